Source: an optimization exercise on an open RTL-to-GDS flow (aim: small area). Production flows keep margins and buffers that such runs may drop.
At most, simulation tests tie the RTL to the original design; equivalence was not proved.
Runs are listed by start time; runs that overlapped did not see each other's results, and the first one shown may already differ from the original design.
Not every run is shown, and edits may drop behaviour that the tests do not exercise.
The RTL of runs 10 to 13 was laid out without a check of its function.
No driver is modelled on the clock port, so clocking that relies on it looks cheaper here than on a real chip.
No activity file was given, so power comes from the tool's default toggle rates.

<file path="flow/run.sh">
#!/bin/bash
# synth_recipe.tcl (not shown) runs the flow's synth.tcl, then flattens the netlist and writes it again
# the make line also repeats each setting of config.mk as NAME=value (left out here)
make -C /OpenROAD-flow-scripts/flow DESIGN_CONFIG=/design/flow/config.mk WORK_HOME=/design/flow/orfs CLKGATE_MAP_FILE= SYNTH_SCRIPT=/design/flow/synth_recipe.tcl finish
</file>
<file path="flow/config.mk">
export PLATFORM = sky130hd
export DESIGN_NAME = thermo8_cts
export DESIGN_NICKNAME = thermo8_cts
export VERILOG_FILES = /design/flow/design.v
export SDC_FILE = /design/flow/constraint.sdc
export NUM_CORES = 4
export LEC_CHECK = 0
export CAP_MARGIN = 20
export CORE_MARGIN = 2
export CORE_UTILIZATION = 40
export PLACE_DENSITY = 0.6
export SLEW_MARGIN = 20
</file>
<file path="flow/constraint.sdc">
create_clock -name core_clock -period 10.0 [get_ports {clk}]
set_input_delay 2.0000 -clock core_clock [delete_from_list [all_inputs] [get_ports {clk}]]
set_output_delay 2.0000 -clock core_clock [all_outputs]
set_load 0.01 [all_outputs]
</file>
<file path="flow/design.v">
module thermo8_cts (
    input  wire        clk,
    input  wire        rst,
    input  wire        cmd_valid,
    output wire        cmd_ready,
    input  wire [31:0] cmd_word,
    input  wire [31:0] cmd_x,
    output reg         rsp_valid,
    output wire [31:0] rsp_res,
    output wire [2:0]  rsp_err,
    output wire [7:0]  rsp_err_info,
    input  wire        alert_in,
    output wire        bus_req_valid,
    output reg  [2:0]  bus_req_kind,
    output reg  [7:0]  bus_req_byte,
    output reg         bus_req_ack,
    input  wire        bus_rsp_valid,
    input  wire [1:0]  bus_rsp_code,
    input  wire [7:0]  bus_rsp_data,
    output reg         settle_start,
    input  wire        settle_done
);
    localparam [2:0] K_START   = 3'd0,
                     K_RESTART = 3'd1,
                     K_STOP    = 3'd2,
                     K_WR      = 3'd3,
                     K_RD      = 3'd4;
    localparam [1:0] R_NACK    = 2'd1,
                     R_TIMEOUT = 2'd2;
    localparam [2:0] E_NONE    = 3'd0,
                     E_NACK    = 3'd1,
                     E_TIMEOUT = 3'd2,
                     E_WIDTH   = 3'd3,
                     E_ILLEGAL = 3'd4;
    localparam [7:0] OP_DECODE_TEMP   = 8'h01,
                     OP_DECODE_STATUS = 8'h02,
                     OP_ENCODE_LIMIT  = 8'h03,
                     OP_WRITE16       = 8'h10,
                     OP_WRITE8        = 8'h11,
                     OP_READ16        = 8'h12,
                     OP_READ8         = 8'h13,
                     OP_INIT          = 8'h20,
                     OP_GET_TEMP      = 8'h21,
                     OP_SET_RES       = 8'h22,
                     OP_SET_LIMIT     = 8'h23,
                     OP_ALERT_ENABLE  = 8'h24,
                     OP_GET_ALERT_PIN = 8'h25,
                     OP_GET_ALERT_ST  = 8'h26,
                     OP_SLEEP         = 8'h27,
                     OP_WAKEUP        = 8'h28,
                     OP_TCRIT_LOCK    = 8'h29,
                     OP_TCRIT_UNLOCK  = 8'h2A,
                     OP_WINDOW_LOCK   = 8'h2B,
                     OP_WINDOW_UNLOCK = 8'h2C,
                     OP_GET_MANUF_ID  = 8'h2D,
                     OP_GET_DEVICE_ID = 8'h2E;
    localparam [1:0] F_W16 = 2'd0,
                     F_W8  = 2'd1,
                     F_R16 = 2'd2,
                     F_R8  = 2'd3;
    localparam [2:0] P_IDLE     = 3'd0,
                     P_DISPATCH = 3'd1,
                     P_RUN      = 3'd2,
                     P_ABORT    = 3'd3,
                     P_SETTLE   = 3'd4;
    reg [2:0]  phase;
    reg [6:0]  sla;
    reg [2:0]  stat;
    reg        stat_v;
    reg [31:0] res;
    reg [2:0]  err;
    reg [7:0]  err_info;
    reg [31:0] cur_cw;
    reg [31:0] cur_x;
    reg        cur_alert;
    reg [3:0]  fi;
    reg        tn;
    reg [7:0]  rxh;
    reg [7:0]  rxl;
    reg [15:0] hold;
    reg [2:0]  abort_err;      
    reg [3:0]  abort_fi;       
    assign cmd_ready     = (phase == P_IDLE);
    assign rsp_res       = res;
    assign rsp_err       = err;
    assign rsp_err_info  = err_info;
    assign bus_req_valid = (phase == P_RUN) || (phase == P_ABORT);
    wire [7:0]  op     = cur_cw[7:0];
    wire [7:0]  fld_a  = cur_cw[15:8];
    wire [15:0] fld_d  = cur_cw[31:16];
    reg legal;
    always @(*) begin
        case (op)
            OP_DECODE_TEMP,
            OP_DECODE_STATUS: legal = (fld_a == 8'd0);
            OP_ENCODE_LIMIT:  legal = (fld_a == 8'd0) && (fld_d == 16'd0);
            OP_WRITE16:       legal = 1'b1;
            OP_WRITE8:        legal = (fld_d[15:8] == 8'd0);
            OP_READ16,
            OP_READ8:         legal = (fld_d == 16'd0);
            OP_INIT:          legal = (fld_a == 8'd0) && (fld_d[15:7] == 9'd0);
            OP_SET_RES:       legal = (fld_a == 8'd0) && (fld_d[15:2] == 14'd0);
            OP_SET_LIMIT:     legal = (fld_a[7:2] == 6'd0) && (fld_a[1:0] != 2'd3) &&
                                      (fld_d == 16'd0);
            OP_ALERT_ENABLE:  legal = (fld_a == 8'd0) && (fld_d[15:3] == 13'd0);
            OP_GET_TEMP,
            OP_GET_ALERT_PIN,
            OP_GET_ALERT_ST,
            OP_SLEEP,
            OP_WAKEUP,
            OP_TCRIT_LOCK,
            OP_TCRIT_UNLOCK,
            OP_WINDOW_LOCK,
            OP_WINDOW_UNLOCK,
            OP_GET_MANUF_ID,
            OP_GET_DEVICE_ID: legal = (fld_a == 8'd0) && (fld_d == 16'd0);
            default:          legal = 1'b0;
        endcase
    end
    wire reg_is_16 = (fld_a >= 8'h01) && (fld_a <= 8'h07);
    wire reg_is_8  = (fld_a == 8'h08);
    function [31:0] decode_temp;
        input [15:0] raw;
        reg   [12:0] mag;
        begin
            if (raw[12])
                mag = 13'd4096 - {1'b0, raw[11:0]};
            else
                mag = {1'b0, raw[11:0]};
            decode_temp = {13'd0, raw[15:13], 2'b00, raw[12], mag};
        end
    endfunction
    function [15:0] encode_limit;
        input [31:0] x;
        reg   [31:0] mag;
        reg   [31:0] n;
        begin
            if (x[31]) begin
                mag = (~x + 32'd1) >> 12;
                n   = ~mag + 32'd1;
            end else begin
                n   = x >> 12;
            end
            if (n[1:0] != 2'b00)
                n = n + 32'd1;
            encode_limit = n[15:0];
        end
    endfunction
    wire [15:0] limit_word = encode_limit(cur_x);
    wire [15:0] alert_cfg  = 16'h0019 | {13'd0, fld_d[2], 2'b00} | {5'd0, fld_d[1:0], 9'd0};
    reg [15:0] rmw_value;
    always @(*) begin
        case (op)
            OP_SLEEP:         rmw_value = hold | 16'h0100;
            OP_WAKEUP:        rmw_value = hold & 16'hFEFF;
            OP_TCRIT_LOCK:    rmw_value = hold | 16'h0080;
            OP_TCRIT_UNLOCK:  rmw_value = hold & 16'hFF7F;
            OP_WINDOW_LOCK:   rmw_value = hold | 16'h0040;
            default:          rmw_value = hold & 16'hFFBF;    
        endcase
    end
    wire is_rmw = (op >= OP_SLEEP) && (op <= OP_WINDOW_UNLOCK);
    wire is_settle_cmd = (op == OP_SLEEP) || (op == OP_WAKEUP);
    reg [1:0]  ftype;
    reg [7:0]  freg;
    reg [15:0] fval;
    always @(*) begin
        ftype = F_R16;
        freg  = 8'h00;
        fval  = 16'h0000;
        case (op)
            OP_WRITE16:       begin ftype = F_W16; freg = fld_a;  fval = fld_d; end
            OP_WRITE8:        begin ftype = F_W8;  freg = fld_a;  fval = {8'd0, fld_d[7:0]}; end
            OP_READ16:        begin ftype = F_R16; freg = fld_a;  end
            OP_READ8:         begin ftype = F_R8;  freg = fld_a;  end
            OP_GET_TEMP:      begin ftype = F_R16; freg = 8'h05;  end
            OP_SET_RES:       begin ftype = F_W8;  freg = 8'h08;  fval = {14'd0, fld_d[1:0]}; end
            OP_SET_LIMIT:     begin ftype = F_W16; freg = 8'h02 + {6'd0, fld_a[1:0]}; fval = limit_word; end
            OP_ALERT_ENABLE:  begin ftype = F_W16; freg = 8'h01;  fval = alert_cfg; end
            OP_GET_MANUF_ID:  begin ftype = F_R16; freg = 8'h06;  end
            OP_GET_DEVICE_ID: begin ftype = F_R16; freg = 8'h07;  end
            default: begin
                freg = 8'h01;
                if (tn) begin
                    ftype = F_W16;
                    fval  = rmw_value;
                end else begin
                    ftype = F_R16;
                end
            end
        endcase
    end
    reg [3:0] flen;
    always @(*) begin
        case (ftype)
            F_W16:   flen = 4'd6;
            F_W8:    flen = 4'd5;
            F_R16:   flen = 4'd8;
            default: flen = 4'd7;
        endcase
    end
    always @(*) begin
        bus_req_kind = K_STOP;
        bus_req_byte = 8'h00;
        bus_req_ack  = 1'b0;
        if (phase == P_RUN) begin
            case (fi)
                4'd0: bus_req_kind = K_START;
                4'd1: begin bus_req_kind = K_WR; bus_req_byte = {sla, 1'b0}; end
                4'd2: begin bus_req_kind = K_WR; bus_req_byte = freg; end
                4'd3: begin
                    if (ftype == F_W16) begin
                        bus_req_kind = K_WR; bus_req_byte = fval[15:8];
                    end else if (ftype == F_W8) begin
                        bus_req_kind = K_WR; bus_req_byte = fval[7:0];
                    end else begin
                        bus_req_kind = K_RESTART;
                    end
                end
                4'd4: begin
                    if (ftype == F_W16) begin
                        bus_req_kind = K_WR; bus_req_byte = fval[7:0];
                    end else if (ftype == F_W8) begin
                        bus_req_kind = K_STOP;
                    end else begin
                        bus_req_kind = K_WR; bus_req_byte = {sla, 1'b1};
                    end
                end
                4'd5: begin
                    if (ftype == F_R16) begin
                        bus_req_kind = K_RD; bus_req_ack = 1'b1;
                    end else if (ftype == F_R8) begin
                        bus_req_kind = K_RD; bus_req_ack = 1'b0;
                    end else begin
                        bus_req_kind = K_STOP;
                    end
                end
                4'd6: begin
                    if (ftype == F_R16) begin
                        bus_req_kind = K_RD; bus_req_ack = 1'b0;
                    end else begin
                        bus_req_kind = K_STOP;
                    end
                end
                default: bus_req_kind = K_STOP;
            endcase
        end
    end
    reg [31:0] ok_result;
    always @(*) begin
        case (op)
            OP_DECODE_TEMP:   ok_result = decode_temp(fld_d);
            OP_DECODE_STATUS: ok_result = {29'd0, fld_d[15:13]};
            OP_ENCODE_LIMIT:  ok_result = {16'd0, limit_word};
            OP_READ16,
            OP_GET_MANUF_ID,
            OP_GET_DEVICE_ID: ok_result = {16'd0, rxh, rxl};
            OP_READ8:         ok_result = {24'd0, rxl};
            OP_GET_TEMP:      ok_result = decode_temp({rxh, rxl});
            OP_GET_ALERT_PIN: ok_result = {31'd0, cur_alert};
            OP_GET_ALERT_ST:  ok_result = {28'd0, stat_v, stat};
            OP_INIT:          ok_result = 32'd0;
            default:          ok_result = {16'd0, fval};    
        endcase
    end
    wire is_immediate = (op == OP_DECODE_TEMP) || (op == OP_DECODE_STATUS) ||
                        (op == OP_ENCODE_LIMIT) || (op == OP_INIT) ||
                        (op == OP_GET_ALERT_PIN) || (op == OP_GET_ALERT_ST);
    wire width_bad = ((op == OP_WRITE16) || (op == OP_READ16)) ? !reg_is_16 :
                     ((op == OP_WRITE8)  || (op == OP_READ8))  ? !reg_is_8  : 1'b0;
    wire bus_hs  = bus_req_valid && bus_rsp_valid;
    wire is_last = (fi == flen - 4'd1);
    always @(posedge clk) begin
        if (rst) begin
            phase        <= P_IDLE;
            sla          <= 7'h18;
            stat         <= 3'd0;
            stat_v       <= 1'b0;
            res          <= 32'd0;
            err          <= E_NONE;
            err_info     <= 8'd0;
            cur_cw       <= 32'd0;
            cur_x        <= 32'd0;
            cur_alert    <= 1'b0;
            fi           <= 4'd0;
            tn           <= 1'b0;
            rxh          <= 8'd0;
            rxl          <= 8'd0;
            hold         <= 16'd0;
            abort_err    <= E_NONE;
            abort_fi     <= 4'd0;
            rsp_valid    <= 1'b0;
            settle_start <= 1'b0;
        end else begin
            rsp_valid    <= 1'b0;
            settle_start <= 1'b0;
            case (phase)
                P_IDLE: begin
                    if (cmd_valid) begin
                        cur_cw    <= cmd_word;
                        cur_x     <= cmd_x;
                        cur_alert <= alert_in;
                        err       <= E_NONE;
                        err_info  <= 8'd0;
                        fi        <= 4'd0;
                        tn        <= 1'b0;
                        phase     <= P_DISPATCH;
                    end
                end
                P_DISPATCH: begin
                    if (!legal) begin
                        res       <= 32'd0;
                        err       <= E_ILLEGAL;
                        rsp_valid <= 1'b1;
                        phase     <= P_IDLE;
                    end else if (width_bad) begin
                        res       <= 32'd0;
                        err       <= E_WIDTH;
                        rsp_valid <= 1'b1;
                        phase     <= P_IDLE;
                    end else if (is_immediate) begin
                        res       <= ok_result;
                        if (op == OP_INIT)
                            sla <= fld_d[6:0];
                        rsp_valid <= 1'b1;
                        phase     <= P_IDLE;
                    end else begin
                        phase     <= P_RUN;
                    end
                end
                P_RUN: begin
                    if (bus_hs) begin
                        if (bus_rsp_code == R_TIMEOUT ||
                            (bus_req_kind == K_WR && bus_rsp_code == R_NACK)) begin
                            if (is_last) begin
                                res       <= 32'd0;
                                err       <= E_TIMEOUT;
                                err_info  <= {3'b000, tn, fi};
                                rsp_valid <= 1'b1;
                                phase     <= P_IDLE;
                            end else begin
                                abort_err <= (bus_rsp_code == R_TIMEOUT) ? E_TIMEOUT : E_NACK;
                                abort_fi  <= fi;
                                phase     <= P_ABORT;
                            end
                        end else begin
                            if (bus_req_kind == K_RD) begin
                                if (bus_req_ack)
                                    rxh <= bus_rsp_data;
                                else
                                    rxl <= bus_rsp_data;
                            end
                            if (!is_last) begin
                                fi <= fi + 4'd1;
                            end else if (is_rmw && !tn) begin
                                hold <= {rxh, rxl};
                                tn   <= 1'b1;
                                fi   <= 4'd0;
                            end else if (is_settle_cmd) begin
                                settle_start <= 1'b1;
                                phase        <= P_SETTLE;
                            end else begin
                                res       <= ok_result;
                                if (op == OP_GET_TEMP) begin
                                    stat   <= rxh[7:5];
                                    stat_v <= 1'b1;
                                end
                                rsp_valid <= 1'b1;
                                phase     <= P_IDLE;
                            end
                        end
                    end
                end
                P_ABORT: begin
                    if (bus_hs) begin
                        res       <= 32'd0;
                        err       <= abort_err;
                        err_info  <= {3'b000, tn, abort_fi};
                        rsp_valid <= 1'b1;
                        phase     <= P_IDLE;
                    end
                end
                P_SETTLE: begin
                    if (settle_done) begin
                        res       <= ok_result;
                        rsp_valid <= 1'b1;
                        phase     <= P_IDLE;
                    end
                end
                default: phase <= P_IDLE;
            endcase
        end
    end
endmodule
</file>
==> results of run 1 <==
## flip-flops by register name, summed over array words and instances (netlist names), 5 cells and up
signal    count
rxl           8
err_info      5
cur_cw       32
rxh           8
hold         16
res          19
sla           7
cur_x        29
## path summary, 6_finish.rpt
path,to,start
max,bus_req_byte[7],cur_x[9]
max reg2reg,res[7],cur_x[9]
min reg2reg,err[0],err[0]
min,err[0],err[0]
## stage by stage
stage	hold WS (ns)	util	instances
2_1_floorplan	0.436	-	1275
3_3_place_gp	0.443	0.459	1617
3_5_place_dp	0.448	0.460	1618
4_1_cts	0.457	0.484	1650
5_1_grt	0.474	0.484	1650
6_report	0.452	0.484	1650
## cells in the final DEF, fill, tap and decap left out, drive strengths merged, types with 22 or more instances in the layout
cell type and instances:
mux2i 64, clkdlybuf4s50 118, clkbuf 22, inv 27, o21ai 68, xnor2 32, nor2 131, nand3 40
nor3 27, nand2 204, dfxtp 148, a21oi 115
## layer usage
layer | global-route usage | vias up | part of all wire
met2 | 0.382 | 393 | 0.43
met5 | 0 | - | 0
met1 | 0.368 | 4411 | 0.47
met3 | 0.0435 | 55 | 0.064
li1 | - | 4614 | -
met4 | 0.103 | 0 | 0.035
## cell type report
type,count,area (µm²)
Clock inverter,10,72.6
Timing Repair Buffer,126,1250
Multi-Input combinational cell,1000,6020
Fill cell,2386,12000
Inverter,25,93.8
Clock buffer,22,494
Tap cell,319,399
Sequential cell,148,2960
## cell families after synthesis
| family | after synthesis | synth area share |
|---|---|---|
| compound gates | 325 | 0.223 |
| fa+ha+maj | 11 | 0.0145 |
| simple gates | 542 | 0.282 |
| flops | 148 | 0.313 |
| other cells | 1 | 0.000396 |
| buf+inv | 127 | 0.0596 |
| xor+xnor | 42 | 0.0396 |
| mux | 64 | 0.0689 |
## power by group
part	total (mW)	internal [mW]	leakage [nW]	switching, mW
Clock	0.626	0.352	0.275	0.274
Combinational	0.440	0.163	2.45	0.277
Sequential	0.686	0.622	1.20	0.0643
Total	1.75	1.14	3.93	0.615
## worst max-delay path: cells and delay by family, from the launching register on
family / cells / cell delay [ns]
AND/OR/NAND/NOR: 6 / 2.59
AO/OA/AOI/OAI: 7 / 1.68
buffers and inverters: 1 / 0.59
adder cells (fa/ha/maj): 1 / 0.37
flip-flops: 1 / 0.33
XOR/XNOR: 1 / 0.19
==> impl_metrics.py, run 1 <==
metrics = {
    "synthesis": {
        "avgSynthCellArea_um2": 7.52,
        "yosysSeqAreaShare": 0.313,
        "synthesis.area_um2": 9480,
        "syn_inst": 1260,
        "netlist.area_leader.share": 0.313,
        "async_flop_share": 0,
        "yosys_warnings": 1,
        "ys_top_cells_by_area": "dfxtp_1 (31%), nand2_1 (8.1%), mux2i_1 (6.7%), a21oi_1 (6.0%), nor2_1 (5.1%)",
        "synth_seq_cells": 148,
        "synth.distinct_cells": 83,
        "synth_top_flop_cell": "dfxtp_1",
        "synth_edf_count": 0,
        "synth_commonest_cells": "nand2_1 (204), dfxtp_1 (148), nor2_1 (130)",
        "yosysMostFrequentCell": "nand2_1",
        "yosys.area.top_type": "dfxtp_1",
    },
    "setup_path": {
        "reg2reg_depth": 15,
        "r2r_slack_ns": 4.69,
        "crit_chain": "nor4_2 -> nand3_1 -> o21ai_0 -> o21ai_0 -> ha_1 -> nand2_1 -> a21oi_1 -> nor4b_1 -> o211ai_1 -> nor3b_1 -> nand3b_1 -> xnor2_1 -> o21ai_0 -> a31oi_1 -> o211ai_1 -> clkdlybuf4s50_1",
        "end_kind": "primary output",
        "critPathMostFrequentCell": "o21ai_0",
        "crit_slowest_cell": "nor4b_1",
        "worstSetupPathType": "reg -> out",
        "cp_max_fo": 13,
        "critPathRequiredTime_ns": 8.00,
        "crit_path_max_incr_delay_ns": 0.63,
        "cp.arrival_ns": 6.19,
        "crit_path_start_kind": "register",
    },
    "cells_and_area": {
        "design_area_um2": 11300,
        "nets": 1409,
        "drive_gt1_frac": 0.0571,
        "area_growth_pct": 19.2,
        "diodes": 0,
    },
    "placed_design": {
        "placed_cell_area_um2": 10700,
        "dpl.hpwl_um": 23700,
        "dp_slack_ns": 2.40,
        "globalplace.congestion": 1.02,
        "port_buffers": 119,
    },
    "sta": {
        "finalCritPeriodShare": 0.819,
        "tns_ns": 0,
        "hold_violations": 0,
        "fin_crit_ns": 8.19,
        "relSlewSlack": 0.289,
        "rsz0062_at_grt": "false",
        "setup_viol": 0,
        "tightest_slew_ns": 1.06,
        "fmax_ghz": 0.122,
        "slew_viol_final": 0,
        "setup_ws_ns": 1.81,
        "skew_ns": 0.0111,
    },
    "power_and_ir_drop": {
        "powerDensity_nw_per_um2": 155,
        "total_power_mw": 1.75,
        "leakagePower_nw": 3.93,
        "peakVddDrop_v": 0.0000889,
    },
    "clock_network": {
        "clockBufferDepth": 2,
        "cts_resized": 0,
        "post_cts_buffers": 0,
        "clk-insertion-delay-late_ns": 0.43,
        "numClockSinks": 148,
        "numCtsBuffers": 17,
        "htreeDepth": 4,
        "hold_buffers": 0,
        "clk_pin_slew_ns": 0.06,
        "cts-root-buf": "clkbuf_16",
        "tritoncts": "done",
    },
    "die": {
        "io_pins": 139,
        "fp.dieH_um": 158,
        "rows": 56,
        "core_area_um2": 23300,
        "initial_utilization": 0.406,
        "dieWidth_um": 158,
        "die-area_um2": 24900,
    },
    "grt": {
        "grt_use_total": 0.257,
        "grt_max_degree": 87,
        "grt_pass1_wl_um": 49700,
        "grt-ovfl-total": 0,
        "first_global_vias": 8704,
        "antenna_found_initial": 0,
    },
    "routing": {
        "vias_per_cell": 5.74,
        "num_vias": 9473,
        "dr.pass1.iters": 5,
        "drt-total-wl_um": 31900,
        "ant_nets": 0,
        "drc_errors": 0,
        "drt_iter0_markers": 813,
        "post_drt_wl_per_cell_um": 19.3,
    },
    "hold_path": {
        "holdPathStages": 2,
        "min_path_type": "reg -> reg",
    },
    "run_status": {
        "status": "finished clean",
    },
    "run": {
        "max-cap-violations": 0,
    },
}
==> inputs of run 2 (changes only) <==
==> flow/design.v (replaced) <==
module thermo8_cts (
    input  wire        clk,
    input  wire        rst,
    input  wire        cmd_valid,
    output wire        cmd_ready,
    input  wire [31:0] cmd_word,
    input  wire [31:0] cmd_x,
    output reg         rsp_valid,
    output wire [31:0] rsp_res,
    output wire [2:0]  rsp_err,
    output wire [7:0]  rsp_err_info,
    input  wire        alert_in,
    output wire        bus_req_valid,
    output reg  [2:0]  bus_req_kind,
    output reg  [7:0]  bus_req_byte,
    output wire        bus_req_ack,
    input  wire        bus_rsp_valid,
    input  wire [1:0]  bus_rsp_code,
    input  wire [7:0]  bus_rsp_data,
    output reg         settle_start,
    input  wire        settle_done
);
    localparam [2:0] K_START   = 3'd0,
                     K_RESTART = 3'd1,
                     K_STOP    = 3'd2,
                     K_WR      = 3'd3,
                     K_RD      = 3'd4;
    reg        run;        
    reg        settle;     
    reg [2:0]  err;        
    reg [2:0]  fi;         
    reg        tn;         
    reg        rd;         
    reg        rmw;        
    reg        dec;        
    reg [2:0]  rg;         
    reg [15:0] v;          
    reg [6:0]  sla;
    reg [2:0]  stat;
    reg        stat_v;
    assign cmd_ready     = !run && !settle;
    assign bus_req_valid = run;
    wire [7:0]  op = cmd_word[7:0];
    wire [7:0]  fa = cmd_word[15:8];
    wire [15:0] fd = cmd_word[31:16];
    wire a0   = (fa == 8'd0);
    wire d0   = (fd == 16'd0);
    wire hi0  = (op[7:6] == 2'b00);
    wire grp0 = hi0 && (op[5:4] == 2'b00);
    wire grp1 = hi0 && (op[5:4] == 2'b01);
    wire grp2 = hi0 && (op[5:4] == 2'b10);
    wire [3:0] lo = op[3:0];
    reg legal;
    always @(*) begin
        legal = 1'b0;
        if (grp0) begin
            case (lo)
                4'h1, 4'h2: legal = a0;
                4'h3:       legal = a0 && d0;
                default:    legal = 1'b0;
            endcase
        end else if (grp1) begin
            case (lo)
                4'h0:       legal = 1'b1;
                4'h1:       legal = (fd[15:8] == 8'd0);
                4'h2, 4'h3: legal = d0;
                default:    legal = 1'b0;
            endcase
        end else if (grp2) begin
            case (lo)
                4'h0:    legal = a0 && (fd[15:7] == 9'd0);
                4'h2:    legal = a0 && (fd[15:2] == 14'd0);
                4'h3:    legal = (fa[7:2] == 6'd0) && (fa[1:0] != 2'd3) && d0;
                4'h4:    legal = a0 && (fd[15:3] == 13'd0);
                4'hF:    legal = 1'b0;
                default: legal = a0 && d0;
            endcase
        end
    end
    wire width_bad = grp1 && (lo[3:2] == 2'b00) &&
                     (lo[0] ? (fa != 8'h08) : ((fa[7:3] != 5'd0) || (fa[2:0] == 3'd0)));
    wire c_status = grp0 && (lo == 4'h2);
    wire c_enc    = (grp0 && (lo == 4'h3)) || (grp2 && (lo == 4'h3));
    wire c_init   = grp2 && (lo == 4'h0);
    wire c_alert  = grp2 && (lo == 4'h4);
    wire c_pin    = grp2 && (lo == 4'h5);
    wire c_stat   = grp2 && (lo == 4'h6);
    wire c_rmw    = grp2 && (lo >= 4'h7) && (lo <= 4'hC);
    wire c_bus    = grp1 || (grp2 && (lo != 4'h0) && (lo != 4'h5) && (lo != 4'h6));
    wire [15:0] xm  = cmd_x[27:12];
    wire        xc  = cmd_x[31] && (cmd_x[11:0] != 12'd0);    
    wire [1:0]  xn  = xm[1:0] + {1'b0, xc};
    wire        xk  = xm[1] && (xm[0] || xc);
    wire [15:0] enc = {xm[15:2] + {13'd0, xk},
                       (xn == 2'd1) ? 2'd2 : (xn == 2'd2) ? 2'd3 : 2'd0};
    wire [15:0] v_acc =
        c_enc ? enc :
        (({16{!(c_init || c_status || c_alert)}} & fd) |
         {13'd0, {3{c_status}} & fd[15:13]} |
         {5'd0, {2{c_alert}} & fd[1:0], 4'd0, c_alert, c_alert, c_alert & fd[2], 1'b0, c_alert} |
         {12'd0, c_stat & stat_v, {3{c_stat}} & stat} |
         {15'd0, c_pin & alert_in});
    reg [2:0] rg_acc;
    always @(*) begin
        if (grp1)
            rg_acc = fa[2:0];
        else begin
            case (lo)
                4'h1:    rg_acc = 3'd5;
                4'h3:    rg_acc = 3'd2 + {1'b0, fa[1:0]};
                4'h4:    rg_acc = 3'd1;
                4'hD:    rg_acc = 3'd6;
                4'hE:    rg_acc = 3'd7;
                4'h2:    rg_acc = 3'd0;
                default: rg_acc = lo[2:0];
            endcase
        end
    end
    wire rd_acc  = (grp1 && lo[1]) || (grp2 && ((lo == 4'h1) || (lo == 4'hD) || (lo == 4'hE)));
    wire dec_acc = (grp0 || grp2) && (lo == 4'h1);
    wire is8   = !rmw && (rg == 3'd0);
    wire fr    = rmw ? !tn : rd;                   
    wire abort = (err != 3'd0);                    
    wire last  = fr ? (is8 ? (fi == 3'd6) : (fi == 3'd7))
                    : (is8 ? (fi == 3'd4) : (fi == 3'd5));
    wire [7:0] addr = is8 ? 8'h08 : rmw ? 8'h01 : {5'd0, rg};
    always @(*) begin
        bus_req_kind = K_STOP;
        bus_req_byte = v[7:0];
        if (!abort) begin
            case (fi)
                3'd0: bus_req_kind = K_START;
                3'd1: begin bus_req_kind = K_WR; bus_req_byte = {sla, 1'b0}; end
                3'd2: begin bus_req_kind = K_WR; bus_req_byte = addr; end
                3'd3: begin
                    bus_req_kind = fr ? K_RESTART : K_WR;
                    bus_req_byte = is8 ? v[7:0] : v[15:8];
                end
                3'd4: begin
                    bus_req_kind = (fr || !is8) ? K_WR : K_STOP;
                    bus_req_byte = fr ? {sla, 1'b1} : v[7:0];
                end
                3'd5: bus_req_kind = fr ? K_RD : K_STOP;
                3'd6: bus_req_kind = (fr && !is8) ? K_RD : K_STOP;
                default: bus_req_kind = K_STOP;
            endcase
        end
    end
    assign bus_req_ack = !is8 && !fi[1];
    wire is_wr  = (bus_req_kind == K_WR);
    wire is_rdk = (bus_req_kind == K_RD);
    wire fail   = bus_rsp_code[1] || (bus_rsp_code[0] && is_wr);
    wire m8 = (rg == 3'd7) || (rg == 3'd0);
    wire m7 = (rg == 3'd1) || (rg == 3'd2);
    wire m6 = (rg == 3'd3) || (rg == 3'd4);
    wire ms = rg[0];
    wire [11:0] neg = ~v[11:0] + 12'd1;
    wire [12:0] mag = v[12] ? {(v[11:0] == 12'd0), neg} : {1'b0, v[11:0]};
    wire [18:0] res = dec ? {v[15:13], 2'b00, v[12], mag} : {3'd0, v};
    assign rsp_res      = {13'd0, res & {19{err == 3'd0}}};
    assign rsp_err      = err;
    assign rsp_err_info = {3'b000, tn, 1'b0, fi};
    always @(posedge clk) begin
        rsp_valid    <= 1'b0;
        settle_start <= 1'b0;
        if (rst) begin
            run    <= 1'b0;
            settle <= 1'b0;
            sla    <= 7'h18;
            stat   <= 3'd0;
            stat_v <= 1'b0;
        end else if (run) begin
            if (bus_rsp_valid) begin
                if (abort) begin
                    run       <= 1'b0;
                    rsp_valid <= 1'b1;
                end else if (fail) begin
                    err <= bus_rsp_code[1] ? 3'd2 : 3'd1;
                    if (last) begin
                        run       <= 1'b0;
                        rsp_valid <= 1'b1;
                    end
                end else begin
                    if (is_rdk)
                        v <= {v[7:0], bus_rsp_data};
                    if (!last) begin
                        fi <= fi + 3'd1;
                    end else begin
                        fi <= 3'd0;
                        tn <= rmw && !tn;
                        if (rmw && !tn) begin
                            if (m8) v[8] <= ms;
                            if (m7) v[7] <= ms;
                            if (m6) v[6] <= ms;
                        end else if (rmw && m8) begin
                            run          <= 1'b0;
                            settle       <= 1'b1;
                            settle_start <= 1'b1;
                        end else begin
                            run       <= 1'b0;
                            rsp_valid <= 1'b1;
                            if (dec) begin
                                stat   <= v[15:13];
                                stat_v <= 1'b1;
                            end
                        end
                    end
                end
            end
        end else if (settle) begin
            if (settle_done && !settle_start) begin
                settle    <= 1'b0;
                rsp_valid <= 1'b1;
            end
        end else if (cmd_valid) begin
            err <= !legal ? 3'd4 : width_bad ? 3'd3 : 3'd0;
            fi  <= 3'd0;
            tn  <= 1'b0;
            rd  <= rd_acc;
            rmw <= c_rmw;
            dec <= dec_acc;
            rg  <= rg_acc;
            v   <= v_acc;
            if (legal && c_init)
                sla <= fd[6:0];
            if (legal && !width_bad && c_bus)
                run <= 1'b1;
            else
                rsp_valid <= 1'b1;
        end
    end
endmodule
==> impl_metrics.py, run 2 <==
metrics = {
    "run_status": {
        "status": "finished clean",
    },
    "hold_path": {
        "holdPathStages": 2,
        "min_path_type": "reg -> reg",
    },
    "setup_path": {
        "cp.depth": 9,
        "crit_path_max_incr_delay_ns": 0.59,
        "crit_chain": "inv_1 -> ha_1 -> or3_1 -> o211ai_1 -> a21oi_1 -> o21ai_1 -> nand2_1 -> o21ai_0 -> clkdlybuf4s50_1",
        "critPathBufInv": 2,
        "cp.arrival_ns": 3.41,
        "critPathTopFamily": "compound AO/OA/AOI/OAI gates",
        "reg2reg_depth": 7,
        "critPathRequiredTime_ns": 8.00,
        "end_kind": "primary output",
        "crit_slowest_cell": "o211ai_1",
        "crit_path_start_kind": "register",
        "cp_max_fo": 9,
        "worstSetupPathType": "reg -> out",
    },
    "power_and_ir_drop": {
        "pwr-share-clk": 0.302,
        "p_sw_frac": 0.280,
        "peakVddDrop_v": 0.0000582,
        "p_comb_frac": 0.241,
        "leakagePower_nw": 1.97,
        "powerDensity_nw_per_um2": 83.4,
        "seq_power_share": 0.457,
        "switchingPower_mw": 0.128,
        "total_power_mw": 0.459,
        "internal_power_mw": 0.330,
    },
    "synthesis": {
        "muxShareOfSynthArea": 0.0187,
        "netlist.area_leader.share": 0.207,
        "synth_edf_count": 29,
        "yosysMostFrequentCell": "nand2_1",
        "synth_seq_cells": 44,
        "yosys.area_share.simple": 0.284,
        "syn_inst": 550,
        "async_flop_share": 0,
        "yosys.area.top_type": "edfxtp_1",
        "synth.distinct_cells": 66,
        "yosys_warnings": 1,
        "ys_top_cells_by_area": "edfxtp_1 (21%), dfxtp_1 (7.1%), nand2_1 (5.6%), a21oi_1 (4.6%), nor2_1 (4.3%)",
        "yosysSeqAreaShare": 0.278,
        "synth_commonest_cells": "nand2_1 (63), nor2_1 (48), a21oi_1 (39)",
        "synth-compound-area-share": 0.252,
        "synthesis.area_um2": 4210,
        "synthAdderAreaFrac": 0.0356,
        "synth_top_flop_cell": "edfxtp_1",
        "synth_xor_xnor_area_share": 0.0478,
        "synth_comb_area_leader": "simple AND/OR/NAND/NOR gates",
        "avgSynthCellArea_um2": 7.66,
    },
    "sta": {
        "skew_ns": 0.00823,
        "rsz0062_at_grt": "false",
        "tightest_slew_ns": 1.04,
        "finalCritPeriodShare": 0.541,
        "fin_crit_ns": 5.41,
        "slew_viol_final": 0,
        "relSlewSlack": 0.303,
        "tns_ns": 0,
        "setup_viol": 0,
        "fmax_ghz": 0.185,
        "hold_violations": 0,
        "hold_slack_ns": 0.466,
    },
    "grt": {
        "grt_pass1_wl_um": 22500,
        "grt_use_total": 0.246,
        "antenna_found_initial": 0,
        "grt_max_degree": 40,
        "first_global_vias": 4535,
        "grt-ovfl-total": 0,
    },
    "clock_network": {
        "cts_resized": 0,
        "htreeDepth": 2,
        "clockBufferDepth": 2,
        "post_cts_buffers": 0,
        "tritoncts": "done",
        "numCtsBuffers": 5,
        "numClockSinks": 44,
        "hold_buffers": 0,
        "cts-root-buf": "clkbuf_8",
        "clk-insertion-delay-late_ns": 0.29,
        "clk_pin_slew_ns": 0.09,
    },
    "routing": {
        "dr.pass1.iters": 5,
        "vias_per_cell": 5.86,
        "ant_nets": 0,
        "post_drt_wl_per_cell_um": 17.9,
        "drt-total-wl_um": 14100,
        "drt_iter0_markers": 246,
        "num_vias": 4592,
        "drc_errors": 0,
    },
    "cells_and_area": {
        "drive_gt1_frac": 0.0433,
        "top_register": "v",
        "final_common_cell": "clkdlybuf4s50_1",
        "fin_util": 0.535,
        "nets": 738,
        "largest_register_ffs": 16,
        "area_growth_pct": 30.5,
        "diodes": 0,
        "top_regs": "v x16, sla x7",
        "layout_common_cells": "clkdlybuf4s50_1 (118), nand2_1 (63), nor2_1 (48), a21oi_1 (39), o21ai_0 (35)",
    },
    "die": {
        "initial_utilization": 0.410,
        "io_pins": 139,
        "dieWidth_um": 107,
        "core_area_um2": 10300,
        "rows": 37,
        "die-area_um2": 11400,
        "fp.dieH_um": 107,
    },
    "run": {
        "max-cap-violations": 0,
    },
    "placed_design": {
        "port_buffers": 118,
        "globalplace.congestion": 0.953,
        "dpl.hpwl_um": 11300,
    },
}
[run 2: changes by cell type after synthesis, moves of 11 or more]
cell | before | now
a21oi_1 | 113 | 39
a22o_1 | 14 | 3
a31oi_1 | 12 | 1
clkbuf_1 | 73 | 22
dfxtp_1 | 148 | 15
edfxtp_1 | 0 | 29
mux2i_1 | 63 | 3
nand2_1 | 204 | 63
nand3_1 | 39 | 23
nor2_1 | 130 | 48
nor3_1 | 24 | 9
o21ai_0 | 60 | 35
xnor2_1 | 31 | 13
[run 2: worst register-to-register path, stage by stage, from the launching register on]
cell      delay, ns
edfxtp_1       0.42
nor3_2         0.56
o41ai_1        0.27
nand3b_1       0.26
or4_4          0.60
o21a_1         0.20
nor2_1         0.39
buf_4          0.29
[run 2: final timing paths]
kind	startpoint	end	slack [ns]
worst max-delay path	fi[0]	bus_req_byte[7]	4.59
worst min-delay path	stat[0]	stat[0]	0.47
worst max register to register	err[1]	v[4]	6.72
worst min register to register	stat[0]	stat[0]	0.47
[run 2: per-layer routing]
layer	GRT usage	routed length [µm]	up-vias
li1	-	-	2215
met1	0.333	6280	2176
met2	0.400	6510	173
met3	0.0371	884	28
met4	0.0872	379	0
met5	0	0	-
[run 2: logic make-up (layout without fill, tap and decap cells)]
group	Yosys count	in the layout
and+or+nand+nor	232	232
DFF	44	44
muxes	7	7
AOI/OAI and AO/OA	160	160
xor gates and xnor gates	23	23
buffers and inverters	71	152
adders and majority gates	12	12
other	1	17
[run 2: layout make-up]
class                   count  area (µm²)
inverters                  22        82.6
clock inverters             3        42.5
well taps                 136         170
fillers                  1024        4780
clock buffers               5        68.8
multi-input cells         451        2750
repair buffers            122        1210
flip-flops and latches     44        1170
[run 2: through the flow]
step                      setup slack, ns  instances  cell area, µm²
after floorplan                      5.76        566            4270
final                                4.59        783            5500
after global placement               5.05        774            5380
after detailed placement             5.00        775            5390
after global routing                 4.40        783            5500
after CTS                            4.66        783            5500
[run 2: power groups by stage]
stage | registers, mW | clock network, mW | logic [mW]
final | 0.210 | 0.138 | 0.111
after global routing | 0.210 | 0.150 | 0.121
after CTS | 0.209 | 0.142 | 0.110
after detailed placement | 0.213 | 0 | 0.109
after global placement | 0.213 | 0 | 0.108
after floorplan | 0.208 | 0 | 0.0598
==> inputs of run 3 (changes only) <==
==> flow/flow/run.sh (new file) <==
#!/bin/bash
# Standard layout, with the port buffers made of the smallest buffer cell.
set -euo pipefail
export BUFFER_PORTS_ARGS="-buffer_cell sky130_fd_sc_hd__buf_1"
bash standard.sh finish > standard_finish.log 2>&1
==> flow/standard.sh (new file) <==
#!/bin/bash
# synth_recipe.tcl (not shown) runs the flow's synth.tcl, then flattens the netlist and writes it again
# the make line also repeats each setting of config.mk as NAME=value (left out here)
make -C /OpenROAD-flow-scripts/flow DESIGN_CONFIG=/design/flow/config.mk WORK_HOME=/design/flow/orfs CLKGATE_MAP_FILE= SYNTH_SCRIPT=/design/flow/synth_recipe.tcl "${@:-finish}"
--- a/flow/config.mk
+++ b/flow/config.mk
@@ -5,6 +5,7 @@
 export SDC_FILE = /design/flow/constraint.sdc
 export NUM_CORES = 4
 export LEC_CHECK = 0
+export ABC_AREA = 1
 export CAP_MARGIN = 20
 export CORE_MARGIN = 2
 export CORE_UTILIZATION = 40
removed: flow/run.sh
==> impl_metrics.py, run 3 <==
metrics = {
    "clock_network": {
        "cts_resized": 0,
        "clockBufferDepth": 2,
        "tritoncts": "done",
        "numCtsBuffers": 5,
        "clk_pin_slew_ns": 0.10,
        "htreeDepth": 2,
        "cts-root-buf": "clkbuf_8",
        "clk-insertion-delay-late_ns": 0.32,
        "hold_buffers": 0,
        "numClockSinks": 44,
        "post_cts_buffers": 0,
    },
    "routing": {
        "drc_errors": 0,
        "dr.pass1.iters": 5,
        "vias_per_cell": 5.11,
        "drt_iter0_markers": 347,
        "ant_nets": 0,
        "drt-total-wl_um": 13000,
        "post_drt_wl_per_cell_um": 14.5,
        "num_vias": 4582,
    },
    "cells_and_area": {
        "largest_register_ffs": 16,
        "top_regs": "v x16, sla x7",
        "regArea_um2": 1170,
        "area_growth_pct": 14.7,
        "top_register": "v",
        "diodes": 0,
        "layout_common_cells": "nand2_1 (128), buf_1 (118), inv_1 (103), nor2_1 (91), o21ai_0 (52)",
        "final_common_cell": "nand2_1",
        "fin_cells": 897,
        "fillers": 1121,
        "nets": 852,
        "multi_input_area_um2": 2470,
        "drive_gt1_frac": 0.0552,
    },
    "sta": {
        "skew_ns": 0.0197,
        "finalCritPeriodShare": 0.474,
        "fin_crit_ns": 4.74,
        "relSlewSlack": 0.482,
        "hold_violations": 0,
        "fmax_ghz": 0.211,
        "setup_viol": 0,
        "tns_ns": 0,
        "rsz0062_at_grt": "false",
        "tightest_slew_ns": 0.770,
        "slew_viol_final": 0,
    },
    "synthesis": {
        "synthesis.area_um2": 4170,
        "async_flop_share": 0,
        "netlist.area_leader.share": 0.209,
        "synth_commonest_cells": "nand2_1 (128), inv_1 (103), nor2_1 (91)",
        "yosysSeqAreaShare": 0.281,
        "syn_inst": 645,
        "ys_top_cells_by_area": "edfxtp_1 (21%), nand2_1 (12%), inv_1 (9.3%), nor2_1 (8.2%), dfxtp_1 (7.2%)",
        "yosys.area.top_type": "edfxtp_1",
        "avgSynthCellArea_um2": 6.47,
        "synth_edf_count": 29,
        "synth.distinct_cells": 45,
        "yosys_warnings": 1,
        "synth_seq_cells": 44,
        "yosysMostFrequentCell": "nand2_1",
        "synth_top_flop_cell": "edfxtp_1",
    },
    "grt": {
        "grt_util_met2": 0.394,
        "grt-ovfl-total": 0,
        "grt_max_degree": 37,
        "first_global_vias": 4179,
        "busiest_layer": "met2",
        "gr-usage-met3": 0.0264,
        "grt_util_met1": 0.298,
        "grt_use_total": 0.228,
        "grt_pass1_wl_um": 20300,
        "antenna_found_initial": 0,
    },
    "die": {
        "core_area_um2": 10200,
        "die-area_um2": 11300,
        "rows": 37,
        "initial_utilization": 0.408,
        "fp.dieH_um": 106,
        "dieWidth_um": 106,
        "io_pins": 139,
    },
    "hold_path": {
        "holdPathStages": 2,
        "min_path_type": "reg -> reg",
        "holdCritStartpoint": "sla[3]",
        "hold_path_end": "sla[3]",
    },
    "setup_path": {
        "r2r_start": "err[1]",
        "crit_start": "fi[0]",
        "r2r_slack_ns": 7.17,
        "end_kind": "primary output",
        "cp.arrival_ns": 2.74,
        "crit_path_start_kind": "register",
        "critPathRequiredTime_ns": 8.00,
        "r2r_end": "v[11]",
        "cp_max_fo": 7,
        "worstSetupPathType": "reg -> out",
        "reg2reg_depth": 6,
    },
    "power_and_ir_drop": {
        "total_power_mw": 0.446,
        "p_comb_frac": 0.215,
        "p_sw_frac": 0.312,
        "internal_power_mw": 0.307,
        "powerDensity_nw_per_um2": 93.3,
        "leakagePower_nw": 2.18,
        "switchingPower_mw": 0.139,
        "pwr-share-clk": 0.322,
        "seq_power_share": 0.464,
        "peakVddDrop_v": 0.0000487,
    },
    "run_status": {
        "status": "finished clean",
    },
    "placed_design": {
        "globalplace.congestion": 0.943,
        "port_buffers": 118,
        "place_inst": 889,
        "dpl.hpwl_um": 10700,
    },
    "run": {
        "max-cap-violations": 0,
    },
}
run 3: cell types whose count changed in the layout (fill, tap and decap cells not counted), sizes merged, moves of 9 or more:
| cell | delta |
|---|---|
| inv | +89 |
| o21ai | +18 |
| nor2 | +54 |
| clkdlybuf4s50 | -118 |
| nor2b | -9 |
| or3 | -12 |
| nand2 | +70 |
| buf | +116 |
| nor3 | +11 |
| xnor2 | -10 |
run 3: cells by family (layout without fill, tap and decap cells):
| family | count (synthesis) | in the layout | synth area share |
|---|---|---|---|
| AND/OR/NAND/NOR | 309 | 309 | 0.335 |
| AO/OA/AOI/OAI | 135 | 135 | 0.188 |
| buffers and inverters | 135 | 235 | 0.141 |
| flip-flops | 44 | 44 | 0.281 |
| adder cells (fa/ha/maj) | 12 | 12 | 0.0360 |
| XOR/XNOR | 9 | 9 | 0.0189 |
| other | 1 | 17 | 0.000899 |
run 3: layout make-up:
type,instances,share of cell area
Multi-Input combinational cell,482,0.516
Sequential cell,44,0.245
Timing Repair Buffer,120,0.0957
Inverter,107,0.0839
Tap cell,136,0.0356
Clock buffer,5,0.0144
Clock inverter,3,0.00941
run 3: metal layers:
metal	up-vias	routed length, µm
li1	2335	-
met1	2093	5890
met2	140	6300
met3	14	606
met4	0	170
met5	-	0
run 3: power groups by stage:
stage               Combinational, mW  Sequential [mW]  Clock (mW)
finish                         0.0958            0.207       0.144
detailed placement             0.0946            0.211           0
global route                    0.108            0.208       0.155
CTS                            0.0951            0.207       0.147
global placement               0.0941            0.211           0
floorplan                      0.0627            0.209           0
run 3: metrics by stage:
| step | setup slack [ns] | area (µm²) | hold WS, ns | util |
|---|---|---|---|---|
| 2_1_floorplan | 5.92 | 4230 | 0.430 | - |
| 3_3_place_gp | 5.62 | 4670 | 0.477 | 0.457 |
| 3_5_place_dp | 5.55 | 4670 | 0.483 | 0.457 |
| 4_1_cts | 5.29 | 4780 | 0.507 | 0.468 |
| 5_1_grt | 5.03 | 4780 | 0.550 | 0.468 |
| 6_report | 5.26 | 4780 | 0.510 | 0.468 |
run 3: worst max-delay path by stage:
stage / to / slack [ns] / depth (start not counted)
after CTS: bus_req_byte[3] / 5.29 / 12
after global placement: v[14] / 5.62 / 16
after floorplan: v[14] / 5.92 / 15
after detailed placement: v[8] / 5.55 / 14
after global routing: bus_req_byte[4] / 5.03 / 12
final: bus_req_byte[3] / 5.26 / 12
run 3: worst max-delay path: stages, from the launching register on:
cell      delay, ns
edfxtp_1       0.48
inv_1          0.12
ha_1           0.17
nand2_1        0.09
inv_1          0.16
nor2_1         0.08
o21ai_0        0.10
nand2_1        0.15
inv_1          0.19
o21ai_0        0.13
a21oi_1        0.40
o21ai_0        0.19
buf_1          0.16
==> inputs of run 4 (changes only) <==
==> flow/flow/run.sh (replaced) <==
#!/bin/bash
# The standard layout with two changes:
#  - synthesis maps the logic with an area-oriented ABC script (flow/area.abc) and
#    without the adder cell mapping; the flip-flops are mapped as the standard
#    synthesis maps them (same cells, same names);
#  - the port buffers use the smallest buffer cell.
set -euo pipefail
here=$PWD
export BUFFER_PORTS_ARGS="-buffer_cell sky130_fd_sc_hd__buf_1"
export MY_ABC_SCRIPT=$here/flow/area.abc
sed -e "s#SYNTH_SCRIPT=[^ ]*#SYNTH_SCRIPT=$here/flow/synth.tcl ADDER_MAP_FILE=#" standard.sh > own_standard.sh
bash own_standard.sh synth > synth.log 2>&1
bash standard.sh finish > finish.log 2>&1
==> flow/flow/area.abc (new file) <==
strash
dc2
dch -f
amap
strash
dc2
dch -f
amap
==> flow/flow/synth.tcl (new file) <==
proc synth {args} { yosys synth -nofsm -noshare {*}$args }
proc abc {args} {
  set i [lsearch -exact $args -script]
  if {$i >= 0} { set args [lreplace $args $i [expr {$i + 1}] -script $::env(MY_ABC_SCRIPT)] }
  yosys abc {*}$args
}
source $::env(SCRIPTS_DIR)/synth.tcl
# left out here: clear keep_hierarchy, flatten, clean up, hide names made inside functions, write 1_2_yosys.v
==> impl_metrics.py, run 4 <==
metrics = {
    "routing": {
        "ant_nets": 0,
        "vias_per_cell": 5.56,
        "top_layer": "met4",
        "post_drt_wl_per_cell_um": 15.9,
        "drc_errors": 0,
        "dr.pass1.iters": 5,
        "dr_wl_met3_um": 653,
        "met1_length_um": 5240,
        "wl_met2_um": 5600,
        "drt_iter0_markers": 261,
        "num_vias": 4043,
        "drt-total-wl_um": 11600,
    },
    "synthesis": {
        "synth_top_flop_cell": "edfxtp_1",
        "yosys_warnings": 1,
        "synth_seq_cells": 44,
        "yosysMostFrequentCell": "nor2_1",
        "synth_edf_count": 29,
        "synth_commonest_cells": "nor2_1 (105), clkinv_1 (69), nand2_1 (36)",
        "avgSynthCellArea_um2": 7.15,
        "async_flop_share": 0,
        "ys_top_cells_by_area": "edfxtp_1 (25%), nor2_1 (11%), dfxtp_1 (8.5%), clkinv_1 (7.3%), nor3_1 (4.1%)",
        "syn_inst": 493,
        "yosys.area.top_type": "edfxtp_1",
        "netlist.area_leader.share": 0.247,
        "synthesis.area_um2": 3530,
        "yosysSeqAreaShare": 0.332,
        "synth.distinct_cells": 44,
    },
    "sta": {
        "hold_slack_ns": 0.492,
        "skew_ns": 0.0194,
        "fin_crit_ns": 5.15,
        "relSlewSlack": 0.375,
        "finalCritPeriodShare": 0.515,
        "slew_viol_final": 0,
        "setup_viol": 0,
        "tns_ns": 0,
        "rsz0062_at_grt": "false",
        "fmax_ghz": 0.194,
        "hold_violations": 0,
        "tightest_slew_ns": 0.936,
    },
    "grt": {
        "grt-ovfl-total": 0,
        "first_global_vias": 3621,
        "antenna_found_initial": 0,
        "grt_max_degree": 27,
        "grt_pass1_wl_um": 18100,
        "grt_use_total": 0.234,
    },
    "setup_path": {
        "cp.arrival_ns": 5.34,
        "end_kind": "register",
        "crit_path_start_kind": "input pin",
        "cp_max_fo": 9,
        "critPathRequiredTime_ns": 10.19,
        "worstSetupPathType": "in -> reg",
    },
    "clock_network": {
        "clockBufferDepth": 2,
        "post_cts_buffers": 0,
        "clk_pin_slew_ns": 0.09,
        "clk-insertion-delay-late_ns": 0.31,
        "numClockSinks": 44,
        "hold_buffers": 0,
        "cts-root-buf": "clkbuf_8",
        "tritoncts": "done",
        "cts_resized": 0,
        "numCtsBuffers": 5,
        "htreeDepth": 2,
    },
    "die": {
        "fp.dieH_um": 97.9,
        "initial_utilization": 0.408,
        "io_pins": 139,
        "die-area_um2": 9580,
        "core_area_um2": 8640,
        "rows": 34,
        "dieWidth_um": 97.9,
    },
    "power_and_ir_drop": {
        "powerDensity_nw_per_um2": 99.4,
        "peakVddDrop_v": 0.0000478,
        "leakagePower_nw": 1.34,
    },
    "placed_design": {
        "placed_cell_area_um2": 4040,
        "port_buffers": 118,
        "dpl.hpwl_um": 9550,
        "globalplace.congestion": 0.912,
    },
    "cells_and_area": {
        "diodes": 0,
        "top_register": "v",
        "design_area_um2": 4150,
        "largest_register_ffs": 16,
        "drive_gt1_frac": 0.0162,
        "final_common_cell": "buf_1",
        "top_regs": "v x16, sla x7",
        "nets": 698,
        "layout_common_cells": "buf_1 (118), nor2_1 (105), clkinv_1 (69), nand2_1 (36)",
        "area_growth_pct": 17.8,
    },
    "run": {
        "max-cap-violations": 0,
    },
    "hold_path": {
        "min_path_type": "reg -> reg",
    },
    "run_status": {
        "status": "finished clean",
    },
}
## run 4: per-layer routing
layer	global-route usage	vias up
met4	0.0427	0
met5	0	-
met2	0.406	149
met3	0.0272	8
met1	0.319	1868
li1	-	2018
## run 4: worst max-delay path, stage by stage
cell and delay, ns:
buf_1 0.06, or2_0 0.22, nor3b_1 0.67, clkinv_1 0.30, nor2_1 0.29, o31a_1 0.18
o21ai_0 0.23, nor3_1 0.60, clkinv_1 0.42, o221a_1 0.34
## run 4: kinds of logic (layout without fill, tap and decap cells)
kind of cell | count (synthesis) | after routing | share of synthesized area
buffers and inverters | 87 | 197 | 0.112
XOR/XNOR | 1 | 1 | 0.00248
other | 1 | 17 | 0.00106
flip-flops | 44 | 44 | 0.332
AO/OA/AOI/OAI | 138 | 138 | 0.270
AND/OR/NAND/NOR | 222 | 222 | 0.282
## run 4: worst paths after layout
check                   start      to  slack (ns)  cells past startpoint
setup / recovery  cmd_word[7]  sla[1]        4.85                     10
hold / removal         stat_v  stat_v        0.49                      2
setup reg to reg       err[1]    v[9]        6.18                     10
hold reg to reg        stat_v  stat_v        0.49                      2
## run 4: per-stage QoR
stage,cells,util,power [mW],worst slack (ns)
finish,727,0.481,0.413,4.85
global route,727,0.481,0.432,4.58
CTS,727,0.481,0.413,4.89
detailed placement,719,0.468,0.284,4.59
global placement,719,0.468,0.284,4.64
floorplan,509,-,0.257,5.38
## run 4: power breakdown
group | total [mW] | switching (mW) | internal [mW]
registers | 0.206 | 0.00603 | 0.200
clock network | 0.131 | 0.0659 | 0.0655
logic | 0.0751 | 0.0493 | 0.0257
total | 0.413 | 0.121 | 0.291
## run 4: layout make-up
type / instances / area [µm²]
fillers: 918 / 4480
multi-input cells: 378 / 2020
flip-flops and latches: 44 / 1170
repair buffers: 120 / 458
inverters: 69 / 259
well taps: 108 / 135
clock buffers: 6 / 93.8
clock inverters: 2 / 15.0
==> inputs of run 5 (changes only) <==
--- a/flow/design.v
+++ b/flow/design.v
@@ -93,13 +93,16 @@
     wire        xk  = xm[1] && (xm[0] || xc);
     wire [15:0] enc = {xm[15:2] + {13'd0, xk},
                        (xn == 2'd1) ? 2'd2 : (xn == 2'd2) ? 2'd3 : 2'd0};
+    wire m_hi = !c_status;                       
+    wire m_lo = !(c_status || c_init);           
     wire [15:0] v_acc =
-        c_enc ? enc :
-        (({16{!(c_init || c_status || c_alert)}} & fd) |
-         {13'd0, {3{c_status}} & fd[15:13]} |
-         {5'd0, {2{c_alert}} & fd[1:0], 4'd0, c_alert, c_alert, c_alert & fd[2], 1'b0, c_alert} |
-         {12'd0, c_stat & stat_v, {3{c_stat}} & stat} |
-         {15'd0, c_pin & alert_in});
+        ({16{c_enc}} & enc) |
+        {fd[15:7] & {9{m_hi}},
+         fd[6:2] & {5{m_lo}}, fd[1] & m_lo & !c_alert, fd[0] & m_lo} |
+        {13'd0, {3{c_status}} & fd[15:13]} |
+        {5'd0, {2{c_alert}} & fd[1:0], 4'd0, c_alert, c_alert, 2'd0, c_alert} |
+        {12'd0, c_stat & stat_v, {3{c_stat}} & stat} |
+        {15'd0, c_pin & alert_in};
     reg [2:0] rg_acc;
     always @(*) begin
         if (grp1)
@@ -154,8 +157,16 @@
     wire m7 = (rg == 3'd1) || (rg == 3'd2);
     wire m6 = (rg == 3'd3) || (rg == 3'd4);
     wire ms = rg[0];
-    wire [11:0] neg = ~v[11:0] + 12'd1;
-    wire [12:0] mag = v[12] ? {(v[11:0] == 12'd0), neg} : {1'b0, v[11:0]};
+    wire [11:0] lower;
+    assign lower[0] = 1'b0;
+    genvar gi;
+    generate
+        for (gi = 1; gi < 12; gi = gi + 1) begin : g_neg
+            assign lower[gi] = lower[gi-1] | v[gi-1];
+        end
+    endgenerate
+    wire        s_neg = v[12];
+    wire [12:0] mag = {s_neg & !(lower[11] | v[11]), v[11:0] ^ ({12{s_neg}} & lower)};
     wire [18:0] res = dec ? {v[15:13], 2'b00, v[12], mag} : {3'd0, v};
     assign rsp_res      = {13'd0, res & {19{err == 3'd0}}};
     assign rsp_err      = err;
==> flow/flow/area.abc (replaced) <==
strash
&get -n
&deepsyn -T 30
&nf -a -R 1000
&put
==> impl_metrics.py, run 5 <==
metrics = {
    "synthesis": {
        "ys_top_cells_by_area": "edfxtp_1 (27%), dfxtp_1 (9.2%), a21oi_1 (6.8%), nor2_1 (5.9%), o21ai_0 (4.6%)",
        "netlist.area_leader.share": 0.267,
        "syn_inst": 410,
        "synth_seq_cells": 44,
        "yosys_warnings": 1,
        "synthesis.area_um2": 3260,
        "async_flop_share": 0,
        "avgSynthCellArea_um2": 7.95,
        "yosysMostFrequentCell": "nor2_1",
        "synth_top_flop_cell": "edfxtp_1",
        "yosysSeqAreaShare": 0.359,
        "yosys.area.top_type": "edfxtp_1",
        "synth_edf_count": 29,
        "synth.distinct_cells": 48,
        "synth_commonest_cells": "nor2_1 (51), a21oi_1 (44), nand2_1 (31)",
    },
    "clock_network": {
        "clk_pin_slew_ns": 0.09,
        "clockBufferDepth": 2,
        "htreeDepth": 2,
        "cts-root-buf": "clkbuf_8",
        "post_cts_buffers": 0,
        "hold_buffers": 0,
        "cts_resized": 0,
        "tritoncts": "done",
        "clk-insertion-delay-late_ns": 0.30,
        "numClockSinks": 44,
        "numCtsBuffers": 5,
    },
    "setup_path": {
        "worstSetupPathType": "in -> reg",
        "cp_max_fo": 5,
        "critPathRequiredTime_ns": 10.06,
        "cp.arrival_ns": 4.99,
        "crit_path_start_kind": "input pin",
        "end_kind": "register",
    },
    "placed_design": {
        "globalplace.congestion": 0.923,
        "dpl.hpwl_um": 8410,
        "dp_slack_ns": 4.74,
        "port_buffers": 118,
    },
    "run": {
        "max-cap-violations": 0,
    },
    "cells_and_area": {
        "top_regs": "v x16, sla x7",
        "top_register": "v",
        "multi_input_area_um2": 1950,
        "diodes": 0,
        "drive_gt1_frac": 0.0279,
        "largest_register_ffs": 16,
        "nets": 617,
        "regArea_um2": 1170,
        "fillers": 855,
        "final_common_cell": "buf_1",
        "area_growth_pct": 20.1,
        "layout_common_cells": "buf_1 (118), nor2_1 (50), a21oi_1 (44), nand2_1 (31), o21ai_0 (30)",
    },
    "power_and_ir_drop": {
        "seq_power_share": 0.509,
        "p_comb_frac": 0.156,
        "powerDensity_nw_per_um2": 108,
        "switchingPower_mw": 0.120,
        "total_power_mw": 0.421,
        "pwr-share-clk": 0.335,
        "leakagePower_nw": 1.30,
        "internal_power_mw": 0.301,
        "peakVddDrop_v": 0.0000593,
        "p_sw_frac": 0.285,
    },
    "die": {
        "initial_utilization": 0.418,
        "core_area_um2": 7810,
        "rows": 32,
        "io_pins": 139,
        "dieWidth_um": 94.3,
        "fp.dieH_um": 94.3,
        "die-area_um2": 8890,
    },
    "run_status": {
        "status": "finished clean",
    },
    "sta": {
        "tns_ns": 0,
        "finalCritPeriodShare": 0.493,
        "setup_ws_ns": 5.07,
        "relSlewSlack": 0.489,
        "fin_crit_ns": 4.93,
        "slew_viol_final": 0,
        "fmax_ghz": 0.203,
        "rsz0062_at_grt": "false",
        "tightest_slew_ns": 0.763,
        "hold_violations": 0,
        "skew_ns": 0.0138,
        "setup_viol": 0,
    },
    "routing": {
        "post_drt_wl_per_cell_um": 16.4,
        "drt_iter0_markers": 330,
        "dr.pass1.iters": 5,
        "ant_nets": 0,
        "drt-total-wl_um": 10500,
        "drc_errors": 0,
        "num_vias": 3657,
        "vias_per_cell": 5.71,
    },
    "grt": {
        "grt_pass1_wl_um": 16600,
        "grt_use_total": 0.240,
        "first_global_vias": 3320,
        "antenna_found_initial": 0,
        "grt_max_degree": 34,
        "grt-ovfl-total": 0,
    },
    "hold_path": {
        "min_path_type": "reg -> reg",
    },
}
## run 5: changes by cell type in the layout (fill, tap and decap cells not counted), sizes merged, moves of 7 or more
cell    previous run  this run
a21oi             26        44
a22o               1         9
a31oi             14         6
clkinv            69        21
nand2b             0         9
nor2             105        51
nor2b              5        13
nor3              29        22
nor4               7        15
o22ai              8         1
## run 5: through the flow
stage,hold WS [ns],area [µm²],utilization,instances
after floorplan,0.419,3320,-,426
after global placement,0.437,3790,0.486,632
after detailed placement,0.440,3790,0.486,632
after CTS,0.454,3910,0.501,640
after global routing,0.480,3920,0.502,640
final,0.456,3920,0.502,640
## run 5: final timing paths
path                               start     end  slack, ns  cells past startpoint
worst max-delay path            cmd_x[9]   v[15]       5.07                     15
worst min-delay path              sla[3]  sla[3]       0.46                      2
worst max register to register       rmw    v[0]       6.50                     13
worst min register to register    sla[3]  sla[3]       0.46                      2
## run 5: cells by family after synthesis
family,Yosys count,share of synthesized area
other cells,1,0.00115
buf+inv,39,0.0656
mux,2,0.00652
flops,44,0.359
simple gates,185,0.288
xor+xnor,1,0.00269
compound gates,138,0.277
## run 5: power by group through the flow
stage	Sequential, mW	Combinational, mW	Clock (mW)
after floorplan	0.214	0.0398	0
after global placement	0.218	0.0648	0
final	0.214	0.0657	0.141
after CTS	0.214	0.0652	0.143
after detailed placement	0.218	0.0650	0
after global routing	0.215	0.0739	0.150
## run 5: layout make-up
cell class                 instances  share of cell area
timing repair buffer             122               0.121
sequential                        44               0.299
tap                              102              0.0326
multi-input combinational        343               0.498
inverter                          21              0.0201
clock inverter                     3              0.0118
clock buffer                       5              0.0176
## run 5: metal layers
metal	share of wire	vias up	global-route usage
met4	0.0065	0	0.0471
met1	0.46	1666	0.352
met5	0	-	0
li1	-	1802	-
met3	0.079	6	0.0329
met2	0.45	183	0.379
## run 5: critical path, cell delays in order
cell     delay [ns]
buf_1          0.07
nor4_1         0.27
a31oi_1        0.16
o21a_1         0.23
and2_0         0.22
and3_1         0.25
and3_1         0.24
and2_0         0.22
and3_1         0.24
and3_1         0.23
and3_1         0.22
and2_0         0.18
o21ai_0        0.15
a21oi_1        0.06
a221o_1        0.25
==> inputs of run 6 (changes only) <==
==> flow/flow/run.sh (replaced) <==
#!/bin/bash
# The standard layout with these changes:
#  - synthesis maps the logic with an area-oriented ABC script (flow/area.abc) and
#    without the adder cell mapping; the flip-flops are mapped as the standard
#    synthesis maps them (same cells, same names);
#  - the port buffers use the smallest buffer cell;
#  - the constant outputs share one tie cell;
#  - clock tree synthesis adds no dummy loads.
set -euo pipefail
here=$PWD
export BUFFER_PORTS_ARGS="-buffer_cell sky130_fd_sc_hd__buf_1"
export SKIP_REPAIR_TIE_FANOUT=1
export CTS_ARGS="-sink_clustering_enable -repair_clock_nets -dont_use_dummy_load"
export MY_ABC_SCRIPT=$here/flow/area.abc
sed -e "s#SYNTH_SCRIPT=[^ ]*#SYNTH_SCRIPT=$here/flow/synth.tcl ADDER_MAP_FILE=#" standard.sh > own_standard.sh
bash own_standard.sh synth > synth.log 2>&1
bash standard.sh finish > finish.log 2>&1
--- a/flow/config.mk
+++ b/flow/config.mk
@@ -9,5 +9,6 @@
 export CAP_MARGIN = 20
 export CORE_MARGIN = 2
 export CORE_UTILIZATION = 40
+export GPL_TIMING_DRIVEN = 0
 export PLACE_DENSITY = 0.6
 export SLEW_MARGIN = 20
==> impl_metrics.py, run 6 <==
metrics = {
    "synthesis": {
        "muxShareOfSynthArea": 0.00652,
        "yosys.area.top_type": "edfxtp_1",
        "netlist.area_leader.share": 0.267,
        "syn_inst": 410,
        "synthesis.area_um2": 3260,
        "yosys.area_share.simple": 0.288,
        "synth_commonest_cells": "nor2_1 (51), a21oi_1 (44), nand2_1 (31)",
        "synth-compound-area-share": 0.277,
        "synthAdderAreaFrac": 0,
        "synth.distinct_cells": 48,
        "synth_edf_count": 29,
        "synth_comb_area_leader": "simple AND/OR/NAND/NOR gates",
        "yosysSeqAreaShare": 0.359,
        "synth_xor_xnor_area_share": 0.00269,
        "avgSynthCellArea_um2": 7.95,
        "synth_top_flop_cell": "edfxtp_1",
        "async_flop_share": 0,
        "synth_seq_cells": 44,
        "yosysMostFrequentCell": "nor2_1",
        "yosys_warnings": 1,
        "ys_top_cells_by_area": "edfxtp_1 (27%), dfxtp_1 (9.2%), a21oi_1 (6.8%), nor2_1 (5.9%), o21ai_0 (4.6%)",
    },
    "clock_network": {
        "clk_pin_slew_ns": 0.10,
        "post_cts_buffers": 0,
        "hold_buffers": 0,
        "htreeDepth": 2,
        "numCtsBuffers": 5,
        "cts-root-buf": "clkbuf_8",
        "clk-insertion-delay-late_ns": 0.31,
        "numClockSinks": 44,
        "cts_resized": 0,
        "tritoncts": "done",
        "clockBufferDepth": 2,
    },
    "routing": {
        "dr.pass1.iters": 5,
        "drt-total-wl_um": 10600,
        "post_drt_wl_per_cell_um": 16.6,
        "drt_iter0_markers": 239,
        "vias_per_cell": 5.82,
        "ant_nets": 0,
        "num_vias": 3705,
        "drc_errors": 0,
    },
    "grt": {
        "first_global_vias": 3393,
        "antenna_found_initial": 0,
        "grt-ovfl-total": 0,
        "grt_pass1_wl_um": 16700,
        "grt_use_total": 0.244,
        "grt_max_degree": 36,
    },
    "cells_and_area": {
        "top_regs": "v x16, sla x7",
        "layout_common_cells": "buf_1 (118), nor2_1 (50), a21oi_1 (44), nand2_1 (31), o21ai_0 (30)",
        "final_common_cell": "buf_1",
        "top_register": "v",
        "nets": 617,
        "diodes": 0,
        "area_growth_pct": 20.5,
        "drive_gt1_frac": 0.0542,
        "fillers": 804,
        "largest_register_ffs": 16,
    },
    "hold_path": {
        "min_path_type": "reg -> reg",
    },
    "setup_path": {
        "critPathRequiredTime_ns": 10.07,
        "cp_max_fo": 5,
        "critPathBufInv": 1,
        "cp.arrival_ns": 5.05,
        "worstSetupPathType": "in -> reg",
        "crit_path_start_kind": "input pin",
        "end_kind": "register",
        "critPathMostFrequentCell": "and3_1",
        "crit_chain": "buf_1 -> nor4_1 -> a31oi_1 -> o21a_1 -> and2_0 -> and3_1 -> and3_1 -> and2_0 -> and3_1 -> and3_1 -> and3_1 -> and2_0 -> o21ai_0 -> a21oi_1 -> a221o_1",
        "crit_path_max_incr_delay_ns": 0.27,
        "crit_slowest_cell": "nor4_1",
        "critPathTopFamily": "simple AND/OR/NAND/NOR gates",
    },
    "placed_design": {
        "port_buffers": 118,
        "globalplace.congestion": 0.880,
        "dpl.hpwl_um": 8410,
    },
    "sta": {
        "fin_crit_ns": 4.98,
        "skew_ns": 0.0280,
        "fmax_ghz": 0.201,
        "relSlewSlack": 0.364,
        "finalCritPeriodShare": 0.498,
        "hold_violations": 0,
        "slew_viol_final": 0,
        "rsz0062_at_grt": "false",
        "setup_viol": 0,
        "tns_ns": 0,
        "tightest_slew_ns": 0.945,
    },
    "die": {
        "initial_utilization": 0.418,
        "dieWidth_um": 94.3,
        "die-area_um2": 8890,
        "fp.dieH_um": 94.3,
        "rows": 32,
        "io_pins": 139,
        "core_area_um2": 7810,
    },
    "power_and_ir_drop": {
        "total_power_mw": 0.387,
        "leakagePower_nw": 1.32,
        "powerDensity_nw_per_um2": 98.6,
        "peakVddDrop_v": 0.0000573,
    },
    "run": {
        "max-cap-violations": 0,
    },
    "run_status": {
        "status": "finished clean",
    },
}
==> run 6: final cells by class <==
class | count | area, µm² | share of cell area
multi-input cells | 327 | 1890 | 0.481
flip-flops and latches | 44 | 1170 | 0.298
repair buffers | 120 | 458 | 0.117
plain buffers | 18 | 135 | 0.0344
well taps | 102 | 128 | 0.0325
inverters | 21 | 78.8 | 0.0201
clock buffers | 5 | 68.8 | 0.0175
==> run 6: cell families after synthesis <==
kind of cell / Yosys count
buffers and inverters: 39
and+or+nand+nor: 185
xor gates and xnor gates: 1
muxes: 2
DFF: 44
AOI/OAI and AO/OA: 138
other: 1
==> run 6: worst min-delay path, cell delays in order, from the launching register on <==
cell	delay [ns]
dfxtp_1	0.33
clkinv_1	0.05
a21oi_1	0.05
==> run 6: through the flow <==
step	setup slack, ns	util	hold WS (ns)	area, µm²	cells
4_1_cts	5.02	0.503	0.456	3930	637
2_1_floorplan	5.10	-	0.419	3260	410
3_3_place_gp	4.60	0.491	0.442	3830	630
3_5_place_dp	4.68	0.494	0.443	3860	632
6_report	5.02	0.503	0.461	3930	637
5_1_grt	4.68	0.503	0.488	3930	637
==> run 6: worst paths after layout <==
check / startpoint / end / slack (ns) / cells after the start
max: cmd_x[5] / v[15] / 5.02 / 15
min reg2reg: sla[3] / sla[3] / 0.46 / 2
max reg2reg: rmw / v[11] / 6.46 / 13
min: sla[3] / sla[3] / 0.46 / 2
==> run 6: routing by layer <==
| metal | global-route usage | up-vias | part of all wire |
|---|---|---|---|
| met5 | 0 | - | 0 |
| met4 | 0.0713 | 0 | 0.016 |
| met3 | 0.0353 | 12 | 0.076 |
| met2 | 0.385 | 166 | 0.46 |
| met1 | 0.346 | 1727 | 0.45 |
| li1 | - | 1800 | - |
==> run 6: where the power goes <==
part / internal [mW] / leakage, nW / switching [mW]
Combinational: 0.0280 / 0.891 / 0.0427
Sequential: 0.202 / 0.390 / 0.0127
Clock: 0.0451 / 0.0359 / 0.0564
Total: 0.276 / 1.32 / 0.112
==> inputs of run 7 (changes only) <==
--- a/flow/config.mk
+++ b/flow/config.mk
@@ -9,6 +9,5 @@
 export CAP_MARGIN = 20
 export CORE_MARGIN = 2
 export CORE_UTILIZATION = 40
-export GPL_TIMING_DRIVEN = 0
 export PLACE_DENSITY = 0.6
 export SLEW_MARGIN = 20
==> impl_metrics.py, run 7 <==
metrics = {
    "sta": {
        "fmax_ghz": 0.199,
        "setup_viol": 0,
        "hold_slack_ns": 0.459,
        "rsz0062_at_grt": "false",
        "finalCritPeriodShare": 0.503,
        "slew_viol_final": 0,
        "relSlewSlack": 0.256,
        "hold_violations": 0,
        "fin_crit_ns": 5.03,
        "tns_ns": 0,
        "skew_ns": 0.0192,
        "setup_ws_ns": 4.97,
        "tightest_slew_ns": 1.11,
    },
    "die": {
        "core_area_um2": 7810,
        "io_pins": 139,
        "fp.dieH_um": 94.3,
        "rows": 32,
        "die-area_um2": 8890,
        "initial_utilization": 0.418,
        "dieWidth_um": 94.3,
    },
    "power_and_ir_drop": {
        "peakVddDrop_v": 0.0000582,
        "switchingPower_mw": 0.110,
        "internal_power_mw": 0.271,
        "leakagePower_nw": 1.23,
        "p_comb_frac": 0.171,
        "seq_power_share": 0.563,
        "pwr-share-clk": 0.266,
        "p_sw_frac": 0.289,
        "powerDensity_nw_per_um2": 100,
    },
    "synthesis": {
        "ys_top_cells_by_area": "edfxtp_1 (27%), dfxtp_1 (9.2%), a21oi_1 (6.8%), nor2_1 (5.9%), o21ai_0 (4.6%)",
        "yosys_warnings": 1,
        "synth.distinct_cells": 48,
        "synthesis.area_um2": 3260,
        "synth_edf_count": 29,
        "yosys.area.top_type": "edfxtp_1",
        "synth_commonest_cells": "nor2_1 (51), a21oi_1 (44), nand2_1 (31)",
        "yosysSeqAreaShare": 0.359,
        "synth_top_flop_cell": "edfxtp_1",
        "syn_inst": 410,
        "yosysMostFrequentCell": "nor2_1",
        "avgSynthCellArea_um2": 7.95,
        "netlist.area_leader.share": 0.267,
        "async_flop_share": 0,
        "synth_seq_cells": 44,
    },
    "clock_network": {
        "clk-insertion-delay-late_ns": 0.30,
        "tritoncts": "done",
        "cts-root-buf": "clkbuf_8",
        "clk_pin_slew_ns": 0.09,
        "clockBufferDepth": 2,
        "htreeDepth": 2,
        "cts_resized": 0,
        "numClockSinks": 44,
        "hold_buffers": 0,
        "post_cts_buffers": 0,
        "numCtsBuffers": 5,
    },
    "cells_and_area": {
        "design_area_um2": 3800,
        "nets": 601,
        "layout_common_cells": "buf_1 (118), nor2_1 (51), a21oi_1 (44), nand2_1 (31), o21ai_0 (30)",
        "drive_gt1_frac": 0.0193,
        "top_regs": "v x16, sla x7",
        "largest_register_ffs": 16,
        "top_register": "v",
        "fin_util": 0.487,
        "area_growth_pct": 16.6,
        "diodes": 0,
        "final_common_cell": "buf_1",
    },
    "routing": {
        "ant_nets": 0,
        "dr.pass1.iters": 4,
        "num_vias": 3581,
        "drt-total-wl_um": 10400,
        "vias_per_cell": 5.77,
        "drc_errors": 0,
        "post_drt_wl_per_cell_um": 16.8,
        "drt_iter0_markers": 239,
    },
    "grt": {
        "grt_pass1_wl_um": 16700,
        "busiest_layer": "met2",
        "grt_util_met2": 0.386,
        "first_global_vias": 3325,
        "grt_util_met1": 0.346,
        "grt_use_total": 0.243,
        "grt_max_degree": 32,
        "antenna_found_initial": 0,
        "grt-ovfl-total": 0,
        "gr-usage-met3": 0.0305,
    },
    "setup_path": {
        "critPathRequiredTime_ns": 10.06,
        "r2r_slack_ns": 6.78,
        "crit_path_start_kind": "input pin",
        "crit_path_max_incr_delay_ns": 0.31,
        "crit_chain": "buf_1 -> nor4_1 -> a31oi_1 -> o21a_1 -> and2_0 -> and3_1 -> and3_1 -> and2_0 -> and3_1 -> and3_1 -> and3_1 -> and2_0 -> o21ai_0 -> a21oi_1 -> a221o_1",
        "end_kind": "register",
        "cp_max_fo": 5,
        "r2r_end": "rsp_valid",
        "crit_slowest_cell": "nor4_1",
        "reg2reg_depth": 13,
        "critPathMostFrequentCell": "and3_1",
        "worstSetupPathType": "in -> reg",
        "r2r_start": "rmw",
        "cp.arrival_ns": 5.08,
    },
    "run": {
        "max-cap-violations": 0,
    },
    "placed_design": {
        "globalplace.congestion": 0.907,
        "port_buffers": 118,
        "dp_slack_ns": 4.66,
        "dpl.hpwl_um": 8290,
        "placed_cell_area_um2": 3730,
    },
    "hold_path": {
        "min_path_type": "reg -> reg",
        "holdCritStartpoint": "sla[3]",
        "holdPathStages": 2,
        "hold_path_end": "sla[3]",
    },
    "run_status": {
        "status": "finished clean",
    },
}
## run 7: cell count changes in the layout (fill, tap and decap cells not counted), sizes merged
| cell | before | now |
|---|---|---|
| buf | 138 | 122 |
## run 7: critical path, delay by kind of cell
family                 cells  cell delay [ns]
buffers and inverters      1             0.08
AO/OA/AOI/OAI              5             0.87
AND/OR/NAND/NOR            9             2.14
## run 7: worst max-delay path by stage
| stage | cells past startpoint | to | startpoint |
|---|---|---|---|
| after CTS | 15 | v[15] | cmd_x[9] |
| after global placement | 15 | v[15] | cmd_x[5] |
| after floorplan | 14 | v[15] | cmd_x[5] |
| after global routing | 15 | v[15] | cmd_x[9] |
| after detailed placement | 15 | v[15] | cmd_x[9] |
| final | 15 | v[15] | cmd_x[9] |
## run 7: power by group through the flow
stage	Combinational, mW	Sequential (mW)	Clock [mW]
after floorplan	0.0398	0.214	0
after global placement	0.0645	0.218	0
after detailed placement	0.0648	0.218	0
after CTS	0.0650	0.214	0.103
after global routing	0.0741	0.216	0.110
final	0.0653	0.215	0.102
## run 7: cells by family (layout without fill, tap and decap cells)
| logic type | after synthesis | count (layout) | synth area share |
|---|---|---|---|
| DFF | 44 | 44 | 0.359 |
| and+or+nand+nor | 185 | 185 | 0.288 |
| xor gates and xnor gates | 1 | 1 | 0.00269 |
| other | 1 | 1 | 0.00115 |
| muxes | 2 | 2 | 0.00652 |
| buffers and inverters | 39 | 148 | 0.0656 |
| AOI/OAI and AO/OA | 138 | 138 | 0.277 |
## run 7: layout make-up
cell class	count	area (µm²)
multi-input cells	327	1880
well taps	102	128
inverters	21	78.8
clock buffers	5	68.8
flip-flops and latches	44	1170
repair buffers	122	473
fillers	819	4010
## run 7: routing by layer
layer	wire, µm	part of all wire
met3	789	0.076
met1	4750	0.46
met2	4750	0.46
met5	0	0
met4	134	0.013
## run 7: metrics by stage
| stage | power [mW] | instances |
|---|---|---|
| after floorplan | 0.253 | 410 |
| after global placement | 0.283 | 616 |
| after detailed placement | 0.283 | 616 |
| after CTS | 0.382 | 621 |
| after global routing | 0.400 | 621 |
| final | 0.381 | 621 |
==> inputs of run 8 (changes only) <==
--- a/flow/config.mk
+++ b/flow/config.mk
@@ -9,5 +9,7 @@
 export CAP_MARGIN = 20
 export CORE_MARGIN = 2
 export CORE_UTILIZATION = 40
+export CTS_CLUSTER_DIAMETER = 200
+export CTS_CLUSTER_SIZE = 50
 export PLACE_DENSITY = 0.6
 export SLEW_MARGIN = 20
==> impl_metrics.py, run 8 <==
metrics = {
    "run_status": {
        "status": "finished clean",
    },
    "die": {
        "rows": 32,
        "die-area_um2": 8890,
        "dieWidth_um": 94.3,
        "initial_utilization": 0.418,
        "core_area_um2": 7810,
        "fp.dieH_um": 94.3,
        "io_pins": 139,
    },
    "sta": {
        "rsz0062_at_grt": "false",
        "fmax_ghz": 0.199,
        "skew_ns": 0.0192,
        "relSlewSlack": 0.256,
        "hold_violations": 0,
        "finalCritPeriodShare": 0.503,
        "tightest_slew_ns": 1.11,
        "fin_crit_ns": 5.03,
        "tns_ns": 0,
        "setup_viol": 0,
        "slew_viol_final": 0,
    },
    "routing": {
        "post_drt_wl_per_cell_um": 16.8,
        "drt-total-wl_um": 10400,
        "ant_nets": 0,
        "drc_errors": 0,
        "dr.pass1.iters": 4,
        "drt_iter0_markers": 239,
        "num_vias": 3581,
        "vias_per_cell": 5.77,
    },
    "synthesis": {
        "yosysSeqAreaShare": 0.359,
        "syn_inst": 410,
        "synth_top_flop_cell": "edfxtp_1",
        "synth_commonest_cells": "nor2_1 (51), a21oi_1 (44), nand2_1 (31)",
        "async_flop_share": 0,
        "synth_seq_cells": 44,
        "ys_top_cells_by_area": "edfxtp_1 (27%), dfxtp_1 (9.2%), a21oi_1 (6.8%), nor2_1 (5.9%), o21ai_0 (4.6%)",
        "avgSynthCellArea_um2": 7.95,
        "yosys.area.top_type": "edfxtp_1",
        "yosys_warnings": 1,
        "netlist.area_leader.share": 0.267,
        "synthesis.area_um2": 3260,
        "yosysMostFrequentCell": "nor2_1",
        "synth_edf_count": 29,
        "synth.distinct_cells": 48,
    },
    "grt": {
        "grt_pass1_wl_um": 16700,
        "grt-ovfl-total": 0,
        "first_global_vias": 3325,
        "antenna_found_initial": 0,
        "grt_max_degree": 32,
        "grt_use_total": 0.243,
    },
    "power_and_ir_drop": {
        "leakagePower_nw": 1.23,
        "powerDensity_nw_per_um2": 100,
        "peakVddDrop_v": 0.0000582,
    },
    "clock_network": {
        "hold_buffers": 0,
        "numCtsBuffers": 5,
        "tritoncts": "done",
        "htreeDepth": 2,
        "cts_resized": 0,
        "numClockSinks": 44,
        "clk_pin_slew_ns": 0.09,
        "cts-root-buf": "clkbuf_8",
        "post_cts_buffers": 0,
        "clk-insertion-delay-late_ns": 0.30,
        "clockBufferDepth": 2,
    },
    "setup_path": {
        "critPathMostFrequentCell": "and3_1",
        "worstSetupPathType": "in -> reg",
        "end_kind": "register",
        "crit_path_max_incr_delay_ns": 0.31,
        "crit_chain": "buf_1 -> nor4_1 -> a31oi_1 -> o21a_1 -> and2_0 -> and3_1 -> and3_1 -> and2_0 -> and3_1 -> and3_1 -> and3_1 -> and2_0 -> o21ai_0 -> a21oi_1 -> a221o_1",
        "critPathTopFamily": "simple AND/OR/NAND/NOR gates",
        "crit_start": "cmd_x[9]",
        "cp.arrival_ns": 5.08,
        "crit_slowest_cell": "nor4_1",
        "crit_path_start_kind": "input pin",
        "cp_max_fo": 5,
        "r2r_start": "rmw",
        "critPathRequiredTime_ns": 10.06,
        "critPathBufInv": 1,
    },
    "hold_path": {
        "holdCritStartpoint": "sla[3]",
        "min_path_type": "reg -> reg",
    },
    "placed_design": {
        "dpl.hpwl_um": 8290,
        "port_buffers": 118,
        "place_inst": 616,
        "globalplace.congestion": 0.907,
        "placed_cell_area_um2": 3730,
    },
    "cells_and_area": {
        "fillers": 819,
        "drive_gt1_frac": 0.0193,
        "nets": 601,
        "largest_register_ffs": 16,
        "multi_input_area_um2": 1880,
        "diodes": 0,
        "top_register": "v",
        "regArea_um2": 1170,
        "area_growth_pct": 16.6,
        "top_regs": "v x16, sla x7",
        "design_area_um2": 3800,
        "final_common_cell": "buf_1",
        "fin_cells": 621,
        "layout_common_cells": "buf_1 (118), nor2_1 (51), a21oi_1 (44), nand2_1 (31), o21ai_0 (30)",
    },
    "run": {
        "max-cap-violations": 0,
    },
}
## run 8: area by class of cell
type                            instances  share of cell area
Inverter                               21              0.0207
Clock buffer                            5              0.0181
Multi-Input combinational cell        327               0.495
Timing Repair Buffer                  122               0.124
Tap cell                              102              0.0336
Sequential cell                        44               0.308
## run 8: through the flow
stage / hold slack, ns / power (mW) / utilization / setup slack (ns)
5_1_grt: 0.478 / 0.400 / 0.487 / 4.69
4_1_cts: 0.460 / 0.382 / 0.487 / 4.98
3_5_place_dp: 0.447 / 0.283 / 0.478 / 4.66
2_1_floorplan: 0.419 / 0.253 / - / 5.10
3_3_place_gp: 0.444 / 0.283 / 0.478 / 4.79
6_report: 0.459 / 0.381 / 0.487 / 4.97
## run 8: where the power goes
| part | total (mW) | internal (mW) | switching (mW) |
|---|---|---|---|
| clock network | 0.102 | 0.0452 | 0.0564 |
| logic | 0.0653 | 0.0238 | 0.0415 |
| registers | 0.215 | 0.202 | 0.0123 |
## run 8: cell families after synthesis
logic type                after synthesis  share of synthesized area
DFF                                    44                      0.359
AOI/OAI and AO/OA                     138                      0.277
xor gates and xnor gates                1                    0.00269
buffers and inverters                  39                     0.0656
muxes                                   2                    0.00652
and+or+nand+nor                       185                      0.288
other                                   1                    0.00115
## run 8: worst register-to-register path, stage by stage, from the launching register on
cell and delay, ns:
edfxtp_1 0.46, clkinv_1 0.10, nor2_1 0.06, a21oi_1 0.25
nand2_1 0.11, o21ai_0 0.09, nor2_1 0.10, nor4_1 0.61
a31oi_1 0.13, a31oi_1 0.35, nand2b_1 0.13, nor3b_1 0.36
nor3b_1 0.10, a221o_1 0.27
## run 8: final timing paths
path / to / slack (ns) / depth (start not counted)
min reg2reg: sla[3] / 0.46 / 2
min: sla[3] / 0.46 / 2
max: v[15] / 4.97 / 15
max reg2reg: rsp_valid / 6.78 / 13
## run 8: routing by layer
metal  global-route usage  part of all wire  vias up  wire [µm]
met5                    0                 0        -          0
li1                     -                 -     1775          -
met4               0.0713             0.013        0        134
met3               0.0305             0.076        9        789
met2                0.386              0.46      159       4750
met1                0.346              0.46     1638       4750
==> inputs of run 9 (changes only) <==
--- a/flow/flow/run.sh
+++ b/flow/flow/run.sh
@@ -10,7 +10,7 @@
 here=$PWD
 export BUFFER_PORTS_ARGS="-buffer_cell sky130_fd_sc_hd__buf_1"
 export SKIP_REPAIR_TIE_FANOUT=1
-export CTS_ARGS="-sink_clustering_enable -repair_clock_nets -dont_use_dummy_load"
+export CTS_ARGS="-sink_clustering_enable -repair_clock_nets -dont_use_dummy_load -sink_clustering_size 50 -sink_clustering_max_diameter 200"
 export MY_ABC_SCRIPT=$here/flow/area.abc
 sed -e "s#SYNTH_SCRIPT=[^ ]*#SYNTH_SCRIPT=$here/flow/synth.tcl ADDER_MAP_FILE=#" standard.sh > own_standard.sh
 bash own_standard.sh synth > synth.log 2>&1
--- a/flow/config.mk
+++ b/flow/config.mk
@@ -9,7 +9,5 @@
 export CAP_MARGIN = 20
 export CORE_MARGIN = 2
 export CORE_UTILIZATION = 40
-export CTS_CLUSTER_DIAMETER = 200
-export CTS_CLUSTER_SIZE = 50
 export PLACE_DENSITY = 0.6
 export SLEW_MARGIN = 20
==> impl_metrics.py, run 9 <==
metrics = {
    "run_status": {
        "status": "finished clean",
    },
    "clock_network": {
        "numCtsBuffers": 5,
        "clk-insertion-delay-late_ns": 0.30,
        "post_cts_buffers": 0,
        "clk_pin_slew_ns": 0.09,
        "cts-root-buf": "clkbuf_8",
        "tritoncts": "done",
        "hold_buffers": 0,
        "clockBufferDepth": 2,
        "htreeDepth": 2,
        "numClockSinks": 44,
        "cts_resized": 0,
    },
    "setup_path": {
        "r2r_end": "rsp_valid",
        "cp_max_fo": 5,
        "r2r_slack_ns": 6.78,
        "end_kind": "register",
        "crit_path_max_incr_delay_ns": 0.31,
        "worstSetupPathType": "in -> reg",
        "crit_slowest_cell": "nor4_1",
        "crit_chain": "buf_1 -> nor4_1 -> a31oi_1 -> o21a_1 -> and2_0 -> and3_1 -> and3_1 -> and2_0 -> and3_1 -> and3_1 -> and3_1 -> and2_0 -> o21ai_0 -> a21oi_1 -> a221o_1",
        "reg2reg_depth": 13,
        "critPathMostFrequentCell": "and3_1",
        "critPathRequiredTime_ns": 10.06,
        "r2r_start": "rmw",
        "crit_path_start_kind": "input pin",
        "cp.arrival_ns": 5.08,
    },
    "synthesis": {
        "synthAdderAreaFrac": 0,
        "synth.distinct_cells": 48,
        "synth-compound-area-share": 0.277,
        "synth_edf_count": 29,
        "synthesis.area_um2": 3260,
        "yosysSeqAreaShare": 0.359,
        "synth_seq_cells": 44,
        "syn_inst": 410,
        "async_flop_share": 0,
        "netlist.area_leader.share": 0.267,
        "synth_xor_xnor_area_share": 0.00269,
        "ys_top_cells_by_area": "edfxtp_1 (27%), dfxtp_1 (9.2%), a21oi_1 (6.8%), nor2_1 (5.9%), o21ai_0 (4.6%)",
        "synth_comb_area_leader": "simple AND/OR/NAND/NOR gates",
        "yosys.area_share.simple": 0.288,
        "synth_commonest_cells": "nor2_1 (51), a21oi_1 (44), nand2_1 (31)",
        "avgSynthCellArea_um2": 7.95,
        "yosysMostFrequentCell": "nor2_1",
        "synth_top_flop_cell": "edfxtp_1",
        "yosys.area.top_type": "edfxtp_1",
        "yosys_warnings": 1,
        "muxShareOfSynthArea": 0.00652,
    },
    "grt": {
        "grt_max_degree": 32,
        "grt_use_total": 0.243,
        "antenna_found_initial": 0,
        "first_global_vias": 3325,
        "grt-ovfl-total": 0,
        "grt_pass1_wl_um": 16700,
    },
    "die": {
        "dieWidth_um": 94.3,
        "rows": 32,
        "io_pins": 139,
        "die-area_um2": 8890,
        "core_area_um2": 7810,
        "initial_utilization": 0.418,
        "fp.dieH_um": 94.3,
    },
    "cells_and_area": {
        "area_growth_pct": 16.6,
        "design_area_um2": 3800,
        "nets": 601,
        "top_regs": "v x16, sla x7",
        "fillers": 819,
        "top_register": "v",
        "diodes": 0,
        "layout_common_cells": "buf_1 (118), nor2_1 (51), a21oi_1 (44), nand2_1 (31), o21ai_0 (30)",
        "final_common_cell": "buf_1",
        "fin_util": 0.487,
        "largest_register_ffs": 16,
        "fin_cells": 621,
        "drive_gt1_frac": 0.0193,
    },
    "sta": {
        "relSlewSlack": 0.256,
        "setup_ws_ns": 4.97,
        "tightest_slew_ns": 1.11,
        "finalCritPeriodShare": 0.503,
        "fin_crit_ns": 5.03,
        "fmax_ghz": 0.199,
        "hold_violations": 0,
        "skew_ns": 0.0192,
        "slew_viol_final": 0,
        "tns_ns": 0,
        "hold_slack_ns": 0.459,
        "setup_viol": 0,
        "rsz0062_at_grt": "false",
    },
    "placed_design": {
        "placed_cell_area_um2": 3730,
        "globalplace.congestion": 0.907,
        "place_inst": 616,
        "dpl.hpwl_um": 8290,
        "port_buffers": 118,
        "dp_slack_ns": 4.66,
    },
    "routing": {
        "ant_nets": 0,
        "num_vias": 3581,
        "drc_errors": 0,
        "drt_iter0_markers": 239,
        "drt-total-wl_um": 10400,
        "vias_per_cell": 5.77,
        "dr.pass1.iters": 4,
        "post_drt_wl_per_cell_um": 16.8,
    },
    "power_and_ir_drop": {
        "peakVddDrop_v": 0.0000582,
        "powerDensity_nw_per_um2": 100,
        "leakagePower_nw": 1.23,
        "total_power_mw": 0.381,
    },
    "hold_path": {
        "min_path_type": "reg -> reg",
        "holdCritStartpoint": "sla[3]",
        "hold_path_end": "sla[3]",
        "holdPathStages": 2,
    },
    "run": {
        "max-cap-violations": 0,
    },
}
run 9: cell counts in the layout (fill, tap and decap cells not counted):
Identical to the previous run, type by type.
run 9: cells by family after synthesis:
| group | count (synthesis) |
|---|---|
| simple gates | 185 |
| xor+xnor | 1 |
| mux | 2 |
| buf+inv | 39 |
| other cells | 1 |
| flops | 44 |
| compound gates | 138 |
run 9: critical path: cells and delay by family:
family	cells	cell delay, ns
buffers and inverters	1	0.08
and+or+nand+nor	9	2.14
AOI/OAI and AO/OA	5	0.87
run 9: worst max-delay path by stage:
stage	start	to	slack, ns	depth (start not counted)
2_1_floorplan	cmd_x[5]	v[15]	5.10	14
3_3_place_gp	cmd_x[5]	v[15]	4.79	15
3_5_place_dp	cmd_x[9]	v[15]	4.66	15
4_1_cts	cmd_x[9]	v[15]	4.98	15
5_1_grt	cmd_x[9]	v[15]	4.69	15
6_report	cmd_x[9]	v[15]	4.97	15
run 9: cell type report:
class	instances	area, µm²	area share
Inverter	21	78.8	0.0207
Timing Repair Buffer	122	473	0.124
Multi-Input combinational cell	327	1880	0.495
Tap cell	102	128	0.0336
Sequential cell	44	1170	0.308
Clock buffer	5	68.8	0.0181
run 9: where the power goes:
part | leakage [nW] | internal, mW | switching, mW
clock network | 0.0359 | 0.0452 | 0.0564
registers | 0.390 | 0.202 | 0.0123
logic | 0.803 | 0.0238 | 0.0415
total | 1.23 | 0.271 | 0.110
run 9: layer usage:
layer / vias to the layer above / part of all wire / track usage / routed length, µm
li1: 1775 / - / - / -
met5: - / 0 / 0 / 0
met1: 1638 / 0.46 / 0.346 / 4750
met2: 159 / 0.46 / 0.386 / 4750
met3: 9 / 0.076 / 0.0305 / 789
met4: 0 / 0.013 / 0.0713 / 134
==> inputs of run 10 (changes only) <==
--- a/flow/design.v
+++ b/flow/design.v
@@ -17,7 +17,7 @@
     input  wire        bus_rsp_valid,
     input  wire [1:0]  bus_rsp_code,
     input  wire [7:0]  bus_rsp_data,
-    output reg         settle_start,
+    output wire        settle_start,
     input  wire        settle_done
 );
     localparam [2:0] K_START   = 3'd0,
@@ -26,7 +26,6 @@
                      K_WR      = 3'd3,
                      K_RD      = 3'd4;
     reg        run;        
-    reg        settle;     
     reg [2:0]  err;        
     reg [2:0]  fi;         
     reg        tn;         
@@ -38,8 +37,10 @@
     reg [6:0]  sla;
     reg [2:0]  stat;
     reg        stat_v;
-    assign cmd_ready     = !run && !settle;
-    assign bus_req_valid = run;
+    wire sphase = tn && fi[2] && fi[1];
+    assign cmd_ready     = !run;
+    assign bus_req_valid = run && !sphase;
+    assign settle_start  = run && sphase && !fi[0];
     wire [7:0]  op = cmd_word[7:0];
     wire [7:0]  fa = cmd_word[15:8];
     wire [15:0] fd = cmd_word[31:16];
@@ -173,13 +174,20 @@
     assign rsp_err_info = {3'b000, tn, 1'b0, fi};
     always @(posedge clk) begin
         rsp_valid    <= 1'b0;
-        settle_start <= 1'b0;
         if (rst) begin
             run    <= 1'b0;
-            settle <= 1'b0;
             sla    <= 7'h18;
             stat   <= 3'd0;
             stat_v <= 1'b0;
+        end else if (run && sphase) begin
+            if (!fi[0]) begin
+                fi <= 3'd7;
+            end else if (settle_done) begin
+                run       <= 1'b0;
+                rsp_valid <= 1'b1;
+                fi        <= 3'd0;
+                tn        <= 1'b0;
+            end
         end else if (run) begin
             if (bus_rsp_valid) begin
                 if (abort) begin
@@ -204,9 +212,8 @@
                             if (m7) v[7] <= ms;
                             if (m6) v[6] <= ms;
                         end else if (rmw && m8) begin
-                            run          <= 1'b0;
-                            settle       <= 1'b1;
-                            settle_start <= 1'b1;
+                            fi <= 3'd6;
+                            tn <= 1'b1;
                         end else begin
                             run       <= 1'b0;
                             rsp_valid <= 1'b1;
@@ -217,11 +224,6 @@
                         end
                     end
                 end
-            end
-        end else if (settle) begin
-            if (settle_done && !settle_start) begin
-                settle    <= 1'b0;
-                rsp_valid <= 1'b1;
             end
         end else if (cmd_valid) begin
             err <= !legal ? 3'd4 : width_bad ? 3'd3 : 3'd0;
--- a/flow/flow/run.sh
+++ b/flow/flow/run.sh
@@ -10,7 +10,7 @@
 here=$PWD
 export BUFFER_PORTS_ARGS="-buffer_cell sky130_fd_sc_hd__buf_1"
 export SKIP_REPAIR_TIE_FANOUT=1
-export CTS_ARGS="-sink_clustering_enable -repair_clock_nets -dont_use_dummy_load -sink_clustering_size 50 -sink_clustering_max_diameter 200"
+export CTS_ARGS="-sink_clustering_enable -repair_clock_nets -dont_use_dummy_load"
 export MY_ABC_SCRIPT=$here/flow/area.abc
 sed -e "s#SYNTH_SCRIPT=[^ ]*#SYNTH_SCRIPT=$here/flow/synth.tcl ADDER_MAP_FILE=#" standard.sh > own_standard.sh
 bash own_standard.sh synth > synth.log 2>&1
==> impl_metrics.py, run 10 <==
metrics = {
    "run_status": {
        "status": "finished clean",
    },
    "die": {
        "initial_utilization": 0.416,
        "core_area_um2": 7810,
        "fp.dieH_um": 94.1,
        "dieWidth_um": 94.1,
        "rows": 32,
        "die-area_um2": 8850,
        "io_pins": 139,
    },
    "placed_design": {
        "globalplace.congestion": 0.874,
        "placed_cell_area_um2": 3710,
        "port_buffers": 118,
        "dpl.hpwl_um": 8640,
        "place_inst": 611,
    },
    "cells_and_area": {
        "largest_register_ffs": 16,
        "drive_gt1_frac": 0.0195,
        "nets": 596,
        "fillers": 850,
        "design_area_um2": 3780,
        "fin_cells": 616,
        "top_regs": "v x16, sla x7",
        "area_growth_pct": 16.6,
        "top_register": "v",
        "final_common_cell": "buf_1",
        "diodes": 0,
        "layout_common_cells": "buf_1 (118), nor2_1 (53), nand2_1 (38), a21oi_1 (30), edfxtp_1 (29)",
    },
    "sta": {
        "tightest_slew_ns": 0.961,
        "relSlewSlack": 0.354,
        "finalCritPeriodShare": 0.524,
        "hold_violations": 0,
        "fmax_ghz": 0.191,
        "fin_crit_ns": 5.24,
        "tns_ns": 0,
        "slew_viol_final": 0,
        "rsz0062_at_grt": "false",
        "setup_viol": 0,
        "skew_ns": 0.0176,
    },
    "synthesis": {
        "ys_top_cells_by_area": "edfxtp_1 (27%), dfxtp_1 (8.0%), nor2_1 (6.1%), a21oi_1 (4.6%), nand2_1 (4.4%)",
        "yosysSeqAreaShare": 0.348,
        "yosys.area.top_type": "edfxtp_1",
        "yosys_warnings": 1,
        "avgSynthCellArea_um2": 8.01,
        "synth_commonest_cells": "nor2_1 (53), nand2_1 (38), a21oi_1 (30)",
        "synth_seq_cells": 42,
        "netlist.area_leader.share": 0.268,
        "yosysMostFrequentCell": "nor2_1",
        "synth_top_flop_cell": "edfxtp_1",
        "async_flop_share": 0,
        "synth.distinct_cells": 49,
        "syn_inst": 405,
        "synthesis.area_um2": 3250,
        "synth_edf_count": 29,
    },
    "clock_network": {
        "numCtsBuffers": 5,
        "clk_pin_slew_ns": 0.07,
        "post_cts_buffers": 0,
        "numClockSinks": 42,
        "cts_resized": 0,
        "clockBufferDepth": 2,
        "clk-insertion-delay-late_ns": 0.29,
        "cts-root-buf": "clkbuf_8",
        "hold_buffers": 0,
        "tritoncts": "done",
        "htreeDepth": 2,
    },
    "grt": {
        "grt-ovfl-total": 0,
        "grt_pass1_wl_um": 16800,
        "grt_use_total": 0.244,
        "antenna_found_initial": 0,
        "grt_max_degree": 29,
        "first_global_vias": 3359,
    },
    "setup_path": {
        "cp_max_fo": 15,
        "worstSetupPathType": "reg -> out",
        "crit_chain": "or3_1 -> nor2_1 -> nand2_1 -> nor2_1 -> nor3_1 -> a2111oi_0 -> a21oi_1 -> buf_1",
        "end_kind": "primary output",
        "crit_path_max_incr_delay_ns": 0.63,
        "critPathBufInv": 1,
        "critPathMostFrequentCell": "nor2_1",
        "cp.arrival_ns": 3.24,
        "crit_slowest_cell": "or3_1",
        "critPathTopFamily": "simple AND/OR/NAND/NOR gates",
        "crit_path_start_kind": "register",
        "critPathRequiredTime_ns": 8.00,
    },
    "power_and_ir_drop": {
        "powerDensity_nw_per_um2": 100,
        "peakVddDrop_v": 0.0000495,
        "leakagePower_nw": 1.24,
    },
    "routing": {
        "num_vias": 3647,
        "drt_iter0_markers": 268,
        "ant_nets": 0,
        "post_drt_wl_per_cell_um": 17.2,
        "drc_errors": 0,
        "drt-total-wl_um": 10600,
        "dr.pass1.iters": 5,
        "vias_per_cell": 5.92,
    },
    "run": {
        "max-cap-violations": 0,
    },
    "hold_path": {
        "min_path_type": "reg -> reg",
    },
}
## run 10: cell count changes after synthesis, sizes merged, moves of 4 or more
cell and change:
nor2b -5, o21ai -6, nand4 +4, clkinv -6
nand2 +7, nor4 -9, nand3 +4, a21oi -14
nor3 +4, o22ai +4, xor2 +6
## run 10: path summary, 6_finish.rpt
path                            startpoint               to  slack, ns  depth (start not counted)
worst max-delay path                err[1]  bus_req_byte[0]       4.76                          8
worst min-delay path                sla[4]           sla[4]       0.45                          2
worst max register to register       rg[1]            v[12]       6.57                          8
worst min register to register      sla[4]           sla[4]       0.45                          2
## run 10: logic make-up (layout without fill, tap and decap cells)
kind of cell           count (synthesis)  after routing  synth area share
AND/OR/NAND/NOR                      191            191             0.291
AO/OA/AOI/OAI                        125            125             0.263
flip-flops                            42             42             0.348
buffers and inverters                 33            142            0.0590
XOR/XNOR                              10             10            0.0270
multiplexers                           3              3           0.00964
other                                  1              1           0.00116
## run 10: final cells by class
cell class / instances / area [µm²] / area share
inverter: 15 / 56.3 / 0.0149
tap: 102 / 128 / 0.0337
multi-input combinational: 330 / 1930 / 0.510
clock buffer: 5 / 68.8 / 0.0182
timing repair buffer: 122 / 470 / 0.124
sequential: 42 / 1130 / 0.299
## run 10: worst register-to-register path: stages, from the launching register on
cell      delay [ns]
edfxtp_1        0.51
or4_1           0.68
o21ai_0         0.21
a21oi_1         0.10
a31oi_1         0.33
nand2_1         0.11
a211oi_1        0.69
a21boi_1        0.24
buf_4           0.25
## run 10: per-layer routing
layer,GRT usage,vias to the layer above,wire length (µm)
met2,0.400,199,4900
met4,0.0809,0,242
met5,0,-,0
li1,-,1759,-
met3,0.0401,22,930
met1,0.328,1667,4540
## run 10: metrics by stage
stage	hold slack, ns	total power, mW	util	setup slack, ns
after floorplan	0.414	0.252	-	5.10
after global placement	0.434	0.283	0.474	4.85
after detailed placement	0.434	0.284	0.475	4.76
after CTS	0.444	0.381	0.484	4.83
after global routing	0.474	0.399	0.485	4.56
final	0.447	0.379	0.485	4.76
## run 10: where the power goes
| group | internal (mW) | switching (mW) | leakage (nW) | total (mW) |
|---|---|---|---|---|
| clock | 0.0450 | 0.0530 | 0.0359 | 0.0980 |
| sequential | 0.194 | 0.00960 | 0.380 | 0.204 |
| combinational | 0.0286 | 0.0490 | 0.824 | 0.0776 |
| total | 0.268 | 0.112 | 1.24 | 0.379 |
==> inputs of run 11 (changes only) <==
--- a/flow/design.v
+++ b/flow/design.v
@@ -94,16 +94,22 @@
     wire        xk  = xm[1] && (xm[0] || xc);
     wire [15:0] enc = {xm[15:2] + {13'd0, xk},
                        (xn == 2'd1) ? 2'd2 : (xn == 2'd2) ? 2'd3 : 2'd0};
-    wire m_hi = !c_status;                       
-    wire m_lo = !(c_status || c_init);           
+    wire ok_acc = legal && !width_bad;
+    wire m_hi = ok_acc && !c_status;             
+    wire m_lo = ok_acc && !(c_status || c_init);  
+    wire g_enc    = ok_acc && c_enc;
+    wire g_status = ok_acc && c_status;
+    wire g_alert  = ok_acc && c_alert;
+    wire g_stat   = ok_acc && c_stat;
+    wire g_pin    = ok_acc && c_pin;
     wire [15:0] v_acc =
-        ({16{c_enc}} & enc) |
+        ({16{g_enc}} & enc) |
         {fd[15:7] & {9{m_hi}},
          fd[6:2] & {5{m_lo}}, fd[1] & m_lo & !c_alert, fd[0] & m_lo} |
-        {13'd0, {3{c_status}} & fd[15:13]} |
-        {5'd0, {2{c_alert}} & fd[1:0], 4'd0, c_alert, c_alert, 2'd0, c_alert} |
-        {12'd0, c_stat & stat_v, {3{c_stat}} & stat} |
-        {15'd0, c_pin & alert_in};
+        {13'd0, {3{g_status}} & fd[15:13]} |
+        {5'd0, {2{g_alert}} & fd[1:0], 4'd0, g_alert, g_alert, 2'd0, g_alert} |
+        {12'd0, g_stat & stat_v, {3{g_stat}} & stat} |
+        {15'd0, g_pin & alert_in};
     reg [2:0] rg_acc;
     always @(*) begin
         if (grp1)
@@ -169,7 +175,7 @@
     wire        s_neg = v[12];
     wire [12:0] mag = {s_neg & !(lower[11] | v[11]), v[11:0] ^ ({12{s_neg}} & lower)};
     wire [18:0] res = dec ? {v[15:13], 2'b00, v[12], mag} : {3'd0, v};
-    assign rsp_res      = {13'd0, res & {19{err == 3'd0}}};
+    assign rsp_res      = {13'd0, res};
     assign rsp_err      = err;
     assign rsp_err_info = {3'b000, tn, 1'b0, fi};
     always @(posedge clk) begin
@@ -195,6 +201,7 @@
                     rsp_valid <= 1'b1;
                 end else if (fail) begin
                     err <= bus_rsp_code[1] ? 3'd2 : 3'd1;
+                    v   <= 16'd0;
                     if (last) begin
                         run       <= 1'b0;
                         rsp_valid <= 1'b1;
==> impl_metrics.py, run 11 <==
metrics = {
    "sta": {
        "setup_viol": 0,
        "tightest_slew_ns": 0.813,
        "tns_ns": 0,
        "finalCritPeriodShare": 0.521,
        "slew_viol_final": 0,
        "hold_violations": 0,
        "fin_crit_ns": 5.21,
        "rsz0062_at_grt": "false",
        "skew_ns": 0.0393,
        "hold_slack_ns": 0.454,
        "fmax_ghz": 0.192,
        "relSlewSlack": 0.452,
    },
    "setup_path": {
        "crit_path_start_kind": "register",
        "end_kind": "primary output",
        "r2r_end": "v[0]",
        "cp.arrival_ns": 3.21,
        "critPathRequiredTime_ns": 8.00,
        "cp_max_fo": 15,
        "reg2reg_depth": 12,
        "r2r_slack_ns": 5.63,
        "r2r_start": "rg[1]",
        "worstSetupPathType": "reg -> out",
    },
    "clock_network": {
        "clk_pin_slew_ns": 0.10,
        "tritoncts": "done",
        "numCtsBuffers": 5,
        "clk-insertion-delay-late_ns": 0.31,
        "cts-root-buf": "clkbuf_8",
        "numClockSinks": 42,
        "post_cts_buffers": 0,
        "clockBufferDepth": 2,
        "cts_resized": 0,
        "htreeDepth": 2,
        "hold_buffers": 0,
    },
    "cells_and_area": {
        "top_regs": "v x16, sla x7",
        "drive_gt1_frac": 0.0161,
        "largest_register_ffs": 16,
        "final_common_cell": "buf_1",
        "area_growth_pct": 16.2,
        "top_register": "v",
        "nets": 578,
        "layout_common_cells": "buf_1 (118), nor2_1 (39), nand2_1 (38), a21oi_1 (30), edfxtp_1 (29)",
        "diodes": 0,
        "design_area_um2": 3720,
    },
    "routing": {
        "wl_met2_um": 4880,
        "dr_wl_met3_um": 774,
        "top_layer": "met4",
        "dr.pass1.iters": 7,
        "vias_per_cell": 5.77,
        "met1_length_um": 4380,
        "drt_iter0_markers": 239,
        "ant_nets": 0,
        "drt-total-wl_um": 10100,
        "num_vias": 3451,
        "drc_errors": 0,
        "post_drt_wl_per_cell_um": 17.0,
    },
    "synthesis": {
        "synth_edf_count": 29,
        "muxShareOfSynthArea": 0.0102,
        "avgSynthCellArea_um2": 8.20,
        "synth_commonest_cells": "nor2_1 (39), nand2_1 (38), a21oi_1 (30)",
        "yosysSeqAreaShare": 0.354,
        "synthesis.area_um2": 3200,
        "synth.distinct_cells": 49,
        "synth_seq_cells": 42,
        "synth_top_flop_cell": "edfxtp_1",
        "synth_comb_area_leader": "simple AND/OR/NAND/NOR gates",
        "synthAdderAreaFrac": 0,
        "syn_inst": 390,
        "ys_top_cells_by_area": "edfxtp_1 (27%), dfxtp_1 (8.1%), a21oi_1 (4.7%), nor2_1 (4.6%), buf_4 (4.5%)",
        "yosysMostFrequentCell": "nor2_1",
        "yosys.area_share.simple": 0.257,
        "async_flop_share": 0,
        "netlist.area_leader.share": 0.272,
        "synth-compound-area-share": 0.256,
        "yosys.area.top_type": "edfxtp_1",
        "synth_xor_xnor_area_share": 0.0520,
        "yosys_warnings": 1,
    },
    "die": {
        "core_area_um2": 7730,
        "fp.dieH_um": 93.4,
        "rows": 32,
        "io_pins": 139,
        "initial_utilization": 0.414,
        "dieWidth_um": 93.4,
        "die-area_um2": 8730,
    },
    "power_and_ir_drop": {
        "powerDensity_nw_per_um2": 97.1,
        "peakVddDrop_v": 0.0000435,
        "leakagePower_nw": 1.21,
    },
    "placed_design": {
        "globalplace.congestion": 0.893,
        "dpl.hpwl_um": 8150,
        "placed_cell_area_um2": 3650,
        "port_buffers": 118,
    },
    "grt": {
        "antenna_found_initial": 0,
        "grt_use_total": 0.237,
        "grt_max_degree": 19,
        "first_global_vias": 3185,
        "grt-ovfl-total": 0,
        "grt_pass1_wl_um": 16300,
    },
    "hold_path": {
        "min_path_type": "reg -> reg",
        "holdPathStages": 2,
        "hold_path_end": "sla[4]",
        "holdCritStartpoint": "sla[4]",
    },
    "run": {
        "max-cap-violations": 0,
    },
    "run_status": {
        "status": "finished clean",
    },
}
run 11: cell types whose count changed after synthesis, sizes merged, moves of 4 or more:
cell,previous run,this run
nor3,26,10
clkinv,15,22
xor2,7,3
and3,13,8
a221oi,4,0
nor2,53,39
nand3,7,12
xnor2,3,16
run 11: metal layers:
layer,track usage,vias up
met2,0.404,174
met3,0.0306,8
met1,0.318,1597
met5,0,-
met4,0.0600,0
li1,-,1672
run 11: logic make-up (layout without fill, tap and decap cells):
logic type                Yosys count  in the layout
AOI/OAI and AO/OA                 120            120
xor gates and xnor gates           19             19
muxes                               3              3
other                               1              1
and+or+nand+nor                   164            164
DFF                                42             42
buffers and inverters              41            147
run 11: through the flow:
step,total power [mW],instances,worst slack [ns],utilization
floorplan,0.235,390,5.22,-
global placement,0.262,593,4.85,0.471
detailed placement,0.263,593,4.78,0.472
CTS,0.360,598,4.80,0.481
global route,0.376,598,4.55,0.481
finish,0.361,598,4.79,0.481
run 11: worst max path at each step:
stage              from  cells after the start  slack [ns]              end
5_1_grt           fi[0]                      7        4.55  bus_req_byte[6]
4_1_cts           fi[0]                      7        4.80  bus_req_byte[6]
3_3_place_gp   cmd_x[1]                     17        4.85            v[15]
6_report          fi[0]                      7        4.79  bus_req_byte[6]
2_1_floorplan  cmd_x[5]                     16        5.22            v[15]
3_5_place_dp   cmd_x[7]                     16        4.78            v[15]
run 11: critical path, cell delays in order, from the launching register on:
cell,delay (ns)
edfxtp_1,0.59
or2_0,0.37
nand2b_1,0.18
o21ai_0,0.66
a21oi_1,0.35
a222oi_1,0.49
clkinv_1,0.13
buf_1,0.15
run 11: final cells by class:
cell class | instances | area, µm²
Fill cell | 832 | 4010
Multi-Input combinational cell | 307 | 1850
Sequential cell | 42 | 1130
Timing Repair Buffer | 120 | 458
Tap cell | 102 | 128
Inverter | 22 | 82.6
Clock buffer | 5 | 68.8
run 11: power breakdown:
| group | total [mW] | internal (mW) | leakage, nW | switching (mW) |
|---|---|---|---|---|
| sequential | 0.197 | 0.190 | 0.382 | 0.00724 |
| combinational | 0.0622 | 0.0228 | 0.787 | 0.0394 |
| clock | 0.102 | 0.0451 | 0.0359 | 0.0566 |
| total | 0.361 | 0.258 | 1.21 | 0.103 |
==> inputs of run 12 (changes only) <==
--- a/flow/design.v
+++ b/flow/design.v
@@ -94,22 +94,16 @@
     wire        xk  = xm[1] && (xm[0] || xc);
     wire [15:0] enc = {xm[15:2] + {13'd0, xk},
                        (xn == 2'd1) ? 2'd2 : (xn == 2'd2) ? 2'd3 : 2'd0};
-    wire ok_acc = legal && !width_bad;
-    wire m_hi = ok_acc && !c_status;             
-    wire m_lo = ok_acc && !(c_status || c_init);  
-    wire g_enc    = ok_acc && c_enc;
-    wire g_status = ok_acc && c_status;
-    wire g_alert  = ok_acc && c_alert;
-    wire g_stat   = ok_acc && c_stat;
-    wire g_pin    = ok_acc && c_pin;
+    wire m_hi = !c_status;                       
+    wire m_lo = !(c_status || c_init);           
     wire [15:0] v_acc =
-        ({16{g_enc}} & enc) |
+        ({16{c_enc}} & enc) |
         {fd[15:7] & {9{m_hi}},
          fd[6:2] & {5{m_lo}}, fd[1] & m_lo & !c_alert, fd[0] & m_lo} |
-        {13'd0, {3{g_status}} & fd[15:13]} |
-        {5'd0, {2{g_alert}} & fd[1:0], 4'd0, g_alert, g_alert, 2'd0, g_alert} |
-        {12'd0, g_stat & stat_v, {3{g_stat}} & stat} |
-        {15'd0, g_pin & alert_in};
+        {13'd0, {3{c_status}} & fd[15:13]} |
+        {5'd0, {2{c_alert}} & fd[1:0], 4'd0, c_alert, c_alert, 2'd0, c_alert} |
+        {12'd0, c_stat & stat_v, {3{c_stat}} & stat} |
+        {15'd0, c_pin & alert_in};
     reg [2:0] rg_acc;
     always @(*) begin
         if (grp1)
@@ -175,7 +169,7 @@
     wire        s_neg = v[12];
     wire [12:0] mag = {s_neg & !(lower[11] | v[11]), v[11:0] ^ ({12{s_neg}} & lower)};
     wire [18:0] res = dec ? {v[15:13], 2'b00, v[12], mag} : {3'd0, v};
-    assign rsp_res      = {13'd0, res};
+    assign rsp_res      = {13'd0, res & {19{err == 3'd0}}};
     assign rsp_err      = err;
     assign rsp_err_info = {3'b000, tn, 1'b0, fi};
     always @(posedge clk) begin
@@ -201,7 +195,6 @@
                     rsp_valid <= 1'b1;
                 end else if (fail) begin
                     err <= bus_rsp_code[1] ? 3'd2 : 3'd1;
-                    v   <= 16'd0;
                     if (last) begin
                         run       <= 1'b0;
                         rsp_valid <= 1'b1;
--- a/flow/flow/run.sh
+++ b/flow/flow/run.sh
@@ -10,7 +10,7 @@
 here=$PWD
 export BUFFER_PORTS_ARGS="-buffer_cell sky130_fd_sc_hd__buf_1"
 export SKIP_REPAIR_TIE_FANOUT=1
-export CTS_ARGS="-sink_clustering_enable -repair_clock_nets -dont_use_dummy_load"
+export CTS_ARGS="-sink_clustering_enable -repair_clock_nets -dont_use_dummy_load -sink_clustering_size 50 -sink_clustering_max_diameter 200 -sink_buffer_max_cap_derate 3.0"
 export MY_ABC_SCRIPT=$here/flow/area.abc
 sed -e "s#SYNTH_SCRIPT=[^ ]*#SYNTH_SCRIPT=$here/flow/synth.tcl ADDER_MAP_FILE=#" standard.sh > own_standard.sh
 bash own_standard.sh synth > synth.log 2>&1
==> impl_metrics.py, run 12 <==
metrics = {
    "die": {
        "rows": 32,
        "dieWidth_um": 94.1,
        "fp.dieH_um": 94.1,
        "io_pins": 139,
        "initial_utilization": 0.416,
    },
    "placed_design": {
        "dp_slack_ns": 4.76,
        "placed_cell_area_um2": 3710,
        "place_inst": 611,
        "dpl.hpwl_um": 8640,
        "globalplace.congestion": 0.874,
        "port_buffers": 118,
    },
    "synthesis": {
        "synth_commonest_cells": "nor2_1 (53), nand2_1 (38), a21oi_1 (30)",
        "yosysSeqAreaShare": 0.348,
        "synth.distinct_cells": 49,
        "syn_inst": 405,
        "synth_top_flop_cell": "edfxtp_1",
        "yosys_warnings": 1,
        "ys_top_cells_by_area": "edfxtp_1 (27%), dfxtp_1 (8.0%), nor2_1 (6.1%), a21oi_1 (4.6%), nand2_1 (4.4%)",
        "async_flop_share": 0,
        "synthesis.area_um2": 3250,
        "netlist.area_leader.share": 0.268,
        "avgSynthCellArea_um2": 8.01,
        "yosysMostFrequentCell": "nor2_1",
        "synth_edf_count": 29,
        "synth_seq_cells": 42,
        "yosys.area.top_type": "edfxtp_1",
    },
    "run_status": {
        "haltStage": "clock tree synthesis (4_1_cts)",
        "error": "[ERROR CTS-0109] sink_buffer_max_cap_derate needs to be between 0 and 1.0.",
        "status": "stopped before the end",
    },
}
==> run 12: kinds of logic after synthesis <==
family,count (synthesis),share of synthesized area
AND/OR/NAND/NOR,191,0.291
AO/OA/AOI/OAI,125,0.263
flip-flops,42,0.348
buffers and inverters,33,0.0590
XOR/XNOR,10,0.0270
multiplexers,3,0.00964
other,1,0.00116
==> run 12: power groups by stage <==
stage                     logic (mW)  registers (mW)  clock network, mW
after floorplan               0.0467           0.206                  0
after global placement        0.0761           0.207                  0
after detailed placement      0.0765           0.207                  0
==> run 12: how the worst max path moves through the flow <==
| stage | to | startpoint |
|---|---|---|
| after floorplan | v[15] | cmd_x[5] |
| after detailed placement | v[15] | cmd_x[9] |
| after global placement | v[15] | cmd_x[1] |
==> inputs of run 13 (changes only) <==
--- a/flow/design.v
+++ b/flow/design.v
@@ -51,43 +51,34 @@
     wire grp1 = hi0 && (op[5:4] == 2'b01);
     wire grp2 = hi0 && (op[5:4] == 2'b10);
     wire [3:0] lo = op[3:0];
-    reg legal;
-    always @(*) begin
-        legal = 1'b0;
-        if (grp0) begin
-            case (lo)
-                4'h1, 4'h2: legal = a0;
-                4'h3:       legal = a0 && d0;
-                default:    legal = 1'b0;
-            endcase
-        end else if (grp1) begin
-            case (lo)
-                4'h0:       legal = 1'b1;
-                4'h1:       legal = (fd[15:8] == 8'd0);
-                4'h2, 4'h3: legal = d0;
-                default:    legal = 1'b0;
-            endcase
-        end else if (grp2) begin
-            case (lo)
-                4'h0:    legal = a0 && (fd[15:7] == 9'd0);
-                4'h2:    legal = a0 && (fd[15:2] == 14'd0);
-                4'h3:    legal = (fa[7:2] == 6'd0) && (fa[1:0] != 2'd3) && d0;
-                4'h4:    legal = a0 && (fd[15:3] == 13'd0);
-                4'hF:    legal = 1'b0;
-                default: legal = a0 && d0;
-            endcase
-        end
-    end
-    wire width_bad = grp1 && (lo[3:2] == 2'b00) &&
+    wire zA72  = (fa[7:2] == 6'd0);
+    wire zA    = zA72 && (fa[1:0] == 2'd0);
+    wire zD158 = (fd[15:8] == 8'd0);
+    wire zD157 = zD158 && !fd[7];
+    wire zD153 = zD157 && (fd[6:3] == 4'd0);
+    wire zD152 = zD153 && !fd[2];
+    wire zD    = zD152 && (fd[1:0] == 2'd0);
+    wire g0v   = grp0 && (lo == 4'h1 || lo == 4'h2 || lo == 4'h3);
+    wire g1v   = grp1 && (lo[3:2] == 2'b00);
+    wire g2v   = grp2 && (lo != 4'hF);
+    wire lim   = grp2 && (lo == 4'h3);
+    wire d_ok  = (grp0 && lo[1:0] != 2'd3) || (grp1 && lo[1:0] == 2'd0) ||
+                 (grp1 && lo[1:0] == 2'd1 && zD158) ||
+                 (grp2 && lo == 4'h0 && zD157) ||
+                 (grp2 && lo == 4'h2 && zD152) ||
+                 (grp2 && lo == 4'h4 && zD153) || zD;
+    wire a_ok  = grp1 ? 1'b1 : lim ? (zA72 && fa[1:0] != 2'd3) : zA;
+    wire legal = (g0v || g1v || g2v) && a_ok && d_ok;
+    wire width_bad = op[4] &&
                      (lo[0] ? (fa != 8'h08) : ((fa[7:3] != 5'd0) || (fa[2:0] == 3'd0)));
-    wire c_status = grp0 && (lo == 4'h2);
-    wire c_enc    = (grp0 && (lo == 4'h3)) || (grp2 && (lo == 4'h3));
-    wire c_init   = grp2 && (lo == 4'h0);
-    wire c_alert  = grp2 && (lo == 4'h4);
-    wire c_pin    = grp2 && (lo == 4'h5);
-    wire c_stat   = grp2 && (lo == 4'h6);
-    wire c_rmw    = grp2 && (lo >= 4'h7) && (lo <= 4'hC);
-    wire c_bus    = grp1 || (grp2 && (lo != 4'h0) && (lo != 4'h5) && (lo != 4'h6));
+    wire c_status = !op[5] && !op[4] && (lo == 4'h2);
+    wire c_enc    = !op[4] && (lo == 4'h3);
+    wire c_init   = op[5] && (lo == 4'h0);
+    wire c_alert  = op[5] && (lo == 4'h4);
+    wire c_pin    = op[5] && (lo == 4'h5);
+    wire c_stat   = op[5] && (lo == 4'h6);
+    wire c_rmw    = op[5] && (lo >= 4'h7) && (lo <= 4'hC);
+    wire c_bus    = op[4] || (op[5] && (lo != 4'h0) && (lo != 4'h5) && (lo != 4'h6));
     wire [15:0] xm  = cmd_x[27:12];
     wire        xc  = cmd_x[31] && (cmd_x[11:0] != 12'd0);    
     wire [1:0]  xn  = xm[1:0] + {1'b0, xc};
@@ -106,12 +97,12 @@
         {15'd0, c_pin & alert_in};
     reg [2:0] rg_acc;
     always @(*) begin
-        if (grp1)
+        if (op[4])
             rg_acc = fa[2:0];
         else begin
             case (lo)
                 4'h1:    rg_acc = 3'd5;
-                4'h3:    rg_acc = 3'd2 + {1'b0, fa[1:0]};
+                4'h3:    rg_acc = {fa[1], !fa[1], fa[0]};
                 4'h4:    rg_acc = 3'd1;
                 4'hD:    rg_acc = 3'd6;
                 4'hE:    rg_acc = 3'd7;
@@ -120,8 +111,8 @@
             endcase
         end
     end
-    wire rd_acc  = (grp1 && lo[1]) || (grp2 && ((lo == 4'h1) || (lo == 4'hD) || (lo == 4'hE)));
-    wire dec_acc = (grp0 || grp2) && (lo == 4'h1);
+    wire rd_acc  = op[4] ? lo[1] : (lo[3] || (lo[2:0] == 3'd1));
+    wire dec_acc = !op[4] && (lo == 4'h1);
     wire is8   = !rmw && (rg == 3'd0);
     wire fr    = rmw ? !tn : rd;                   
     wire abort = (err != 3'd0);                    
--- a/flow/flow/run.sh
+++ b/flow/flow/run.sh
@@ -10,7 +10,7 @@
 here=$PWD
 export BUFFER_PORTS_ARGS="-buffer_cell sky130_fd_sc_hd__buf_1"
 export SKIP_REPAIR_TIE_FANOUT=1
-export CTS_ARGS="-sink_clustering_enable -repair_clock_nets -dont_use_dummy_load -sink_clustering_size 50 -sink_clustering_max_diameter 200 -sink_buffer_max_cap_derate 3.0"
+export CTS_ARGS="-sink_clustering_enable -repair_clock_nets -dont_use_dummy_load"
 export MY_ABC_SCRIPT=$here/flow/area.abc
 sed -e "s#SYNTH_SCRIPT=[^ ]*#SYNTH_SCRIPT=$here/flow/synth.tcl ADDER_MAP_FILE=#" standard.sh > own_standard.sh
 bash own_standard.sh synth > synth.log 2>&1
==> impl_metrics.py, run 13 <==
metrics = {
    "routing": {
        "vias_per_cell": 5.78,
        "drt-total-wl_um": 10100,
        "ant_nets": 0,
        "post_drt_wl_per_cell_um": 16.2,
        "drc_errors": 0,
        "num_vias": 3606,
        "dr.pass1.iters": 5,
        "drt_iter0_markers": 270,
    },
    "grt": {
        "first_global_vias": 3265,
        "antenna_found_initial": 0,
        "grt_pass1_wl_um": 16000,
        "grt_use_total": 0.232,
        "grt_max_degree": 28,
        "grt-ovfl-total": 0,
    },
    "synthesis": {
        "netlist.area_leader.share": 0.270,
        "avgSynthCellArea_um2": 7.80,
        "async_flop_share": 0,
        "yosysMostFrequentCell": "nor2_1",
        "synth.distinct_cells": 50,
        "yosys.area.top_type": "edfxtp_1",
        "synthesis.area_um2": 3220,
        "synth_edf_count": 29,
        "synth_seq_cells": 42,
        "synth_top_flop_cell": "edfxtp_1",
        "synth_commonest_cells": "nor2_1 (58), a21oi_1 (44), nand2_1 (34)",
        "yosysSeqAreaShare": 0.351,
        "ys_top_cells_by_area": "edfxtp_1 (27%), dfxtp_1 (8.1%), a21oi_1 (6.8%), nor2_1 (6.8%), o21ai_0 (4.8%)",
        "yosys_warnings": 1,
        "syn_inst": 413,
    },
    "cells_and_area": {
        "largest_register_ffs": 16,
        "layout_common_cells": "buf_1 (118), nor2_1 (58), a21oi_1 (44), nand2_1 (34), o21ai_0 (31)",
        "fillers": 845,
        "area_growth_pct": 16.6,
        "top_register": "v",
        "fin_util": 0.484,
        "diodes": 0,
        "top_regs": "v x16, sla x7",
        "final_common_cell": "buf_1",
        "nets": 604,
        "regArea_um2": 1130,
        "multi_input_area_um2": 1870,
        "drive_gt1_frac": 0.0172,
    },
    "setup_path": {
        "r2r_start": "rg[1]",
        "worstSetupPathType": "reg -> out",
        "crit_slowest_cell": "nor3_1",
        "end_kind": "primary output",
        "crit_chain": "or3_1 -> nor2_1 -> nand2_1 -> nor3_1 -> nor2_1 -> a222oi_1 -> clkinv_1 -> buf_1",
        "cp.depth": 8,
        "critPathRequiredTime_ns": 8.00,
        "crit_path_start_kind": "register",
        "crit_path_max_incr_delay_ns": 0.59,
        "reg2reg_depth": 9,
        "r2r_end": "v[1]",
        "critPathMostFrequentCell": "nor2_1",
        "critPathBufInv": 2,
        "r2r_slack_ns": 6.39,
        "critPathTopFamily": "simple AND/OR/NAND/NOR gates",
        "cp.arrival_ns": 3.03,
        "cp_max_fo": 10,
    },
    "clock_network": {
        "tritoncts": "done",
        "numClockSinks": 42,
        "cts_resized": 0,
        "clk_pin_slew_ns": 0.08,
        "cts-root-buf": "clkbuf_8",
        "clockBufferDepth": 2,
        "htreeDepth": 2,
        "hold_buffers": 0,
        "post_cts_buffers": 0,
        "numCtsBuffers": 5,
        "clk-insertion-delay-late_ns": 0.30,
    },
    "sta": {
        "slew_viol_final": 0,
        "setup_viol": 0,
        "hold_violations": 0,
        "fin_crit_ns": 5.03,
        "tightest_slew_ns": 0.732,
        "relSlewSlack": 0.508,
        "fmax_ghz": 0.199,
        "rsz0062_at_grt": "false",
        "tns_ns": 0,
        "finalCritPeriodShare": 0.503,
        "skew_ns": 0.0200,
    },
    "power_and_ir_drop": {
        "powerDensity_nw_per_um2": 105,
        "total_power_mw": 0.396,
        "peakVddDrop_v": 0.0000568,
        "leakagePower_nw": 1.25,
    },
    "die": {
        "core_area_um2": 7770,
        "io_pins": 139,
        "die-area_um2": 8790,
        "rows": 32,
        "fp.dieH_um": 93.7,
        "initial_utilization": 0.415,
        "dieWidth_um": 93.7,
    },
    "run_status": {
        "status": "finished clean",
    },
    "hold_path": {
        "holdPathStages": 2,
        "min_path_type": "reg -> reg",
        "holdCritStartpoint": "sla[4]",
        "hold_path_end": "sla[4]",
    },
    "placed_design": {
        "globalplace.congestion": 0.872,
        "port_buffers": 118,
        "dpl.hpwl_um": 8210,
    },
    "run": {
        "max-cap-violations": 0,
    },
}
==> run 13: cell types whose count changed after synthesis, sizes merged, moves of 5 or more <==
cell    before  now
clkinv      15   22
xor2         7    0
o21ai       24   31
nor2        53   58
or4          5    0
a21oi       30   44
==> run 13: worst max path at each step <==
stage / slack [ns] / start / end
after CTS: 5.01 / err[1] / bus_req_byte[7]
after detailed placement: 4.78 / cmd_x[5] / v[15]
after global routing: 4.78 / rg[1] / bus_req_byte[2]
final: 4.97 / err[1] / bus_req_byte[7]
after floorplan: 5.13 / cmd_x[5] / v[15]
after global placement: 4.86 / cmd_x[5] / v[15]
==> run 13: cells by family after synthesis <==
logic type             Yosys count  share of synthesized area
XOR/XNOR                         2                    0.00544
multiplexers                     3                    0.00971
AO/OA/AOI/OAI                  144                      0.296
flip-flops                      42                      0.351
AND/OR/NAND/NOR                181                      0.268
buffers and inverters           40                     0.0676
other                            1                    0.00116
==> run 13: area by class of cell <==
cell class              count  area share
clock buffers               5      0.0183
inverters                  22      0.0220
multi-input cells         331       0.499
flip-flops and latches     42       0.301
well taps                 102      0.0340
repair buffers            122       0.126
==> run 13: layer usage <==
metal	vias to the layer above	share of wire	wire (µm)	global-route usage
met4	0	0.0096	97	0.0531
met3	8	0.076	773	0.0313
met5	-	0	0	0
met1	1654	0.46	4650	0.330
met2	168	0.45	4590	0.376
li1	1776	-	-	-
==> run 13: worst min-delay path: cells and delay by family (launching register included) <==
family,cells,cell delay [ns]
buffers and inverters,1,0.04
AOI/OAI and AO/OA,1,0.05
DFF,1,0.32
==> run 13: where the power goes <==
part | leakage [nW] | switching, mW | total, mW | internal, mW
logic | 0.834 | 0.0562 | 0.0894 | 0.0332
clock network | 0.0359 | 0.0531 | 0.0981 | 0.0450
registers | 0.375 | 0.0121 | 0.208 | 0.196
==> run 13: stage by stage <==
stage	instance area, µm²	cells	worst slack, ns	hold WS, ns
after floorplan	3220	413	5.13	0.417
after global placement	3690	619	4.86	0.439
after detailed placement	3690	619	4.78	0.437
after CTS	3760	624	5.01	0.448
after global routing	3760	624	4.78	0.482
final	3760	624	4.97	0.447
==> inputs of run 14 (changes only) <==
--- a/flow/design.v
+++ b/flow/design.v
@@ -85,16 +85,22 @@
     wire        xk  = xm[1] && (xm[0] || xc);
     wire [15:0] enc = {xm[15:2] + {13'd0, xk},
                        (xn == 2'd1) ? 2'd2 : (xn == 2'd2) ? 2'd3 : 2'd0};
-    wire m_hi = !c_status;                       
-    wire m_lo = !(c_status || c_init);           
+    wire ok_acc = legal && !width_bad;
+    wire m_hi = ok_acc && !c_status;             
+    wire m_lo = ok_acc && !(c_status || c_init);  
+    wire g_enc    = ok_acc && c_enc;
+    wire g_status = ok_acc && c_status;
+    wire g_alert  = ok_acc && c_alert;
+    wire g_stat   = ok_acc && c_stat;
+    wire g_pin    = ok_acc && c_pin;
     wire [15:0] v_acc =
-        ({16{c_enc}} & enc) |
+        ({16{g_enc}} & enc) |
         {fd[15:7] & {9{m_hi}},
          fd[6:2] & {5{m_lo}}, fd[1] & m_lo & !c_alert, fd[0] & m_lo} |
-        {13'd0, {3{c_status}} & fd[15:13]} |
-        {5'd0, {2{c_alert}} & fd[1:0], 4'd0, c_alert, c_alert, 2'd0, c_alert} |
-        {12'd0, c_stat & stat_v, {3{c_stat}} & stat} |
-        {15'd0, c_pin & alert_in};
+        {13'd0, {3{g_status}} & fd[15:13]} |
+        {5'd0, {2{g_alert}} & fd[1:0], 4'd0, g_alert, g_alert, 2'd0, g_alert} |
+        {12'd0, g_stat & stat_v, {3{g_stat}} & stat} |
+        {15'd0, g_pin & alert_in};
     reg [2:0] rg_acc;
     always @(*) begin
         if (op[4])
@@ -160,7 +166,7 @@
     wire        s_neg = v[12];
     wire [12:0] mag = {s_neg & !(lower[11] | v[11]), v[11:0] ^ ({12{s_neg}} & lower)};
     wire [18:0] res = dec ? {v[15:13], 2'b00, v[12], mag} : {3'd0, v};
-    assign rsp_res      = {13'd0, res & {19{err == 3'd0}}};
+    assign rsp_res      = {13'd0, res};
     assign rsp_err      = err;
     assign rsp_err_info = {3'b000, tn, 1'b0, fi};
     always @(posedge clk) begin
@@ -186,6 +192,7 @@
                     rsp_valid <= 1'b1;
                 end else if (fail) begin
                     err <= bus_rsp_code[1] ? 3'd2 : 3'd1;
+                    v   <= 16'd0;
                     if (last) begin
                         run       <= 1'b0;
                         rsp_valid <= 1'b1;
==> flow/flow/run.sh (replaced) <==
#!/bin/bash
# The standard layout with these changes:
#  - synthesis maps the logic with area-oriented ABC scripts (flow/area*.abc,
#    the same script with four random seeds; the smallest mapping is kept) and
#    without the adder cell mapping; the flip-flops are mapped as the standard
#    synthesis maps them (same cells, same names);
#  - the port buffers use the smallest buffer cell;
#  - the constant outputs share one tie cell;
#  - clock tree synthesis adds no dummy loads.
set -euo pipefail
here=$PWD
export BUFFER_PORTS_ARGS="-buffer_cell sky130_fd_sc_hd__buf_1"
export SKIP_REPAIR_TIE_FANOUT=1
export CTS_ARGS="-sink_clustering_enable -repair_clock_nets -dont_use_dummy_load"
export MY_ABC_SCRIPTS="$here/flow/area1.abc $here/flow/area2.abc $here/flow/area3.abc $here/flow/area4.abc"
sed -e "s#SYNTH_SCRIPT=[^ ]*#SYNTH_SCRIPT=$here/flow/synth.tcl ADDER_MAP_FILE=#" standard.sh > own_standard.sh
bash own_standard.sh synth > synth.log 2>&1
bash standard.sh finish > finish.log 2>&1
==> flow/flow/area1.abc (new file) <==
strash
&get -n
&deepsyn -T 20 -S 1
&nf -a -R 1000
&put
==> flow/flow/area2.abc (new file) <==
strash
&get -n
&deepsyn -T 20 -S 2
&nf -a -R 1000
&put
==> flow/flow/area3.abc (new file) <==
strash
&get -n
&deepsyn -T 20 -S 3
&nf -a -R 1000
&put
==> flow/flow/area4.abc (new file) <==
strash
&get -n
&deepsyn -T 20 -S 4
&nf -a -R 1000
&put
==> flow/flow/synth.tcl (replaced) <==
proc synth {args} { yosys synth -nofsm -noshare {*}$args }
# Map the logic several times, each with an ABC script of its own
# (MY_ABC_SCRIPTS), and keep the mapping with the least cell area. The
# flip-flops are mapped before this step and are not touched by it.
proc abc {args} {
  set i [lsearch -exact $args -script]
  set lib [lindex $args [expr {[lsearch -exact $args -liberty] + 1}]]
  set best_area 1e18
  set best ""
  yosys design -save pre_abc
  foreach script $::env(MY_ABC_SCRIPTS) {
    yosys design -load pre_abc
    if {$i >= 0} { set run_args [lreplace $args $i [expr {$i + 1}] -script $script] } else { set run_args [concat $args [list -script $script]] }
    yosys abc {*}$run_args
    set report [tee -q -s result.string stat -liberty $lib]
    regexp {Chip area for module[^:]*:\s*([0-9.]+)} $report -> area
    puts "abc script $script: cell area $area"
    if {$area < $best_area} {
      set best_area $area
      set best $script
      yosys design -save best_abc
    }
  }
  puts "kept the mapping of $best: cell area $best_area"
  yosys design -load best_abc
}
source $::env(SCRIPTS_DIR)/synth.tcl
# left out here: clear keep_hierarchy, flatten, clean up, hide names made inside functions, write 1_2_yosys.v
removed: flow/flow/area.abc
==> impl_metrics.py, run 14 <==
metrics = {
    "sta": {
        "tightest_slew_ns": 0.993,
        "fin_crit_ns": 5.38,
        "hold_violations": 0,
        "skew_ns": 0.0165,
        "setup_viol": 0,
        "slew_viol_final": 0,
        "tns_ns": 0,
        "setup_ws_ns": 4.62,
        "rsz0062_at_grt": "false",
        "hold_slack_ns": 0.447,
        "relSlewSlack": 0.332,
        "fmax_ghz": 0.186,
        "finalCritPeriodShare": 0.538,
    },
    "cells_and_area": {
        "nets": 567,
        "fillers": 779,
        "top_register": "v",
        "largest_register_ffs": 16,
        "area_growth_pct": 16.5,
        "layout_common_cells": "buf_1 (118), nand2_1 (37), nor2_1 (34), edfxtp_1 (29), o21ai_0 (25)",
        "fin_cells": 587,
        "fin_util": 0.477,
        "regArea_um2": 1130,
        "drive_gt1_frac": 0.0144,
        "multi_input_area_um2": 1780,
        "design_area_um2": 3650,
        "final_common_cell": "buf_1",
        "top_regs": "v x16, sla x7",
        "diodes": 0,
    },
    "setup_path": {
        "worstSetupPathType": "in -> reg",
        "end_kind": "register",
        "cp.arrival_ns": 5.48,
        "critPathRequiredTime_ns": 10.10,
        "crit_path_start_kind": "input pin",
        "cp_max_fo": 13,
    },
    "synthesis": {
        "syn_inst": 379,
        "synth_top_flop_cell": "edfxtp_1",
        "ys_top_cells_by_area": "edfxtp_1 (28%), dfxtp_1 (8.3%), buf_4 (4.6%), nand2_1 (4.4%), xnor2_1 (4.2%)",
        "synth_seq_cells": 42,
        "muxShareOfSynthArea": 0.00999,
        "synth_comb_area_leader": "compound AO/OA/AOI/OAI gates",
        "synthAdderAreaFrac": 0,
        "netlist.area_leader.share": 0.278,
        "avgSynthCellArea_um2": 8.26,
        "synth.distinct_cells": 46,
        "yosys.area.top_type": "edfxtp_1",
        "async_flop_share": 0,
        "synthesis.area_um2": 3130,
        "synth_edf_count": 29,
        "synth-compound-area-share": 0.256,
        "synth_xor_xnor_area_share": 0.0503,
        "yosysMostFrequentCell": "nand2_1",
        "yosys.area_share.simple": 0.250,
        "synth_commonest_cells": "nand2_1 (37), nor2_1 (34), edfxtp_1 (29)",
        "yosys_warnings": 1,
        "yosysSeqAreaShare": 0.361,
    },
    "clock_network": {
        "numCtsBuffers": 5,
        "tritoncts": "done",
        "clk-insertion-delay-late_ns": 0.30,
        "clk_pin_slew_ns": 0.09,
        "post_cts_buffers": 0,
        "cts-root-buf": "clkbuf_8",
        "clockBufferDepth": 2,
        "numClockSinks": 42,
        "htreeDepth": 2,
        "hold_buffers": 0,
        "cts_resized": 0,
    },
    "grt": {
        "grt_use_total": 0.229,
        "grt_pass1_wl_um": 15300,
        "first_global_vias": 2967,
        "grt-ovfl-total": 0,
        "antenna_found_initial": 0,
        "grt_max_degree": 18,
    },
    "die": {
        "rows": 32,
        "die-area_um2": 8550,
        "initial_utilization": 0.410,
        "io_pins": 139,
        "core_area_um2": 7650,
        "fp.dieH_um": 92.5,
        "dieWidth_um": 92.5,
    },
    "routing": {
        "drt-total-wl_um": 9990,
        "drt_iter0_markers": 308,
        "drc_errors": 0,
        "vias_per_cell": 5.77,
        "post_drt_wl_per_cell_um": 17.0,
        "dr.pass1.iters": 5,
        "num_vias": 3388,
        "ant_nets": 0,
    },
    "placed_design": {
        "place_inst": 582,
        "dpl.hpwl_um": 7980,
        "port_buffers": 118,
        "dp_slack_ns": 4.32,
        "placed_cell_area_um2": 3580,
        "globalplace.congestion": 0.921,
    },
    "run": {
        "max-cap-violations": 0,
    },
    "power_and_ir_drop": {
        "powerDensity_nw_per_um2": 104,
        "total_power_mw": 0.378,
        "leakagePower_nw": 1.18,
        "peakVddDrop_v": 0.0000522,
    },
    "hold_path": {
        "min_path_type": "reg -> reg",
    },
    "run_status": {
        "status": "finished clean",
    },
}
==> run 14: final cells by class <==
type / count / share of cell area
well taps: 102 / 0.0350
inverters: 22 / 0.0226
flip-flops and latches: 42 / 0.310
clock buffers: 5 / 0.0189
repair buffers: 120 / 0.127
multi-input cells: 296 / 0.487
==> run 14: final timing paths <==
kind | startpoint | end | slack, ns | cells after the start
hold / removal | stat_v | stat_v | 0.45 | 2
hold reg to reg | stat_v | stat_v | 0.45 | 2
setup reg to reg | rg[2] | v[14] | 6.41 | 9
setup / recovery | cmd_word[19] | v[10] | 4.62 | 13
==> run 14: per-layer routing <==
layer,GRT usage,up-vias,part of all wire
met1,0.328,1548,0.45
met2,0.353,174,0.45
li1,-,1648,-
met5,0,-,0
met3,0.0334,18,0.076
met4,0.0759,0,0.025
==> run 14: power by group <==
part	switching, mW	leakage, nW	internal, mW	total [mW]
registers	0.0107	0.381	0.193	0.204
logic	0.0479	0.765	0.0268	0.0747
clock network	0.0546	0.0359	0.0451	0.0996
total	0.113	1.18	0.265	0.378
==> run 14: logic make-up (layout without fill, tap and decap cells) <==
logic type / count (synthesis) / after routing
flip-flops: 42 / 42
AND/OR/NAND/NOR: 157 / 157
buffers and inverters: 41 / 147
multiplexers: 3 / 3
other: 1 / 1
XOR/XNOR: 18 / 18
AO/OA/AOI/OAI: 117 / 117
==> run 14: critical path, cell delays in order <==
cell and delay (ns):
buf_1 0.13, or4_1 0.60, a2111oi_0 0.41, nor2_1 0.08, o21ai_0 0.21, nand3_1 0.14
a31oi_1 0.22, o21a_1 0.20, and2_0 0.19, nand2_1 0.16, nor2_1 0.70, a222oi_1 0.27
o31ai_1 0.16
==> inputs of run 15 (changes only) <==
--- a/flow/config.mk
+++ b/flow/config.mk
@@ -8,6 +8,6 @@
 export ABC_AREA = 1
 export CAP_MARGIN = 20
 export CORE_MARGIN = 2
-export CORE_UTILIZATION = 40
-export PLACE_DENSITY = 0.6
+export CORE_UTILIZATION = 65
+export PLACE_DENSITY = 0.8
 export SLEW_MARGIN = 20
==> impl_metrics.py, run 15 <==
metrics = {
    "run_status": {
        "status": "finished clean",
    },
    "routing": {
        "ant_nets": 0,
        "dr.pass1.iters": 6,
        "vias_per_cell": 6.61,
        "drt-total-wl_um": 9300,
        "drt_iter0_markers": 511,
        "drc_errors": 0,
        "num_vias": 3554,
        "post_drt_wl_per_cell_um": 17.3,
    },
    "die": {
        "dieWidth_um": 73.4,
        "fp.dieH_um": 73.4,
        "die-area_um2": 5390,
        "io_pins": 139,
        "initial_utilization": 0.667,
        "rows": 25,
        "core_area_um2": 4690,
    },
    "setup_path": {
        "r2r_slack_ns": 6.30,
        "cp.arrival_ns": 5.32,
        "critPathRequiredTime_ns": 10.11,
        "reg2reg_depth": 8,
        "r2r_start": "rg[2]",
        "crit_path_start_kind": "input pin",
        "cp_max_fo": 13,
        "end_kind": "register",
        "worstSetupPathType": "in -> reg",
        "r2r_end": "v[11]",
        "crit_start": "cmd_word[22]",
    },
    "synthesis": {
        "synth_top_flop_cell": "edfxtp_1",
        "synth_seq_cells": 42,
        "ys_top_cells_by_area": "edfxtp_1 (28%), dfxtp_1 (8.3%), buf_4 (4.6%), nand2_1 (4.4%), xnor2_1 (4.2%)",
        "synth_edf_count": 29,
        "yosysMostFrequentCell": "nand2_1",
        "avgSynthCellArea_um2": 8.26,
        "syn_inst": 379,
        "yosysSeqAreaShare": 0.361,
        "async_flop_share": 0,
        "yosys.area.top_type": "edfxtp_1",
        "synthesis.area_um2": 3130,
        "yosys_warnings": 1,
        "synth.distinct_cells": 46,
        "netlist.area_leader.share": 0.278,
        "synth_commonest_cells": "nand2_1 (37), nor2_1 (34), edfxtp_1 (29)",
    },
    "hold_path": {
        "min_path_type": "reg -> reg",
        "holdCritStartpoint": "stat_v",
        "hold_path_end": "stat_v",
        "holdPathStages": 2,
    },
    "sta": {
        "slew_viol_final": 0,
        "skew_ns": 0.0170,
        "setup_viol": 0,
        "rsz0062_at_grt": "false",
        "fmax_ghz": 0.192,
        "finalCritPeriodShare": 0.520,
        "hold_slack_ns": 0.452,
        "fin_crit_ns": 5.20,
        "tightest_slew_ns": 1.05,
        "tns_ns": 0,
        "setup_ws_ns": 4.80,
        "relSlewSlack": 0.300,
        "hold_violations": 0,
    },
    "clock_network": {
        "htreeDepth": 2,
        "numCtsBuffers": 5,
        "post_cts_buffers": 0,
        "clk-insertion-delay-late_ns": 0.30,
        "clk_pin_slew_ns": 0.08,
        "cts_resized": 0,
        "cts-root-buf": "clkbuf_8",
        "tritoncts": "done",
        "hold_buffers": 0,
        "clockBufferDepth": 2,
        "numClockSinks": 42,
    },
    "cells_and_area": {
        "fin_cells": 538,
        "top_regs": "v x16, sla x7",
        "fillers": 362,
        "top_register": "v",
        "layout_common_cells": "buf_1 (118), nand2_1 (37), nor2_1 (34), edfxtp_1 (29), o21ai_0 (25)",
        "drive_gt1_frac": 0.0124,
        "final_common_cell": "buf_1",
        "design_area_um2": 3580,
        "area_growth_pct": 14.2,
        "diodes": 0,
        "largest_register_ffs": 16,
        "fin_util": 0.762,
        "nets": 566,
    },
    "placed_design": {
        "place_inst": 533,
        "dpl.hpwl_um": 7250,
        "placed_cell_area_um2": 3510,
        "port_buffers": 118,
        "dp_slack_ns": 4.57,
        "globalplace.congestion": 0.924,
    },
    "run": {
        "max-cap-violations": 0,
    },
    "power_and_ir_drop": {
        "total_power_mw": 0.376,
        "powerDensity_nw_per_um2": 105,
        "leakagePower_nw": 1.18,
        "peakVddDrop_v": 0.0000484,
    },
    "grt": {
        "grt_pass1_wl_um": 14600,
        "grt-ovfl-total": 0,
        "antenna_found_initial": 0,
        "grt_use_total": 0.353,
        "first_global_vias": 3109,
        "grt_max_degree": 18,
    },
}
## run 15: logic make-up (layout without fill, tap and decap cells)
| family | Yosys count | in the layout | share of synthesized area |
|---|---|---|---|
| buffers and inverters | 41 | 146 | 0.0719 |
| AND/OR/NAND/NOR | 157 | 157 | 0.250 |
| AO/OA/AOI/OAI | 117 | 117 | 0.256 |
| multiplexers | 3 | 3 | 0.00999 |
| other | 1 | 1 | 0.00120 |
| XOR/XNOR | 18 | 18 | 0.0503 |
| flip-flops | 42 | 42 | 0.361 |
## run 15: power breakdown
| part | leakage (nW) | total (mW) | internal, mW | switching, mW |
|---|---|---|---|---|
| logic | 0.759 | 0.0739 | 0.0263 | 0.0476 |
| clock network | 0.0359 | 0.0981 | 0.0450 | 0.0531 |
| registers | 0.381 | 0.204 | 0.193 | 0.0107 |
| total | 1.18 | 0.376 | 0.265 | 0.111 |
## run 15: worst max-delay path by stage
stage                       end  cells past startpoint
after floorplan           v[10]                     12
after global placement    v[10]                     13
after detailed placement  v[10]                     13
after CTS                 v[10]                     13
after global routing       v[9]                     13
final                     v[10]                     13
## run 15: final cells by class
| type | instances | area [µm²] | share of cell area |
|---|---|---|---|
| well taps | 54 | 67.6 | 0.0189 |
| flip-flops and latches | 42 | 1130 | 0.316 |
| clock buffers | 5 | 68.8 | 0.0192 |
| multi-input cells | 296 | 1780 | 0.497 |
| repair buffers | 119 | 450 | 0.126 |
| inverters | 22 | 82.6 | 0.0231 |
## run 15: worst max-delay path: stages
cell       delay, ns
buf_1           0.12
or4_1           0.59
a2111oi_0       0.47
nor2_1          0.09
o21ai_0         0.16
nand3_1         0.11
a31oi_1         0.20
o21a_1          0.19
and2_0          0.18
nand2_1         0.15
nor2_1          0.68
a222oi_1        0.25
o31ai_1         0.14
## run 15: routing by layer
metal / GRT usage / wire length (µm)
met1: 0.479 / 3680
met2: 0.562 / 4310
met3: 0.0754 / 1050
met4: 0.125 / 260
met5: 0 / 0
==> inputs of run 16 (changes only) <==
--- a/flow/flow/run.sh
+++ b/flow/flow/run.sh
@@ -11,7 +11,7 @@
 here=$PWD
 export BUFFER_PORTS_ARGS="-buffer_cell sky130_fd_sc_hd__buf_1"
 export SKIP_REPAIR_TIE_FANOUT=1
-export CTS_ARGS="-sink_clustering_enable -repair_clock_nets -dont_use_dummy_load"
+export CTS_ARGS="-repair_clock_nets -dont_use_dummy_load"
 export MY_ABC_SCRIPTS="$here/flow/area1.abc $here/flow/area2.abc $here/flow/area3.abc $here/flow/area4.abc"
 sed -e "s#SYNTH_SCRIPT=[^ ]*#SYNTH_SCRIPT=$here/flow/synth.tcl ADDER_MAP_FILE=#" standard.sh > own_standard.sh
 bash own_standard.sh synth > synth.log 2>&1
==> impl_metrics.py, run 16 <==
metrics = {
    "grt": {
        "antenna_found_initial": 0,
        "grt-ovfl-total": 0,
        "grt_max_degree": 18,
        "first_global_vias": 3109,
        "grt_pass1_wl_um": 14600,
        "grt_use_total": 0.353,
    },
    "cells_and_area": {
        "design_area_um2": 3580,
        "area_growth_pct": 14.2,
        "top_regs": "v x16, sla x7",
        "nets": 566,
        "drive_gt1_frac": 0.0124,
        "fin_cells": 538,
        "diodes": 0,
        "fin_util": 0.762,
        "largest_register_ffs": 16,
        "final_common_cell": "buf_1",
        "top_register": "v",
        "layout_common_cells": "buf_1 (118), nand2_1 (37), nor2_1 (34), edfxtp_1 (29), o21ai_0 (25)",
    },
    "synthesis": {
        "synth_edf_count": 29,
        "yosys.area.top_type": "edfxtp_1",
        "yosysSeqAreaShare": 0.361,
        "yosysMostFrequentCell": "nand2_1",
        "synth_top_flop_cell": "edfxtp_1",
        "syn_inst": 379,
        "async_flop_share": 0,
        "avgSynthCellArea_um2": 8.26,
        "synth.distinct_cells": 46,
        "ys_top_cells_by_area": "edfxtp_1 (28%), dfxtp_1 (8.3%), buf_4 (4.6%), nand2_1 (4.4%), xnor2_1 (4.2%)",
        "synth_seq_cells": 42,
        "yosys_warnings": 1,
        "netlist.area_leader.share": 0.278,
        "synthesis.area_um2": 3130,
        "synth_commonest_cells": "nand2_1 (37), nor2_1 (34), edfxtp_1 (29)",
    },
    "sta": {
        "tns_ns": 0,
        "hold_violations": 0,
        "fin_crit_ns": 5.20,
        "setup_ws_ns": 4.80,
        "fmax_ghz": 0.192,
        "slew_viol_final": 0,
        "skew_ns": 0.0170,
        "finalCritPeriodShare": 0.520,
        "hold_slack_ns": 0.452,
        "rsz0062_at_grt": "false",
        "tightest_slew_ns": 1.05,
        "relSlewSlack": 0.300,
        "setup_viol": 0,
    },
    "clock_network": {
        "numClockSinks": 42,
        "tritoncts": "done",
        "numCtsBuffers": 5,
        "clockBufferDepth": 2,
        "cts_resized": 0,
        "post_cts_buffers": 0,
        "clk_pin_slew_ns": 0.08,
        "clk-insertion-delay-late_ns": 0.30,
        "cts-root-buf": "clkbuf_8",
        "hold_buffers": 0,
        "htreeDepth": 2,
    },
    "die": {
        "die-area_um2": 5390,
        "io_pins": 139,
        "rows": 25,
        "core_area_um2": 4690,
        "dieWidth_um": 73.4,
        "initial_utilization": 0.667,
        "fp.dieH_um": 73.4,
    },
    "routing": {
        "post_drt_wl_per_cell_um": 17.3,
        "vias_per_cell": 6.61,
        "num_vias": 3554,
        "ant_nets": 0,
        "drt-total-wl_um": 9300,
        "drc_errors": 0,
        "drt_iter0_markers": 511,
        "dr.pass1.iters": 6,
    },
    "placed_design": {
        "dp_slack_ns": 4.57,
        "place_inst": 533,
        "port_buffers": 118,
        "globalplace.congestion": 0.924,
        "dpl.hpwl_um": 7250,
        "placed_cell_area_um2": 3510,
    },
    "run_status": {
        "status": "finished clean",
    },
    "setup_path": {
        "cp.arrival_ns": 5.32,
        "crit_path_start_kind": "input pin",
        "worstSetupPathType": "in -> reg",
        "critPathRequiredTime_ns": 10.11,
        "cp_max_fo": 13,
        "end_kind": "register",
    },
    "power_and_ir_drop": {
        "powerDensity_nw_per_um2": 105,
        "total_power_mw": 0.376,
        "leakagePower_nw": 1.18,
        "peakVddDrop_v": 0.0000484,
    },
    "hold_path": {
        "min_path_type": "reg -> reg",
    },
    "run": {
        "max-cap-violations": 0,
    },
}
[run 16: cell counts after synthesis]
Identical to the previous run, type by type.
[run 16: critical path, cell delays in order]
cell	delay (ns)
buf_1	0.12
or4_1	0.59
a2111oi_0	0.47
nor2_1	0.09
o21ai_0	0.16
nand3_1	0.11
a31oi_1	0.20
o21a_1	0.19
and2_0	0.18
nand2_1	0.15
nor2_1	0.68
a222oi_1	0.25
o31ai_1	0.14
[run 16: kinds of logic (layout without fill, tap and decap cells)]
logic type                after synthesis  after routing  share of synthesized area
DFF                                    42             42                      0.361
xor gates and xnor gates               18             18                     0.0503
other                                   1              1                    0.00120
muxes                                   3              3                    0.00999
AOI/OAI and AO/OA                     117            117                      0.256
and+or+nand+nor                       157            157                      0.250
buffers and inverters                  41            146                     0.0719
[run 16: worst paths after layout]
check	slack, ns	cells after the start	endpoint	startpoint
worst max-delay path	4.80	13	v[10]	cmd_word[22]
worst min-delay path	0.45	2	stat_v	stat_v
worst max register to register	6.30	8	v[11]	rg[2]
worst min register to register	0.45	2	stat_v	stat_v
[run 16: per-layer routing]
layer,vias up,share of wire,track usage
li1,1653,-,-
met3,35,0.11,0.0754
met5,-,0,0
met4,0,0.028,0.125
met2,271,0.46,0.562
met1,1595,0.40,0.479
[run 16: final cells by class]
cell class	instances	area [µm²]
Multi-Input combinational cell	296	1780
Fill cell	362	1120
Inverter	22	82.6
Timing Repair Buffer	119	450
Clock buffer	5	68.8
Tap cell	54	67.6
Sequential cell	42	1130
[run 16: where the power goes]
part / internal, mW / switching, mW
sequential: 0.193 / 0.0107
clock: 0.0450 / 0.0531
combinational: 0.0263 / 0.0476
==> inputs of run 17 (changes only) <==
--- a/flow/flow/run.sh
+++ b/flow/flow/run.sh
@@ -11,7 +11,7 @@
 here=$PWD
 export BUFFER_PORTS_ARGS="-buffer_cell sky130_fd_sc_hd__buf_1"
 export SKIP_REPAIR_TIE_FANOUT=1
-export CTS_ARGS="-repair_clock_nets -dont_use_dummy_load"
+export CTS_ARGS="-sink_clustering_enable -repair_clock_nets -dont_use_dummy_load -buf_list sky130_fd_sc_hd__clkbuf_16"
 export MY_ABC_SCRIPTS="$here/flow/area1.abc $here/flow/area2.abc $here/flow/area3.abc $here/flow/area4.abc"
 sed -e "s#SYNTH_SCRIPT=[^ ]*#SYNTH_SCRIPT=$here/flow/synth.tcl ADDER_MAP_FILE=#" standard.sh > own_standard.sh
 bash own_standard.sh synth > synth.log 2>&1
==> impl_metrics.py, run 17 <==
metrics = {
    "clock_network": {
        "clk_pin_slew_ns": 0.06,
        "htreeDepth": 2,
        "hold_buffers": 0,
        "cts_resized": 0,
        "clockBufferDepth": 2,
        "numCtsBuffers": 5,
        "clk-insertion-delay-late_ns": 0.28,
        "numClockSinks": 42,
        "tritoncts": "done",
        "cts-root-buf": "clkbuf_16",
        "post_cts_buffers": 0,
    },
    "cells_and_area": {
        "regArea_um2": 1130,
        "fin_cells": 538,
        "fin_util": 0.774,
        "diodes": 0,
        "drive_gt1_frac": 0.0124,
        "area_growth_pct": 16.0,
        "final_common_cell": "buf_1",
        "top_register": "v",
        "largest_register_ffs": 16,
        "fillers": 356,
        "layout_common_cells": "buf_1 (118), nand2_1 (37), nor2_1 (34), edfxtp_1 (29), o21ai_0 (25)",
        "design_area_um2": 3630,
        "nets": 566,
        "multi_input_area_um2": 1780,
        "top_regs": "v x16, sla x7",
    },
    "setup_path": {
        "crit_slowest_cell": "nor4_1",
        "r2r_start": "rg[2]",
        "critPathTopFamily": "simple AND/OR/NAND/NOR gates",
        "r2r_slack_ns": 6.30,
        "reg2reg_depth": 8,
        "r2r_end": "v[10]",
        "crit_path_start_kind": "input pin",
        "critPathRequiredTime_ns": 10.10,
        "crit_path_max_incr_delay_ns": 0.79,
        "cp_max_fo": 6,
        "end_kind": "register",
        "worstSetupPathType": "in -> reg",
        "critPathBufInv": 1,
        "crit_chain": "buf_1 -> or4_1 -> a2111oi_0 -> nor2_1 -> o21ai_0 -> nand3_1 -> a31oi_1 -> o21a_1 -> and2_0 -> nand2_1 -> nor4_1 -> a222oi_1 -> o31ai_1",
        "cp.arrival_ns": 5.40,
    },
    "placed_design": {
        "globalplace.congestion": 0.924,
        "placed_cell_area_um2": 3510,
        "port_buffers": 118,
        "place_inst": 533,
        "dp_slack_ns": 4.57,
        "dpl.hpwl_um": 7250,
    },
    "routing": {
        "drt_iter0_markers": 498,
        "drt-total-wl_um": 9370,
        "dr.pass1.iters": 6,
        "drc_errors": 0,
        "post_drt_wl_per_cell_um": 17.4,
        "num_vias": 3604,
        "vias_per_cell": 6.70,
        "ant_nets": 0,
    },
    "sta": {
        "finalCritPeriodShare": 0.531,
        "fin_crit_ns": 5.31,
        "skew_ns": 0.0101,
        "hold_slack_ns": 0.452,
        "tns_ns": 0,
        "slew_viol_final": 0,
        "rsz0062_at_grt": "false",
        "setup_ws_ns": 4.69,
        "fmax_ghz": 0.188,
        "setup_viol": 0,
        "tightest_slew_ns": 1.07,
        "hold_violations": 0,
        "relSlewSlack": 0.281,
    },
    "die": {
        "dieWidth_um": 73.4,
        "initial_utilization": 0.667,
        "core_area_um2": 4690,
        "rows": 25,
        "die-area_um2": 5390,
        "fp.dieH_um": 73.4,
        "io_pins": 139,
    },
    "grt": {
        "grt_pass1_wl_um": 14600,
        "grt-ovfl-total": 0,
        "first_global_vias": 3109,
        "antenna_found_initial": 0,
        "grt_max_degree": 18,
        "grt_use_total": 0.355,
    },
    "power_and_ir_drop": {
        "seq_power_share": 0.483,
        "p_sw_frac": 0.272,
        "peakVddDrop_v": 0.0000647,
        "internal_power_mw": 0.308,
        "pwr-share-clk": 0.341,
        "p_comb_frac": 0.175,
        "leakagePower_nw": 1.20,
        "powerDensity_nw_per_um2": 116,
        "total_power_mw": 0.423,
        "switchingPower_mw": 0.115,
    },
    "synthesis": {
        "syn_inst": 379,
        "yosysSeqAreaShare": 0.361,
        "synth_commonest_cells": "nand2_1 (37), nor2_1 (34), edfxtp_1 (29)",
        "netlist.area_leader.share": 0.278,
        "avgSynthCellArea_um2": 8.26,
        "synth.distinct_cells": 46,
        "synth_edf_count": 29,
        "synthesis.area_um2": 3130,
        "yosys_warnings": 1,
        "yosysMostFrequentCell": "nand2_1",
        "synth_seq_cells": 42,
        "synth_top_flop_cell": "edfxtp_1",
        "ys_top_cells_by_area": "edfxtp_1 (28%), dfxtp_1 (8.3%), buf_4 (4.6%), nand2_1 (4.4%), xnor2_1 (4.2%)",
        "yosys.area.top_type": "edfxtp_1",
        "async_flop_share": 0,
    },
    "hold_path": {
        "min_path_type": "reg -> reg",
        "holdPathStages": 2,
        "holdCritStartpoint": "stat_v",
        "hold_path_end": "stat_v",
    },
    "run_status": {
        "status": "finished clean",
    },
    "run": {
        "max-cap-violations": 0,
    },
}
## run 17: cell counts after synthesis
Identical to the previous run, type by type.
## run 17: cell type report
class	instances	share of cell area
well taps	54	0.0186
flip-flops and latches	42	0.311
clock buffers	5	0.0344
repair buffers	119	0.124
inverters	22	0.0227
multi-input cells	296	0.489
## run 17: logic make-up after synthesis
kind of cell | Yosys count | share of synthesized area
DFF | 42 | 0.361
buffers and inverters | 41 | 0.0719
muxes | 3 | 0.00999
other | 1 | 0.00120
xor gates and xnor gates | 18 | 0.0503
AOI/OAI and AO/OA | 117 | 0.256
and+or+nand+nor | 157 | 0.250
## run 17: power by group through the flow
stage	registers, mW	clock network, mW	logic [mW]
2_1_floorplan	0.204	0	0.0452
3_3_place_gp	0.207	0	0.0703
3_5_place_dp	0.207	0	0.0724
4_1_cts	0.204	0.145	0.0728
5_1_grt	0.205	0.152	0.0823
6_report	0.204	0.144	0.0741
## run 17: tightest hold or removal path, delay by kind of cell, from the launching register on
kind,cells,cell delay (ns)
flip-flops,1,0.31
AO/OA/AOI/OAI,1,0.05
buffers and inverters,1,0.04
## run 17: worst max path at each step
stage	depth (start not counted)	end	startpoint	slack, ns
2_1_floorplan	12	v[10]	cmd_word[22]	5.28
3_3_place_gp	13	v[10]	cmd_word[22]	4.60
3_5_place_dp	13	v[10]	cmd_word[22]	4.57
4_1_cts	13	v[10]	cmd_word[22]	4.86
5_1_grt	13	v[3]	cmd_word[22]	4.40
6_report	13	v[10]	cmd_word[22]	4.69
## run 17: per-layer routing
layer | vias up | track usage | wire length, µm
li1 | 1653 | - | -
met5 | - | 0 | 0
met4 | 0 | 0.133 | 320
met1 | 1603 | 0.473 | 3610
met3 | 45 | 0.0782 | 1080
met2 | 303 | 0.569 | 4360
==> inputs of run 18 (changes only) <==
==> flow/flow/run.sh (replaced) <==
#!/bin/bash
# The standard layout with these changes:
#  - synthesis maps the logic with area-oriented ABC scripts (flow/area*.abc,
#    the same script with six random seeds; the smallest mapping is kept) and
#    without the adder cell mapping; the flip-flops are mapped as the standard
#    synthesis maps them (same cells, same names);
#  - the port buffers use the smallest buffer cell;
#  - the constant outputs share one tie cell;
#  - clock tree synthesis adds no dummy loads.
set -euo pipefail
here=$PWD
export BUFFER_PORTS_ARGS="-buffer_cell sky130_fd_sc_hd__buf_1"
export SKIP_REPAIR_TIE_FANOUT=1
export CTS_ARGS="-sink_clustering_enable -repair_clock_nets -dont_use_dummy_load"
export MY_ABC_SCRIPTS="$here/flow/area1.abc $here/flow/area2.abc $here/flow/area3.abc $here/flow/area4.abc $here/flow/area5.abc $here/flow/area6.abc"
sed -e "s#SYNTH_SCRIPT=[^ ]*#SYNTH_SCRIPT=$here/flow/synth.tcl ADDER_MAP_FILE=#" standard.sh > own_standard.sh
bash own_standard.sh synth > synth.log 2>&1
bash standard.sh finish > finish.log 2>&1
==> flow/flow/area1.abc (replaced) <==
strash
&get -n
&deepsyn -T 25 -S 1
&nf -a -R 1000
&put
==> flow/flow/area2.abc (replaced) <==
strash
&get -n
&deepsyn -T 25 -S 2
&nf -a -R 1000
&put
==> flow/flow/area3.abc (replaced) <==
strash
&get -n
&deepsyn -T 25 -S 3
&nf -a -R 1000
&put
==> flow/flow/area4.abc (replaced) <==
strash
&get -n
&deepsyn -T 25 -S 4
&nf -a -R 1000
&put
==> flow/flow/area5.abc (new file) <==
strash
&get -n
&deepsyn -T 25 -S 5
&nf -a -R 1000
&put
==> flow/flow/area6.abc (new file) <==
strash
&get -n
&deepsyn -T 25 -S 6
&nf -a -R 1000
&put
==> impl_metrics.py, run 18 <==
metrics = {
    "run_status": {
        "status": "finished clean",
    },
    "synthesis": {
        "synth_seq_cells": 42,
        "yosysMostFrequentCell": "nand2_1",
        "yosysSeqAreaShare": 0.361,
        "netlist.area_leader.share": 0.278,
        "avgSynthCellArea_um2": 8.26,
        "synthesis.area_um2": 3130,
        "synth_top_flop_cell": "edfxtp_1",
        "synth.distinct_cells": 46,
        "yosys_warnings": 1,
        "yosys.area.top_type": "edfxtp_1",
        "synth_edf_count": 29,
        "ys_top_cells_by_area": "edfxtp_1 (28%), dfxtp_1 (8.3%), buf_4 (4.6%), nand2_1 (4.4%), xnor2_1 (4.2%)",
        "synth_commonest_cells": "nand2_1 (37), nor2_1 (34), edfxtp_1 (29)",
        "async_flop_share": 0,
        "syn_inst": 379,
    },
    "cells_and_area": {
        "fin_cells": 538,
        "final_common_cell": "buf_1",
        "fin_util": 0.762,
        "top_register": "v",
        "nets": 566,
        "largest_register_ffs": 16,
        "top_regs": "v x16, sla x7",
        "drive_gt1_frac": 0.0124,
        "layout_common_cells": "buf_1 (118), nand2_1 (37), nor2_1 (34), edfxtp_1 (29), o21ai_0 (25)",
        "design_area_um2": 3580,
        "area_growth_pct": 14.2,
        "diodes": 0,
    },
    "placed_design": {
        "placed_cell_area_um2": 3510,
        "dpl.hpwl_um": 7250,
        "globalplace.congestion": 0.924,
        "port_buffers": 118,
        "place_inst": 533,
    },
    "setup_path": {
        "cp_max_fo": 13,
        "cp.arrival_ns": 5.32,
        "critPathRequiredTime_ns": 10.11,
        "end_kind": "register",
        "crit_path_start_kind": "input pin",
        "worstSetupPathType": "in -> reg",
    },
    "sta": {
        "relSlewSlack": 0.300,
        "finalCritPeriodShare": 0.520,
        "tightest_slew_ns": 1.05,
        "slew_viol_final": 0,
        "hold_violations": 0,
        "fin_crit_ns": 5.20,
        "tns_ns": 0,
        "rsz0062_at_grt": "false",
        "fmax_ghz": 0.192,
        "skew_ns": 0.0170,
        "setup_viol": 0,
    },
    "die": {
        "fp.dieH_um": 73.4,
        "dieWidth_um": 73.4,
        "core_area_um2": 4690,
        "initial_utilization": 0.667,
        "rows": 25,
        "io_pins": 139,
        "die-area_um2": 5390,
    },
    "power_and_ir_drop": {
        "powerDensity_nw_per_um2": 105,
        "peakVddDrop_v": 0.0000484,
        "leakagePower_nw": 1.18,
        "total_power_mw": 0.376,
    },
    "routing": {
        "num_vias": 3554,
        "vias_per_cell": 6.61,
        "drt_iter0_markers": 511,
        "post_drt_wl_per_cell_um": 17.3,
        "dr.pass1.iters": 6,
        "drt-total-wl_um": 9300,
        "ant_nets": 0,
        "drc_errors": 0,
    },
    "grt": {
        "antenna_found_initial": 0,
        "grt_use_total": 0.353,
        "grt-ovfl-total": 0,
        "first_global_vias": 3109,
        "grt_pass1_wl_um": 14600,
        "grt_max_degree": 18,
    },
    "clock_network": {
        "htreeDepth": 2,
        "numCtsBuffers": 5,
        "clockBufferDepth": 2,
        "hold_buffers": 0,
        "cts-root-buf": "clkbuf_8",
        "clk-insertion-delay-late_ns": 0.30,
        "cts_resized": 0,
        "numClockSinks": 42,
        "clk_pin_slew_ns": 0.08,
        "post_cts_buffers": 0,
        "tritoncts": "done",
    },
    "run": {
        "max-cap-violations": 0,
    },
    "hold_path": {
        "min_path_type": "reg -> reg",
    },
}
==> run 18: final cells by class <==
cell class | instances | area [µm²]
multi-input cells | 296 | 1780
well taps | 54 | 67.6
repair buffers | 119 | 450
clock buffers | 5 | 68.8
fillers | 362 | 1120
inverters | 22 | 82.6
flip-flops and latches | 42 | 1130
==> run 18: cell families after synthesis <==
kind of cell | share of synthesized area
flops | 0.361
simple gates | 0.250
compound gates | 0.256
mux | 0.00999
buf+inv | 0.0719
other cells | 0.00120
xor+xnor | 0.0503
==> run 18: metal layers <==
layer  wire length, µm  vias to the layer above  track usage  share of wire
met2              4310                      271        0.562           0.46
met3              1050                       35       0.0754           0.11
li1                  -                     1653            -              -
met1              3680                     1595        0.479           0.40
met5                 0                        -            0              0
met4               260                        0        0.125          0.028
==> run 18: path summary, 6_finish.rpt <==
check,startpoint,endpoint,slack (ns),cells past startpoint
setup / recovery,cmd_word[22],v[10],4.80,13
hold / removal,stat_v,stat_v,0.45,2
setup reg to reg,rg[2],v[11],6.30,8
hold reg to reg,stat_v,stat_v,0.45,2
==> run 18: critical path, cell delays in order <==
cell,delay [ns]
buf_1,0.12
or4_1,0.59
a2111oi_0,0.47
nor2_1,0.09
o21ai_0,0.16
nand3_1,0.11
a31oi_1,0.20
o21a_1,0.19
and2_0,0.18
nand2_1,0.15
nor2_1,0.68
a222oi_1,0.25
o31ai_1,0.14
==> run 18: power by group <==
part           total (mW)  internal, mW  switching, mW
logic              0.0739        0.0263         0.0476
clock network      0.0981        0.0450         0.0531
registers           0.204         0.193         0.0107
==> run 18: stage by stage <==
stage	worst slack [ns]	hold slack (ns)
floorplan	5.28	0.411
global placement	4.60	0.428
detailed placement	4.57	0.439
CTS	4.86	0.449
global route	4.46	0.479
finish	4.80	0.452
==> inputs of run 19 (changes only) <==
--- a/flow/flow/run.sh
+++ b/flow/flow/run.sh
@@ -6,12 +6,12 @@
 #    synthesis maps them (same cells, same names);
 #  - the port buffers use the smallest buffer cell;
 #  - the constant outputs share one tie cell;
-#  - clock tree synthesis adds no dummy loads.
+#  - clock tree synthesis adds no dummy loads and uses clkbuf_4 cells.
 set -euo pipefail
 here=$PWD
 export BUFFER_PORTS_ARGS="-buffer_cell sky130_fd_sc_hd__buf_1"
 export SKIP_REPAIR_TIE_FANOUT=1
-export CTS_ARGS="-sink_clustering_enable -repair_clock_nets -dont_use_dummy_load"
+export CTS_ARGS="-sink_clustering_enable -repair_clock_nets -dont_use_dummy_load -root_buf sky130_fd_sc_hd__clkbuf_4 -buf_list sky130_fd_sc_hd__clkbuf_4"
 export MY_ABC_SCRIPTS="$here/flow/area1.abc $here/flow/area2.abc $here/flow/area3.abc $here/flow/area4.abc $here/flow/area5.abc $here/flow/area6.abc"
 sed -e "s#SYNTH_SCRIPT=[^ ]*#SYNTH_SCRIPT=$here/flow/synth.tcl ADDER_MAP_FILE=#" standard.sh > own_standard.sh
 bash own_standard.sh synth > synth.log 2>&1
==> impl_metrics.py, run 19 <==
metrics = {
    "die": {
        "rows": 25,
        "io_pins": 139,
        "core_area_um2": 4690,
        "die-area_um2": 5390,
        "dieWidth_um": 73.4,
        "fp.dieH_um": 73.4,
        "initial_utilization": 0.667,
    },
    "routing": {
        "ant_nets": 0,
        "num_vias": 3582,
        "dr.pass1.iters": 8,
        "post_drt_wl_per_cell_um": 17.2,
        "vias_per_cell": 6.66,
        "drc_errors": 0,
        "drt_iter0_markers": 501,
        "drt-total-wl_um": 9240,
    },
    "synthesis": {
        "yosysSeqAreaShare": 0.361,
        "syn_inst": 379,
        "synth.distinct_cells": 46,
        "avgSynthCellArea_um2": 8.26,
        "synthesis.area_um2": 3130,
        "ys_top_cells_by_area": "edfxtp_1 (28%), dfxtp_1 (8.3%), buf_4 (4.6%), nand2_1 (4.4%), xnor2_1 (4.2%)",
        "synth_commonest_cells": "nand2_1 (37), nor2_1 (34), edfxtp_1 (29)",
        "synth_seq_cells": 42,
        "synth_top_flop_cell": "edfxtp_1",
        "netlist.area_leader.share": 0.278,
        "yosys_warnings": 1,
        "yosysMostFrequentCell": "nand2_1",
        "async_flop_share": 0,
        "yosys.area.top_type": "edfxtp_1",
        "synth_edf_count": 29,
    },
    "grt": {
        "first_global_vias": 3078,
        "grt_use_total": 0.353,
        "grt_max_degree": 18,
        "grt_pass1_wl_um": 14500,
        "antenna_found_initial": 0,
        "grt-ovfl-total": 0,
    },
    "power_and_ir_drop": {
        "p_comb_frac": 0.211,
        "pwr-share-clk": 0.208,
        "seq_power_share": 0.581,
        "p_sw_frac": 0.307,
        "peakVddDrop_v": 0.0000457,
        "internal_power_mw": 0.243,
        "leakagePower_nw": 1.16,
        "switchingPower_mw": 0.108,
        "powerDensity_nw_per_um2": 99.0,
    },
    "sta": {
        "setup_viol": 0,
        "rsz0062_at_grt": "false",
        "tns_ns": 0,
        "slew_viol_final": 0,
        "skew_ns": 0.0215,
        "tightest_slew_ns": 1.07,
        "fmax_ghz": 0.194,
        "hold_violations": 0,
        "finalCritPeriodShare": 0.515,
        "fin_crit_ns": 5.15,
        "relSlewSlack": 0.285,
    },
    "cells_and_area": {
        "area_growth_pct": 13.2,
        "largest_register_ffs": 16,
        "drive_gt1_frac": 0.0124,
        "fillers": 372,
        "top_regs": "v x16, sla x7",
        "top_register": "v",
        "nets": 566,
        "layout_common_cells": "buf_1 (118), nand2_1 (37), nor2_1 (34), edfxtp_1 (29), o21ai_0 (25)",
        "design_area_um2": 3540,
        "diodes": 0,
        "final_common_cell": "buf_1",
        "regArea_um2": 1130,
        "multi_input_area_um2": 1780,
    },
    "clock_network": {
        "post_cts_buffers": 0,
        "clk-insertion-delay-late_ns": 0.35,
        "tritoncts": "done",
        "numClockSinks": 42,
        "numCtsBuffers": 5,
        "hold_buffers": 0,
        "clk_pin_slew_ns": 0.11,
        "htreeDepth": 2,
        "clockBufferDepth": 2,
        "cts-root-buf": "clkbuf_4",
        "cts_resized": 0,
    },
    "setup_path": {
        "critPathRequiredTime_ns": 10.17,
        "cp.arrival_ns": 5.32,
        "crit_path_max_incr_delay_ns": 0.70,
        "crit_chain": "buf_1 -> or4_1 -> a2111oi_0 -> nor2_1 -> o21ai_0 -> nand3_1 -> a31oi_1 -> o21a_1 -> and2_0 -> nand2_1 -> nor2_1 -> a222oi_1 -> o31ai_1",
        "crit_slowest_cell": "nor2_1",
        "worstSetupPathType": "in -> reg",
        "r2r_start": "rg[2]",
        "crit_path_start_kind": "input pin",
        "critPathMostFrequentCell": "nor2_1",
        "end_kind": "register",
        "crit_start": "cmd_word[22]",
        "cp_max_fo": 13,
    },
    "hold_path": {
        "holdCritStartpoint": "stat_v",
        "min_path_type": "reg -> reg",
    },
    "placed_design": {
        "globalplace.congestion": 0.924,
        "placed_cell_area_um2": 3510,
        "dpl.hpwl_um": 7250,
        "port_buffers": 118,
    },
    "run": {
        "max-cap-violations": 0,
    },
    "run_status": {
        "status": "finished clean",
    },
}
run 19: cell types whose count changed in the layout (fill, tap and decap cells not counted):
cell      delta
clkbuf_4     +5
clkbuf_8     -5
run 19: cell families (layout without fill, tap and decap cells):
family | count (synthesis) | after routing | share of synthesized area
other | 1 | 1 | 0.00120
flip-flops | 42 | 42 | 0.361
AO/OA/AOI/OAI | 117 | 117 | 0.256
XOR/XNOR | 18 | 18 | 0.0503
multiplexers | 3 | 3 | 0.00999
AND/OR/NAND/NOR | 157 | 157 | 0.250
buffers and inverters | 41 | 146 | 0.0719
run 19: layout make-up:
class / count / share of cell area
inverters: 22 / 0.0233
repair buffers: 119 / 0.127
multi-input cells: 296 / 0.501
clock buffers: 5 / 0.0106
flip-flops and latches: 42 / 0.319
well taps: 54 / 0.0191
run 19: path summary, 6_finish.rpt:
kind	to	slack, ns	depth (start not counted)
setup / recovery	v[10]	4.85	13
hold / removal	stat_v	0.46	2
setup reg to reg	v[10]	6.36	8
hold reg to reg	stat_v	0.46	2
run 19: per-stage QoR:
stage | instances | setup WS (ns) | utilization | power [mW] | hold slack [ns]
2_1_floorplan | 379 | 5.28 | - | 0.249 | 0.411
3_3_place_gp | 533 | 4.60 | 0.747 | 0.277 | 0.428
3_5_place_dp | 533 | 4.57 | 0.747 | 0.280 | 0.439
4_1_cts | 538 | 4.92 | 0.755 | 0.348 | 0.453
5_1_grt | 538 | 4.47 | 0.755 | 0.366 | 0.476
6_report | 538 | 4.85 | 0.755 | 0.351 | 0.459
run 19: layer usage:
metal,vias to the layer above,GRT usage,part of all wire
met5,-,0,0
met4,0,0.145,0.029
met3,35,0.0727,0.11
met2,273,0.553,0.46
met1,1621,0.477,0.40
li1,1653,-,-
run 19: power groups by stage:
stage | Sequential [mW] | Combinational (mW) | Clock (mW)
2_1_floorplan | 0.204 | 0.0452 | 0
3_3_place_gp | 0.207 | 0.0703 | 0
3_5_place_dp | 0.207 | 0.0724 | 0
4_1_cts | 0.203 | 0.0727 | 0.0717
5_1_grt | 0.205 | 0.0822 | 0.0795
6_report | 0.204 | 0.0740 | 0.0730
run 19: worst max-delay path: cells and delay by family:
kind / cells / cell delay [ns]
AOI/OAI and AO/OA: 6 / 1.39
buffers and inverters: 1 / 0.11
and+or+nand+nor: 6 / 1.82
==> inputs of run 20 (changes only) <==
--- a/flow/config.mk
+++ b/flow/config.mk
@@ -6,8 +6,8 @@
 export NUM_CORES = 4
 export LEC_CHECK = 0
 export ABC_AREA = 1
-export CAP_MARGIN = 20
+export CAP_MARGIN = 0
 export CORE_MARGIN = 2
-export CORE_UTILIZATION = 65
-export PLACE_DENSITY = 0.8
-export SLEW_MARGIN = 20
+export CORE_UTILIZATION = 80
+export PLACE_DENSITY = 0.9
+export SLEW_MARGIN = 0
==> impl_metrics.py, run 20 <==
metrics = {
    "run_status": {
        "status": "stopped before the end",
        "haltStage": "global placement (3_3_place_gp)",
        "error": "[ERROR GPL-0301] Utilization 106.033 % exceeds 100%.",
    },
    "synthesis": {
        "synthesis.area_um2": 3130,
        "synth_edf_count": 29,
        "yosys.area.top_type": "edfxtp_1",
        "synth_top_flop_cell": "edfxtp_1",
        "yosys_warnings": 1,
        "netlist.area_leader.share": 0.278,
        "syn_inst": 379,
        "yosysMostFrequentCell": "nand2_1",
        "synth.distinct_cells": 46,
        "synth_seq_cells": 42,
        "synth_commonest_cells": "nand2_1 (37), nor2_1 (34), edfxtp_1 (29)",
        "async_flop_share": 0,
        "ys_top_cells_by_area": "edfxtp_1 (28%), dfxtp_1 (8.3%), buf_4 (4.6%), nand2_1 (4.4%), xnor2_1 (4.2%)",
        "avgSynthCellArea_um2": 8.26,
        "yosysSeqAreaShare": 0.361,
    },
    "die": {
        "io_pins": 139,
        "fp.dieH_um": 66.6,
        "rows": 22,
        "initial_utilization": 0.843,
        "dieWidth_um": 66.6,
    },
    "placed_design": {
        "port_buffers": 118,
    },
}
run 20: cell counts after synthesis:
No cell type changed its count.
run 20: cells by family after synthesis:
family,count (synthesis),synth area share
compound gates,117,0.256
flops,42,0.361
buf+inv,41,0.0719
other cells,1,0.00120
simple gates,157,0.250
xor+xnor,18,0.0503
mux,3,0.00999
==> inputs of run 21 (changes only) <==
--- a/flow/flow/run.sh
+++ b/flow/flow/run.sh
@@ -11,6 +11,8 @@
 here=$PWD
 export BUFFER_PORTS_ARGS="-buffer_cell sky130_fd_sc_hd__buf_1"
 export SKIP_REPAIR_TIE_FANOUT=1
+export POST_CTS_TCL=$here/flow/clk_upsize.tcl
+export CLK_SLEW_TARGET=0.095
 export CTS_ARGS="-sink_clustering_enable -repair_clock_nets -dont_use_dummy_load -root_buf sky130_fd_sc_hd__clkbuf_4 -buf_list sky130_fd_sc_hd__clkbuf_4"
 export MY_ABC_SCRIPTS="$here/flow/area1.abc $here/flow/area2.abc $here/flow/area3.abc $here/flow/area4.abc $here/flow/area5.abc $here/flow/area6.abc"
 sed -e "s#SYNTH_SCRIPT=[^ ]*#SYNTH_SCRIPT=$here/flow/synth.tcl ADDER_MAP_FILE=#" standard.sh > own_standard.sh
==> flow/flow/clk_upsize.tcl (new file) <==
# After clock tree synthesis (built from clkbuf_4 cells): a clock buffer
# whose loads see a slew over CLK_SLEW_TARGET (ns, from the placement
# parasitics estimate) is upsized to clkbuf_8, then the placement is
# legalized again.
estimate_parasitics -placement
set changed 0
foreach inst [get_cells *] {
  if {[get_property $inst ref_name] ne "sky130_fd_sc_hd__clkbuf_4"} { continue }
  set worst 0.0
  foreach out [get_pins -of_objects $inst -filter "direction == output"] {
    foreach p [get_pins -of_objects [get_nets -of_objects $out] -filter "direction == input"] {
      set s [get_property $p slew_max]
      if {$s > $worst} { set worst $s }
    }
  }
  puts "clock buffer [get_property $inst full_name]: load slew $worst"
  if {$worst > $::env(CLK_SLEW_TARGET)} {
    replace_cell $inst sky130_fd_sc_hd__clkbuf_8
    incr changed
  }
}
puts "clock buffers upsized: $changed"
if {$changed > 0} {
  detailed_placement
  check_placement
  estimate_parasitics -placement
}
--- a/flow/config.mk
+++ b/flow/config.mk
@@ -6,8 +6,8 @@
 export NUM_CORES = 4
 export LEC_CHECK = 0
 export ABC_AREA = 1
-export CAP_MARGIN = 0
+export CAP_MARGIN = 20
 export CORE_MARGIN = 2
-export CORE_UTILIZATION = 80
-export PLACE_DENSITY = 0.9
-export SLEW_MARGIN = 0
+export CORE_UTILIZATION = 65
+export PLACE_DENSITY = 0.8
+export SLEW_MARGIN = 20
==> impl_metrics.py, run 21 <==
metrics = {
    "run_status": {
        "status": "finished clean",
    },
    "die": {
        "io_pins": 139,
        "core_area_um2": 4690,
        "die-area_um2": 5390,
        "initial_utilization": 0.667,
        "rows": 25,
        "fp.dieH_um": 73.4,
        "dieWidth_um": 73.4,
    },
    "cells_and_area": {
        "area_growth_pct": 13.6,
        "diodes": 0,
        "final_common_cell": "buf_1",
        "drive_gt1_frac": 0.0124,
        "largest_register_ffs": 16,
        "layout_common_cells": "buf_1 (118), nand2_1 (37), nor2_1 (34), edfxtp_1 (29), o21ai_0 (25)",
        "top_regs": "v x16, sla x7",
        "top_register": "v",
        "nets": 566,
    },
    "synthesis": {
        "yosys.area_share.simple": 0.250,
        "netlist.area_leader.share": 0.278,
        "async_flop_share": 0,
        "yosysSeqAreaShare": 0.361,
        "yosys.area.top_type": "edfxtp_1",
        "ys_top_cells_by_area": "edfxtp_1 (28%), dfxtp_1 (8.3%), buf_4 (4.6%), nand2_1 (4.4%), xnor2_1 (4.2%)",
        "synth_comb_area_leader": "compound AO/OA/AOI/OAI gates",
        "yosysMostFrequentCell": "nand2_1",
        "syn_inst": 379,
        "synth-compound-area-share": 0.256,
        "synth.distinct_cells": 46,
        "avgSynthCellArea_um2": 8.26,
        "synth_xor_xnor_area_share": 0.0503,
        "muxShareOfSynthArea": 0.00999,
        "synthesis.area_um2": 3130,
        "synth_commonest_cells": "nand2_1 (37), nor2_1 (34), edfxtp_1 (29)",
        "synth_edf_count": 29,
        "synth_seq_cells": 42,
        "synthAdderAreaFrac": 0,
        "yosys_warnings": 1,
        "synth_top_flop_cell": "edfxtp_1",
    },
    "grt": {
        "grt-ovfl-total": 0,
        "grt_pass1_wl_um": 14600,
        "grt_use_total": 0.353,
        "grt_max_degree": 18,
        "first_global_vias": 3111,
        "antenna_found_initial": 0,
    },
    "routing": {
        "wl_met2_um": 4360,
        "drc_errors": 0,
        "met1_length_um": 3510,
        "vias_per_cell": 6.73,
        "drt_iter0_markers": 535,
        "top_layer": "met4",
        "dr.pass1.iters": 5,
        "drt-total-wl_um": 9320,
        "post_drt_wl_per_cell_um": 17.3,
        "dr_wl_met3_um": 1140,
        "ant_nets": 0,
        "num_vias": 3622,
    },
    "setup_path": {
        "cp.arrival_ns": 5.41,
        "crit_path_start_kind": "input pin",
        "cp_max_fo": 6,
        "worstSetupPathType": "in -> reg",
        "critPathRequiredTime_ns": 10.14,
        "end_kind": "register",
    },
    "clock_network": {
        "numClockSinks": 42,
        "clk-insertion-delay-late_ns": 0.35,
        "clk_pin_slew_ns": 0.07,
        "tritoncts": "done",
    },
    "sta": {
        "fin_crit_ns": 5.27,
        "slew_viol_final": 0,
        "finalCritPeriodShare": 0.527,
        "relSlewSlack": 0.273,
        "rsz0062_at_grt": "false",
        "skew_ns": 0.0246,
        "fmax_ghz": 0.190,
        "setup_viol": 0,
        "tightest_slew_ns": 1.08,
        "tns_ns": 0,
        "hold_violations": 0,
    },
    "run": {
        "max-cap-violations": 0,
    },
    "placed_design": {
        "port_buffers": 118,
        "dpl.hpwl_um": 7250,
        "globalplace.congestion": 0.924,
    },
    "power_and_ir_drop": {
        "p_comb_frac": 0.205,
        "p_sw_frac": 0.302,
        "leakagePower_nw": 1.17,
        "internal_power_mw": 0.252,
        "peakVddDrop_v": 0.0000519,
        "powerDensity_nw_per_um2": 101,
        "pwr-share-clk": 0.230,
        "switchingPower_mw": 0.109,
        "total_power_mw": 0.361,
        "seq_power_share": 0.565,
    },
    "hold_path": {
        "min_path_type": "reg -> reg",
    },
}
==> run 21: cell counts after synthesis <==
No cell type changed its count.
==> run 21: area by class of cell <==
class	instances	area (µm²)
Sequential cell	42	1130
Timing Repair Buffer	119	450
Tap cell	54	67.6
Inverter	22	82.6
Fill cell	368	1130
Multi-Input combinational cell	296	1780
Clock buffer	5	50.0
==> run 21: kinds of logic after synthesis <==
group                  after synthesis
AND/OR/NAND/NOR                    157
AO/OA/AOI/OAI                      117
flip-flops                          42
buffers and inverters               41
XOR/XNOR                            18
multiplexers                         3
other                                1
==> run 21: through the flow <==
| stage | hold slack [ns] | std cells | setup slack (ns) | area [µm²] | utilization |
|---|---|---|---|---|---|
| after floorplan | 0.411 | 379 | 5.28 | 3130 | - |
| after global placement | 0.428 | 533 | 4.60 | 3510 | 0.747 |
| after detailed placement | 0.439 | 533 | 4.57 | 3510 | 0.747 |
| after global routing | 0.470 | 538 | 4.43 | 3560 | 0.758 |
| final | 0.453 | 538 | 4.73 | 3560 | 0.758 |
==> run 21: final timing paths <==
kind,startpoint,to,slack [ns],cells past startpoint
hold / removal,sla[3],sla[3],0.45,2
hold reg to reg,sla[3],sla[3],0.45,2
setup reg to reg,rg[2],v[10],6.30,8
setup / recovery,cmd_word[22],v[10],4.73,13
==> run 21: routing by layer <==
layer | GRT usage | vias to the layer above
met4 | 0.145 | 0
li1 | - | 1656
met3 | 0.0727 | 46
met2 | 0.560 | 296
met5 | 0 | -
met1 | 0.474 | 1624
==> run 21: power by group through the flow <==
stage,sequential [mW],combinational [mW],clock (mW)
finish,0.204,0.0740,0.0828
global route,0.205,0.0823,0.0894
detailed placement,0.207,0.0724,0
global placement,0.207,0.0703,0
floorplan,0.204,0.0452,0
==> run 21: critical path: stages <==
cell       delay, ns
buf_1           0.12
or4_1           0.59
a2111oi_0       0.46
nor2_1          0.09
o21ai_0         0.15
nand3_1         0.10
a31oi_1         0.20
o21a_1          0.19
and2_0          0.18
nand2_1         0.15
nor4_1          0.84
a222oi_1        0.18
o31ai_1         0.15
==> inputs of run 22 (changes only) <==
--- a/flow/flow/run.sh
+++ b/flow/flow/run.sh
@@ -6,7 +6,9 @@
 #    synthesis maps them (same cells, same names);
 #  - the port buffers use the smallest buffer cell;
 #  - the constant outputs share one tie cell;
-#  - clock tree synthesis adds no dummy loads and uses clkbuf_4 cells.
+#  - clock tree synthesis adds no dummy loads and builds the tree from
+#    clkbuf_4 cells; flow/clk_upsize.tcl then upsizes any clock buffer whose
+#    loads see too slow a slew.
 set -euo pipefail
 here=$PWD
 export BUFFER_PORTS_ARGS="-buffer_cell sky130_fd_sc_hd__buf_1"
==> impl_metrics.py, run 22 <==
metrics = {
    "synthesis": {
        "synth_commonest_cells": "nand2_1 (37), nor2_1 (34), edfxtp_1 (29)",
        "ys_top_cells_by_area": "edfxtp_1 (28%), dfxtp_1 (8.3%), buf_4 (4.6%), nand2_1 (4.4%), xnor2_1 (4.2%)",
        "async_flop_share": 0,
        "syn_inst": 379,
        "synth_seq_cells": 42,
        "synthesis.area_um2": 3130,
        "yosysMostFrequentCell": "nand2_1",
        "yosys.area.top_type": "edfxtp_1",
        "synth_top_flop_cell": "edfxtp_1",
        "avgSynthCellArea_um2": 8.26,
        "yosys_warnings": 1,
        "netlist.area_leader.share": 0.278,
        "yosysSeqAreaShare": 0.361,
        "synth_edf_count": 29,
        "synth.distinct_cells": 46,
    },
    "sta": {
        "slew_viol_final": 0,
        "fmax_ghz": 0.190,
        "hold_slack_ns": 0.453,
        "setup_viol": 0,
        "hold_violations": 0,
        "tightest_slew_ns": 1.08,
        "rsz0062_at_grt": "false",
        "tns_ns": 0,
        "fin_crit_ns": 5.27,
        "skew_ns": 0.0246,
        "relSlewSlack": 0.273,
        "finalCritPeriodShare": 0.527,
    },
    "setup_path": {
        "crit_slowest_cell": "nor4_1",
        "cp.arrival_ns": 5.41,
        "worstSetupPathType": "in -> reg",
        "critPathTopFamily": "simple AND/OR/NAND/NOR gates",
        "r2r_slack_ns": 6.30,
        "end_kind": "register",
        "crit_path_start_kind": "input pin",
        "reg2reg_depth": 8,
        "r2r_start": "rg[2]",
        "r2r_end": "v[10]",
        "crit_chain": "buf_1 -> or4_1 -> a2111oi_0 -> nor2_1 -> o21ai_0 -> nand3_1 -> a31oi_1 -> o21a_1 -> and2_0 -> nand2_1 -> nor4_1 -> a222oi_1 -> o31ai_1",
        "cp_max_fo": 6,
        "critPathRequiredTime_ns": 10.14,
        "crit_path_max_incr_delay_ns": 0.84,
        "critPathBufInv": 1,
    },
    "routing": {
        "vias_per_cell": 6.73,
        "drt_iter0_markers": 535,
        "ant_nets": 0,
        "drt-total-wl_um": 9320,
        "num_vias": 3622,
        "dr.pass1.iters": 5,
        "drc_errors": 0,
        "post_drt_wl_per_cell_um": 17.3,
    },
    "cells_and_area": {
        "drive_gt1_frac": 0.0124,
        "fin_util": 0.758,
        "diodes": 0,
        "final_common_cell": "buf_1",
        "top_register": "v",
        "nets": 566,
        "area_growth_pct": 13.6,
        "top_regs": "v x16, sla x7",
        "largest_register_ffs": 16,
        "layout_common_cells": "buf_1 (118), nand2_1 (37), nor2_1 (34), edfxtp_1 (29), o21ai_0 (25)",
    },
    "power_and_ir_drop": {
        "peakVddDrop_v": 0.0000519,
        "seq_power_share": 0.565,
        "powerDensity_nw_per_um2": 101,
        "switchingPower_mw": 0.109,
        "p_comb_frac": 0.205,
        "internal_power_mw": 0.252,
        "leakagePower_nw": 1.17,
        "p_sw_frac": 0.302,
        "pwr-share-clk": 0.230,
    },
    "grt": {
        "first_global_vias": 3111,
        "busiest_layer": "met2",
        "gr-usage-met3": 0.0727,
        "grt_util_met1": 0.474,
        "grt_use_total": 0.353,
        "grt-ovfl-total": 0,
        "grt_pass1_wl_um": 14600,
        "grt_util_met2": 0.560,
        "antenna_found_initial": 0,
        "grt_max_degree": 18,
    },
    "clock_network": {
        "clk-insertion-delay-late_ns": 0.35,
        "clk_pin_slew_ns": 0.07,
        "numClockSinks": 42,
        "tritoncts": "done",
    },
    "placed_design": {
        "port_buffers": 118,
        "dpl.hpwl_um": 7250,
        "globalplace.congestion": 0.924,
    },
    "die": {
        "die-area_um2": 5390,
        "rows": 25,
        "core_area_um2": 4690,
        "dieWidth_um": 73.4,
        "io_pins": 139,
        "initial_utilization": 0.667,
        "fp.dieH_um": 73.4,
    },
    "run_status": {
        "status": "finished clean",
    },
    "hold_path": {
        "holdCritStartpoint": "sla[3]",
        "holdPathStages": 2,
        "hold_path_end": "sla[3]",
        "min_path_type": "reg -> reg",
    },
    "run": {
        "max-cap-violations": 0,
    },
}
## run 22: cell counts after synthesis
Identical to the previous run, type by type.
## run 22: routing by layer
metal	vias up	wire, µm
met3	46	1140
met5	-	0
met2	296	4360
li1	1656	-
met4	0	321
met1	1624	3510
## run 22: tightest hold or removal path, stage by stage, from the launching register on
cell and delay, ns:
dfxtp_1 0.32, clkinv_1 0.04, a21oi_1 0.04
## run 22: logic make-up (layout without fill, tap and decap cells)
logic type | Yosys count | after routing | share of synthesized area
AND/OR/NAND/NOR | 157 | 157 | 0.250
AO/OA/AOI/OAI | 117 | 117 | 0.256
flip-flops | 42 | 42 | 0.361
buffers and inverters | 41 | 146 | 0.0719
XOR/XNOR | 18 | 18 | 0.0503
multiplexers | 3 | 3 | 0.00999
other | 1 | 1 | 0.00120
## run 22: how the worst max path moves through the flow
stage               slack (ns)    startpoint    end  cells past startpoint
finish                    4.73  cmd_word[22]  v[10]                     13
global route              4.43  cmd_word[22]  v[10]                     13
detailed placement        4.57  cmd_word[22]  v[10]                     13
global placement          4.60  cmd_word[22]  v[10]                     13
floorplan                 5.28  cmd_word[22]  v[10]                     12
## run 22: layout make-up
cell class	count	area [µm²]
inverter	22	82.6
multi-input combinational	296	1780
clock buffer	5	50.0
tap	54	67.6
timing repair buffer	119	450
fill	368	1130
sequential	42	1130
## run 22: power groups by stage
| stage | clock network (mW) | registers (mW) | logic, mW |
|---|---|---|---|
| 6_report | 0.0828 | 0.204 | 0.0740 |
| 5_1_grt | 0.0894 | 0.205 | 0.0823 |
| 3_5_place_dp | 0 | 0.207 | 0.0724 |
| 3_3_place_gp | 0 | 0.207 | 0.0703 |
| 2_1_floorplan | 0 | 0.204 | 0.0452 |
## run 22: through the flow
| stage | total power [mW] | setup slack, ns | cell area, µm² | instances |
|---|---|---|---|---|
| after floorplan | 0.249 | 5.28 | 3130 | 379 |
| after global placement | 0.277 | 4.60 | 3510 | 533 |
| after detailed placement | 0.280 | 4.57 | 3510 | 533 |
| after global routing | 0.376 | 4.43 | 3560 | 538 |
| final | 0.361 | 4.73 | 3560 | 538 |
==> inputs of run 23 (changes only) <==
--- a/flow/design.v
+++ b/flow/design.v
@@ -169,6 +169,19 @@
     assign rsp_res      = {13'd0, res};
     assign rsp_err      = err;
     assign rsp_err_info = {3'b000, tn, 1'b0, fi};
+    wire bus_ans  = run && !sphase && bus_rsp_valid && !abort;
+    wire v_load   = !run && cmd_valid;
+    wire v_shift  = bus_ans && !fail && is_rdk;
+    wire v_clear  = bus_ans && fail;
+    wire v_mod    = bus_ans && !fail && last && rmw && !tn;
+    wire v_hold   = !(v_load || v_shift || v_clear);
+    wire [15:0] v_mask = {7'd0, m8, m7, m6, 6'd0} & {16{v_mod}};
+    wire [15:0] v_next = ({16{v_load}} & v_acc) |
+                         ({16{v_shift}} & {v[7:0], bus_rsp_data}) |
+                         ({16{v_hold}} & ~v_mask & v) |
+                         ({16{ms}} & v_mask);
+    always @(posedge clk)
+        v <= v_next;
     always @(posedge clk) begin
         rsp_valid    <= 1'b0;
         if (rst) begin
@@ -192,23 +205,17 @@
                     rsp_valid <= 1'b1;
                 end else if (fail) begin
                     err <= bus_rsp_code[1] ? 3'd2 : 3'd1;
-                    v   <= 16'd0;
                     if (last) begin
                         run       <= 1'b0;
                         rsp_valid <= 1'b1;
                     end
                 end else begin
-                    if (is_rdk)
-                        v <= {v[7:0], bus_rsp_data};
                     if (!last) begin
                         fi <= fi + 3'd1;
                     end else begin
                         fi <= 3'd0;
                         tn <= rmw && !tn;
                         if (rmw && !tn) begin
-                            if (m8) v[8] <= ms;
-                            if (m7) v[7] <= ms;
-                            if (m6) v[6] <= ms;
                         end else if (rmw && m8) begin
                             fi <= 3'd6;
                             tn <= 1'b1;
@@ -231,7 +238,6 @@
             rmw <= c_rmw;
             dec <= dec_acc;
             rg  <= rg_acc;
-            v   <= v_acc;
             if (legal && c_init)
                 sla <= fd[6:0];
             if (legal && !width_bad && c_bus)
==> impl_metrics.py, run 23 <==
metrics = {
    "cells_and_area": {
        "final_common_cell": "buf_1",
        "largest_register_ffs": 16,
        "design_area_um2": 3460,
        "diodes": 0,
        "multi_input_area_um2": 1860,
        "fin_util": 0.784,
        "regArea_um2": 971,
        "top_register": "v",
        "layout_common_cells": "buf_1 (118), nor2_1 (42), nand2_1 (36), dfxtp_1 (29), a21oi_1 (19)",
        "drive_gt1_frac": 0.0145,
        "nets": 565,
        "top_regs": "v x16, sla x7",
        "fillers": 356,
        "area_growth_pct": 14.4,
    },
    "sta": {
        "tns_ns": 0,
        "rsz0062_at_grt": "false",
        "finalCritPeriodShare": 0.547,
        "setup_viol": 0,
        "slew_viol_final": 0,
        "hold_violations": 0,
        "fin_crit_ns": 5.47,
        "tightest_slew_ns": 1.01,
        "relSlewSlack": 0.327,
        "fmax_ghz": 0.183,
        "skew_ns": 0.0216,
        "hold_slack_ns": 0.452,
    },
    "synthesis": {
        "async_flop_share": 0,
        "synth_commonest_cells": "nor2_1 (42), nand2_1 (36), dfxtp_1 (29)",
        "yosysMostFrequentCell": "nor2_1",
        "ys_top_cells_by_area": "dfxtp_1 (19%), edfxtp_1 (13%), nor2_1 (5.2%), buf_4 (4.7%), a222oi_1 (4.6%)",
        "avgSynthCellArea_um2": 8.00,
        "yosysSeqAreaShare": 0.321,
        "netlist.area_leader.share": 0.192,
        "yosys_warnings": 1,
        "synth_top_flop_cell": "dfxtp_1",
        "yosys.area.top_type": "dfxtp_1",
        "syn_inst": 378,
        "synth_edf_count": 13,
        "synth.distinct_cells": 51,
        "synth_seq_cells": 42,
        "synthesis.area_um2": 3020,
    },
    "routing": {
        "wl_met2_um": 4240,
        "drc_errors": 0,
        "vias_per_cell": 6.61,
        "dr.pass1.iters": 7,
        "top_layer": "met4",
        "post_drt_wl_per_cell_um": 17.2,
        "ant_nets": 0,
        "met1_length_um": 3610,
        "dr_wl_met3_um": 1200,
        "drt-total-wl_um": 9210,
        "drt_iter0_markers": 451,
        "num_vias": 3538,
    },
    "run_status": {
        "status": "finished clean",
    },
    "die": {
        "io_pins": 139,
        "rows": 24,
        "core_area_um2": 4410,
        "fp.dieH_um": 72.2,
        "initial_utilization": 0.685,
        "dieWidth_um": 72.2,
        "die-area_um2": 5210,
    },
    "placed_design": {
        "placed_cell_area_um2": 3400,
        "port_buffers": 118,
        "globalplace.congestion": 0.943,
        "dpl.hpwl_um": 7040,
    },
    "grt": {
        "grt_use_total": 0.344,
        "grt-ovfl-total": 0,
        "grt_max_degree": 18,
        "grt_pass1_wl_um": 14100,
        "antenna_found_initial": 0,
        "first_global_vias": 3004,
    },
    "power_and_ir_drop": {
        "powerDensity_nw_per_um2": 98.4,
        "leakagePower_nw": 1.18,
        "total_power_mw": 0.340,
        "peakVddDrop_v": 0.0000856,
    },
    "setup_path": {
        "critPathTopFamily": "simple AND/OR/NAND/NOR gates",
        "cp_max_fo": 16,
        "crit_path_start_kind": "input pin",
        "end_kind": "register",
        "critPathRequiredTime_ns": 10.24,
        "crit_path_max_incr_delay_ns": 0.82,
        "critPathMostFrequentCell": "nor2_1",
        "crit_slowest_cell": "nor2_1",
        "cp.arrival_ns": 5.71,
        "crit_chain": "buf_1 -> or2_0 -> nor2_1 -> a2111oi_0 -> a31oi_1 -> or3_1 -> a21o_1 -> a21oi_1 -> nand2_1 -> nor2_1 -> a222oi_1 -> o311ai_0",
        "critPathBufInv": 1,
        "worstSetupPathType": "in -> reg",
    },
    "hold_path": {
        "min_path_type": "reg -> reg",
    },
    "clock_network": {
        "clk_pin_slew_ns": 0.09,
        "clk-insertion-delay-late_ns": 0.35,
        "tritoncts": "done",
        "numClockSinks": 42,
    },
    "run": {
        "max-cap-violations": 0,
    },
}
==> run 23: changes by cell type after synthesis, moves of 5 or more <==
cell      before  now
clkinv_1      22   15
o21ai_0       25   18
dfxtp_1       13   29
a21oi_1       24   19
nand2b_1       2   10
a222oi_1       8   14
nor2_1        34   42
edfxtp_1      29   13
a31oi_1       11    4
==> run 23: worst paths after layout <==
check	start	endpoint	slack [ns]	cells past startpoint
setup / recovery	cmd_word[1]	v[10]	4.53	12
hold / removal	sla[4]	sla[4]	0.45	2
setup reg to reg	rg[1]	v[4]	6.22	12
hold reg to reg	sla[4]	sla[4]	0.45	2
==> run 23: worst register-to-register path, stage by stage, from the launching register on <==
cell and delay, ns:
edfxtp_1 0.49, or3_1 0.45, nand2b_1 0.20, nor2_1 0.10, o21bai_1 0.09, and2_0 0.18, a31o_1 0.24, nor2_1 0.24
and2_0 0.79, nor3_1 0.11, buf_4 0.24, a221o_1 0.32, a211o_1 0.22
==> run 23: final cells by class <==
cell class / instances / area share
clock buffer: 5 / 0.0163
inverter: 15 / 0.0163
multi-input combinational: 302 / 0.538
timing repair buffer: 119 / 0.130
tap: 52 / 0.0188
sequential: 42 / 0.281
==> run 23: report_power, final <==
group,leakage (nW),total (mW),switching (mW),internal [mW]
combinational,0.793,0.0634,0.0405,0.0228
sequential,0.356,0.186,0.00605,0.180
clock,0.0308,0.0908,0.0545,0.0364
total,1.18,0.340,0.101,0.239
==> run 23: per-layer routing <==
metal	vias to the layer above	global-route usage
met1	1608	0.478
met2	270	0.549
li1	1642	-
met3	18	0.0556
met4	0	0.113
met5	-	0
==> run 23: per-stage QoR <==
| stage | setup slack, ns | cells |
|---|---|---|
| 6_report | 4.53 | 535 |
| 5_1_grt | 4.40 | 535 |
| 3_5_place_dp | 4.26 | 530 |
| 3_3_place_gp | 4.36 | 530 |
| 2_1_floorplan | 5.25 | 378 |
==> run 23: logic make-up after synthesis <==
kind of cell	count (synthesis)	synth area share
AOI/OAI and AO/OA	112	0.275
xor gates and xnor gates	17	0.0492
buffers and inverters	34	0.0658
DFF	42	0.321
other	1	0.00124
and+or+nand+nor	172	0.288

## separate check: timing with driven ports
How much do the figures lean on ideal ports? The routed layouts below were timed once more, with nothing changed but the port constraints.
Step 1 (the two cells are an assumption about what drives the block):
set clk [get_ports {clk}]
set_driving_cell -lib_cell sky130_fd_sc_hd__clkbuf_16 $clk
set_driving_cell -lib_cell sky130_fd_sc_hd__buf_2 [delete_from_list [all_inputs] $clk]
Step 2 adds t to the input delays and takes it off the output delays; t is the mean of the earliest and latest rising clock arrival at the registers after step 1. Input paths then give back, and output paths get back, about the clock's delay inside the block.
a / b / c = no drivers / after step 1 / after step 2; a / b = the first two.
run	shift t [ns]	setup WS [ns]	hold WS [ns]	slew at the worst register clock pin (ns)
run 1	0.477	1.808 / 1.758 / 2.236	0.452 / 0.452 / 0.452	0.07 / 0.07
run 2	0.322	4.590 / 4.558 / 4.880	0.466 / 0.466 / 0.466	0.09 / 0.09
run 3	0.339	5.260 / 5.228 / 5.565	0.510 / 0.510 / 0.510	0.10 / 0.10
run 4	0.325	4.849 / 4.858 / 4.533	0.492 / 0.492 / 0.492	0.10 / 0.10
run 5	0.323	5.069 / 5.079 / 4.756	0.456 / 0.456 / 0.456	0.09 / 0.09
run 6	0.324	5.019 / 5.029 / 4.705	0.461 / 0.461 / 0.461	0.10 / 0.10
run 7	0.318	4.974 / 4.983 / 4.665	0.459 / 0.459 / 0.459	0.09 / 0.09
run 8	0.318	4.974 / 4.983 / 4.665	0.459 / 0.459 / 0.459	0.09 / 0.09
run 9	0.318	4.974 / 4.983 / 4.665	0.459 / 0.459 / 0.459	0.09 / 0.09
run 10	0.315	4.763 / 4.732 / 4.770	0.447 / 0.447 / 0.447	0.08 / 0.08
run 11	0.318	4.790 / 4.762 / 4.778	0.454 / 0.454 / 0.454	0.10 / 0.10
run 13	0.312	4.968 / 4.941 / 4.812	0.447 / 0.447 / 0.447	0.08 / 0.08
run 14	0.318	4.618 / 4.624 / 4.306	0.447 / 0.447 / 0.447	0.09 / 0.09
run 15	0.314	4.800 / 4.802 / 4.489	0.452 / 0.452 / 0.452	0.08 / 0.08
run 16	0.314	4.800 / 4.802 / 4.489	0.452 / 0.452 / 0.452	0.08 / 0.08
run 17	0.308	4.692 / 4.703 / 4.395	0.452 / 0.452 / 0.452	0.06 / 0.06
run 18	0.314	4.800 / 4.802 / 4.489	0.452 / 0.452 / 0.452	0.08 / 0.08
run 19	0.367	4.850 / 4.826 / 4.485	0.459 / 0.459 / 0.459	0.12 / 0.12
run 21	0.358	4.731 / 4.734 / 4.376	0.453 / 0.453 / 0.453	0.10 / 0.10
run 22	0.358	4.731 / 4.734 / 4.376	0.453 / 0.453 / 0.453	0.10 / 0.10
run 23	0.362	4.533 / 4.536 / 4.174	0.452 / 0.452 / 0.452	0.09 / 0.09
After both steps setup and hold are still met in every run listed. The setup slack of run 19, which loses most, moves by -0.024 ns with the drivers and by -0.365 ns with both steps.
